What follows belongs to an exercise in optimizing a design on an open flow for small area, a short achievable clock period and few clock cycles; a production flow would make more cautious choices. RTL that was checked went through simulation tests only; none was proved equivalent to the original. Order is by start time. A run may have started before the one above it ended, and the first run may already hold edits. The series may have gaps, and a smaller design here may also do less where the tests do not look. Only the layout flow was run in run 1; the RTL was not checked for function there.

--- design/flow/design.v ---
module l2d_core (
    input  wire        clk,
    input  wire        rst,             
    input  wire [10:0] cfg_len,         
    output reg  [9:0]  code_addr,
    input  wire [7:0]  code_rdata,
    output reg  [11:0] heap_addr,
    output reg         heap_we,
    output reg  [7:0]  heap_wdata,
    input  wire [7:0]  heap_rdata,
    output reg  [15:0] stk_addr,
    output reg         stk_we,
    output reg  [31:0] stk_wdata,
    input  wire [31:0] stk_rdata,
    output wire [2:0]  status,          
    output reg  [2:0]  fault_kind,
    output reg  [3:0]  fault_robot,
    output reg  [10:0] fault_pc,
    output reg  [12:0] fault_sp,
    output reg  [31:0] ticks,
    input  wire [3:0]  dbg_robot,
    output wire [10:0] dbg_pc,
    output wire [12:0] dbg_sp,
    output wire        dbg_running
);
    localparam [2:0] F_BADINPUT = 3'd2, F_NOTSUPP = 3'd3, F_UNDERFLOW = 3'd5,
                     F_DIVZERO = 3'd6, F_OOB = 3'd7;
    localparam [4:0] S_HDR_REQ  = 5'd0,  S_HDR_WAIT = 5'd1,  S_CHECK   = 5'd2,
                     S_ENT_REQ  = 5'd3,  S_ENT_WAIT = 5'd4,  S_SCHED   = 5'd5,
                     S_FETCH    = 5'd6,  S_DEC      = 5'd7,  S_ESC     = 5'd8,
                     S_PUSH_RD  = 5'd9,  S_PUSH_WR  = 5'd10, S_RD_REQ  = 5'd11,
                     S_RD_WAIT  = 5'd12, S_EXEC     = 5'd13, S_WR2     = 5'd14,
                     S_VISIT    = 5'd15, S_VWAIT    = 5'd16, S_RD_PUSH = 5'd17,
                     S_DIV      = 5'd18, S_DIV_WR   = 5'd19, S_DONE    = 5'd20,
                     S_FAULTED  = 5'd21, S_LOADERR  = 5'd22;
    localparam [2:0] I_PUSH = 3'd0, I_WRITE = 3'd1, I_READ = 3'd2, I_STACK = 3'd3,
                     I_JMP = 3'd4, I_JZ = 3'd5;
    reg [4:0]  state;
    reg [12:0] mem_size;
    reg [7:0]  stride;
    reg [4:0]  robot_count;
    reg [2:0]  hdr_idx;        
    reg [10:0] pc      [0:15];
    reg [12:0] sp      [0:15];
    reg [15:0] running;
    reg [4:0]  next;
    reg [3:0]  ent_idx;
    reg [3:0]  cur;
    reg [10:0] pc0;
    reg [12:0] sp0;
    reg [7:0]  b0;
    reg [7:0]  b1;
    reg [2:0]  iclass;
    reg [2:0]  nrd;            
    reg [2:0]  rd_k;
    reg [31:0] opnd [0:4];     
    reg signed [35:0] cx, cy;      
    reg [2:0]  visit;
    reg [7:0]  acc;
    reg [12:0] new_sp;
    reg [31:0] wr_next;
    reg [4:0]  div_count;
    reg [31:0] div_rem, div_quo, div_den;
    reg        div_q_neg, div_r_neg, div_is_mod;
    assign status = (state == S_DONE)    ? 3'd1 :
                    (state == S_FAULTED) ? 3'd2 :
                    (state == S_LOADERR) ? 3'd3 : 3'd0;
    assign dbg_pc      = pc[dbg_robot];
    assign dbg_sp      = sp[dbg_robot];
    assign dbg_running = running[dbg_robot];
    reg        sel_found;
    reg [3:0]  sel_idx;
    integer    n;
    always @(*) begin
        sel_found = 1'b0;
        sel_idx   = 4'd0;
        for (n = 15; n >= 0; n = n - 1) begin
            if (running[n] && n >= next) begin
                sel_found = 1'b1;
                sel_idx   = n[3:0];
            end
        end
    end
    wire [10:0] pc1 = pc0 + 11'd1;
    wire        esc_oob = (pc1 >= cfg_len);
    wire [3:0]  arg = b0[3:0];
    wire [31:0] a_op = opnd[0];
    wire [31:0] b_op = opnd[1];
    wire [31:0] mul_res = b_op * a_op;
    reg  [2:0]  alu_fault;
    reg  [12:0] alu_sp;
    reg  [1:0]  alu_wr;
    reg  [31:0] alu_top;
    reg  [31:0] alu_next;
    reg         alu_div;
    always @(*) begin
        alu_fault = 3'd0;
        alu_sp    = sp0;
        alu_wr    = 2'b00;
        alu_top   = 32'd0;
        alu_next  = 32'd0;
        alu_div   = 1'b0;
        case (arg)
            4'd0, 4'd1, 4'd2, 4'd5, 4'd6: begin
                if (sp0 < 13'd2) alu_fault = F_UNDERFLOW;
                else begin
                    alu_sp = sp0 - 13'd1;
                    alu_wr = 2'b01;
                    case (arg)
                        4'd0:    alu_top = b_op - a_op;
                        4'd1:    alu_top = b_op + a_op;
                        4'd2:    alu_top = mul_res;
                        4'd5:    alu_top = b_op & a_op;
                        default: alu_top = b_op | a_op;
                    endcase
                end
            end
            4'd3, 4'd4: begin
                if (sp0 == 13'd0)        alu_fault = F_UNDERFLOW;
                else if (a_op == 32'd0)  alu_fault = F_DIVZERO;
                else if (sp0 < 13'd2)    alu_fault = F_UNDERFLOW;
                else begin
                    alu_sp  = sp0 - 13'd1;
                    alu_div = 1'b1;
                end
            end
            4'd7: begin
                if (sp0 == 13'd0) alu_fault = F_UNDERFLOW;
                else begin alu_wr = 2'b01; alu_top = ~a_op; end
            end
            4'd8: begin
                if (sp0 == 13'd0) alu_fault = F_UNDERFLOW;
                else alu_sp = sp0 - 13'd1;
            end
            4'd9: begin
                if (sp0 < 13'd2) alu_fault = F_UNDERFLOW;
                else begin alu_wr = 2'b11; alu_top = b_op; alu_next = a_op; end
            end
            4'd10: begin
                if (sp0 == 13'd0)           alu_fault = F_UNDERFLOW;
                else if (sp0 == 13'd4096)   alu_fault = F_OOB;
                else begin alu_sp = sp0 + 13'd1; alu_wr = 2'b01; alu_top = a_op; end
            end
            default: alu_fault = F_BADINPUT;
        endcase
    end
    wire [32:0] div_trial = {div_rem, div_quo[31]} - {1'b0, div_den};
    wire        div_fits  = !div_trial[32];
    wire [31:0] div_rem_n = div_fits ? div_trial[31:0] : {div_rem[30:0], div_quo[31]};
    wire [31:0] div_quo_n = {div_quo[30:0], div_fits};
    wire signed [8:0]  stride_s = {1'b0, stride};
    wire signed [45:0] off      = cx + cy * stride_s;
    wire               off_ok   = (off >= 46'sd0) && (off < {33'd0, mem_size});
    wire               last_visit = (visit == 3'd7);
    wire [7:0]         v_byte     = opnd[4][7:0];
    wire               wr_bit     = v_byte[3'd7 - visit];
    always @(*) begin
        code_addr  = 10'd0;
        heap_addr  = 12'd0;
        heap_we    = 1'b0;
        heap_wdata = 8'd0;
        stk_addr   = 16'd0;
        stk_we     = 1'b0;
        stk_wdata  = 32'd0;
        case (state)
            S_HDR_REQ: code_addr = 10'd6 + {7'd0, hdr_idx};
            S_ENT_REQ: code_addr = 10'd11 + {6'd0, ent_idx};
            S_FETCH:   code_addr = pc0[9:0];
            S_DEC:     code_addr = pc1[9:0];
            S_PUSH_RD: heap_addr = {b0[3:0], b1};
            S_PUSH_WR: begin
                stk_addr  = {cur, sp0[11:0]};
                stk_we    = 1'b1;
                stk_wdata = {24'd0, heap_rdata};
            end
            S_RD_REQ:  stk_addr = {cur, sp0[11:0] - 12'd1 - {9'd0, rd_k}};
            S_EXEC: begin
                stk_addr  = {cur, alu_sp[11:0] - 12'd1};
                stk_we    = (iclass == I_STACK) && (alu_fault == 3'd0) && alu_wr[0];
                stk_wdata = alu_top;
            end
            S_WR2: begin
                stk_addr  = {cur, new_sp[11:0] - 12'd2};
                stk_we    = 1'b1;
                stk_wdata = wr_next;
            end
            S_VISIT: begin
                heap_addr  = off[11:0];
                heap_wdata = {7'd0, wr_bit};
                heap_we   = (iclass == I_WRITE) && off_ok;
            end
            S_RD_PUSH: begin
                stk_addr  = {cur, sp0[11:0] - 12'd4};
                stk_we    = 1'b1;
                stk_wdata = {24'd0, acc};
            end
            S_DIV_WR: begin
                stk_addr  = {cur, sp0[11:0] - 12'd2};
                stk_we    = 1'b1;
                stk_wdata = div_is_mod ? (div_r_neg ? 32'd0 - div_rem : div_rem)
                                       : (div_q_neg ? 32'd0 - div_quo : div_quo);
            end
            default: ;
        endcase
    end
    integer i;
    always @(posedge clk) begin
        if (rst) begin
            state       <= S_HDR_REQ;
            hdr_idx     <= 3'd0;
            ent_idx     <= 4'd0;
            running     <= 16'd0;
            next        <= 5'd0;
            ticks       <= 32'd0;
            fault_kind  <= 3'd0;
            fault_robot <= 4'd0;
            fault_pc    <= 11'd0;
            fault_sp    <= 13'd0;
            for (i = 0; i < 16; i = i + 1) begin
                pc[i] <= 11'd0;
                sp[i] <= 13'd0;
            end
        end else begin
            case (state)
                S_HDR_REQ: state <= S_HDR_WAIT;
                S_HDR_WAIT: begin
                    case (hdr_idx)
                        3'd0: mem_size[12:8] <= code_rdata[4:0];
                        3'd1: mem_size[7:0]  <= code_rdata;
                        3'd2: stride         <= code_rdata;
                        3'd3: ;                                   
                        default: robot_count <= code_rdata[4:0];
                    endcase
                    if (hdr_idx == 3'd0 && code_rdata[7:5] != 3'd0)
                        mem_size[12:8] <= 5'h1f;                  
                    if (hdr_idx == 3'd4 && code_rdata[7:5] != 3'd0)
                        robot_count <= 5'h1f;                     
                    hdr_idx <= hdr_idx + 3'd1;
                    state   <= (hdr_idx == 3'd4) ? S_CHECK : S_HDR_REQ;
                end
                S_CHECK: begin
                    if (robot_count > 5'd16) begin
                        fault_kind <= F_NOTSUPP;
                        state      <= S_LOADERR;
                    end else if (mem_size > 13'd4096) begin
                        fault_kind <= F_NOTSUPP;
                        state      <= S_LOADERR;
                    end else if (11'd11 + {6'd0, robot_count} > cfg_len) begin
                        fault_kind <= F_BADINPUT;
                        state      <= S_LOADERR;
                    end else if (robot_count == 5'd0) begin
                        state <= S_SCHED;
                    end else begin
                        state <= S_ENT_REQ;
                    end
                end
                S_ENT_REQ: state <= S_ENT_WAIT;
                S_ENT_WAIT: begin
                    pc[ent_idx]      <= {3'd0, code_rdata};
                    sp[ent_idx]      <= 13'd0;
                    running[ent_idx] <= 1'b1;
                    ent_idx          <= ent_idx + 4'd1;
                    state <= ({1'b0, ent_idx} + 5'd1 == robot_count) ? S_SCHED : S_ENT_REQ;
                end
                S_SCHED: begin
                    if (sel_found) begin
                        cur   <= sel_idx;
                        pc0   <= pc[sel_idx];
                        sp0   <= sp[sel_idx];
                        state <= S_FETCH;
                    end else if (running == 16'd0) begin
                        state <= S_DONE;
                    end else begin
                        next <= 5'd0;
                    end
                end
                S_FETCH: begin
                    if (pc0 >= cfg_len) fault_now(F_OOB);
                    else state <= S_DEC;
                end
                S_DEC: begin
                    b0   <= code_rdata;
                    rd_k <= 3'd0;
                    if (code_rdata[7]) begin
                        iclass <= I_PUSH;
                        if (esc_oob) fault_now(F_OOB);
                        else state <= S_ESC;
                    end else begin
                        case (code_rdata[6:4])
                            3'd0: begin                           
                                running[cur] <= 1'b0;
                                complete(pc0 + 11'd1, sp0);
                            end
                            3'd1: begin                           
                                iclass <= (code_rdata[3:0] == 4'd1) ? I_WRITE : I_READ;
                                if (code_rdata[3:0] == 4'd1) begin
                                    nrd <= 3'd5;
                                    if (sp0 < 13'd5) fault_now(F_UNDERFLOW);
                                    else state <= S_RD_REQ;
                                end else begin
                                    nrd <= 3'd4;
                                    if (sp0 < 13'd4) fault_now(F_UNDERFLOW);
                                    else state <= S_RD_REQ;
                                end
                            end
                            3'd2: begin                           
                                iclass <= I_STACK;
                                if (code_rdata[3:0] >= 4'd11) fault_now(F_BADINPUT);
                                else if (sp0 == 13'd0) state <= S_EXEC;
                                else begin
                                    nrd   <= (sp0 == 13'd1) ? 3'd1 : 3'd2;
                                    state <= S_RD_REQ;
                                end
                            end
                            3'd3: begin                           
                                iclass <= I_JMP;
                                if (code_rdata[3:0] != 4'd15)
                                    complete({7'd0, code_rdata[3:0]}, sp0);
                                else if (esc_oob) fault_now(F_OOB);
                                else state <= S_ESC;
                            end
                            3'd4: begin                           
                                iclass <= I_JZ;
                                nrd    <= 3'd1;
                                if (sp0 == 13'd0) fault_now(F_UNDERFLOW);
                                else if (code_rdata[3:0] != 4'd15) state <= S_RD_REQ;
                                else if (esc_oob) fault_now(F_OOB);
                                else state <= S_ESC;
                            end
                            default: fault_now(F_BADINPUT);       
                        endcase
                    end
                end
                S_ESC: begin
                    b1 <= code_rdata;
                    case (iclass)
                        I_PUSH: begin
                            if ({b0[6:0], code_rdata} >= {2'd0, mem_size}) fault_now(F_OOB);
                            else if (sp0 == 13'd4096) fault_now(F_OOB);
                            else state <= S_PUSH_RD;
                        end
                        I_JMP:   complete({3'd0, code_rdata}, sp0);
                        default: state <= S_RD_REQ;               
                    endcase
                end
                S_PUSH_RD: state <= S_PUSH_WR;
                S_PUSH_WR: complete(pc0 + 11'd2, sp0 + 13'd1);
                S_RD_REQ: state <= S_RD_WAIT;
                S_RD_WAIT: begin
                    opnd[rd_k] <= stk_rdata;
                    rd_k <= rd_k + 3'd1;
                    state <= (rd_k + 3'd1 == nrd) ? S_EXEC : S_RD_REQ;
                end
                S_EXEC: begin
                    case (iclass)
                        I_STACK: begin
                            if (alu_fault != 3'd0) begin
                                fault_now(alu_fault);
                            end else if (alu_div) begin
                                div_count  <= 5'd0;
                                div_rem    <= 32'd0;
                                div_quo    <= b_op[31] ? 32'd0 - b_op : b_op;
                                div_den    <= a_op[31] ? 32'd0 - a_op : a_op;
                                div_q_neg  <= a_op[31] ^ b_op[31];
                                div_r_neg  <= b_op[31];
                                div_is_mod <= (arg == 4'd4);
                                state      <= S_DIV;
                            end else if (alu_wr[1]) begin
                                new_sp  <= alu_sp;
                                wr_next <= alu_next;
                                state   <= S_WR2;
                            end else begin
                                complete(pc0 + 11'd1, alu_sp);
                            end
                        end
                        I_JZ: begin
                            if (opnd[0] == 32'd0)
                                complete((arg == 4'd15) ? {3'd0, b1} : {7'd0, arg}, sp0 - 13'd1);
                            else
                                complete((arg == 4'd15) ? pc0 + 11'd2 : pc0 + 11'd1, sp0 - 13'd1);
                        end
                        default: begin                            
                            cx    <= {{4{opnd[3][31]}}, opnd[3]};
                            cy    <= {{4{opnd[2][31]}}, opnd[2]};
                            visit <= 3'd0;
                            acc   <= 8'd0;
                            state <= S_VISIT;
                        end
                    endcase
                end
                S_WR2: complete(pc0 + 11'd1, new_sp);
                S_VISIT: begin
                    if (!off_ok) begin
                        fault_now(F_OOB);
                    end else begin
                        cx    <= cx + {{4{opnd[1][31]}}, opnd[1]};
                        cy    <= cy + {{4{opnd[0][31]}}, opnd[0]};
                        visit <= visit + 3'd1;
                        if (iclass == I_READ)
                            state <= S_VWAIT;
                        else if (last_visit)
                            complete(pc0 + 11'd1, sp0 - 13'd5);
                    end
                end
                S_VWAIT: begin
                    acc <= {acc[6:0], heap_rdata[0]};
                    state <= (visit == 3'd0) ? S_RD_PUSH : S_VISIT;    
                end
                S_RD_PUSH: complete(pc0 + 11'd1, sp0 - 13'd3);
                S_DIV: begin
                    div_rem   <= div_rem_n;
                    div_quo   <= div_quo_n;
                    div_count <= div_count + 5'd1;
                    if (div_count == 5'd31) state <= S_DIV_WR;
                end
                S_DIV_WR: complete(pc0 + 11'd1, sp0 - 13'd1);
                default: ;                                        
            endcase
        end
    end
    task complete(input [10:0] npc, input [12:0] nsp);
        begin
            pc[cur] <= npc;
            sp[cur] <= nsp;
            ticks   <= ticks + 32'd1;
            next    <= {1'b0, cur} + 5'd1;
            state   <= S_SCHED;
        end
    endtask
    task fault_now(input [2:0] kind);
        begin
            fault_kind  <= kind;
            fault_robot <= cur;
            fault_pc    <= pc0;
            fault_sp    <= sp0;
            state       <= S_FAULTED;
        end
    endtask
endmodule
--- design/flow/run.sh ---
#!/bin/bash
# synth_recipe.tcl (not shown) runs the flow's synth.tcl, then flattens the netlist and writes it again
# the make line also repeats each setting of config.mk as NAME=value (left out here)
make -C /OpenROAD-flow-scripts/flow DESIGN_CONFIG=/design/flow/config.mk WORK_HOME=/design/flow/orfs CLKGATE_MAP_FILE= SYNTH_SCRIPT=/design/flow/synth_recipe.tcl finish
--- design/flow/config.mk ---
export PLATFORM = sky130hd
export DESIGN_NAME = l2d_core
export DESIGN_NICKNAME = l2d_core
export VERILOG_FILES = /design/flow/design.v
export SDC_FILE = /design/flow/constraint.sdc
export NUM_CORES = 4
export LEC_CHECK = 0
export CAP_MARGIN = 20
export CORE_MARGIN = 2
export CORE_UTILIZATION = 40
export SLEW_MARGIN = 20
--- design/flow/constraint.sdc ---
create_clock -name core_clock -period 12.0 [get_ports {clk}]
set_input_delay 2.4000 -clock core_clock [delete_from_list [all_inputs] [get_ports {clk}]]
set_output_delay 2.4000 -clock core_clock [all_outputs]
set_load 0.01 [all_outputs]
==> results.json, run 1 <==
{
  "vias": 72340,
  "mostFrequentLayoutCells": "nand2_1 (960), edfxtp_1 (830), inv_1 (795), nor2_1 (784), fa_1 (678)",
  "overflow": 0,
  "fin_worst_skew_ns": 0.1438,
  "final_common_cell": "nand2_1",
  "synth_xor_area_frac": 0.04998,
  "endpoint_kind": "output pin",
  "synth_seq_cells": 926,
  "crit_start": "opnd[0][8]",
  "synth_comb_area_leader": "adder cells",
  "via_per_inst": 5.987,
  "grt_pass1_wl_um": 485100,
  "cts.path.max_buffers": 3,
  "fin_tns_setup_ns": 0,
  "pin_count": 236,
  "cts_tree": "done",
  "synth-seq-area-share": 0.3088,
  "outcome": "finished clean",
  "cts_buffers": 111,
  "cts_sinks": 926,
  "synth_compound_area_frac": 0.1286,
  "clk_pin_slew_worst_paths_ns": 0.06,
  "timing.fmax_mhz": 85.71,
  "min_period_over_period": 0.9723,
  "grt_antenna_before_repair": 8,
  "rsz0062_at_grt": "no",
  "max-slew-margin-rel": 0.2293,
  "grt_max_degree": 149,
  "hold_buffers": 0,
  "initial_core_util": 0.4014,
  "drt_first_pass_iters": 7,
  "period_minus_slack_ns": 11.67,
  "synth_edf_count": 830,
  "h-tree-depth": 3,
  "synthSimpleGateAreaFrac": 0.1657,
  "core_um2": 216500,
  "dieArea_um2": 221100,
  "rr_startpoint": "stride[5]",
  "crit_fanout": 11,
  "worst_pin_slew_ns": 1.155,
  "post-dp-hpwl_um": 244200,
  "diodes": 0,
  "clock_latency_ns": 0.85,
  "syn_area_um2": 86920,
  "synth_fa_ha_area_frac": 0.2211,
  "setup_viol": 0,
  "crit_type": "reg -> out",
  "die_height_um": 470.2,
  "drt_iter0_markers": 8149,
  "drt_wl_total_um": 327300,
  "die-width_um": 470.2,
  "routedWlPerCell_um": 27.08,
  "avgSynthCellArea_um2": 9.623,
  "core.rowCount": 171,
  "reg2regPathDepth": 36,
  "grt_pass1_vias": 71690,
  "synthMuxAreaShare": 0.06535,
  "drive_gt1_frac": 0.08473,
  "slew_viol_final": 0,
  "place.gp.congestion": 0.9814,
  "maxCapViolCount": 0,
  "required_ns": 9.60,
  "min_path_cells": 2,
  "portBuffers": 227,
  "grtUsageTotal": 0.2921,
  "yosysUniqueCellTypes": 99,
  "ant_nets": 0,
  "area_delta_synth_final_pct": 12.09,
  "min_path_type": "reg -> reg",
  "crit_path_start_kind": "flip-flop",
  "hold_violations": 0,
  "drc": 0,
  "arrival_ns": 9.27,
  "async_flop_share": 0,
  "yosys_warnings": 1,
  "layout.nets": 10330,
  "worstHoldStart": "fault_sp[10]",
  "postSynthCellCount": 9033,
  "ys.flop_type": "edfxtp_1",
  "cts_root_buf": "clkbuf_16"
}
sequential cells by signal, indices dropped and copies added (netlist names), 16 cells and up:
| register | cells |
|---|---|
| div_rem | 32 |
| cx | 36 |
| opnd | 136 |
| running | 16 |
| sp | 208 |
| pc | 176 |
| cy | 36 |
| div_den | 32 |
| div_quo | 32 |
| ticks | 32 |
| wr_next | 32 |
metrics by stage:
stage	util	hold WS (ns)	cell area, µm²	worst slack (ns)	instances
after floorplan	-	0.4665	86950	1.232	9040
after global placement	0.4294	0.4792	92970	0.4394	11830
after detailed placement	0.4294	0.4824	92980	0.3968	11830
after CTS	0.4486	0.4934	97130	0.005568	12060
after global routing	0.4500	0.5262	97430	0.03368	12080
final	0.4500	0.4931	97430	0.3329	12080
logic make-up after synthesis:
| kind of cell | count (synthesis) |
|---|---|
| AOI/OAI and AO/OA | 1693 |
| and+or+nand+nor | 3035 |
| xor gates and xnor gates | 496 |
| other | 1 |
| DFF | 926 |
| adders and majority gates | 1129 |
| muxes | 378 |
| buffers and inverters | 1375 |
critical path, stage by stage (launching register included):
cell,delay [ns]
edfxtp_1,0.59
buf_4,0.32
nand2_1,0.12
fa_1,0.54
inv_1,0.05
fa_1,0.42
fa_1,0.49
inv_1,0.05
fa_1,0.47
inv_1,0.06
fa_1,0.51
inv_1,0.06
fa_1,0.54
inv_1,0.05
fa_1,0.50
fa_1,0.43
ha_1,0.40
and3_1,0.18
a21oi_1,0.05
a31oi_1,0.28
a41oi_2,0.29
a211o_1,0.38
o21ai_1,0.24
nand3_1,0.13
nand3_1,0.10
nand3_1,0.08
o211ai_1,0.45
clkdlybuf4s50_1,0.69
worst paths after layout:
kind	end	slack, ns
worst max-delay path	stk_wdata[31]	0.33
worst min-delay path	fault_sp[10]	0.49
worst max register to register	sp[11][1]	1.48
worst min register to register	fault_sp[10]	0.49
metal layers:
metal	global-route usage	vias up	routed length (µm)
met2	0.4672	3634	149700
li1	-	31620	-
met5	0	-	46
met1	0.3890	36410	133100
met3	0.04704	668	27120
met4	0.1327	8	17350
layout make-up:
cell class	instances	area (µm²)
Clock inverter	62	874.6
Fill cell	20610	119100
Clock buffer	144	3002
Sequential cell	926	26850
Inverter	798	2995
Multi-Input combinational cell	6739	55150
Tap cell	2854	3571
Timing Repair Buffer	560	4994
timing repair:
item	in CTS	in global routing
resized for setup	15	16
pin swaps	2	2
setup buffers	22	22
endpoints found under the setup margin	6	10
synth_stat cells, types with 52 or more instances:
cell type / instances / area share
nor2_1: 793 / 0.034
dfxtp_1: 96 / 0.022
mux4_2: 151 / 0.039
or3_1: 65 / 0.0047
clkbuf_1: 474 / 0.020
a21o_1: 94 / 0.0081
o21a_1: 55 / 0.0048
nand2_1: 960 / 0.041
and2_1: 461 / 0.033
mux2i_1: 221 / 0.025
a31oi_1: 58 / 0.0042
xnor2_1: 300 / 0.030
ha_1: 451 / 0.065
a21oi_1: 418 / 0.024
a211oi_1: 147 / 0.013
nor3_1: 156 / 0.0090
edfxtp_1: 830 / 0.29
fa_1: 678 / 0.16
inv_1: 795 / 0.034
nor2b_1: 110 / 0.0079
buf_1: 62 / 0.0027
o31ai_1: 79 / 0.0068
and3_1: 52 / 0.0037
nand3_1: 135 / 0.0078
o21ai_0: 382 / 0.022
xor2_1: 196 / 0.020
nand2b_1: 98 / 0.0071
Power of run 1 is not shown: the default activity estimate is doubtful for this run.
==> run 2, diff against run 1 <==
==> design/flow/design.v (replaced) <==
module l2d_core (
    input  wire        clk,
    input  wire        rst,             
    input  wire [10:0] cfg_len,         
    output reg  [9:0]  code_addr,
    input  wire [7:0]  code_rdata,
    output reg  [11:0] heap_addr,
    output reg         heap_we,
    output reg  [7:0]  heap_wdata,
    input  wire [7:0]  heap_rdata,
    output reg  [15:0] stk_addr,
    output reg         stk_we,
    output reg  [31:0] stk_wdata,
    input  wire [31:0] stk_rdata,
    output wire [2:0]  status,          
    output reg  [2:0]  fault_kind,
    output reg  [3:0]  fault_robot,
    output reg  [10:0] fault_pc,
    output reg  [12:0] fault_sp,
    output reg  [31:0] ticks,
    input  wire [3:0]  dbg_robot,
    output wire [10:0] dbg_pc,
    output wire [12:0] dbg_sp,
    output wire        dbg_running
);
    localparam [2:0] F_BADINPUT = 3'd2, F_NOTSUPP = 3'd3, F_UNDERFLOW = 3'd5,
                     F_DIVZERO = 3'd6, F_OOB = 3'd7;
    localparam [2:0] P_LOAD = 3'd0, P_RUN = 3'd1, P_DONE = 3'd2, P_FAULT = 3'd3,
                     P_LERR = 3'd4;
    localparam [1:0] F_IDLE = 2'd0, F_I1 = 2'd1, F_B1 = 2'd2, F_FULL = 2'd3;
    localparam [4:0] E_IDLE = 5'd0,  E_PUSHW = 5'd1,  E_BIN1 = 5'd2,  E_BIN2 = 5'd3,
                     E_MULS = 5'd4,  E_NOT1 = 5'd5,   E_DUP1 = 5'd6,  E_JZ1 = 5'd7,
                     E_SWAP1 = 5'd8, E_SWAP2 = 5'd9,  E_DIV1 = 5'd10, E_DIV2 = 5'd11,
                     E_DIV3 = 5'd12, E_DIVS = 5'd13,  E_DIVF = 5'd14, E_PL1 = 5'd15,
                     E_PL2 = 5'd16,  E_PL3 = 5'd17,   E_PL4 = 5'd18,  E_PL5 = 5'd19,
                     E_PLM = 5'd20,  E_VIS = 5'd21,   E_RDL = 5'd22;
    reg [2:0]  ph;
    reg [4:0]  lcnt;
    reg [12:0] mem_size;
    reg        ms_big;
    reg [7:0]  stride;
    reg [4:0]  rcount;
    reg        rc_big;
    reg [10:0] pc      [0:15];
    reg [12:0] sp      [0:15];
    reg [15:0] running;
    assign status = (ph == P_DONE)  ? 3'd1 :
                    (ph == P_FAULT) ? 3'd2 :
                    (ph == P_LERR)  ? 3'd3 : 3'd0;
    assign dbg_pc      = pc[dbg_robot];
    assign dbg_sp      = sp[dbg_robot];
    assign dbg_running = running[dbg_robot];
    reg [1:0]  fst;
    reg [3:0]  f_robot;
    reg [10:0] f_pc;
    reg [12:0] f_sp;
    reg [7:0]  f_b0, f_b1;
    reg        f_oob0, f_oob1;
    wire       buf_valid = (fst == F_B1) || (fst == F_FULL);
    wire [7:0] buf_b1    = (fst == F_B1) ? code_rdata : f_b1;
    reg [3:0] tgt;
    reg       tgt_ok;
    integer   n;
    always @(*) begin
        tgt_ok = 1'b0;
        tgt    = 4'd0;
        for (n = 15; n >= 0; n = n - 1)
            if (running[n]) begin tgt_ok = 1'b1; tgt = n[3:0]; end
        for (n = 15; n >= 0; n = n - 1)
            if (running[n] && n > f_robot) tgt = n[3:0];
    end
    wire [10:0] tgt_pc = pc[tgt];
    wire [12:0] tgt_sp = sp[tgt];
    reg [4:0]  est;
    reg [3:0]  cur;
    reg [10:0] pc0;
    reg [12:0] sp0;
    reg [7:0]  eb0;
    reg [7:0]  eb1;
    reg        is_write;
    reg [31:0] opA, opB;
    reg [41:0] acc;
    reg [41:0] mreg;
    reg [32:0] qreg;
    reg        dflag, yfirst;
    reg [13:0] vd;
    reg [11:0] voff;
    reg        v_ok;
    reg [7:0]  vbits;
    reg [2:0]  vcnt;
    reg [4:0]  dcnt;
    reg        q_neg, r_neg;
    reg        pw_valid;
    reg [15:0] pw_addr;
    reg        pw_acc;       
    wire [3:0] arg = eb0[3:0];
    wire [3:0] s_arg = f_b0[3:0];
    wire [2:0] s_cls = f_b0[6:4];
    wire       s_push = f_b0[7];
    wire       s_uses_stk = !s_push && ((s_cls == 3'd1) || (s_cls == 3'd4) ||
                                        ((s_cls == 3'd2) && (s_arg != 4'd8)));
    wire       s_stall = pw_valid && s_uses_stk;
    wire       start_go = (ph == P_RUN) && (est == E_IDLE) && buf_valid && !s_stall;
    wire [14:0] s_addr = {f_b0[6:0], buf_b1};
    wire       s_sp0   = (f_sp == 13'd0);
    wire       s_sp_lt2 = (f_sp < 13'd2);
    wire       s_full  = f_sp[12];
    wire       ex_busy  = (est != E_IDLE);
    wire [3:0] act_robot = ex_busy ? cur : f_robot;
    wire       act_valid = ex_busy || start_go;
    wire       can_issue = (ph == P_RUN) && tgt_ok && !(act_valid && (tgt == act_robot)) &&
                           ((fst == F_IDLE) || (buf_valid && start_go));
    reg         b_first;
    reg  [41:0] b_acc_in, b_m_in;
    reg  [32:0] b_q_in;
    reg  [1:0]  b_src;        
    always @(*) begin
        if (b_first) begin
            if (b_src == 2'd0) begin
                b_acc_in = 42'd0;
                b_m_in   = {{10{opB[31]}}, opB};
                b_q_in   = {opA, 1'b0};
            end else begin
                b_acc_in = {{10{opA[31]}}, opA};
                b_m_in   = {{10{opB[31]}}, opB};
                b_q_in   = {24'd0, stride, 1'b0};
            end
        end else begin
            b_acc_in = acc;
            b_m_in   = mreg;
            b_q_in   = qreg;
        end
    end
    function [42:0] booth_pp;        
        input [2:0]  bits;
        input [41:0] m;
        reg   [41:0] sel;
        reg          neg;
        begin
            case (bits)
                3'b001, 3'b010: begin sel = m;        neg = 1'b0; end
                3'b011:         begin sel = {m[40:0], 1'b0}; neg = 1'b0; end
                3'b100:         begin sel = {m[40:0], 1'b0}; neg = 1'b1; end
                3'b101, 3'b110: begin sel = m;        neg = 1'b1; end
                default:        begin sel = 42'd0;    neg = 1'b0; end
            endcase
            booth_pp = {neg, neg ? ~sel : sel};
        end
    endfunction
    wire [42:0] pp0 = booth_pp(b_q_in[2:0], b_m_in);
    wire [42:0] pp1 = booth_pp(b_q_in[4:2], {b_m_in[39:0], 2'b00});
    wire [41:0] b_sum = b_acc_in + pp0[41:0] + pp1[41:0] +
                        {40'd0, pp0[42] & pp1[42], pp0[42] ^ pp1[42]};
    wire [32:0] b_q_nx = {{4{b_q_in[32]}}, b_q_in[32:4]};
    wire        b_done = (b_q_nx == 33'd0) || (b_q_nx == {33{1'b1}});
    wire        s_hi_z = (b_sum[41:12] == 30'd0);
    wire        s_hi_o = (b_sum[41:12] == {30{1'b1}});
    wire [13:0] b_vd   = s_hi_z ? {2'b00, b_sum[11:0]} :
                         s_hi_o ? {2'b11, b_sum[11:0]} :
                         (b_sum[41] ? 14'h3000 : 14'h1000);
    wire        b_inrange = (b_sum[41:13] == 29'd0) && (b_sum[12:0] < mem_size);
    wire [13:0] v_nx    = {2'b00, voff} + vd;
    wire        v_nx_ok = !v_nx[13] && (v_nx[12:0] < mem_size);
    wire [32:0] div_trial = {acc[31:0], qreg[31]} - {1'b0, opA};
    wire        div_fits  = !div_trial[32];
    wire [31:0] nabs  = opB[31] ? (32'd0 - opB) : opB;
    wire [1:0]  nskip = (nabs[31:24] != 8'd0) ? 2'd0 :
                        (nabs[23:16] != 8'd0) ? 2'd1 :
                        (nabs[15:8]  != 8'd0) ? 2'd2 : 2'd3;
    wire [31:0] nshift = (nskip == 2'd0) ? nabs :
                         (nskip == 2'd1) ? {nabs[23:0], 8'd0} :
                         (nskip == 2'd2) ? {nabs[15:0], 16'd0} : {nabs[7:0], 24'd0};
    wire [31:0] div_res = (arg == 4'd4) ? (r_neg ? 32'd0 - acc[31:0] : acc[31:0])
                                        : (q_neg ? 32'd0 - qreg[31:0] : qreg[31:0]);
    wire [31:0] alu_b   = stk_rdata;
    wire        alu_sub = (arg == 4'd0);
    wire [31:0] alu_sum = alu_b + (alu_sub ? ~opA : opA) + {31'd0, alu_sub};
    wire [31:0] alu_res = (arg == 4'd5) ? (alu_b & opA) :
                          (arg == 4'd6) ? (alu_b | opA) : alu_sum;
    wire [11:0] spm1 = sp0[11:0] - 12'd1;
    wire [11:0] spm2 = sp0[11:0] - 12'd2;
    wire [11:0] spm3 = sp0[11:0] - 12'd3;
    wire [11:0] spm4 = sp0[11:0] - 12'd4;
    wire [11:0] spm5 = sp0[11:0] - 12'd5;
    wire [11:0] s_spm1 = f_sp[11:0] - 12'd1;
    wire [11:0] s_spm2 = f_sp[11:0] - 12'd2;
    wire exec_stk = start_go ? s_uses_stk :
                    (est == E_PUSHW) || (est == E_BIN1) || (est == E_NOT1) ||
                    (est == E_DUP1) || (est == E_SWAP1) || (est == E_SWAP2) ||
                    (est == E_DIV1) || (est == E_PL1) || (est == E_PL2) ||
                    (est == E_PL3) || (est == E_PL4) || (est == E_RDL);
    always @(*) begin
        if (ph == P_LOAD)      code_addr = 10'd6 + {5'd0, lcnt};
        else if (fst == F_I1)  code_addr = f_pc[9:0] + 10'd1;
        else                   code_addr = tgt_pc[9:0];
        heap_addr  = voff;
        heap_we    = 1'b0;
        heap_wdata = {7'd0, vbits[7]};
        if (est == E_IDLE) heap_addr = s_addr[11:0];
        if ((est == E_VIS) && is_write && v_ok) heap_we = 1'b1;
        if (ph != P_RUN) heap_we = 1'b0;
        stk_addr  = {cur, spm1};
        stk_we    = 1'b0;
        stk_wdata = pw_acc ? acc[31:0] : opB;
        if (est == E_IDLE) begin
            stk_addr = {f_robot, (s_cls == 3'd1) ? s_spm2 : s_spm1};
            if (!s_uses_stk || !start_go) begin
                stk_addr = pw_addr;
                stk_we   = pw_valid && (ph == P_RUN);
            end
        end else begin
            case (est)
                E_PUSHW: begin
                    stk_addr  = {cur, sp0[11:0]};
                    stk_we    = 1'b1;
                    stk_wdata = {24'd0, heap_rdata};
                end
                E_BIN1, E_SWAP1, E_DIV1: stk_addr = {cur, spm2};
                E_NOT1: begin
                    stk_addr  = {cur, spm1};
                    stk_we    = 1'b1;
                    stk_wdata = ~stk_rdata;
                end
                E_DUP1: begin
                    stk_addr  = {cur, sp0[11:0]};
                    stk_we    = 1'b1;
                    stk_wdata = stk_rdata;
                end
                E_SWAP2: begin
                    stk_addr  = {cur, spm1};
                    stk_we    = 1'b1;
                    stk_wdata = stk_rdata;
                end
                E_PL1:   stk_addr = {cur, spm1};
                E_PL2:   stk_addr = {cur, spm4};
                E_PL3:   stk_addr = {cur, spm3};
                E_PL4:   stk_addr = {cur, spm5};
                E_RDL: begin
                    stk_addr  = {cur, spm4};
                    stk_we    = 1'b1;
                    stk_wdata = {24'd0, vbits[6:0], heap_rdata[0]};
                end
                default: begin
                    stk_addr = pw_addr;
                    stk_we   = pw_valid;
                end
            endcase
        end
        if (ph != P_RUN) stk_we = 1'b0;
    end
    reg        c_en;        
    reg        c_halt;
    reg [10:0] c_pc;
    reg [12:0] c_sp;
    reg        flt_en;
    reg [2:0]  flt_kind;
    wire [3:0] c_robot = (est == E_IDLE) ? f_robot : cur;
    always @(*) begin
        c_en = 1'b0; c_halt = 1'b0; c_pc = pc0 + 11'd1; c_sp = sp0;
        flt_en = 1'b0; flt_kind = F_OOB;
        if (ph == P_RUN) begin
            if (start_go) begin
                c_pc = f_pc + 11'd1;
                c_sp = f_sp;
                if (f_oob0) begin flt_en = 1'b1; flt_kind = F_OOB; end
                else if (s_push) begin
                    if (f_oob1 || (s_addr >= {2'd0, mem_size}) || s_full) begin
                        flt_en = 1'b1; flt_kind = F_OOB;
                    end
                end else begin
                    case (s_cls)
                        3'd0: begin c_en = 1'b1; c_halt = 1'b1; end
                        3'd1: begin
                            if ((s_arg == 4'd1) ? (f_sp < 13'd5) : (f_sp < 13'd4)) begin
                                flt_en = 1'b1; flt_kind = F_UNDERFLOW;
                            end
                        end
                        3'd2: begin
                            case (s_arg)
                                4'd0, 4'd1, 4'd2, 4'd5, 4'd6, 4'd9:
                                    if (s_sp_lt2) begin flt_en = 1'b1; flt_kind = F_UNDERFLOW; end
                                4'd3, 4'd4, 4'd7:
                                    if (s_sp0) begin flt_en = 1'b1; flt_kind = F_UNDERFLOW; end
                                4'd8: begin
                                    if (s_sp0) begin flt_en = 1'b1; flt_kind = F_UNDERFLOW; end
                                    else begin c_en = 1'b1; c_sp = f_sp - 13'd1; end
                                end
                                4'd10: begin
                                    if (s_sp0) begin flt_en = 1'b1; flt_kind = F_UNDERFLOW; end
                                    else if (s_full) begin flt_en = 1'b1; flt_kind = F_OOB; end
                                end
                                default: begin flt_en = 1'b1; flt_kind = F_BADINPUT; end
                            endcase
                        end
                        3'd3: begin
                            if (s_arg != 4'd15) begin c_en = 1'b1; c_pc = {7'd0, s_arg}; end
                            else if (f_oob1) begin flt_en = 1'b1; flt_kind = F_OOB; end
                            else begin c_en = 1'b1; c_pc = {3'd0, buf_b1}; end
                        end
                        3'd4: begin
                            if (s_sp0) begin flt_en = 1'b1; flt_kind = F_UNDERFLOW; end
                            else if ((s_arg == 4'd15) && f_oob1) begin flt_en = 1'b1; flt_kind = F_OOB; end
                        end
                        default: begin flt_en = 1'b1; flt_kind = F_BADINPUT; end
                    endcase
                end
            end else begin
                case (est)
                    E_PUSHW: begin c_en = 1'b1; c_pc = pc0 + 11'd2; c_sp = sp0 + 13'd1; end
                    E_BIN2:  if (arg != 4'd2) begin c_en = 1'b1; c_sp = sp0 - 13'd1; end
                    E_MULS:  if (b_done) begin c_en = 1'b1; c_sp = sp0 - 13'd1; end
                    E_NOT1:  c_en = 1'b1;
                    E_DUP1:  begin c_en = 1'b1; c_sp = sp0 + 13'd1; end
                    E_JZ1: begin
                        c_en = 1'b1; c_sp = sp0 - 13'd1;
                        if (stk_rdata == 32'd0) c_pc = (arg == 4'd15) ? {3'd0, eb1} : {7'd0, arg};
                        else if (arg == 4'd15) c_pc = pc0 + 11'd2;
                    end
                    E_SWAP2: c_en = 1'b1;
                    E_DIV1: begin
                        if (stk_rdata == 32'd0) begin flt_en = 1'b1; flt_kind = F_DIVZERO; end
                        else if (sp0 == 13'd1) begin flt_en = 1'b1; flt_kind = F_UNDERFLOW; end
                    end
                    E_DIVF:  begin c_en = 1'b1; c_sp = sp0 - 13'd1; end
                    E_VIS: begin
                        if (!v_ok) begin flt_en = 1'b1; flt_kind = F_OOB; end
                        else if (is_write && (vcnt == 3'd7)) begin c_en = 1'b1; c_sp = sp0 - 13'd5; end
                    end
                    E_RDL:   begin c_en = 1'b1; c_sp = sp0 - 13'd3; end
                    default: ;
                endcase
            end
        end
    end
    always @(*) begin
        b_first = 1'b0;
        b_src   = 2'd0;
        case (est)
            E_MULS: begin b_first = yfirst; b_src = 2'd0; end
            E_PL3:  begin b_first = 1'b1;   b_src = 2'd1; end
            E_PL4:  begin b_first = 1'b0;   b_src = 2'd1; end
            E_PL5, E_PLM: begin b_first = dflag ? yfirst : 1'b0; b_src = dflag ? 2'd2 : 2'd1; end
            default: ;
        endcase
    end
    wire b_step = (est == E_MULS) || (est == E_PL3) || ((est == E_PL4) && !dflag) ||
                  (est == E_PL5) || (est == E_PLM);
    integer i;
    always @(posedge clk) begin
        if (rst) begin
            ph          <= P_LOAD;
            lcnt        <= 5'd0;
            running     <= 16'd0;
            ticks       <= 32'd0;
            fault_kind  <= 3'd0;
            fault_robot <= 4'd0;
            fault_pc    <= 11'd0;
            fault_sp    <= 13'd0;
            fst         <= F_IDLE;
            f_robot     <= 4'd15;
            est         <= E_IDLE;
            pw_valid    <= 1'b0;
            for (i = 0; i < 16; i = i + 1) begin
                pc[i] <= 11'd0;
                sp[i] <= 13'd0;
            end
        end else begin
            if (ph == P_LOAD) begin
                lcnt <= lcnt + 5'd1;
                case (lcnt)
                    5'd1: begin mem_size[12:8] <= code_rdata[4:0]; ms_big <= (code_rdata[7:5] != 3'd0); end
                    5'd2: mem_size[7:0] <= code_rdata;
                    5'd3: stride <= code_rdata;
                    5'd5: begin rcount <= code_rdata[4:0]; rc_big <= (code_rdata[7:5] != 3'd0); end
                    default: ;
                endcase
                if (lcnt == 5'd6) begin
                    if (rc_big || (rcount > 5'd16) || ms_big || (mem_size > 13'd4096)) begin
                        fault_kind <= F_NOTSUPP;
                        ph         <= P_LERR;
                    end else if (11'd11 + {6'd0, rcount} > cfg_len) begin
                        fault_kind <= F_BADINPUT;
                        ph         <= P_LERR;
                    end
                end
                if (lcnt >= 5'd6) begin
                    if ({1'b0, lcnt - 5'd6} < rcount) begin
                        pc[lcnt[3:0] - 4'd6]      <= {3'd0, code_rdata};
                        running[lcnt[3:0] - 4'd6] <= 1'b1;
                    end
                end
                if (lcnt == 5'd21 && ph == P_LOAD && !(lcnt == 5'd6)) ph <= P_RUN;
            end
            if (ph == P_RUN) begin
                case (fst)
                    F_I1: begin
                        f_b0   <= code_rdata;
                        f_oob1 <= (f_pc + 11'd1 >= cfg_len);
                        fst    <= F_B1;
                    end
                    F_B1: begin
                        f_b1 <= code_rdata;
                        fst  <= start_go ? F_IDLE : F_FULL;
                    end
                    F_FULL: if (start_go) fst <= F_IDLE;
                    default: ;
                endcase
                if (can_issue) begin
                    f_robot <= tgt;
                    f_pc    <= tgt_pc;
                    f_sp    <= tgt_sp;
                    f_oob0  <= (tgt_pc >= cfg_len);
                    fst     <= F_I1;
                end
                if (!exec_stk) pw_valid <= 1'b0;
                if (c_en) begin
                    pc[c_robot] <= c_pc;
                    sp[c_robot] <= c_sp;
                    ticks       <= ticks + 32'd1;
                    if (c_halt) running[c_robot] <= 1'b0;
                end
                if (flt_en) begin
                    fault_kind  <= flt_kind;
                    fault_robot <= c_robot;
                    fault_pc    <= start_go ? f_pc : pc0;
                    fault_sp    <= start_go ? f_sp : sp0;
                    ph          <= P_FAULT;
                end
                if (b_step) begin
                    acc  <= b_sum;
                    mreg <= {b_m_in[37:0], 4'd0};
                    qreg <= b_q_nx;
                    yfirst <= 1'b0;
                end
                if (start_go) begin
                    cur <= f_robot;
                    pc0 <= f_pc;
                    sp0 <= f_sp;
                    eb0 <= f_b0;
                    eb1 <= buf_b1;
                    if (!flt_en && !c_en) begin
                        if (s_push) est <= E_PUSHW;
                        else case (s_cls)
                            3'd1: begin est <= E_PL1; is_write <= (s_arg == 4'd1); end
                            3'd2: case (s_arg)
                                4'd3, 4'd4: est <= E_DIV1;
                                4'd7:       est <= E_NOT1;
                                4'd9:       est <= E_SWAP1;
                                4'd10:      est <= E_DUP1;
                                default:    est <= E_BIN1;
                            endcase
                            default: est <= E_JZ1;       
                        endcase
                    end
                end else begin
                    case (est)
                        E_PUSHW, E_NOT1, E_DUP1, E_JZ1, E_RDL: est <= E_IDLE;
                        E_BIN1: begin opA <= stk_rdata; est <= E_BIN2; end
                        E_BIN2: begin
                            if (arg == 4'd2) begin
                                opB    <= stk_rdata;
                                yfirst <= 1'b1;
                                est    <= E_MULS;
                            end else begin
                                opB      <= alu_res;
                                pw_valid <= 1'b1;
                                pw_addr  <= {cur, spm2};
                                pw_acc   <= 1'b0;
                                est      <= E_IDLE;
                            end
                        end
                        E_MULS: if (b_done) begin
                            pw_valid <= 1'b1;
                            pw_addr  <= {cur, spm2};
                            pw_acc   <= 1'b1;
                            est      <= E_IDLE;
                        end
                        E_SWAP1: begin opA <= stk_rdata; est <= E_SWAP2; end
                        E_SWAP2: begin
                            opB      <= opA;
                            pw_valid <= 1'b1;
                            pw_addr  <= {cur, spm2};
                            pw_acc   <= 1'b0;
                            est      <= E_IDLE;
                        end
                        E_DIV1: begin opA <= stk_rdata; est <= E_DIV2; end
                        E_DIV2: begin
                            opB   <= stk_rdata;
                            opA   <= opA[31] ? 32'd0 - opA : opA;
                            q_neg <= opA[31] ^ stk_rdata[31];
                            r_neg <= stk_rdata[31];
                            est   <= E_DIV3;
                        end
                        E_DIV3: begin
                            acc[31:0]  <= 32'd0;
                            qreg[31:0] <= nshift;
                            dcnt       <= {~nskip, 3'b111};
                            est        <= E_DIVS;
                        end
                        E_DIVS: begin
                            acc[31:0]  <= div_fits ? div_trial[31:0] : {acc[30:0], qreg[31]};
                            qreg[31:0] <= {qreg[30:0], div_fits};
                            dcnt       <= dcnt - 5'd1;
                            if (dcnt == 5'd0) est <= E_DIVF;
                        end
                        E_DIVF: begin
                            opB      <= div_res;
                            pw_valid <= 1'b1;
                            pw_addr  <= {cur, spm2};
                            pw_acc   <= 1'b0;
                            est      <= E_IDLE;
                        end
                        E_PL1: begin opA <= stk_rdata; est <= E_PL2; end             
                        E_PL2: begin opB <= stk_rdata; dflag <= 1'b0; est <= E_PL3; end    
                        E_PL3: begin                                                 
                            opA <= stk_rdata;
                            if (b_done) begin dflag <= 1'b1; vd <= b_vd; end
                            yfirst <= 1'b1;
                            est <= E_PL4;
                        end
                        E_PL4: begin                                                 
                            opB <= stk_rdata;
                            if (!dflag && b_done) begin dflag <= 1'b1; vd <= b_vd; end
                            yfirst <= 1'b1;
                            est <= E_PL5;
                        end
                        E_PL5, E_PLM: begin
                            if (est == E_PL5) vbits <= stk_rdata[7:0];                  
                            if (!dflag) begin
                                yfirst <= 1'b1;
                                if (b_done) begin dflag <= 1'b1; vd <= b_vd; end
                            end else if (b_done) begin
                                voff <= b_sum[11:0];
                                v_ok <= b_inrange;
                                vcnt <= 3'd0;
                                est  <= E_VIS;
                            end
                            if (est == E_PL5) est <= (dflag && b_done) ? E_VIS : E_PLM;
                        end
                        E_VIS: begin
                            voff <= v_nx[11:0];
                            v_ok <= v_nx_ok;
                            vcnt <= vcnt + 3'd1;
                            if (is_write) vbits <= {vbits[6:0], 1'b0};
                            else if (vcnt != 3'd0) vbits <= {vbits[6:0], heap_rdata[0]};
                            if (vcnt == 3'd7) est <= is_write ? E_IDLE : E_RDL;
                        end
                        default: ;
                    endcase
                end
                if (!flt_en && (est == E_IDLE) && !buf_valid && (fst == F_IDLE) &&
                    (running == 16'd0) && !pw_valid)
                    ph <= P_DONE;
            end
        end
    end
endmodule
==> run 2 against run 1 <==
  * Still clean on timing, DRC and antenna
  * Flip-flop and latch count decreased by 91
  * Fmax up 19%
  * Sequential share of layout area up 6.5 points
  * Count of clock-buffer cells in the layout decreased by 15
  * Via count decreased by 22%
  * Global-route usage shrank 0.39 points
  * Final area decreased by 27%
  * Worst setup slack improved by 1.8 ns
  * Clock skew fell by 0.046 ns
  * Largest cell class unchanged
==> results.json, run 2 <==
{
  "grt_pass1_vias": 53950,
  "area_delta_synth_final_pct": 11.90,
  "drt_first_pass_iters": 7,
  "fin_area_um2": 70690,
  "drt_iter0_markers": 6852,
  "cts_buffers": 100,
  "cts_resized": 0,
  "dieArea_um2": 161100,
  "crit_type": "reg -> reg",
  "synth-seq-area-share": 0.3812,
  "avgSynthCellArea_um2": 9.032,
  "clock_latency_ns": 0.78,
  "drt_wl_total_um": 239000,
  "overflow": 0,
  "cts_root_buf": "clkbuf_16",
  "rsz0062_at_grt": "no",
  "via_per_inst": 6.212,
  "fillers": 15160,
  "postPlaceCellArea_um2": 67280,
  "critical_path.endpoint": "vd[9]",
  "grt_antenna_before_repair": 8,
  "pre_cts_ws_ns": 2.352,
  "setup_viol": 0,
  "grt_max_degree": 86,
  "endpoint_kind": "flip-flop",
  "synth_commonest_cells": "nor2_1 (977), edfxtp_1 (736), nand2_1 (681), a21oi_1 (488), clkbuf_1 (415)",
  "fin_tns_setup_ns": 0,
  "top_regs": "sp x208, pc x176, acc x42",
  "regArea_um2": 24080,
  "regMostFlops": "sp",
  "h-tree-depth": 3,
  "setup_ws_ns": 2.167,
  "required_ns": 12.53,
  "initial_core_util": 0.4035,
  "maxCapViolCount": 0,
  "core.rowCount": 145,
  "timing.fmax_mhz": 101.7,
  "place.gp.congestion": 0.9720,
  "grt_pass1_wl_um": 354100,
  "clk_pin_slew_worst_paths_ns": 0.06,
  "drive_gt1_frac": 0.07620,
  "async_flop_share": 0,
  "grtUsageTotal": 0.2881,
  "core_um2": 156600,
  "min_period_over_period": 0.8194,
  "synth_seq_cells": 835,
  "cts_sinks": 835,
  "crit_start": "est[2]",
  "hold_buffers": 0,
  "routedWlPerCell_um": 26.31,
  "slew_viol_final": 0,
  "pin_count": 236,
  "crit_slowest_cell": "dfxtp_1",
  "portBuffers": 227,
  "yosysUniqueCellTypes": 106,
  "hold_violations": 0,
  "crit_path_start_kind": "flip-flop",
  "ys.flop_type": "edfxtp_1",
  "reg2regPathDepth": 27,
  "drc": 0,
  "cts_tree": "done",
  "cpMostUsedCell": "buf_4",
  "postSynthCellCount": 6994,
  "rr_startpoint": "est[2]",
  "largest_reg_flops": 208,
  "vias": 56440,
  "max-slew-margin-rel": 0.1681,
  "final_common_cell": "nor2_1",
  "ys_top_cells_by_area": "edfxtp_1 (35%), nor2_1 (5.8%), ha_1 (5.7%), mux4_2 (4.5%), xnor2_1 (4.2%)",
  "crit_path_max_incr_delay_ns": 0.67,
  "fin_worst_skew_ns": 0.09809,
  "synth_most_common_cell": "nor2_1",
  "yosys.area.top_type": "edfxtp_1",
  "r2r_slack_ns": 2.17,
  "post-dp-hpwl_um": 178000,
  "die-width_um": 401.4,
  "outcome": "finished clean",
  "ant_nets": 0,
  "synth_edf_count": 736,
  "min_path_type": "reg -> reg",
  "cp.depth": 27,
  "crit_fanout": 36,
  "layout.nets": 7335,
  "cp.buffers_inverters": 5,
  "period_minus_slack_ns": 9.833,
  "synth_top_area_share": 0.3499,
  "postCtsSetupRepairBufs": 0,
  "worst_path_dominant_cell_family": "simple AND/OR/NAND/NOR gates",
  "arrival_ns": 10.36,
  "cts.path.max_buffers": 3,
  "worst_pin_slew_ns": 1.235,
  "multi_input_area_um2": 36270,
  "die_height_um": 401.4,
  "r2r-end": "vd[9]",
  "yosys_warnings": 1,
  "mostFrequentLayoutCells": "nor2_1 (962), edfxtp_1 (736), nand2_1 (679), a21oi_1 (485), o21ai_0 (366)",
  "syn_area_um2": 63170
}
==> run 2: changes by cell type in the layout (fill, tap and decap cells not counted), moves of 162 or more <==
cell,change
buf_4,-181
nor2_1,+178
inv_1,-511
fa_1,-631
ha_1,-162
nand2_1,-281
and2_1,-434
==> run 2: cell type report <==
type | count | share of cell area
Clock inverter | 60 | 0.009381
Tap cell | 2058 | 0.03643
Inverter | 295 | 0.01570
Antenna cell | 6 | 0.0002124
Timing Repair Buffer | 360 | 0.04648
Clock buffer | 129 | 0.03797
Sequential cell | 835 | 0.3407
Multi-Input combinational cell | 5342 | 0.5132
==> run 2: cells by family after synthesis <==
group	Yosys count	synth area share
compound gates	1875	0.1937
xor+xnor	431	0.05976
fa+ha+maj	337	0.07229
buf+inv	824	0.05074
flops	835	0.3812
mux	305	0.07356
other cells	1	0.00005936
simple gates	2386	0.1686
==> run 2: stage by stage <==
step,util,std cells,hold slack [ns]
after CTS,0.4511,9078,0.4860
after global placement,0.4297,8889,0.4674
after global routing,0.4515,9083,0.4965
after detailed placement,0.4297,8889,0.4700
final,0.4515,9085,0.4833
after floorplan,-,7001,0.4432
==> run 2: worst min path at each step <==
stage               start           to  slack (ns)  cells after the start
6_report           cur[0]  pw_addr[12]        0.48                      0
5_1_grt            cur[0]  pw_addr[12]        0.50                      0
4_1_cts            cur[0]  pw_addr[12]        0.49                      0
3_5_place_dp       cur[0]  pw_addr[12]        0.47                      0
3_3_place_gp       cur[3]  pw_addr[15]        0.47                      0
2_1_floorplan  f_robot[2]       cur[2]        0.44                      0
==> run 2: layer usage <==
layer / up-vias / track usage / wire (µm)
li1: 25620 / - / -
met1: 27420 / 0.3676 / 93910
met2: 2830 / 0.4747 / 112500
met3: 563 / 0.04629 / 19370
met4: 4 / 0.1409 / 13180
met5: - / 0 / 24
Testbench counts for the RTL of run 2, summed over its fixed seeds: cycles 632,222.
Power of run 2 is not shown: the default activity estimate is doubtful for this run.
==> run 3, diff against run 2 <==
--- a/design/flow/design.v
+++ b/design/flow/design.v
@@ -15,7 +15,7 @@
     output wire [2:0]  status,          
     output reg  [2:0]  fault_kind,
-    output reg  [3:0]  fault_robot,
-    output reg  [10:0] fault_pc,
-    output reg  [12:0] fault_sp,
+    output wire [3:0]  fault_robot,
+    output wire [10:0] fault_pc,
+    output wire [12:0] fault_sp,
     output reg  [31:0] ticks,
     input  wire [3:0]  dbg_robot,
@@ -27,5 +27,7 @@
                      F_DIVZERO = 3'd6, F_OOB = 3'd7;
     localparam [2:0] P_LOAD = 3'd0, P_RUN = 3'd1, P_DONE = 3'd2, P_FAULT = 3'd3,
-                     P_LERR = 3'd4;
+                     P_LERR = 3'd4, P_DRAIN = 3'd5;
+    localparam [2:0] B_IDLE = 3'd0, B_MUL = 3'd1, B_DIV3 = 3'd2, B_DIVS = 3'd3,
+                     B_DIVF = 3'd4, B_WR = 3'd5;
     localparam [1:0] F_IDLE = 2'd0, F_I1 = 2'd1, F_B1 = 2'd2, F_FULL = 2'd3;
     localparam [4:0] E_IDLE = 5'd0,  E_PUSHW = 5'd1,  E_BIN1 = 5'd2,  E_BIN2 = 5'd3,
@@ -33,6 +35,6 @@
                      E_SWAP1 = 5'd8, E_SWAP2 = 5'd9,  E_DIV1 = 5'd10, E_DIV2 = 5'd11,
                      E_DIV3 = 5'd12, E_DIVS = 5'd13,  E_DIVF = 5'd14, E_PL1 = 5'd15,
-                     E_PL2 = 5'd16,  E_PL3 = 5'd17,   E_PL4 = 5'd18,  E_PL5 = 5'd19,
-                     E_PLM = 5'd20,  E_VIS = 5'd21,   E_RDL = 5'd22;
+                     E_PL2 = 5'd16,  E_PL3 = 5'd17,   E_PL4 = 5'd18,  E_PLD = 5'd19,
+                     E_PLY = 5'd20,  E_PLS = 5'd23,   E_VIS = 5'd21,  E_RDL = 5'd22;
     reg [2:0]  ph;
     reg [4:0]  lcnt;
@@ -45,4 +47,7 @@
     reg [12:0] sp      [0:15];
     reg [15:0] running;
+    assign fault_robot = cur;
+    assign fault_pc    = pc0;
+    assign fault_sp    = sp0;
     assign status = (ph == P_DONE)  ? 3'd1 :
                     (ph == P_FAULT) ? 3'd2 :
@@ -83,5 +88,5 @@
     reg [41:0] mreg;
     reg [32:0] qreg;
-    reg        dflag, yfirst;
+    reg        dflag, vcap;
     reg [13:0] vd;
     reg [11:0] voff;
@@ -91,7 +96,10 @@
     reg [4:0]  dcnt;
     reg        q_neg, r_neg;
+    reg [2:0]  bst;
+    reg [3:0]  bu_robot;
+    reg [11:0] bu_idx;
+    reg        bu_mod;
+    wire       bu_busy = (bst != B_IDLE);
     reg        pw_valid;
-    reg [15:0] pw_addr;
-    reg        pw_acc;       
     wire [3:0] arg = eb0[3:0];
     wire [3:0] s_arg = f_b0[3:0];
@@ -100,5 +108,8 @@
     wire       s_uses_stk = !s_push && ((s_cls == 3'd1) || (s_cls == 3'd4) ||
                                         ((s_cls == 3'd2) && (s_arg != 4'd8)));
-    wire       s_stall = pw_valid && s_uses_stk;
+    wire       s_needs_bu = !s_push && ((s_cls == 3'd1) ||
+                                        ((s_cls == 3'd2) && ((s_arg == 4'd2) || (s_arg == 4'd3) || (s_arg == 4'd4))));
+    wire       s_stall = (pw_valid && s_uses_stk) ||
+                         (bu_busy && (s_needs_bu || (f_robot == bu_robot)));
     wire       start_go = (ph == P_RUN) && (est == E_IDLE) && buf_valid && !s_stall;
     wire [14:0] s_addr = {f_b0[6:0], buf_b1};
@@ -111,25 +122,7 @@
     wire       can_issue = (ph == P_RUN) && tgt_ok && !(act_valid && (tgt == act_robot)) &&
                            ((fst == F_IDLE) || (buf_valid && start_go));
-    reg         b_first;
-    reg  [41:0] b_acc_in, b_m_in;
-    reg  [32:0] b_q_in;
-    reg  [1:0]  b_src;        
-    always @(*) begin
-        if (b_first) begin
-            if (b_src == 2'd0) begin
-                b_acc_in = 42'd0;
-                b_m_in   = {{10{opB[31]}}, opB};
-                b_q_in   = {opA, 1'b0};
-            end else begin
-                b_acc_in = {{10{opA[31]}}, opA};
-                b_m_in   = {{10{opB[31]}}, opB};
-                b_q_in   = {24'd0, stride, 1'b0};
-            end
-        end else begin
-            b_acc_in = acc;
-            b_m_in   = mreg;
-            b_q_in   = qreg;
-        end
-    end
+    wire [41:0] b_acc_in = acc;
+    wire [41:0] b_m_in   = mreg;
+    wire [32:0] b_q_in   = qreg;
     function [42:0] booth_pp;        
         input [2:0]  bits;
@@ -154,15 +147,21 @@
     wire [32:0] b_q_nx = {{4{b_q_in[32]}}, b_q_in[32:4]};
     wire        b_done = (b_q_nx == 33'd0) || (b_q_nx == {33{1'b1}});
-    wire        s_hi_z = (b_sum[41:12] == 30'd0);
-    wire        s_hi_o = (b_sum[41:12] == {30{1'b1}});
-    wire [13:0] b_vd   = s_hi_z ? {2'b00, b_sum[11:0]} :
-                         s_hi_o ? {2'b11, b_sum[11:0]} :
-                         (b_sum[41] ? 14'h3000 : 14'h1000);
-    wire        b_inrange = (b_sum[41:13] == 29'd0) && (b_sum[12:0] < mem_size);
-    wire [13:0] v_nx    = {2'b00, voff} + vd;
+    wire        a_hi_z = (acc[41:12] == 30'd0);
+    wire        a_hi_o = (acc[41:12] == {30{1'b1}});
+    wire [13:0] a_vd   = a_hi_z ? {2'b00, acc[11:0]} :
+                         a_hi_o ? {2'b11, acc[11:0]} :
+                         (acc[41] ? 14'h3000 : 14'h1000);
+    wire        a_inrange = (acc[41:13] == 29'd0) && (acc[12:0] < mem_size);
+    wire [11:0] v_off   = (vcnt == 3'd0) ? acc[11:0] : voff;
+    wire        v_cok   = (vcnt == 3'd0) ? a_inrange : v_ok;
+    wire [13:0] v_nx    = {2'b00, v_off} + vd;
     wire        v_nx_ok = !v_nx[13] && (v_nx[12:0] < mem_size);
-    wire [32:0] div_trial = {acc[31:0], qreg[31]} - {1'b0, opA};
-    wire        div_fits  = !div_trial[32];
-    wire [31:0] nabs  = opB[31] ? (32'd0 - opB) : opB;
+    wire [32:0] div_t1  = {acc[31:0], qreg[31]} - {1'b0, mreg[31:0]};
+    wire        div_f1  = !div_t1[32];
+    wire [31:0] div_r1  = div_f1 ? div_t1[31:0] : {acc[30:0], qreg[31]};
+    wire [32:0] div_t2  = {div_r1, qreg[30]} - {1'b0, mreg[31:0]};
+    wire        div_f2  = !div_t2[32];
+    wire [31:0] div_r2  = div_f2 ? div_t2[31:0] : {div_r1[30:0], qreg[30]};
+    wire [31:0] nabs  = qreg[31] ? (32'd0 - qreg[31:0]) : qreg[31:0];
     wire [1:0]  nskip = (nabs[31:24] != 8'd0) ? 2'd0 :
                         (nabs[23:16] != 8'd0) ? 2'd1 :
@@ -171,5 +170,5 @@
                          (nskip == 2'd1) ? {nabs[23:0], 8'd0} :
                          (nskip == 2'd2) ? {nabs[15:0], 16'd0} : {nabs[7:0], 24'd0};
-    wire [31:0] div_res = (arg == 4'd4) ? (r_neg ? 32'd0 - acc[31:0] : acc[31:0])
+    wire [31:0] div_res = bu_mod ? (r_neg ? 32'd0 - acc[31:0] : acc[31:0])
                                         : (q_neg ? 32'd0 - qreg[31:0] : qreg[31:0]);
     wire [31:0] alu_b   = stk_rdata;
@@ -185,4 +184,5 @@
     wire [11:0] s_spm1 = f_sp[11:0] - 12'd1;
     wire [11:0] s_spm2 = f_sp[11:0] - 12'd2;
+    wire bw_go = (bst == B_WR) && !pw_valid;
     wire exec_stk = start_go ? s_uses_stk :
                     (est == E_PUSHW) || (est == E_BIN1) || (est == E_NOT1) ||
@@ -194,18 +194,18 @@
         else if (fst == F_I1)  code_addr = f_pc[9:0] + 10'd1;
         else                   code_addr = tgt_pc[9:0];
-        heap_addr  = voff;
+        heap_addr  = v_off;
         heap_we    = 1'b0;
         heap_wdata = {7'd0, vbits[7]};
         if (est == E_IDLE) heap_addr = s_addr[11:0];
-        if ((est == E_VIS) && is_write && v_ok) heap_we = 1'b1;
+        if ((est == E_VIS) && is_write && v_cok) heap_we = 1'b1;
         if (ph != P_RUN) heap_we = 1'b0;
         stk_addr  = {cur, spm1};
         stk_we    = 1'b0;
-        stk_wdata = pw_acc ? acc[31:0] : opB;
+        stk_wdata = pw_valid ? opB : acc[31:0];
         if (est == E_IDLE) begin
             stk_addr = {f_robot, (s_cls == 3'd1) ? s_spm2 : s_spm1};
             if (!s_uses_stk || !start_go) begin
-                stk_addr = pw_addr;
-                stk_we   = pw_valid && (ph == P_RUN);
+                stk_addr = pw_valid ? {cur, spm2} : {bu_robot, bu_idx};
+                stk_we   = pw_valid || bw_go;
             end
         end else begin
@@ -242,10 +242,10 @@
                 end
                 default: begin
-                    stk_addr = pw_addr;
-                    stk_we   = pw_valid;
+                    stk_addr = pw_valid ? {cur, spm2} : {bu_robot, bu_idx};
+                    stk_we   = pw_valid || bw_go;
                 end
             endcase
         end
-        if (ph != P_RUN) stk_we = 1'b0;
+        if ((ph != P_RUN) && (ph != P_DRAIN)) stk_we = 1'b0;
     end
     reg        c_en;        
@@ -308,6 +308,5 @@
                 case (est)
                     E_PUSHW: begin c_en = 1'b1; c_pc = pc0 + 11'd2; c_sp = sp0 + 13'd1; end
-                    E_BIN2:  if (arg != 4'd2) begin c_en = 1'b1; c_sp = sp0 - 13'd1; end
-                    E_MULS:  if (b_done) begin c_en = 1'b1; c_sp = sp0 - 13'd1; end
+                    E_BIN2:  begin c_en = 1'b1; c_sp = sp0 - 13'd1; end
                     E_NOT1:  c_en = 1'b1;
                     E_DUP1:  begin c_en = 1'b1; c_sp = sp0 + 13'd1; end
@@ -322,7 +321,7 @@
                         else if (sp0 == 13'd1) begin flt_en = 1'b1; flt_kind = F_UNDERFLOW; end
                     end
-                    E_DIVF:  begin c_en = 1'b1; c_sp = sp0 - 13'd1; end
+                    E_DIV2:  begin c_en = 1'b1; c_sp = sp0 - 13'd1; end
                     E_VIS: begin
-                        if (!v_ok) begin flt_en = 1'b1; flt_kind = F_OOB; end
+                        if (!v_cok) begin flt_en = 1'b1; flt_kind = F_OOB; end
                         else if (is_write && (vcnt == 3'd7)) begin c_en = 1'b1; c_sp = sp0 - 13'd5; end
                     end
@@ -333,17 +332,6 @@
         end
     end
-    always @(*) begin
-        b_first = 1'b0;
-        b_src   = 2'd0;
-        case (est)
-            E_MULS: begin b_first = yfirst; b_src = 2'd0; end
-            E_PL3:  begin b_first = 1'b1;   b_src = 2'd1; end
-            E_PL4:  begin b_first = 1'b0;   b_src = 2'd1; end
-            E_PL5, E_PLM: begin b_first = dflag ? yfirst : 1'b0; b_src = dflag ? 2'd2 : 2'd1; end
-            default: ;
-        endcase
-    end
-    wire b_step = (est == E_MULS) || (est == E_PL3) || ((est == E_PL4) && !dflag) ||
-                  (est == E_PL5) || (est == E_PLM);
+    wire b_step = (bst == B_MUL) || (est == E_PL3) || ((est == E_PL4) && !dflag) ||
+                  (est == E_PLD) || (est == E_PLS);
     integer i;
     always @(posedge clk) begin
@@ -354,7 +342,5 @@
             ticks       <= 32'd0;
             fault_kind  <= 3'd0;
-            fault_robot <= 4'd0;
-            fault_pc    <= 11'd0;
-            fault_sp    <= 13'd0;
+            bst         <= B_IDLE;
             fst         <= F_IDLE;
             f_robot     <= 4'd15;
@@ -414,4 +400,5 @@
                 end
                 if (!exec_stk) pw_valid <= 1'b0;
+                if (!exec_stk && bw_go) bst <= B_IDLE;
                 if (c_en) begin
                     pc[c_robot] <= c_pc;
@@ -422,15 +409,8 @@
                 if (flt_en) begin
                     fault_kind  <= flt_kind;
-                    fault_robot <= c_robot;
-                    fault_pc    <= start_go ? f_pc : pc0;
-                    fault_sp    <= start_go ? f_sp : sp0;
-                    ph          <= P_FAULT;
-                end
-                if (b_step) begin
-                    acc  <= b_sum;
-                    mreg <= {b_m_in[37:0], 4'd0};
-                    qreg <= b_q_nx;
-                    yfirst <= 1'b0;
+                    ph          <= bu_busy ? P_DRAIN : P_FAULT;
                 end
+                vcap <= (est == E_PL4) && !start_go;
+                if (vcap) vbits <= stk_rdata[7:0];
                 if (start_go) begin
                     cur <= f_robot;
@@ -459,20 +439,15 @@
                         E_BIN2: begin
                             if (arg == 4'd2) begin
-                                opB    <= stk_rdata;
-                                yfirst <= 1'b1;
-                                est    <= E_MULS;
+                                acc      <= 42'd0;
+                                mreg     <= {{10{stk_rdata[31]}}, stk_rdata};
+                                qreg     <= {opA, 1'b0};
+                                bst      <= B_MUL;
+                                bu_robot <= cur;
+                                bu_idx   <= spm2;
                             end else begin
                                 opB      <= alu_res;
                                 pw_valid <= 1'b1;
-                                pw_addr  <= {cur, spm2};
-                                pw_acc   <= 1'b0;
-                                est      <= E_IDLE;
                             end
-                        end
-                        E_MULS: if (b_done) begin
-                            pw_valid <= 1'b1;
-                            pw_addr  <= {cur, spm2};
-                            pw_acc   <= 1'b1;
-                            est      <= E_IDLE;
+                            est <= E_IDLE;
                         end
                         E_SWAP1: begin opA <= stk_rdata; est <= E_SWAP2; end
@@ -480,62 +455,51 @@
                             opB      <= opA;
                             pw_valid <= 1'b1;
-                            pw_addr  <= {cur, spm2};
-                            pw_acc   <= 1'b0;
                             est      <= E_IDLE;
                         end
                         E_DIV1: begin opA <= stk_rdata; est <= E_DIV2; end
                         E_DIV2: begin
-                            opB   <= stk_rdata;
-                            opA   <= opA[31] ? 32'd0 - opA : opA;
-                            q_neg <= opA[31] ^ stk_rdata[31];
-                            r_neg <= stk_rdata[31];
-                            est   <= E_DIV3;
-                        end
-                        E_DIV3: begin
-                            acc[31:0]  <= 32'd0;
-                            qreg[31:0] <= nshift;
-                            dcnt       <= {~nskip, 3'b111};
-                            est        <= E_DIVS;
-                        end
-                        E_DIVS: begin
-                            acc[31:0]  <= div_fits ? div_trial[31:0] : {acc[30:0], qreg[31]};
-                            qreg[31:0] <= {qreg[30:0], div_fits};
-                            dcnt       <= dcnt - 5'd1;
-                            if (dcnt == 5'd0) est <= E_DIVF;
-                        end
-                        E_DIVF: begin
-                            opB      <= div_res;
-                            pw_valid <= 1'b1;
-                            pw_addr  <= {cur, spm2};
-                            pw_acc   <= 1'b0;
-                            est      <= E_IDLE;
+                            qreg[31:0] <= stk_rdata;
+                            mreg[31:0] <= opA[31] ? 32'd0 - opA : opA;
+                            q_neg      <= opA[31] ^ stk_rdata[31];
+                            r_neg      <= stk_rdata[31];
+                            bu_mod     <= (arg == 4'd4);
+                            bst        <= B_DIV3;
+                            bu_robot   <= cur;
+                            bu_idx     <= spm2;
+                            est        <= E_IDLE;
                         end
                         E_PL1: begin opA <= stk_rdata; est <= E_PL2; end             
-                        E_PL2: begin opB <= stk_rdata; dflag <= 1'b0; est <= E_PL3; end    
+                        E_PL2: begin                                                 
+                            acc   <= {{10{opA[31]}}, opA};
+                            mreg  <= {{10{stk_rdata[31]}}, stk_rdata};
+                            qreg  <= {24'd0, stride, 1'b0};
+                            dflag <= 1'b0;
+                            est   <= E_PL3;
+                        end
                         E_PL3: begin                                                 
                             opA <= stk_rdata;
-                            if (b_done) begin dflag <= 1'b1; vd <= b_vd; end
-                            yfirst <= 1'b1;
+                            if (b_done) dflag <= 1'b1;
                             est <= E_PL4;
                         end
                         E_PL4: begin                                                 
                             opB <= stk_rdata;
-                            if (!dflag && b_done) begin dflag <= 1'b1; vd <= b_vd; end
-                            yfirst <= 1'b1;
-                            est <= E_PL5;
-                        end
-                        E_PL5, E_PLM: begin
-                            if (est == E_PL5) vbits <= stk_rdata[7:0];                  
-                            if (!dflag) begin
-                                yfirst <= 1'b1;
-                                if (b_done) begin dflag <= 1'b1; vd <= b_vd; end
-                            end else if (b_done) begin
-                                voff <= b_sum[11:0];
-                                v_ok <= b_inrange;
-                                vcnt <= 3'd0;
-                                est  <= E_VIS;
-                            end
-                            if (est == E_PL5) est <= (dflag && b_done) ? E_VIS : E_PLM;
+                            if (dflag) begin                                         
+                                vd   <= a_vd;
+                                acc  <= {{10{opA[31]}}, opA};
+                                mreg <= {{10{stk_rdata[31]}}, stk_rdata};
+                                qreg <= {24'd0, stride, 1'b0};
+                                est  <= E_PLS;
+                            end else
+                                est  <= b_done ? E_PLY : E_PLD;
+                        end
+                        E_PLD: if (b_done) est <= E_PLY;
+                        E_PLY: begin                                                 
+                            vd   <= a_vd;
+                            acc  <= {{10{opA[31]}}, opA};
+                            mreg <= {{10{opB[31]}}, opB};
+                            qreg <= {24'd0, stride, 1'b0};
+                            est  <= E_PLS;
                         end
+                        E_PLS: if (b_done) begin vcnt <= 3'd0; est <= E_VIS; end
                         E_VIS: begin
                             voff <= v_nx[11:0];
@@ -550,7 +514,38 @@
                 end
                 if (!flt_en && (est == E_IDLE) && !buf_valid && (fst == F_IDLE) &&
-                    (running == 16'd0) && !pw_valid)
+                    (running == 16'd0) && !pw_valid && !bu_busy)
                     ph <= P_DONE;
             end
+            if (ph == P_DRAIN) begin
+                if (bw_go) bst <= B_IDLE;
+                if (!bu_busy) ph <= P_FAULT;
+            end
+            if ((ph == P_RUN) || (ph == P_DRAIN)) begin
+                if (b_step) begin
+                    acc  <= b_sum;
+                    mreg <= {b_m_in[37:0], 4'd0};
+                    qreg <= b_q_nx;
+                end
+                case (bst)
+                    B_MUL: if (b_done) bst <= B_WR;
+                    B_DIV3: begin
+                        acc[31:0]  <= 32'd0;
+                        qreg[31:0] <= nshift;
+                        dcnt       <= {1'b0, ~nskip, 2'b11};
+                        bst        <= B_DIVS;
+                    end
+                    B_DIVS: begin
+                        acc[31:0]  <= div_r2;
+                        qreg[31:0] <= {qreg[29:0], div_f1, div_f2};
+                        dcnt       <= dcnt - 5'd1;
+                        if (dcnt == 5'd0) bst <= B_DIVF;
+                    end
+                    B_DIVF: begin
+                        acc[31:0] <= div_res;
+                        bst       <= B_WR;
+                    end
+                    default: ;
+                endcase
+            end
         end
     end
--- a/design/flow/config.mk
+++ b/design/flow/config.mk
@@ -6,6 +6,8 @@
 export NUM_CORES = 4
 export LEC_CHECK = 0
+export ABC_CLOCK_PERIOD_IN_PS = 7000
 export CAP_MARGIN = 20
 export CORE_MARGIN = 2
 export CORE_UTILIZATION = 40
+export SETUP_SLACK_MARGIN = 5
 export SLEW_MARGIN = 20
==> run 3 against run 2 <==
  * Still clean on timing, DRC and antenna
  * Utilization is 0.75 points higher
  * Sequential share of layout area fell by 2.3 points
  * Wire length increased by 16%
  * Count of clock-buffer cells in the layout is 7 lower
  * Area after synthesis grew 3.8%
  * Worst setup slack improved by 2.8 ns
  * Worst hold slack worse by 0.018 ns
  * Cell count up 5.6%
  * Fmax increased by 40%
  * Non-clock buffer count grew 106
  * Clock skew fell by 0.030 ns
  * Critical path depth decreased by 23
  * Critical path type is now in -> out
==> results.json, run 3 <==
{
  "synth_seq_cells": 814,
  "cp.buffers_inverters": 2,
  "reg2regPathDepth": 24,
  "diodes": 0,
  "final_common_cell": "nor2_1",
  "core.rowCount": 148,
  "layout.nets": 7769,
  "grt_antenna_before_repair": 5,
  "arrival_ns": 4.61,
  "outcome": "finished clean",
  "overflow": 0,
  "timing.fmax_mhz": 142.7,
  "drt_wl_total_um": 276800,
  "mostFrequentLayoutCells": "nor2_1 (1,005), edfxtp_1 (740), nand2_1 (623), a21oi_1 (493), o21ai_0 (374)",
  "synth_top_area_share": 0.3388,
  "fin_tns_setup_ns": 0,
  "yosysUniqueCellTypes": 98,
  "async_flop_share": 0,
  "ant_nets": 0,
  "synth_commonest_cells": "nor2_1 (1,021), edfxtp_1 (740), nand2_1 (624), a21oi_1 (510), clkbuf_1 (483)",
  "synth_edf_count": 740,
  "cts_buffers": 98,
  "avgSynthCellArea_um2": 8.904,
  "r2r_slack_ns": 5.15,
  "grt_pass1_vias": 58320,
  "hold_path_end": "pc0[9]",
  "ys.flop_type": "edfxtp_1",
  "fillers": 15530,
  "hold_violations": 0,
  "min_path_cells": 0,
  "yosys_warnings": 1,
  "grtUsageTotal": 0.3175,
  "crit_fanout": 6,
  "pin_count": 236,
  "drc": 0,
  "setup_viol": 0,
  "post-dp-hpwl_um": 200700,
  "hold_buffers": 0,
  "largest_reg_flops": 208,
  "yosys.area.top_type": "edfxtp_1",
  "rr_startpoint": "mreg[20]",
  "portBuffers": 227,
  "initial_core_util": 0.4030,
  "syn_area_um2": 65590,
  "min_period_over_period": 0.5840,
  "cts_sinks": 814,
  "worstHoldStart": "f_pc[9]",
  "rsz0062_at_grt": "yes",
  "min_path_type": "reg -> reg",
  "fin_worst_skew_ns": 0.06850,
  "top_regs": "sp x208, pc x176",
  "cp.depth": 4,
  "drive_gt1_frac": 0.1020,
  "clock_latency_ns": 0.76,
  "crit_path_start_kind": "input port",
  "synth-seq-area-share": 0.3614,
  "crit_slowest_cell": "mux2i_2",
  "dieArea_um2": 167200,
  "place.gp.congestion": 1.013,
  "cpMostUsedCell": "clkdlybuf4s50_1",
  "routedWlPerCell_um": 28.85,
  "regMostFlops": "sp",
  "via_per_inst": 6.426,
  "endpoint_kind": "output pin",
  "period_minus_slack_ns": 7.008,
  "h-tree-depth": 3,
  "grt_pass1_wl_um": 400000,
  "drt_first_pass_iters": 10,
  "r2r-end": "acc[27]",
  "postSynthCellCount": 7366,
  "cts_tree": "done",
  "crit_chain": "clkdlybuf4s50_1, mux2i_2, a21oi_1, clkdlybuf4s50_1",
  "vias": 61660,
  "die-width_um": 408.9,
  "crit_path_max_incr_delay_ns": 0.69,
  "required_ns": 9.60,
  "slew_viol_final": 0,
  "area_delta_synth_final_pct": 13.91,
  "core_um2": 162800,
  "maxCapViolCount": 0,
  "cts_root_buf": "clkbuf_16",
  "worst_path_dominant_cell_family": "buffers and inverters",
  "cts.path.max_buffers": 3,
  "max-slew-margin-rel": 0.1839,
  "grt_max_degree": 74,
  "worst_pin_slew_ns": 1.207,
  "die_height_um": 408.9,
  "synth_most_common_cell": "nor2_1",
  "crit_type": "in -> out",
  "clk_pin_slew_worst_paths_ns": 0.06,
  "drt_iter0_markers": 8032,
  "ys_top_cells_by_area": "edfxtp_1 (34%), ha_1 (6.0%), nor2_1 (5.8%), mux4_2 (4.5%), xnor2_1 (4.4%)"
}
## run 3: changes by cell type in the layout (fill, tap and decap cells not counted), sizes merged, moves of 45 or more
cell / delta
a211oi: +53
a22oi: +96
buf: +98
nand2: -57
nand3: +45
o22ai: -55
## run 3: worst max-delay path by stage
stage / from / endpoint / slack [ns]
final: code_rdata[7] / heap_addr[7] / 4.99
after global routing: mreg[20] / acc[27] / 4.92
after CTS: f_robot[1] / code_addr[5] / 4.81
after detailed placement: qreg[31] / acc[6] / 3.79
after global placement: qreg[31] / acc[6] / 3.85
after floorplan: mreg[21] / acc[29] / 5.20
## run 3: kinds of logic after synthesis
logic type / share of synthesized area
AND/OR/NAND/NOR: 0.1684
other: 0.00005717
multiplexers: 0.06904
XOR/XNOR: 0.06295
buffers and inverters: 0.05441
adder cells (fa/ha/maj): 0.07493
AO/OA/AOI/OAI: 0.2088
flip-flops: 0.3614
## run 3: metrics by stage
stage / setup WS (ns) / cell area, µm² / util / hold slack [ns] / std cells
after global routing: 4.916 / 74710 / 0.4590 / 0.4658 / 9596
final: 4.992 / 74710 / 0.4590 / 0.4656 / 9596
after floorplan: 5.196 / 65620 / - / 0.4064 / 7373
after global placement: 3.845 / 69670 / 0.4280 / 0.4410 / 9323
after CTS: 4.807 / 73920 / 0.4542 / 0.4629 / 9543
after detailed placement: 3.790 / 69700 / 0.4282 / 0.4494 / 9323
## run 3: layout make-up
type | count | area, µm² | share of cell area
Multi-Input combinational cell | 5646 | 39250 | 0.5253
Sequential cell | 814 | 23730 | 0.3177
Timing Repair Buffer | 466 | 4468 | 0.05980
Tap cell | 2175 | 2721 | 0.03643
Clock buffer | 122 | 2699 | 0.03612
Inverter | 314 | 1186 | 0.01588
Clock inverter | 59 | 654.4 | 0.008759
## run 3: routing by layer
layer	vias up	GRT usage	share of wire
li1	27230	-	-
met3	814	0.06277	0.090
met1	29990	0.3833	0.37
met2	3630	0.5122	0.46
met4	6	0.2134	0.081
met5	-	0	0.00011
## run 3: what timing repair did
action,4_1_cts,5_1_grt
gates resized for setup,109,71
gates cloned,8,9
pin swaps,9,24
endpoints found under the setup margin,100,62
setup buffers,31,44
Testbench counts for the RTL of run 3, summed over its fixed seeds: cycles 559,888.
Power of run 3 is not shown: the default activity estimate is doubtful for this run.
==> run 4, diff against run 3 <==
--- a/design/flow/design.v
+++ b/design/flow/design.v
@@ -36,5 +36,5 @@
                      E_DIV3 = 5'd12, E_DIVS = 5'd13,  E_DIVF = 5'd14, E_PL1 = 5'd15,
                      E_PL2 = 5'd16,  E_PL3 = 5'd17,   E_PL4 = 5'd18,  E_PLD = 5'd19,
-                     E_PLY = 5'd20,  E_PLS = 5'd23,   E_VIS = 5'd21,  E_RDL = 5'd22;
+                     E_PLY = 5'd20,  E_PLL = 5'd23,   E_VIS = 5'd21,  E_RDL = 5'd22;
     reg [2:0]  ph;
     reg [4:0]  lcnt;
@@ -64,15 +64,18 @@
     wire       buf_valid = (fst == F_B1) || (fst == F_FULL);
     wire [7:0] buf_b1    = (fst == F_B1) ? code_rdata : f_b1;
-    reg [3:0] tgt;
-    reg       tgt_ok;
-    integer   n;
-    always @(*) begin
-        tgt_ok = 1'b0;
-        tgt    = 4'd0;
-        for (n = 15; n >= 0; n = n - 1)
-            if (running[n]) begin tgt_ok = 1'b1; tgt = n[3:0]; end
-        for (n = 15; n >= 0; n = n - 1)
-            if (running[n] && n > f_robot) tgt = n[3:0];
-    end
+    reg  [15:0] above;
+    integer     n;
+    always @(*)
+        for (n = 0; n < 16; n = n + 1)
+            above[n] = running[n] && (n > f_robot);
+    wire [15:0] cand  = (above != 16'd0) ? above : running;
+    wire        t_z0  = (cand[7:0] == 8'd0);
+    wire [7:0]  cand8 = t_z0 ? cand[15:8] : cand[7:0];
+    wire        t_z1  = (cand8[3:0] == 4'd0);
+    wire [3:0]  cand4 = t_z1 ? cand8[7:4] : cand8[3:0];
+    wire        t_z2  = (cand4[1:0] == 2'd0);
+    wire [1:0]  cand2 = t_z2 ? cand4[3:2] : cand4[1:0];
+    wire [3:0]  tgt    = {t_z0, t_z1, t_z2, !cand2[0]};
+    wire        tgt_ok = (running != 16'd0);
     wire [10:0] tgt_pc = pc[tgt];
     wire [12:0] tgt_sp = sp[tgt];
@@ -88,6 +91,5 @@
     reg [41:0] mreg;
     reg [32:0] qreg;
-    reg        dflag, vcap;
-    reg [13:0] vd;
+    reg        ydone, vcap, vrd;
     reg [11:0] voff;
     reg        v_ok;
@@ -99,6 +101,7 @@
     reg [3:0]  bu_robot;
     reg [11:0] bu_idx;
-    reg        bu_mod;
+    reg        bu_mod, bu_div;
     wire       bu_busy = (bst != B_IDLE);
+    wire       b_done;
     reg        pw_valid;
     wire [3:0] arg = eb0[3:0];
@@ -108,8 +111,10 @@
     wire       s_uses_stk = !s_push && ((s_cls == 3'd1) || (s_cls == 3'd4) ||
                                         ((s_cls == 3'd2) && (s_arg != 4'd8)));
-    wire       s_needs_bu = !s_push && ((s_cls == 3'd1) ||
-                                        ((s_cls == 3'd2) && ((s_arg == 4'd2) || (s_arg == 4'd3) || (s_arg == 4'd4))));
+    wire       s_mdiv   = !s_push && (s_cls == 3'd2) && ((s_arg == 4'd2) || (s_arg == 4'd3) || (s_arg == 4'd4));
+    wire       s_plot   = !s_push && (s_cls == 3'd1);
+    wire       bu_ending = (bst == B_WR) || ((bst == B_MUL) && b_done) ||
+                           ((bst == B_DIVS) && (dcnt == 5'd0));
     wire       s_stall = (pw_valid && s_uses_stk) ||
-                         (bu_busy && (s_needs_bu || (f_robot == bu_robot)));
+                         (bu_busy && (s_plot || (s_mdiv && !bu_ending) || (f_robot == bu_robot)));
     wire       start_go = (ph == P_RUN) && (est == E_IDLE) && buf_valid && !s_stall;
     wire [14:0] s_addr = {f_b0[6:0], buf_b1};
@@ -146,15 +151,16 @@
                         {40'd0, pp0[42] & pp1[42], pp0[42] ^ pp1[42]};
     wire [32:0] b_q_nx = {{4{b_q_in[32]}}, b_q_in[32:4]};
-    wire        b_done = (b_q_nx == 33'd0) || (b_q_nx == {33{1'b1}});
+    assign      b_done = (b_q_nx == 33'd0) || (b_q_nx == {33{1'b1}});
     wire        a_hi_z = (acc[41:12] == 30'd0);
     wire        a_hi_o = (acc[41:12] == {30{1'b1}});
-    wire [13:0] a_vd   = a_hi_z ? {2'b00, acc[11:0]} :
-                         a_hi_o ? {2'b11, acc[11:0]} :
-                         (acc[41] ? 14'h3000 : 14'h1000);
+    wire        a_big  = !a_hi_z && !a_hi_o;       
     wire        a_inrange = (acc[41:13] == 29'd0) && (acc[12:0] < mem_size);
-    wire [11:0] v_off   = (vcnt == 3'd0) ? acc[11:0] : voff;
-    wire        v_cok   = (vcnt == 3'd0) ? a_inrange : v_ok;
-    wire [13:0] v_nx    = {2'b00, v_off} + vd;
-    wire        v_nx_ok = !v_nx[13] && (v_nx[12:0] < mem_size);
+    wire [13:0] v_nx    = {2'b00, voff} + acc[13:0];
+    wire        v_nx_ok = !a_big && !v_nx[13] && (v_nx[12:0] < mem_size);
+    wire        v_first = (est == E_PLD) && (vcnt == 3'd0);
+    wire        v_go    = v_first || (est == E_VIS);
+    wire [11:0] v_off   = v_first ? voff : v_nx[11:0];
+    wire        v_cok   = v_first ? v_ok : v_nx_ok;
+    wire [7:0]  v_bits  = vcap ? stk_rdata[7:0] : vbits;
     wire [32:0] div_t1  = {acc[31:0], qreg[31]} - {1'b0, mreg[31:0]};
     wire        div_f1  = !div_t1[32];
@@ -163,5 +169,5 @@
     wire        div_f2  = !div_t2[32];
     wire [31:0] div_r2  = div_f2 ? div_t2[31:0] : {div_r1[30:0], qreg[30]};
-    wire [31:0] nabs  = qreg[31] ? (32'd0 - qreg[31:0]) : qreg[31:0];
+    wire [31:0] nabs  = stk_rdata[31] ? (32'd0 - stk_rdata) : stk_rdata;
     wire [1:0]  nskip = (nabs[31:24] != 8'd0) ? 2'd0 :
                         (nabs[23:16] != 8'd0) ? 2'd1 :
@@ -183,5 +189,5 @@
     wire [11:0] spm5 = sp0[11:0] - 12'd5;
     wire [11:0] s_spm1 = f_sp[11:0] - 12'd1;
-    wire [11:0] s_spm2 = f_sp[11:0] - 12'd2;
+    wire [11:0] s_spm3 = f_sp[11:0] - 12'd3;
     wire bw_go = (bst == B_WR) && !pw_valid;
     wire exec_stk = start_go ? s_uses_stk :
@@ -196,13 +202,13 @@
         heap_addr  = v_off;
         heap_we    = 1'b0;
-        heap_wdata = {7'd0, vbits[7]};
+        heap_wdata = {7'd0, v_bits[7]};
         if (est == E_IDLE) heap_addr = s_addr[11:0];
-        if ((est == E_VIS) && is_write && v_cok) heap_we = 1'b1;
+        if (v_go && is_write && v_cok) heap_we = 1'b1;
         if (ph != P_RUN) heap_we = 1'b0;
         stk_addr  = {cur, spm1};
         stk_we    = 1'b0;
-        stk_wdata = pw_valid ? opB : acc[31:0];
+        stk_wdata = pw_valid ? opB : bu_div ? div_res : acc[31:0];
         if (est == E_IDLE) begin
-            stk_addr = {f_robot, (s_cls == 3'd1) ? s_spm2 : s_spm1};
+            stk_addr = {f_robot, (s_cls == 3'd1) ? s_spm3 : s_spm1};
             if (!s_uses_stk || !start_go) begin
                 stk_addr = pw_valid ? {cur, spm2} : {bu_robot, bu_idx};
@@ -232,7 +238,7 @@
                     stk_wdata = stk_rdata;
                 end
-                E_PL1:   stk_addr = {cur, spm1};
-                E_PL2:   stk_addr = {cur, spm4};
-                E_PL3:   stk_addr = {cur, spm3};
+                E_PL1:   stk_addr = {cur, spm4};
+                E_PL2:   stk_addr = {cur, spm1};
+                E_PL3:   stk_addr = {cur, spm2};
                 E_PL4:   stk_addr = {cur, spm5};
                 E_RDL: begin
@@ -322,4 +328,5 @@
                     end
                     E_DIV2:  begin c_en = 1'b1; c_sp = sp0 - 13'd1; end
+                    E_PLD: if (v_first && !v_cok) begin flt_en = 1'b1; flt_kind = F_OOB; end
                     E_VIS: begin
                         if (!v_cok) begin flt_en = 1'b1; flt_kind = F_OOB; end
@@ -332,6 +339,6 @@
         end
     end
-    wire b_step = (bst == B_MUL) || (est == E_PL3) || ((est == E_PL4) && !dflag) ||
-                  (est == E_PLD) || (est == E_PLS);
+    wire b_step = (bst == B_MUL) || (est == E_PL3) || ((est == E_PL4) && !ydone) ||
+                  (est == E_PLY) || (est == E_PLD);
     integer i;
     always @(posedge clk) begin
@@ -412,5 +419,12 @@
                 end
                 vcap <= (est == E_PL4) && !start_go;
+                vrd  <= v_go && !is_write;
                 if (vcap) vbits <= stk_rdata[7:0];
+                if (v_go) begin
+                    voff <= v_off;
+                    vcnt <= vcnt + 3'd1;
+                    if (is_write) vbits <= {v_bits[6:0], 1'b0};
+                end
+                if (vrd) vbits <= {vbits[6:0], heap_rdata[0]};
                 if (start_go) begin
                     cur <= f_robot;
@@ -443,4 +457,5 @@
                                 qreg     <= {opA, 1'b0};
                                 bst      <= B_MUL;
+                                bu_div   <= 1'b0;
                                 bu_robot <= cur;
                                 bu_idx   <= spm2;
@@ -459,10 +474,13 @@
                         E_DIV1: begin opA <= stk_rdata; est <= E_DIV2; end
                         E_DIV2: begin
-                            qreg[31:0] <= stk_rdata;
+                            acc[31:0]  <= 32'd0;
+                            qreg[31:0] <= nshift;
+                            dcnt       <= {1'b0, ~nskip, 2'b11};
                             mreg[31:0] <= opA[31] ? 32'd0 - opA : opA;
                             q_neg      <= opA[31] ^ stk_rdata[31];
                             r_neg      <= stk_rdata[31];
                             bu_mod     <= (arg == 4'd4);
-                            bst        <= B_DIV3;
+                            bu_div     <= 1'b1;
+                            bst        <= B_DIVS;
                             bu_robot   <= cur;
                             bu_idx     <= spm2;
@@ -471,43 +489,39 @@
                         E_PL1: begin opA <= stk_rdata; est <= E_PL2; end             
                         E_PL2: begin                                                 
-                            acc   <= {{10{opA[31]}}, opA};
-                            mreg  <= {{10{stk_rdata[31]}}, stk_rdata};
+                            acc   <= {{10{stk_rdata[31]}}, stk_rdata};
+                            mreg  <= {{10{opA[31]}}, opA};
                             qreg  <= {24'd0, stride, 1'b0};
-                            dflag <= 1'b0;
                             est   <= E_PL3;
                         end
                         E_PL3: begin                                                 
-                            opA <= stk_rdata;
-                            if (b_done) dflag <= 1'b1;
-                            est <= E_PL4;
+                            opB   <= stk_rdata;
+                            ydone <= b_done;
+                            est   <= E_PL4;
                         end
                         E_PL4: begin                                                 
-                            opB <= stk_rdata;
-                            if (dflag) begin                                         
-                                vd   <= a_vd;
-                                acc  <= {{10{opA[31]}}, opA};
-                                mreg <= {{10{stk_rdata[31]}}, stk_rdata};
+                            opA <= stk_rdata;
+                            if (ydone) begin                                         
+                                voff <= acc[11:0];
+                                v_ok <= a_inrange;
+                                acc  <= {{10{stk_rdata[31]}}, stk_rdata};
+                                mreg <= {{10{opB[31]}}, opB};
                                 qreg <= {24'd0, stride, 1'b0};
-                                est  <= E_PLS;
+                                vcnt <= 3'd0;
+                                est  <= E_PLD;
                             end else
-                                est  <= b_done ? E_PLY : E_PLD;
+                                est  <= b_done ? E_PLL : E_PLY;
                         end
-                        E_PLD: if (b_done) est <= E_PLY;
-                        E_PLY: begin                                                 
-                            vd   <= a_vd;
+                        E_PLY: if (b_done) est <= E_PLL;
+                        E_PLL: begin                                                 
+                            voff <= acc[11:0];
+                            v_ok <= a_inrange;
                             acc  <= {{10{opA[31]}}, opA};
                             mreg <= {{10{opB[31]}}, opB};
                             qreg <= {24'd0, stride, 1'b0};
-                            est  <= E_PLS;
-                        end
-                        E_PLS: if (b_done) begin vcnt <= 3'd0; est <= E_VIS; end
-                        E_VIS: begin
-                            voff <= v_nx[11:0];
-                            v_ok <= v_nx_ok;
-                            vcnt <= vcnt + 3'd1;
-                            if (is_write) vbits <= {vbits[6:0], 1'b0};
-                            else if (vcnt != 3'd0) vbits <= {vbits[6:0], heap_rdata[0]};
-                            if (vcnt == 3'd7) est <= is_write ? E_IDLE : E_RDL;
+                            vcnt <= 3'd0;
+                            est  <= E_PLD;
                         end
+                        E_PLD: if (b_done) est <= E_VIS;                             
+                        E_VIS: if (vcnt == 3'd7) est <= is_write ? E_IDLE : E_RDL;
                         default: ;
                     endcase
@@ -529,19 +543,9 @@
                 case (bst)
                     B_MUL: if (b_done) bst <= B_WR;
-                    B_DIV3: begin
-                        acc[31:0]  <= 32'd0;
-                        qreg[31:0] <= nshift;
-                        dcnt       <= {1'b0, ~nskip, 2'b11};
-                        bst        <= B_DIVS;
-                    end
                     B_DIVS: begin
                         acc[31:0]  <= div_r2;
                         qreg[31:0] <= {qreg[29:0], div_f1, div_f2};
                         dcnt       <= dcnt - 5'd1;
-                        if (dcnt == 5'd0) bst <= B_DIVF;
-                    end
-                    B_DIVF: begin
-                        acc[31:0] <= div_res;
-                        bst       <= B_WR;
+                        if (dcnt == 5'd0) bst <= B_WR;
                     end
                     default: ;
==> run 4 against run 3 <==
  * Critical path depth increased by 13
  * Die area is 1.3% lower
  * Fmax down 6.1%
  * Critical endpoint is now code_addr[5]
  * Non-clock buffer count increased by 170
  * Cell count is 1.2% higher
  * Worst setup slack lost 0.45 ns
  * Utilization up 2.0 points
  * Worst hold slack better by 0.033 ns
  * Critical path type is now reg -> out
  * Clock skew increased by 0.0096 ns
  * Global-route usage up 0.086 points
  * First-iteration DRC count grew 13%
  * Synthesized cell count fell by 0.41%
==> results.json, run 4 <==
{
  "outcome": "finished clean",
  "h-tree-depth": 3,
  "drc": 0,
  "critical_path.endpoint": "code_addr[5]",
  "mostFrequentLayoutCells": "nor2_1 (827), nand2_1 (737), edfxtp_1 (728), a21oi_1 (483), o21ai_0 (408)",
  "worst_pin_slew_ns": 1.282,
  "cts.path.max_buffers": 3,
  "via_per_inst": 6.462,
  "synth_commonest_cells": "nor2_1 (861), nand2_1 (754), edfxtp_1 (728), a21oi_1 (522), clkbuf_1 (492)",
  "grt_antenna_before_repair": 7,
  "regMostFlops": "sp",
  "largest_reg_flops": 208,
  "required_ns": 9.60,
  "cts_buffers": 97,
  "ys.flop_type": "edfxtp_1",
  "timing.fmax_mhz": 134.1,
  "arrival_ns": 5.06,
  "hold_buffers": 0,
  "crit_chain": "o21ba_4, a2111o_1, a211o_4, o31ai_4, a2111oi_4, clkbuf_16, a221o_2, buf_6, o21ai_4, nand2_8, buf_12, nand2_4, a32oi_2, a221oi_2, a31oi_4, a221o_1, buf_2",
  "portBuffers": 227,
  "clock_latency_ns": 0.77,
  "crit_path_max_incr_delay_ns": 0.44,
  "grt_pass1_wl_um": 394500,
  "ys_top_cells_by_area": "edfxtp_1 (34%), ha_1 (6.0%), nor2_1 (5.0%), mux4_2 (4.5%), nand2_1 (4.4%)",
  "crit_start": "running[6]",
  "cts_root_buf": "clkbuf_16",
  "fin_tns_setup_ns": 0,
  "worst_path_dominant_cell_family": "compound AO/OA/AOI/OAI gates",
  "fin_worst_skew_ns": 0.07812,
  "grt_max_degree": 88,
  "die-width_um": 406.3,
  "max-slew-margin-rel": 0.1454,
  "crit_type": "reg -> out",
  "cts_sinks": 802,
  "period_minus_slack_ns": 7.460,
  "drt_iter0_markers": 9069,
  "grtUsageTotal": 0.3183,
  "top_regs": "sp x208, pc x176",
  "final_common_cell": "nor2_1",
  "syn_area_um2": 64730,
  "synth_edf_count": 728,
  "cts_tree": "done",
  "cp.depth": 17,
  "yosysUniqueCellTypes": 98,
  "maxCapViolCount": 0,
  "synth_top_area_share": 0.3377,
  "r2r-end": "acc[40]",
  "die_height_um": 406.3,
  "rr_startpoint": "qreg[1]",
  "r2r_slack_ns": 5.26,
  "layout.nets": 7891,
  "core.rowCount": 147,
  "drt_first_pass_iters": 7,
  "postSynthCellCount": 7336,
  "cp.buffers_inverters": 4,
  "avgSynthCellArea_um2": 8.824,
  "crit_path_start_kind": "flip-flop",
  "hold_violations": 0,
  "clk_pin_slew_worst_paths_ns": 0.06,
  "synth_seq_cells": 802,
  "vias": 62770,
  "yosys.area.top_type": "edfxtp_1",
  "core_um2": 160600,
  "grt_pass1_vias": 58810,
  "initial_core_util": 0.4032,
  "routedWlPerCell_um": 28.06,
  "endpoint_kind": "output pin",
  "area_delta_synth_final_pct": 18.87,
  "slew_viol_final": 0,
  "crit_slowest_cell": "a2111o_1",
  "pin_count": 236,
  "ant_nets": 0,
  "synth-seq-area-share": 0.3606,
  "place.gp.congestion": 0.9779,
  "rsz0062_at_grt": "yes",
  "synth_most_common_cell": "nor2_1",
  "dieArea_um2": 165100,
  "drt_wl_total_um": 272500,
  "crit_fanout": 8,
  "drive_gt1_frac": 0.1478,
  "reg2regPathDepth": 25,
  "async_flop_share": 0,
  "min_period_over_period": 0.6216,
  "post-dp-hpwl_um": 186500,
  "min_path_type": "reg -> reg",
  "yosys_warnings": 1,
  "overflow": 0,
  "setup_viol": 0
}
[run 4: repair_timing]
action,4_1_cts,5_1_grt
pin swaps,96,88
setup buffers,158,70
resized for setup,404,167
cloned,28,8
setup endpoints to repair,244,211
[run 4: kinds of logic (layout without fill, tap and decap cells)]
group,Yosys count,count (layout),synth area share
AND/OR/NAND/NOR,2387,2394,0.1650
AO/OA/AOI/OAI,2165,2170,0.2194
buffers and inverters,936,1129,0.05644
flip-flops,802,802,0.3606
XOR/XNOR,432,432,0.05845
adder cells (fa/ha/maj),360,360,0.07515
multiplexers,253,255,0.06492
other,1,12,0.00005793
[run 4: tightest hold or removal path: stages, from the launching register on]
cell and delay, ns:
dfxtp_1 0.33, nand2_1 0.06, a21oi_1 0.05
[run 4: area by class of cell]
cell class / count / area (µm²)
clock buffer: 101 / 2452
multi-input combinational: 5619 / 39850
tap: 2160 / 2703
inverter: 310 / 1175
timing repair buffer: 636 / 6285
antenna: 4 / 10.01
sequential: 802 / 23370
fill: 15150 / 83620
clock inverter: 82 / 1100
[run 4: layer usage]
layer	vias up	global-route usage	wire (µm)
li1	27520	-	-
met3	886	0.05580	25510
met4	2	0.1889	19610
met1	30430	0.3996	103100
met5	-	0	12
met2	3935	0.5126	124300
[run 4: per-stage QoR]
step                hold WS, ns  area [µm²]  utilization  instances  setup slack, ns
global route             0.5128       76940       0.4792       9711            4.389
floorplan                0.4029       64770            -       7343            5.265
detailed placement       0.4713       68750       0.4282       9262            2.872
finish                   0.4981       76950       0.4792       9714            4.540
CTS                      0.4950       75560       0.4706       9631            4.597
global placement         0.4704       68730       0.4281       9260            2.857
[run 4: how the worst min path moves through the flow]
stage	from	end	slack, ns	cells past startpoint
after floorplan	f_robot[1]	cur[1]	0.40	0
after global placement	f_pc[10]	pc0[10]	0.47	0
after detailed placement	f_pc[10]	pc0[10]	0.47	0
after CTS	f_pc[10]	pc0[10]	0.50	0
after global routing	f_pc[10]	pc0[10]	0.51	0
final	ticks[29]	ticks[29]	0.50	2
Testbench counts for the RTL of run 4, summed over its fixed seeds: cycles 532,449.
Power of run 4 is not shown: the default activity estimate is doubtful for this run.
==> run 5, diff against run 4 <==
--- a/design/flow/design.v
+++ b/design/flow/design.v
@@ -183,11 +183,17 @@
     wire [31:0] alu_res = (arg == 4'd5) ? (alu_b & opA) :
                           (arg == 4'd6) ? (alu_b | opA) : alu_sum;
-    wire [11:0] spm1 = sp0[11:0] - 12'd1;
-    wire [11:0] spm2 = sp0[11:0] - 12'd2;
-    wire [11:0] spm3 = sp0[11:0] - 12'd3;
-    wire [11:0] spm4 = sp0[11:0] - 12'd4;
-    wire [11:0] spm5 = sp0[11:0] - 12'd5;
-    wire [11:0] s_spm1 = f_sp[11:0] - 12'd1;
-    wire [11:0] s_spm3 = f_sp[11:0] - 12'd3;
+    wire        a_start = (est == E_IDLE) && start_go && s_uses_stk;
+    reg  [2:0]  a_neg;        
+    always @(*) begin
+        case (est)
+            E_PUSHW, E_DUP1:        a_neg = 3'd0;
+            E_NOT1, E_SWAP2, E_PL2: a_neg = 3'd1;
+            E_PL1, E_RDL:           a_neg = 3'd4;
+            E_PL4:                  a_neg = 3'd5;
+            default:                a_neg = 3'd2;
+        endcase
+        if (a_start) a_neg = (s_cls == 3'd1) ? 3'd3 : 3'd1;
+    end
+    wire [11:0] a_idx = (a_start ? f_sp[11:0] : sp0[11:0]) - {9'd0, a_neg};
     wire bw_go = (bst == B_WR) && !pw_valid;
     wire exec_stk = start_go ? s_uses_stk :
@@ -206,49 +212,31 @@
         if (v_go && is_write && v_cok) heap_we = 1'b1;
         if (ph != P_RUN) heap_we = 1'b0;
-        stk_addr  = {cur, spm1};
+        stk_addr  = {cur, a_idx};
         stk_we    = 1'b0;
         stk_wdata = pw_valid ? opB : bu_div ? div_res : acc[31:0];
-        if (est == E_IDLE) begin
-            stk_addr = {f_robot, (s_cls == 3'd1) ? s_spm3 : s_spm1};
-            if (!s_uses_stk || !start_go) begin
-                stk_addr = pw_valid ? {cur, spm2} : {bu_robot, bu_idx};
-                stk_we   = pw_valid || bw_go;
-            end
+        if (a_start)
+            stk_addr = {f_robot, a_idx};
+        else if (!exec_stk) begin
+            if (!pw_valid) stk_addr = {bu_robot, bu_idx};
+            stk_we = pw_valid || bw_go;
         end else begin
             case (est)
                 E_PUSHW: begin
-                    stk_addr  = {cur, sp0[11:0]};
                     stk_we    = 1'b1;
                     stk_wdata = {24'd0, heap_rdata};
                 end
-                E_BIN1, E_SWAP1, E_DIV1: stk_addr = {cur, spm2};
                 E_NOT1: begin
-                    stk_addr  = {cur, spm1};
                     stk_we    = 1'b1;
                     stk_wdata = ~stk_rdata;
                 end
-                E_DUP1: begin
-                    stk_addr  = {cur, sp0[11:0]};
+                E_DUP1, E_SWAP2: begin
                     stk_we    = 1'b1;
                     stk_wdata = stk_rdata;
                 end
-                E_SWAP2: begin
-                    stk_addr  = {cur, spm1};
-                    stk_we    = 1'b1;
-                    stk_wdata = stk_rdata;
-                end
-                E_PL1:   stk_addr = {cur, spm4};
-                E_PL2:   stk_addr = {cur, spm1};
-                E_PL3:   stk_addr = {cur, spm2};
-                E_PL4:   stk_addr = {cur, spm5};
                 E_RDL: begin
-                    stk_addr  = {cur, spm4};
                     stk_we    = 1'b1;
                     stk_wdata = {24'd0, vbits[6:0], heap_rdata[0]};
                 end
-                default: begin
-                    stk_addr = pw_valid ? {cur, spm2} : {bu_robot, bu_idx};
-                    stk_we   = pw_valid || bw_go;
-                end
+                default: ;
             endcase
         end
@@ -259,14 +247,18 @@
     reg [10:0] c_pc;
     reg [12:0] c_sp;
+    reg [2:0]  c_spd;       
+    reg        c_sp5;       
+    reg        c_pc2;       
+    reg        c_jmp;       
+    reg [10:0] c_tgt;
     reg        flt_en;
     reg [2:0]  flt_kind;
     wire [3:0] c_robot = (est == E_IDLE) ? f_robot : cur;
     always @(*) begin
-        c_en = 1'b0; c_halt = 1'b0; c_pc = pc0 + 11'd1; c_sp = sp0;
+        c_en = 1'b0; c_halt = 1'b0;
+        c_spd = 3'd0; c_sp5 = 1'b0; c_pc2 = 1'b0; c_jmp = 1'b0; c_tgt = {7'd0, arg};
         flt_en = 1'b0; flt_kind = F_OOB;
         if (ph == P_RUN) begin
             if (start_go) begin
-                c_pc = f_pc + 11'd1;
-                c_sp = f_sp;
                 if (f_oob0) begin flt_en = 1'b1; flt_kind = F_OOB; end
                 else if (s_push) begin
@@ -290,5 +282,5 @@
                                 4'd8: begin
                                     if (s_sp0) begin flt_en = 1'b1; flt_kind = F_UNDERFLOW; end
-                                    else begin c_en = 1'b1; c_sp = f_sp - 13'd1; end
+                                    else begin c_en = 1'b1; c_spd = 3'b111; end
                                 end
                                 4'd10: begin
@@ -300,7 +292,8 @@
                         end
                         3'd3: begin
-                            if (s_arg != 4'd15) begin c_en = 1'b1; c_pc = {7'd0, s_arg}; end
-                            else if (f_oob1) begin flt_en = 1'b1; flt_kind = F_OOB; end
-                            else begin c_en = 1'b1; c_pc = {3'd0, buf_b1}; end
+                            c_jmp = 1'b1;
+                            c_tgt = (s_arg != 4'd15) ? {7'd0, s_arg} : {3'd0, buf_b1};
+                            if ((s_arg == 4'd15) && f_oob1) begin flt_en = 1'b1; flt_kind = F_OOB; end
+                            else c_en = 1'b1;
                         end
                         3'd4: begin
@@ -313,12 +306,13 @@
             end else begin
                 case (est)
-                    E_PUSHW: begin c_en = 1'b1; c_pc = pc0 + 11'd2; c_sp = sp0 + 13'd1; end
-                    E_BIN2:  begin c_en = 1'b1; c_sp = sp0 - 13'd1; end
+                    E_PUSHW: begin c_en = 1'b1; c_pc2 = 1'b1; c_spd = 3'd1; end
+                    E_BIN2:  begin c_en = 1'b1; c_spd = 3'b111; end
                     E_NOT1:  c_en = 1'b1;
-                    E_DUP1:  begin c_en = 1'b1; c_sp = sp0 + 13'd1; end
+                    E_DUP1:  begin c_en = 1'b1; c_spd = 3'd1; end
                     E_JZ1: begin
-                        c_en = 1'b1; c_sp = sp0 - 13'd1;
-                        if (stk_rdata == 32'd0) c_pc = (arg == 4'd15) ? {3'd0, eb1} : {7'd0, arg};
-                        else if (arg == 4'd15) c_pc = pc0 + 11'd2;
+                        c_en = 1'b1; c_spd = 3'b111;
+                        c_tgt = (arg == 4'd15) ? {3'd0, eb1} : {7'd0, arg};
+                        c_jmp = (stk_rdata == 32'd0);
+                        c_pc2 = (arg == 4'd15);
                     end
                     E_SWAP2: c_en = 1'b1;
@@ -327,26 +321,39 @@
                         else if (sp0 == 13'd1) begin flt_en = 1'b1; flt_kind = F_UNDERFLOW; end
                     end
-                    E_DIV2:  begin c_en = 1'b1; c_sp = sp0 - 13'd1; end
+                    E_DIV2:  begin c_en = 1'b1; c_spd = 3'b111; end
                     E_PLD: if (v_first && !v_cok) begin flt_en = 1'b1; flt_kind = F_OOB; end
                     E_VIS: begin
                         if (!v_cok) begin flt_en = 1'b1; flt_kind = F_OOB; end
-                        else if (is_write && (vcnt == 3'd7)) begin c_en = 1'b1; c_sp = sp0 - 13'd5; end
+                        else if (is_write && (vcnt == 3'd7)) begin c_en = 1'b1; c_sp5 = 1'b1; end
                     end
-                    E_RDL:   begin c_en = 1'b1; c_sp = sp0 - 13'd3; end
+                    E_RDL:   begin c_en = 1'b1; c_spd = 3'b101; end
                     default: ;
                 endcase
             end
         end
+        c_sp = (start_go ? f_sp : sp0) + (c_sp5 ? 13'h1ffb : {{10{c_spd[2]}}, c_spd});
+        c_pc = c_jmp ? c_tgt : (start_go ? f_pc : pc0) + (c_pc2 ? 11'd2 : 11'd1);
     end
     wire b_step = (bst == B_MUL) || (est == E_PL3) || ((est == E_PL4) && !ydone) ||
                   (est == E_PLY) || (est == E_PLD);
-    integer i;
+    wire        w_load  = (ph == P_LOAD) && (lcnt >= 5'd6);
+    wire [3:0]  w_robot = w_load ? (lcnt[3:0] - 4'd6) : c_robot;
+    wire        w_exist = ({1'b0, lcnt - 5'd6} < rcount);
+    wire [10:0] w_pc    = w_load ? (w_exist ? {3'd0, code_rdata} : 11'd0) : c_pc;
+    wire [12:0] w_sp    = w_load ? 13'd0 : c_sp;
+    wire        w_en    = w_load || ((ph == P_RUN) && c_en);
+    always @(posedge clk) begin
+        if (w_en) begin
+            pc[w_robot] <= w_pc;
+            sp[w_robot] <= w_sp;
+        end
+        if (w_load) running[w_robot] <= w_exist;
+        else if ((ph == P_RUN) && c_en && c_halt) running[c_robot] <= 1'b0;
+    end
     always @(posedge clk) begin
         if (rst) begin
             ph          <= P_LOAD;
             lcnt        <= 5'd0;
-            running     <= 16'd0;
             ticks       <= 32'd0;
-            fault_kind  <= 3'd0;
             bst         <= B_IDLE;
             fst         <= F_IDLE;
@@ -354,8 +361,4 @@
             est         <= E_IDLE;
             pw_valid    <= 1'b0;
-            for (i = 0; i < 16; i = i + 1) begin
-                pc[i] <= 11'd0;
-                sp[i] <= 13'd0;
-            end
         end else begin
             if (ph == P_LOAD) begin
@@ -377,10 +380,4 @@
                     end
                 end
-                if (lcnt >= 5'd6) begin
-                    if ({1'b0, lcnt - 5'd6} < rcount) begin
-                        pc[lcnt[3:0] - 4'd6]      <= {3'd0, code_rdata};
-                        running[lcnt[3:0] - 4'd6] <= 1'b1;
-                    end
-                end
                 if (lcnt == 5'd21 && ph == P_LOAD && !(lcnt == 5'd6)) ph <= P_RUN;
             end
@@ -409,8 +406,5 @@
                 if (!exec_stk && bw_go) bst <= B_IDLE;
                 if (c_en) begin
-                    pc[c_robot] <= c_pc;
-                    sp[c_robot] <= c_sp;
                     ticks       <= ticks + 32'd1;
-                    if (c_halt) running[c_robot] <= 1'b0;
                 end
                 if (flt_en) begin
@@ -459,5 +453,5 @@
                                 bu_div   <= 1'b0;
                                 bu_robot <= cur;
-                                bu_idx   <= spm2;
+                                bu_idx   <= a_idx;
                             end else begin
                                 opB      <= alu_res;
@@ -484,5 +478,5 @@
                             bst        <= B_DIVS;
                             bu_robot   <= cur;
-                            bu_idx     <= spm2;
+                            bu_idx     <= a_idx;
                             est        <= E_IDLE;
                         end
==> run 5 against run 4 <==
  * Via count shrank 10%
  * Critical path depth up 2
  * Cell count shrank 10%
  * Global-route usage decreased by 0.75 points
  * Critical endpoint is now stk_addr[6]
==> results.json, run 5 <==
{
  "post-dp-hpwl_um": 168100,
  "min_path_type": "reg -> reg",
  "grt_max_degree": 87,
  "cp.buffers_inverters": 4,
  "regMostFlops": "sp",
  "yosysUniqueCellTypes": 104,
  "maxCapViolCount": 0,
  "vias": 56500,
  "fin_tns_setup_ns": 0,
  "cts_sinks": 805,
  "drt_wl_total_um": 251900,
  "arrival_ns": 5.56,
  "worst_pin_slew_ns": 1.375,
  "synth_most_common_cell": "edfxtp_1",
  "crit_type": "reg -> out",
  "regArea_um2": 23610,
  "worstHoldStart": "ticks[14]",
  "hold_violations": 0,
  "yosys.area.top_type": "edfxtp_1",
  "fin_worst_skew_ns": 0.09332,
  "outcome": "finished clean",
  "synth_commonest_cells": "edfxtp_1 (747), a21oi_1 (487), nand2_1 (487), o21ai_0 (439), nor2_1 (382)",
  "clk_pin_slew_worst_paths_ns": 0.06,
  "dieArea_um2": 155100,
  "yosys_warnings": 1,
  "overflow": 0,
  "crit_start": "qreg[18]",
  "core.rowCount": 143,
  "portBuffers": 227,
  "postSynthCellCount": 6294,
  "setup_viol": 0,
  "area_delta_synth_final_pct": 21.31,
  "max-slew-margin-rel": 0.07153,
  "timing.fmax_mhz": 125.7,
  "drc": 0,
  "multi_input_area_um2": 36490,
  "final_common_cell": "edfxtp_1",
  "ys_top_cells_by_area": "edfxtp_1 (37%), ha_1 (6.3%), mux4_2 (4.7%), a21oi_1 (4.0%), xnor2_1 (3.9%)",
  "ys.flop_type": "edfxtp_1",
  "drt_iter0_markers": 7357,
  "rr_startpoint": "qreg[31]",
  "async_flop_share": 0,
  "drt_first_pass_iters": 9,
  "slew_viol_final": 0,
  "clock_latency_ns": 0.78,
  "cts_root_buf": "clkbuf_16",
  "avgSynthCellArea_um2": 9.660,
  "top_regs": "sp x208, pc x176",
  "synth_edf_count": 747,
  "synth_seq_cells": 805,
  "postPlaceCellArea_um2": 65470,
  "worst_path_dominant_cell_family": "simple AND/OR/NAND/NOR gates",
  "largest_reg_flops": 208,
  "setup_ws_ns": 4.042,
  "place.gp.congestion": 0.9644,
  "initial_core_util": 0.4017,
  "grtUsageTotal": 0.3108,
  "grt_pass1_wl_um": 364500,
  "grt_antenna_before_repair": 5,
  "crit_path_max_incr_delay_ns": 0.56,
  "endpoint_kind": "output pin",
  "via_per_inst": 6.467,
  "min_period_over_period": 0.6632,
  "h-tree-depth": 3,
  "rsz0062_at_grt": "yes",
  "period_minus_slack_ns": 7.958,
  "routedWlPerCell_um": 28.84,
  "fin_area_um2": 73760,
  "syn_area_um2": 60800,
  "grt_pass1_vias": 54090,
  "crit_chain": "or4_4, or4b_4, or4_4, a21oi_4, o21a_4, o21bai_4, nor3b_4, buf_12, buf_4, a31oi_2, buf_4, fa_2, a21o_4, nor4_4, xor2_1, nor2_1, a21oi_2, mux2_4, buf_6",
  "worst_hold_slack_ns": 0.4984,
  "cts_buffers": 96,
  "mostFrequentLayoutCells": "edfxtp_1 (747), nand2_1 (481), a21oi_1 (443), o21ai_0 (395), buf_4 (383)",
  "crit_path_start_kind": "flip-flop",
  "core_um2": 151400,
  "die_height_um": 393.9,
  "die-width_um": 393.9,
  "ant_nets": 0,
  "synth-seq-area-share": 0.3880,
  "fillers": 13880,
  "pre_cts_ws_ns": 2.574,
  "layout.nets": 7045,
  "required_ns": 9.60,
  "cts.path.max_buffers": 3,
  "crit_fanout": 6,
  "crit_slowest_cell": "or4_4",
  "synth_top_area_share": 0.3689,
  "cts_tree": "done",
  "drive_gt1_frac": 0.1836,
  "pin_count": 236
}
run 5: cell count changes after synthesis, moves of 50 or more:
cell / change
xor2_1: -52
nand3_1: -50
clkbuf_1: -135
a31oi_1: -53
nand2_1: -267
a22oi_1: +63
nor2_1: -479
run 5: metal layers:
| layer | GRT usage | vias to the layer above | wire (µm) |
|---|---|---|---|
| met3 | 0.06205 | 873 | 23390 |
| met5 | 0 | - | 86 |
| met2 | 0.4987 | 3285 | 114600 |
| li1 | - | 24700 | - |
| met1 | 0.3839 | 27630 | 93760 |
| met4 | 0.1953 | 10 | 20100 |
run 5: final timing paths:
kind                               endpoint  slack, ns  depth (start not counted)
worst max-delay path            stk_addr[6]       4.04                         19
worst min-delay path              ticks[14]       0.50                          2
worst max register to register      acc[27]       5.09                         31
worst min register to register    ticks[14]       0.50                          2
run 5: repair_timing:
action	4_1_cts	5_1_grt
pin swaps	127	147
setup buffers	170	102
gates cloned	22	3
resized for setup	438	198
hold buffers	0	0
setup endpoints to repair	285	180
run 5: cell type report:
class / instances / area share
antenna: 1 / 0.00003393
timing repair buffer: 692 / 0.08945
clock buffer: 119 / 0.03544
sequential: 805 / 0.3201
clock inverter: 61 / 0.009601
tap: 2030 / 0.03444
multi-input combinational: 4712 / 0.4946
inverter: 316 / 0.01632
run 5: cell families after synthesis:
logic type	after synthesis	share of synthesized area
mux	273	0.07180
xor+xnor	414	0.05964
compound gates	2064	0.2237
other cells	1	0.00006168
flops	805	0.3880
fa+ha+maj	357	0.07964
buf+inv	790	0.05079
simple gates	1590	0.1264
run 5: worst reg2reg max path, delay by kind of cell, from the launching register on:
| kind | cells | cell delay, ns |
|---|---|---|
| XOR/XNOR | 1 | 0.15 |
| adder cells (fa/ha/maj) | 3 | 0.82 |
| buffers and inverters | 7 | 0.77 |
| flip-flops | 1 | 0.38 |
| AND/OR/NAND/NOR | 3 | 0.41 |
| AO/OA/AOI/OAI | 17 | 4.10 |
run 5: per-stage QoR:
| stage | utilization | instances |
|---|---|---|
| floorplan | - | 6301 |
| global placement | 0.4324 | 8257 |
| detailed placement | 0.4325 | 8257 |
| CTS | 0.4760 | 8629 |
| global route | 0.4873 | 8735 |
| finish | 0.4873 | 8736 |
Testbench counts for the RTL of run 5, summed over its fixed seeds: cycles 532,449.
Power of run 5 is not shown: the default activity estimate is doubtful for this run.
==> run 6, diff against run 5 <==
--- a/design/flow/design.v
+++ b/design/flow/design.v
@@ -30,5 +30,5 @@
     localparam [2:0] B_IDLE = 3'd0, B_MUL = 3'd1, B_DIV3 = 3'd2, B_DIVS = 3'd3,
                      B_DIVF = 3'd4, B_WR = 3'd5;
-    localparam [1:0] F_IDLE = 2'd0, F_I1 = 2'd1, F_B1 = 2'd2, F_FULL = 2'd3;
+    localparam [1:0] F_IDLE = 2'd0, F_I1 = 2'd1, F_B1 = 2'd2, F_HOLD = 2'd3;
     localparam [4:0] E_IDLE = 5'd0,  E_PUSHW = 5'd1,  E_BIN1 = 5'd2,  E_BIN2 = 5'd3,
                      E_MULS = 5'd4,  E_NOT1 = 5'd5,   E_DUP1 = 5'd6,  E_JZ1 = 5'd7,
@@ -36,5 +36,6 @@
                      E_DIV3 = 5'd12, E_DIVS = 5'd13,  E_DIVF = 5'd14, E_PL1 = 5'd15,
                      E_PL2 = 5'd16,  E_PL3 = 5'd17,   E_PL4 = 5'd18,  E_PLD = 5'd19,
-                     E_PLY = 5'd20,  E_PLL = 5'd23,   E_VIS = 5'd21,  E_RDL = 5'd22;
+                     E_PLY = 5'd20,  E_PLL = 5'd23,   E_VIS = 5'd21,  E_RDL = 5'd22,
+                     E_MULW = 5'd24, E_DIVW = 5'd25,  E_PLW = 5'd26;
     reg [2:0]  ph;
     reg [4:0]  lcnt;
@@ -62,11 +63,29 @@
     reg [7:0]  f_b0, f_b1;
     reg        f_oob0, f_oob1;
-    wire       buf_valid = (fst == F_B1) || (fst == F_FULL);
-    wire [7:0] buf_b1    = (fst == F_B1) ? code_rdata : f_b1;
+    reg        r_valid;
+    reg [3:0]  r_robot;
+    reg [10:0] r_pc;
+    reg [12:0] r_sp;
+    reg [7:0]  r_b0, r_b1;
+    reg        r_oob0, r_oob1;
+    reg        q_valid;
+    reg [3:0]  q_robot;
+    reg [10:0] q_pc;
+    reg [12:0] q_sp;
+    reg [7:0]  q_b0, q_b1;
+    reg        q_oob0, q_oob1;
+    wire       f_nb1    = (fst == F_I1) && !code_rdata[7] && (code_rdata != 8'h3f) &&
+                          (code_rdata != 8'h4f);
+    wire       f_done   = (fst == F_B1) || (fst == F_HOLD) || f_nb1;
+    wire [7:0] f_b0_now = (fst == F_I1) ? code_rdata : f_b0;
+    wire [7:0] f_b1_now = (fst == F_B1) ? code_rdata : f_b1;
+    reg  [3:0]  tgt;
+    wire        can_issue;
+    wire [3:0]  nx_from = can_issue ? tgt : f_robot;
     reg  [15:0] above;
     integer     n;
     always @(*)
         for (n = 0; n < 16; n = n + 1)
-            above[n] = running[n] && (n > f_robot);
+            above[n] = running[n] && (n > nx_from);
     wire [15:0] cand  = (above != 16'd0) ? above : running;
     wire        t_z0  = (cand[7:0] == 8'd0);
@@ -76,6 +95,7 @@
     wire        t_z2  = (cand4[1:0] == 2'd0);
     wire [1:0]  cand2 = t_z2 ? cand4[3:2] : cand4[1:0];
-    wire [3:0]  tgt    = {t_z0, t_z1, t_z2, !cand2[0]};
-    wire        tgt_ok = (running != 16'd0);
+    wire [3:0]  tgt_nx = {t_z0, t_z1, t_z2, !cand2[0]};
+    wire        tgt_ok = running[tgt];
+    always @(posedge clk) tgt <= tgt_nx;
     wire [10:0] tgt_pc = pc[tgt];
     wire [12:0] tgt_sp = sp[tgt];
@@ -93,9 +113,10 @@
     reg        ydone, vcap, vrd;
     reg [11:0] voff;
+    reg [13:0] vhi;          
     reg        v_ok;
     reg [7:0]  vbits;
     reg [2:0]  vcnt;
     reg [4:0]  dcnt;
-    reg        q_neg, r_neg;
+    reg        q_neg, r_neg, d_pos;
     reg [2:0]  bst;
     reg [3:0]  bu_robot;
@@ -105,26 +126,30 @@
     wire       b_done;
     reg        pw_valid;
+    reg        pp;           
+    reg        pq;           
+    reg [15:0] pq_addr;
+    reg [7:0]  pq_data;
     wire [3:0] arg = eb0[3:0];
-    wire [3:0] s_arg = f_b0[3:0];
-    wire [2:0] s_cls = f_b0[6:4];
-    wire       s_push = f_b0[7];
+    wire [3:0] s_arg = r_b0[3:0];
+    wire [2:0] s_cls = r_b0[6:4];
+    wire       s_push = r_b0[7];
     wire       s_uses_stk = !s_push && ((s_cls == 3'd1) || (s_cls == 3'd4) ||
                                         ((s_cls == 3'd2) && (s_arg != 4'd8)));
     wire       s_mdiv   = !s_push && (s_cls == 3'd2) && ((s_arg == 4'd2) || (s_arg == 4'd3) || (s_arg == 4'd4));
     wire       s_plot   = !s_push && (s_cls == 3'd1);
-    wire       bu_ending = (bst == B_WR) || ((bst == B_MUL) && b_done) ||
-                           ((bst == B_DIVS) && (dcnt == 5'd0));
-    wire       s_stall = (pw_valid && s_uses_stk) ||
-                         (bu_busy && (s_plot || (s_mdiv && !bu_ending) || (f_robot == bu_robot)));
-    wire       start_go = (ph == P_RUN) && (est == E_IDLE) && buf_valid && !s_stall;
-    wire [14:0] s_addr = {f_b0[6:0], buf_b1};
-    wire       s_sp0   = (f_sp == 13'd0);
-    wire       s_sp_lt2 = (f_sp < 13'd2);
-    wire       s_full  = f_sp[12];
+    wire       s_stall = ((pw_valid || pq || (pp && (r_robot == cur))) && s_uses_stk) ||
+                         (bu_busy && (r_robot == bu_robot));
+    wire       start_go = (ph == P_RUN) && (est == E_IDLE) && r_valid && !s_stall;
+    wire [14:0] s_addr = {r_b0[6:0], r_b1};
+    wire       s_sp0   = (r_sp == 13'd0);
+    wire       s_sp_lt2 = (r_sp < 13'd2);
+    wire       s_full  = r_sp[12];
     wire       ex_busy  = (est != E_IDLE);
-    wire [3:0] act_robot = ex_busy ? cur : f_robot;
-    wire       act_valid = ex_busy || start_go;
-    wire       can_issue = (ph == P_RUN) && tgt_ok && !(act_valid && (tgt == act_robot)) &&
-                           ((fst == F_IDLE) || (buf_valid && start_go));
+    wire       f_move   = f_done && (!q_valid || start_go);
+    wire       f_free   = (fst == F_IDLE) || f_move;
+    wire       pend_hit = (ex_busy && (tgt == cur)) || (r_valid && (tgt == r_robot)) ||
+                          (q_valid && (tgt == q_robot)) ||
+                          ((fst != F_IDLE) && (tgt == f_robot));
+    assign     can_issue = (ph == P_RUN) && tgt_ok && f_free && !pend_hit;
     wire [41:0] b_acc_in = acc;
     wire [41:0] b_m_in   = mreg;
@@ -157,5 +182,6 @@
     wire        a_inrange = (acc[41:13] == 29'd0) && (acc[12:0] < mem_size);
     wire [13:0] v_nx    = {2'b00, voff} + acc[13:0];
-    wire        v_nx_ok = !a_big && !v_nx[13] && (v_nx[12:0] < mem_size);
+    wire        v_nx_ok = !a_big && !v_nx[13] && ({~acc[13], acc[12:0]} < {~vhi[13], vhi[12:0]});
+    wire [13:0] vhi_0   = {1'b0, mem_size} - {2'b00, acc[11:0]};
     wire        v_first = (est == E_PLD) && (vcnt == 3'd0);
     wire        v_go    = v_first || (est == E_VIS);
@@ -163,11 +189,9 @@
     wire        v_cok   = v_first ? v_ok : v_nx_ok;
     wire [7:0]  v_bits  = vcap ? stk_rdata[7:0] : vbits;
-    wire [32:0] div_t1  = {acc[31:0], qreg[31]} - {1'b0, mreg[31:0]};
+    wire [32:0] div_t1  = {acc[31:0], qreg[31]} + {1'b1, mreg[31:0]} + {32'd0, d_pos};
     wire        div_f1  = !div_t1[32];
     wire [31:0] div_r1  = div_f1 ? div_t1[31:0] : {acc[30:0], qreg[31]};
-    wire [32:0] div_t2  = {div_r1, qreg[30]} - {1'b0, mreg[31:0]};
-    wire        div_f2  = !div_t2[32];
-    wire [31:0] div_r2  = div_f2 ? div_t2[31:0] : {div_r1[30:0], qreg[30]};
-    wire [31:0] nabs  = stk_rdata[31] ? (32'd0 - stk_rdata) : stk_rdata;
+    wire [31:0] mdb   = ((est == E_BIN2) || (est == E_DIV2)) ? stk_rdata : opB;    
+    wire [31:0] nabs  = mdb[31] ? (32'd0 - mdb) : mdb;
     wire [1:0]  nskip = (nabs[31:24] != 8'd0) ? 2'd0 :
                         (nabs[23:16] != 8'd0) ? 2'd1 :
@@ -176,6 +200,7 @@
                          (nskip == 2'd1) ? {nabs[23:0], 8'd0} :
                          (nskip == 2'd2) ? {nabs[15:0], 16'd0} : {nabs[7:0], 24'd0};
-    wire [31:0] div_res = bu_mod ? (r_neg ? 32'd0 - acc[31:0] : acc[31:0])
-                                        : (q_neg ? 32'd0 - qreg[31:0] : qreg[31:0]);
+    wire [31:0] div_sel = bu_mod ? acc[31:0] : qreg[31:0];
+    wire        div_neg = bu_mod ? r_neg : q_neg;
+    wire [31:0] div_res = div_neg ? 32'd0 - div_sel : div_sel;
     wire [31:0] alu_b   = stk_rdata;
     wire        alu_sub = (arg == 4'd0);
@@ -187,22 +212,25 @@
     always @(*) begin
         case (est)
-            E_PUSHW, E_DUP1:        a_neg = 3'd0;
-            E_NOT1, E_SWAP2, E_PL2: a_neg = 3'd1;
+            E_DUP1:                 a_neg = 3'd0;
+            E_NOT1, E_SWAP2, E_PL2, E_PLW: a_neg = 3'd1;
             E_PL1, E_RDL:           a_neg = 3'd4;
             E_PL4:                  a_neg = 3'd5;
             default:                a_neg = 3'd2;
         endcase
-        if (a_start) a_neg = (s_cls == 3'd1) ? 3'd3 : 3'd1;
     end
-    wire [11:0] a_idx = (a_start ? f_sp[11:0] : sp0[11:0]) - {9'd0, a_neg};
-    wire bw_go = (bst == B_WR) && !pw_valid;
+    wire [11:0] a_idx   = sp0[11:0] - {9'd0, a_neg};
+    wire [11:0] a_idx_s = r_sp[11:0] - ((s_cls == 3'd1) ? 12'd3 : 12'd1);
+    wire bw_go = (bst == B_WR) && !pw_valid && !pp;
+    wire bu_ready = (bst == B_IDLE) || bw_go;    
+    wire pq_go = pq && !pw_valid && !pp && (bst != B_WR);
     wire exec_stk = start_go ? s_uses_stk :
-                    (est == E_PUSHW) || (est == E_BIN1) || (est == E_NOT1) ||
+                    (est == E_BIN1) || (est == E_NOT1) ||
                     (est == E_DUP1) || (est == E_SWAP1) || (est == E_SWAP2) ||
                     (est == E_DIV1) || (est == E_PL1) || (est == E_PL2) ||
+                    ((est == E_PLW) && (bst == B_IDLE)) ||
                     (est == E_PL3) || (est == E_PL4) || (est == E_RDL);
     always @(*) begin
         if (ph == P_LOAD)      code_addr = 10'd6 + {5'd0, lcnt};
-        else if (fst == F_I1)  code_addr = f_pc[9:0] + 10'd1;
+        else if ((fst == F_I1) && !f_nb1) code_addr = f_pc[9:0] + 10'd1;
         else                   code_addr = tgt_pc[9:0];
         heap_addr  = v_off;
@@ -214,16 +242,22 @@
         stk_addr  = {cur, a_idx};
         stk_we    = 1'b0;
-        stk_wdata = pw_valid ? opB : bu_div ? div_res : acc[31:0];
+        stk_wdata = pw_valid ? opB : acc[31:0];
         if (a_start)
-            stk_addr = {f_robot, a_idx};
+            stk_addr = {r_robot, a_idx_s};
         else if (!exec_stk) begin
-            if (!pw_valid) stk_addr = {bu_robot, bu_idx};
-            stk_we = pw_valid || bw_go;
+            if (pp) begin                           
+                stk_addr  = {cur, sp0[11:0]};
+                stk_we    = 1'b1;
+                stk_wdata = {24'd0, heap_rdata};
+            end else if (pq_go) begin
+                stk_addr  = pq_addr;
+                stk_we    = 1'b1;
+                stk_wdata = {24'd0, pq_data};
+            end else begin
+                if (!pw_valid) stk_addr = {bu_robot, bu_idx};
+                stk_we = pw_valid || bw_go;
+            end
         end else begin
             case (est)
-                E_PUSHW: begin
-                    stk_we    = 1'b1;
-                    stk_wdata = {24'd0, heap_rdata};
-                end
                 E_NOT1: begin
                     stk_we    = 1'b1;
@@ -254,21 +288,21 @@
     reg        flt_en;
     reg [2:0]  flt_kind;
-    wire [3:0] c_robot = (est == E_IDLE) ? f_robot : cur;
+    wire [3:0] c_robot = (est == E_IDLE) ? r_robot : cur;
     always @(*) begin
         c_en = 1'b0; c_halt = 1'b0;
-        c_spd = 3'd0; c_sp5 = 1'b0; c_pc2 = 1'b0; c_jmp = 1'b0; c_tgt = {7'd0, arg};
         flt_en = 1'b0; flt_kind = F_OOB;
         if (ph == P_RUN) begin
             if (start_go) begin
-                if (f_oob0) begin flt_en = 1'b1; flt_kind = F_OOB; end
+                if (r_oob0) begin flt_en = 1'b1; flt_kind = F_OOB; end
                 else if (s_push) begin
-                    if (f_oob1 || (s_addr >= {2'd0, mem_size}) || s_full) begin
+                    if (r_oob1 || (s_addr >= {2'd0, mem_size}) || s_full) begin
                         flt_en = 1'b1; flt_kind = F_OOB;
-                    end
+                    end else
+                        c_en = 1'b1;
                 end else begin
                     case (s_cls)
                         3'd0: begin c_en = 1'b1; c_halt = 1'b1; end
                         3'd1: begin
-                            if ((s_arg == 4'd1) ? (f_sp < 13'd5) : (f_sp < 13'd4)) begin
+                            if ((s_arg == 4'd1) ? (r_sp < 13'd5) : (r_sp < 13'd4)) begin
                                 flt_en = 1'b1; flt_kind = F_UNDERFLOW;
                             end
@@ -282,5 +316,5 @@
                                 4'd8: begin
                                     if (s_sp0) begin flt_en = 1'b1; flt_kind = F_UNDERFLOW; end
-                                    else begin c_en = 1'b1; c_spd = 3'b111; end
+                                    else c_en = 1'b1;
                                 end
                                 4'd10: begin
@@ -292,12 +326,10 @@
                         end
                         3'd3: begin
-                            c_jmp = 1'b1;
-                            c_tgt = (s_arg != 4'd15) ? {7'd0, s_arg} : {3'd0, buf_b1};
-                            if ((s_arg == 4'd15) && f_oob1) begin flt_en = 1'b1; flt_kind = F_OOB; end
+                            if ((s_arg == 4'd15) && r_oob1) begin flt_en = 1'b1; flt_kind = F_OOB; end
                             else c_en = 1'b1;
                         end
                         3'd4: begin
                             if (s_sp0) begin flt_en = 1'b1; flt_kind = F_UNDERFLOW; end
-                            else if ((s_arg == 4'd15) && f_oob1) begin flt_en = 1'b1; flt_kind = F_OOB; end
+                            else if ((s_arg == 4'd15) && r_oob1) begin flt_en = 1'b1; flt_kind = F_OOB; end
                         end
                         default: begin flt_en = 1'b1; flt_kind = F_BADINPUT; end
@@ -306,32 +338,49 @@
             end else begin
                 case (est)
-                    E_PUSHW: begin c_en = 1'b1; c_pc2 = 1'b1; c_spd = 3'd1; end
-                    E_BIN2:  begin c_en = 1'b1; c_spd = 3'b111; end
-                    E_NOT1:  c_en = 1'b1;
-                    E_DUP1:  begin c_en = 1'b1; c_spd = 3'd1; end
-                    E_JZ1: begin
-                        c_en = 1'b1; c_spd = 3'b111;
-                        c_tgt = (arg == 4'd15) ? {3'd0, eb1} : {7'd0, arg};
-                        c_jmp = (stk_rdata == 32'd0);
-                        c_pc2 = (arg == 4'd15);
-                    end
-                    E_SWAP2: c_en = 1'b1;
+                    E_BIN2:  c_en = (arg != 4'd2) || bu_ready;
+                    E_MULW, E_DIVW: c_en = bu_ready;
+                    E_NOT1, E_DUP1, E_JZ1, E_SWAP2: c_en = 1'b1;
                     E_DIV1: begin
                         if (stk_rdata == 32'd0) begin flt_en = 1'b1; flt_kind = F_DIVZERO; end
                         else if (sp0 == 13'd1) begin flt_en = 1'b1; flt_kind = F_UNDERFLOW; end
                     end
-                    E_DIV2:  begin c_en = 1'b1; c_spd = 3'b111; end
+                    E_DIV2:  c_en = bu_ready;
                     E_PLD: if (v_first && !v_cok) begin flt_en = 1'b1; flt_kind = F_OOB; end
                     E_VIS: begin
                         if (!v_cok) begin flt_en = 1'b1; flt_kind = F_OOB; end
-                        else if (is_write && (vcnt == 3'd7)) begin c_en = 1'b1; c_sp5 = 1'b1; end
+                        else if (is_write && (vcnt == 3'd7)) c_en = 1'b1;
                     end
-                    E_RDL:   begin c_en = 1'b1; c_spd = 3'b101; end
+                    E_RDL:   c_en = 1'b1;
                     default: ;
                 endcase
             end
         end
-        c_sp = (start_go ? f_sp : sp0) + (c_sp5 ? 13'h1ffb : {{10{c_spd[2]}}, c_spd});
-        c_pc = c_jmp ? c_tgt : (start_go ? f_pc : pc0) + (c_pc2 ? 11'd2 : 11'd1);
+    end
+    always @(*) begin
+        c_spd = 3'd0; c_sp5 = 1'b0; c_pc2 = 1'b0; c_jmp = 1'b0; c_tgt = {7'd0, arg};
+        case (est)
+            E_BIN2, E_DIV2, E_MULW, E_DIVW: c_spd = 3'b111;
+            E_DUP1:         c_spd = 3'd1;
+            E_JZ1: begin
+                c_spd = 3'b111;
+                c_tgt = (arg == 4'd15) ? {3'd0, eb1} : {7'd0, arg};
+                c_jmp = (stk_rdata == 32'd0);
+                c_pc2 = (arg == 4'd15);
+            end
+            E_VIS:          c_sp5 = 1'b1;
+            E_RDL:          c_spd = 3'b101;
+            default: ;
+        endcase
+    end
+    wire        s_is_pop = !s_push && (s_cls == 3'd2) && (s_arg == 4'd8);
+    wire        s_is_jmp = !s_push && (s_cls == 3'd3);
+    wire [12:0] c_sp_s = r_sp + (s_push ? 13'd1 : s_is_pop ? 13'h1fff : 13'd0);
+    wire [10:0] c_pc_s = s_is_jmp ? ((s_arg != 4'd15) ? {7'd0, s_arg} : {3'd0, r_b1}) :
+                                    r_pc + (s_push ? 11'd2 : 11'd1);
+    wire [12:0] c_sp_e = sp0 + (c_sp5 ? 13'h1ffb : {{10{c_spd[2]}}, c_spd});
+    wire [10:0] c_pc_e = c_jmp ? c_tgt : pc0 + (c_pc2 ? 11'd2 : 11'd1);
+    always @(*) begin
+        c_sp = start_go ? c_sp_s : c_sp_e;
+        c_pc = start_go ? c_pc_s : c_pc_e;
     end
     wire b_step = (bst == B_MUL) || (est == E_PL3) || ((est == E_PL4) && !ydone) ||
@@ -358,4 +407,8 @@
             bst         <= B_IDLE;
             fst         <= F_IDLE;
+            r_valid     <= 1'b0;
+            q_valid     <= 1'b0;
+            pp          <= 1'b0;
+            pq          <= 1'b0;
             f_robot     <= 4'd15;
             est         <= E_IDLE;
@@ -387,13 +440,43 @@
                         f_b0   <= code_rdata;
                         f_oob1 <= (f_pc + 11'd1 >= cfg_len);
-                        fst    <= F_B1;
+                        fst    <= !f_nb1 ? F_B1 : f_move ? F_IDLE : F_HOLD;
                     end
                     F_B1: begin
                         f_b1 <= code_rdata;
-                        fst  <= start_go ? F_IDLE : F_FULL;
+                        fst  <= f_move ? F_IDLE : F_HOLD;
                     end
-                    F_FULL: if (start_go) fst <= F_IDLE;
+                    F_HOLD: if (f_move) fst <= F_IDLE;
                     default: ;
                 endcase
+                if (start_go ? q_valid : !r_valid) begin
+                    r_valid <= q_valid || f_move;
+                    r_robot <= q_valid ? q_robot : f_robot;
+                    r_pc    <= q_valid ? q_pc    : f_pc;
+                    r_sp    <= q_valid ? q_sp    : f_sp;
+                    r_b0    <= q_valid ? q_b0    : f_b0_now;
+                    r_b1    <= q_valid ? q_b1    : f_b1_now;
+                    r_oob0  <= q_valid ? q_oob0  : f_oob0;
+                    r_oob1  <= q_valid ? q_oob1  : f_oob1;
+                end else if (start_go) begin
+                    r_valid <= f_move;
+                    r_robot <= f_robot;
+                    r_pc    <= f_pc;
+                    r_sp    <= f_sp;
+                    r_b0    <= f_b0_now;
+                    r_b1    <= f_b1_now;
+                    r_oob0  <= f_oob0;
+                    r_oob1  <= f_oob1;
+                end
+                if ((start_go ? q_valid : r_valid) && f_move) begin
+                    q_valid <= 1'b1;
+                    q_robot <= f_robot;
+                    q_pc    <= f_pc;
+                    q_sp    <= f_sp;
+                    q_b0    <= f_b0_now;
+                    q_b1    <= f_b1_now;
+                    q_oob0  <= f_oob0;
+                    q_oob1  <= f_oob1;
+                end else if (start_go || !r_valid)
+                    q_valid <= 1'b0;
                 if (can_issue) begin
                     f_robot <= tgt;
@@ -403,5 +486,12 @@
                     fst     <= F_I1;
                 end
-                if (!exec_stk) pw_valid <= 1'b0;
+                pp <= start_go && s_push && !flt_en;
+                if (pp && exec_stk) begin               
+                    pq      <= 1'b1;
+                    pq_addr <= {cur, sp0[11:0]};
+                    pq_data <= heap_rdata;
+                end else if (!exec_stk && pq_go)
+                    pq <= 1'b0;
+                if (!exec_stk && !pp) pw_valid <= 1'b0;
                 if (!exec_stk && bw_go) bst <= B_IDLE;
                 if (c_en) begin
@@ -410,5 +500,5 @@
                 if (flt_en) begin
                     fault_kind  <= flt_kind;
-                    ph          <= bu_busy ? P_DRAIN : P_FAULT;
+                    ph          <= (bu_busy || pq || (pp && exec_stk)) ? P_DRAIN : P_FAULT;
                 end
                 vcap <= (est == E_PL4) && !start_go;
@@ -417,4 +507,5 @@
                 if (v_go) begin
                     voff <= v_off;
+                    if (!v_first) vhi <= vhi - acc[13:0];
                     vcnt <= vcnt + 3'd1;
                     if (is_write) vbits <= {v_bits[6:0], 1'b0};
@@ -422,12 +513,11 @@
                 if (vrd) vbits <= {vbits[6:0], heap_rdata[0]};
                 if (start_go) begin
-                    cur <= f_robot;
-                    pc0 <= f_pc;
-                    sp0 <= f_sp;
-                    eb0 <= f_b0;
-                    eb1 <= buf_b1;
+                    cur <= r_robot;
+                    pc0 <= r_pc;
+                    sp0 <= r_sp;
+                    eb0 <= r_b0;
+                    eb1 <= r_b1;
                     if (!flt_en && !c_en) begin
-                        if (s_push) est <= E_PUSHW;
-                        else case (s_cls)
+                        case (s_cls)
                             3'd1: begin est <= E_PL1; is_write <= (s_arg == 4'd1); end
                             3'd2: case (s_arg)
@@ -443,10 +533,10 @@
                 end else begin
                     case (est)
-                        E_PUSHW, E_NOT1, E_DUP1, E_JZ1, E_RDL: est <= E_IDLE;
+                        E_NOT1, E_DUP1, E_JZ1, E_RDL: est <= E_IDLE;
                         E_BIN1: begin opA <= stk_rdata; est <= E_BIN2; end
-                        E_BIN2: begin
-                            if (arg == 4'd2) begin
+                        E_BIN2, E_MULW: begin
+                            if ((arg == 4'd2) && bu_ready) begin
                                 acc      <= 42'd0;
-                                mreg     <= {{10{stk_rdata[31]}}, stk_rdata};
+                                mreg     <= {{10{mdb[31]}}, mdb};
                                 qreg     <= {opA, 1'b0};
                                 bst      <= B_MUL;
@@ -454,9 +544,13 @@
                                 bu_robot <= cur;
                                 bu_idx   <= a_idx;
+                                est      <= E_IDLE;
+                            end else if (arg == 4'd2) begin
+                                opB      <= mdb;
+                                est      <= E_MULW;
                             end else begin
                                 opB      <= alu_res;
                                 pw_valid <= 1'b1;
+                                est      <= E_IDLE;
                             end
-                            est <= E_IDLE;
                         end
                         E_SWAP1: begin opA <= stk_rdata; est <= E_SWAP2; end
@@ -467,11 +561,15 @@
                         end
                         E_DIV1: begin opA <= stk_rdata; est <= E_DIV2; end
-                        E_DIV2: begin
+                        E_DIV2, E_DIVW: if (!bu_ready) begin
+                            opB <= mdb;
+                            est <= E_DIVW;
+                        end else begin
                             acc[31:0]  <= 32'd0;
                             qreg[31:0] <= nshift;
-                            dcnt       <= {1'b0, ~nskip, 2'b11};
-                            mreg[31:0] <= opA[31] ? 32'd0 - opA : opA;
-                            q_neg      <= opA[31] ^ stk_rdata[31];
-                            r_neg      <= stk_rdata[31];
+                            dcnt       <= {~nskip, 3'b111};
+                            mreg[31:0] <= opA[31] ? opA : ~opA;
+                            d_pos      <= !opA[31];
+                            q_neg      <= opA[31] ^ mdb[31];
+                            r_neg      <= mdb[31];
                             bu_mod     <= (arg == 4'd4);
                             bu_div     <= 1'b1;
@@ -482,6 +580,10 @@
                         end
                         E_PL1: begin opA <= stk_rdata; est <= E_PL2; end             
-                        E_PL2: begin                                                 
-                            acc   <= {{10{stk_rdata[31]}}, stk_rdata};
+                        E_PL2, E_PLW: if (bst != B_IDLE) begin                      
+                            if (est == E_PL2) opB <= stk_rdata;
+                            est <= E_PLW;
+                        end else begin                                               
+                            acc   <= (est == E_PL2) ? {{10{stk_rdata[31]}}, stk_rdata} :
+                                                      {{10{opB[31]}}, opB};
                             mreg  <= {{10{opA[31]}}, opA};
                             qreg  <= {24'd0, stride, 1'b0};
@@ -497,4 +599,5 @@
                             if (ydone) begin                                         
                                 voff <= acc[11:0];
+                                vhi  <= vhi_0;
                                 v_ok <= a_inrange;
                                 acc  <= {{10{stk_rdata[31]}}, stk_rdata};
@@ -509,4 +612,5 @@
                         E_PLL: begin                                                 
                             voff <= acc[11:0];
+                            vhi  <= vhi_0;
                             v_ok <= a_inrange;
                             acc  <= {{10{opA[31]}}, opA};
@@ -521,11 +625,12 @@
                     endcase
                 end
-                if (!flt_en && (est == E_IDLE) && !buf_valid && (fst == F_IDLE) &&
-                    (running == 16'd0) && !pw_valid && !bu_busy)
+                if (!flt_en && (est == E_IDLE) && !r_valid && !q_valid && (fst == F_IDLE) &&
+                    (running == 16'd0) && !pw_valid && !bu_busy && !pp && !pq)
                     ph <= P_DONE;
             end
             if (ph == P_DRAIN) begin
                 if (bw_go) bst <= B_IDLE;
-                if (!bu_busy) ph <= P_FAULT;
+                if (pq_go) pq <= 1'b0;
+                if (!bu_busy && !pq) ph <= P_FAULT;
             end
             if ((ph == P_RUN) || (ph == P_DRAIN)) begin
@@ -538,8 +643,12 @@
                     B_MUL: if (b_done) bst <= B_WR;
                     B_DIVS: begin
-                        acc[31:0]  <= div_r2;
-                        qreg[31:0] <= {qreg[29:0], div_f1, div_f2};
+                        acc[31:0]  <= div_r1;
+                        qreg[31:0] <= {qreg[30:0], div_f1};
                         dcnt       <= dcnt - 5'd1;
-                        if (dcnt == 5'd0) bst <= B_WR;
+                        if (dcnt == 5'd0) bst <= B_DIVF;
+                    end
+                    B_DIVF: begin
+                        acc[31:0] <= div_res;
+                        bst       <= B_WR;
                     end
                     default: ;
--- a/design/flow/config.mk
+++ b/design/flow/config.mk
@@ -9,5 +9,5 @@
 export CAP_MARGIN = 20
 export CORE_MARGIN = 2
-export CORE_UTILIZATION = 40
+export CORE_UTILIZATION = 55
 export SETUP_SLACK_MARGIN = 5
 export SLEW_MARGIN = 20
==> run 6 against run 5 <==
  * Worst hold slack worse by 0.056 ns
  * Largest cell class unchanged
  * Final area up 1.5%
  * Critical path type is now in -> out
  * Wire length down 2.0%
  * Die area down 20%
  * First-iteration DRC count down 1.3%
  * Highest routed layer unchanged
  * Global-route usage up 8.3 points
  * Non-clock buffer count down 271
  * Critical path depth down 14
  * Worst setup slack better by 0.93 ns
  * Register-to-register slack better by 0.17 ns
==> results.json, run 6 <==
{
  "regMostFlops": "sp",
  "cts.path.max_buffers": 3,
  "synth_commonest_cells": "edfxtp_1 (877), nor2_1 (558), nand2_1 (442), a21oi_1 (425), o21ai_0 (368)",
  "yosys_warnings": 1,
  "max-slew-margin-rel": 0.1292,
  "largest_reg_flops": 208,
  "cts_root_buf": "clkbuf_16",
  "synth_edf_count": 877,
  "maxCapViolCount": 0,
  "worst_pin_slew_ns": 1.293,
  "yosys.area.top_type": "edfxtp_1",
  "h-tree-depth": 3,
  "core.rowCount": 127,
  "drt_iter0_markers": 7259,
  "synth_most_common_cell": "edfxtp_1",
  "crit_fanout": 11,
  "fin_worst_skew_ns": 0.09784,
  "die-width_um": 351.6,
  "min_period_over_period": 0.5853,
  "clk_pin_slew_worst_paths_ns": 0.06,
  "period_minus_slack_ns": 7.024,
  "cts_buffers": 106,
  "dieArea_um2": 123600,
  "routedWlPerCell_um": 30.63,
  "cts_tree": "done",
  "final_common_cell": "edfxtp_1",
  "crit_path_max_incr_delay_ns": 0.87,
  "ant_nets": 0,
  "area_delta_synth_final_pct": 12.69,
  "required_ns": 9.60,
  "setup_viol": 0,
  "synth_top_area_share": 0.3964,
  "grt_pass1_vias": 52930,
  "grt_antenna_before_repair": 4,
  "synth_seq_cells": 943,
  "crit_type": "in -> out",
  "postSynthCellCount": 6293,
  "vias": 55550,
  "place.gp.congestion": 1.015,
  "drc": 0,
  "clock_latency_ns": 0.78,
  "crit_chain": "clkdlybuf4s50_1, nor2_1, a221oi_2, o211ai_1, clkdlybuf4s50_1",
  "fin_tns_setup_ns": 0,
  "synth-seq-area-share": 0.4162,
  "endpoint_kind": "output pin",
  "mostFrequentLayoutCells": "edfxtp_1 (877), nor2_1 (541), nand2_1 (439), a21oi_1 (416), o21ai_0 (359)",
  "drive_gt1_frac": 0.1382,
  "drt_first_pass_iters": 10,
  "pin_count": 236,
  "placed_cells": 7842,
  "core_um2": 119800,
  "overflow": 0,
  "die_height_um": 351.6,
  "worstHoldStart": "f_sp[9]",
  "final_cells": 8062,
  "timing.fmax_mhz": 142.4,
  "async_flop_share": 0,
  "cpMostUsedCell": "clkdlybuf4s50_1",
  "layout.nets": 6793,
  "min_path_type": "reg -> reg",
  "rr_startpoint": "qreg[0]",
  "drt_wl_total_um": 247000,
  "cts_sinks": 943,
  "syn_area_um2": 66440,
  "grtUsageTotal": 0.3934,
  "hold_violations": 0,
  "portBuffers": 227,
  "postPlaceCellArea_um2": 70560,
  "crit_start": "stk_rdata[5]",
  "via_per_inst": 6.890,
  "fin_area_um2": 74880,
  "top_regs": "sp x208, pc x176",
  "arrival_ns": 4.62,
  "post-dp-hpwl_um": 173000,
  "yosysUniqueCellTypes": 106,
  "grt_pass1_wl_um": 357100,
  "crit_slowest_cell": "clkdlybuf4s50_1",
  "ys_top_cells_by_area": "edfxtp_1 (40%), mux4_2 (8.4%), ha_1 (5.9%), xnor2_1 (3.2%), a21oi_1 (3.2%)",
  "initial_core_util": 0.5546,
  "avgSynthCellArea_um2": 10.56,
  "rsz0062_at_grt": "yes",
  "ys.flop_type": "edfxtp_1",
  "worst_hold_slack_ns": 0.4425,
  "outcome": "finished clean",
  "slew_viol_final": 0,
  "crit_path_start_kind": "input port",
  "grt_max_degree": 71
}
-- run 6: cell count changes in the layout (fill, tap and decap cells not counted), sizes merged, moves of 55 or more --
cell / previous run / this run
mux2i: 102 / 179
mux4: 126 / 249
inv: 314 / 204
buf: 483 / 199
a22oi: 173 / 118
mux2: 45 / 103
edfxtp: 747 / 877
o22ai: 133 / 54
nor2: 385 / 563
a21oi: 492 / 428
-- run 6: cells by family after synthesis --
kind of cell,Yosys count,synth area share
compound gates,1681,0.1659
simple gates,1662,0.1164
flops,943,0.4162
buf+inv,678,0.04030
mux,531,0.1291
xor+xnor,430,0.05668
fa+ha+maj,367,0.07532
other cells,1,0.00005644
-- run 6: worst paths after layout --
path	slack [ns]	to	cells past startpoint
max	4.98	stk_wdata[5]	5
min	0.44	q_sp[9]	0
max reg2reg	5.26	acc[41]	25
min reg2reg	0.44	q_sp[9]	0
-- run 6: area by class of cell --
cell class              count  area (µm²)
clock buffers             116        2690
flip-flops and latches    943       27670
well taps                1612        2017
inverters                 209       802.0
clock inverters            80        1045
repair buffers            421        3919
multi-input cells        4680       36730
diodes                      1       2.502
fillers                  9756       44930
-- run 6: layer usage --
layer	global-route usage	wire, µm	vias up
li1	-	-	24140
met1	0.4721	87570	27120
met2	0.6391	115000	3344
met5	0	13	-
met3	0.07463	22440	939
met4	0.2788	21960	2
-- run 6: timing repair --
item	CTS	global route
hold buffers	0	0
setup buffers	7	11
setup endpoints to repair	76	68
pin swaps	1	4
gates cloned	2	1
resized for setup	68	37
-- run 6: per-stage QoR --
stage	util	worst slack, ns
after global placement	0.5885	4.021
final	0.6250	4.976
after floorplan	-	5.099
after detailed placement	0.5889	3.983
after global routing	0.6249	4.823
after CTS	0.6226	4.861
-- run 6: critical path: cells and delay by family --
kind                   cells  cell delay [ns]
AOI/OAI and AO/OA          2             0.67
buffers and inverters      2             1.41
and+or+nand+nor            1             0.13
Testbench counts for the RTL of run 6, summed over its fixed seeds: cycles 486,289.
Power of run 6 is not shown: the default activity estimate is doubtful for this run.
==> run 7, diff against run 6 <==
--- a/design/flow/config.mk
+++ b/design/flow/config.mk
@@ -9,5 +9,5 @@
 export CAP_MARGIN = 20
 export CORE_MARGIN = 2
-export CORE_UTILIZATION = 55
+export CORE_UTILIZATION = 65
 export SETUP_SLACK_MARGIN = 5
 export SLEW_MARGIN = 20
==> run 7 against run 6 <==
  * Still clean
  * Via count up 2.9%
  * Area after synthesis unchanged
  * Worst setup slack better by 0.037 ns
  * Utilization up 10 points
  * Flip-flop and latch count unchanged
  * First-iteration DRC count up 17%
  * Final area down 1.0%
  * Worst hold slack better by 0.0043 ns
  * Count of clock-buffer cells in the layout unchanged
  * Die area down 15%
  * Cell count down 3.2%
  * Highest routed layer unchanged
==> results.json, run 7 <==
{
  "cts_root_buf": "clkbuf_16",
  "top_regs": "sp x208, pc x176",
  "grt_antenna_before_repair": 10,
  "drt_iter0_markers": 8472,
  "grt_max_degree": 81,
  "crit_fanout": 33,
  "synth_most_common_cell": "edfxtp_1",
  "fin_tns_setup_ns": 0,
  "cts_tree": "done",
  "die_height_um": 323.7,
  "period_minus_slack_ns": 6.987,
  "hold_buffers": 0,
  "outcome": "finished clean",
  "worst_path_dominant_cell_family": "multiplexers",
  "routedWlPerCell_um": 31.56,
  "min_path_type": "reg -> reg",
  "h-tree-depth": 3,
  "yosysUniqueCellTypes": 106,
  "vias": 57160,
  "timing.fmax_mhz": 143.1,
  "synth_commonest_cells": "edfxtp_1 (877), nor2_1 (558), nand2_1 (442), a21oi_1 (425), o21ai_0 (368)",
  "cpMostUsedCell": "mux4_2",
  "crit_path_max_incr_delay_ns": 0.56,
  "ys.flop_type": "edfxtp_1",
  "syn_area_um2": 66440,
  "crit_chain": "buf_16, clkbuf_16, mux4_2, mux4_2, clkdlybuf4s50_1",
  "synth_edf_count": 877,
  "grt_pass1_wl_um": 358600,
  "rsz0062_at_grt": "yes",
  "drt_wl_total_um": 246200,
  "cts_sinks": 943,
  "required_ns": 9.60,
  "area_delta_synth_final_pct": 11.52,
  "crit_path_start_kind": "input port",
  "maxCapViolCount": 0,
  "endpoint_kind": "output pin",
  "setup_viol": 0,
  "avgSynthCellArea_um2": 10.56,
  "arrival_ns": 4.59,
  "post-dp-hpwl_um": 164900,
  "dieArea_um2": 104800,
  "cts.path.max_buffers": 3,
  "core.rowCount": 117,
  "hold_violations": 0,
  "portBuffers": 227,
  "cp.buffers_inverters": 3,
  "die-width_um": 323.7,
  "core_um2": 101600,
  "postSynthCellCount": 6293,
  "crit_slowest_cell": "mux4_2",
  "synth-seq-area-share": 0.4162,
  "clock_latency_ns": 0.74,
  "overflow": 0,
  "grtUsageTotal": 0.4641,
  "fin_worst_skew_ns": 0.05067,
  "worst_pin_slew_ns": 1.214,
  "setup_ws_ns": 5.013,
  "min_period_over_period": 0.5822,
  "ys_top_cells_by_area": "edfxtp_1 (40%), mux4_2 (8.4%), ha_1 (5.9%), xnor2_1 (3.2%), a21oi_1 (3.2%)",
  "mostFrequentLayoutCells": "edfxtp_1 (877), nor2_1 (541), nand2_1 (439), a21oi_1 (413), o21ai_0 (364)",
  "layout.nets": 6775,
  "ant_nets": 0,
  "slew_viol_final": 0,
  "synth_seq_cells": 943,
  "grt_pass1_vias": 55030,
  "max-slew-margin-rel": 0.1887,
  "place.gp.congestion": 1.030,
  "drt_first_pass_iters": 13,
  "pre_cts_ws_ns": 3.978,
  "r2r_slack_ns": 5.26,
  "crit_type": "in -> out",
  "clk_pin_slew_worst_paths_ns": 0.06,
  "synth_top_area_share": 0.3964,
  "via_per_inst": 7.327,
  "cts_buffers": 99,
  "drc": 0,
  "pin_count": 236,
  "yosys.area.top_type": "edfxtp_1",
  "largest_reg_flops": 208,
  "regMostFlops": "sp",
  "final_common_cell": "edfxtp_1",
  "worst_hold_slack_ns": 0.4469,
  "drive_gt1_frac": 0.1341,
  "initial_core_util": 0.6540,
  "async_flop_share": 0,
  "yosys_warnings": 1
}
-- run 7: cell types whose count changed in the layout (fill, tap and decap cells not counted), moves of 5 or more --
cell        delta
buf_4         -11
clkinvlp_4     -7
a221oi_2       -6
clkbuf_2       +6
a21oi_2        +5
a221oi_1       +5
clkbuf_1       +5
clkbuf_16      -5
o21ai_0        +5
o221ai_1       +5
-- run 7: path summary, 6_finish.rpt --
| path | from | end | cells after the start |
|---|---|---|---|
| max | dbg_robot[0] | dbg_sp[5] | 5 |
| max reg2reg | qreg[0] | acc[41] | 25 |
| min | f_sp[10] | q_sp[10] | 0 |
| min reg2reg | f_sp[10] | q_sp[10] | 0 |
-- run 7: cell type report --
| cell class | instances | area [µm²] |
|---|---|---|
| Tap cell | 1368 | 1712 |
| Antenna cell | 4 | 10.01 |
| Fill cell | 7169 | 27500 |
| Multi-Input combinational cell | 4680 | 36690 |
| Clock inverter | 71 | 867.1 |
| Clock buffer | 116 | 2561 |
| Timing Repair Buffer | 410 | 3799 |
| Inverter | 209 | 790.8 |
| Sequential cell | 943 | 27670 |
-- run 7: worst register-to-register path: cells and delay by family, from the launching register on --
family / cells / cell delay (ns)
AOI/OAI and AO/OA: 11 / 2.64
adders and majority gates: 5 / 1.87
DFF: 1 / 0.51
muxes: 1 / 0.45
and+or+nand+nor: 3 / 0.40
xor gates and xnor gates: 2 / 0.30
buffers and inverters: 3 / 0.29
-- run 7: per-layer routing --
| metal | global-route usage | share of wire | wire (µm) |
|---|---|---|---|
| met4 | 0.3987 | 0.11 | 26400 |
| met1 | 0.5233 | 0.32 | 78870 |
| met2 | 0.7394 | 0.46 | 112800 |
| met3 | 0.1174 | 0.11 | 28020 |
| met5 | 0 | 0.00042 | 104 |
-- run 7: metrics by stage --
stage / utilization / area [µm²] / std cells
2_1_floorplan: - / 66490 / 6300
3_3_place_gp: 0.6899 / 70090 / 7585
3_5_place_dp: 0.6899 / 70090 / 7585
4_1_cts: 0.7261 / 73770 / 7778
5_1_grt: 0.7293 / 74090 / 7798
6_report: 0.7293 / 74100 / 7801
-- run 7: cells by family after synthesis --
group	synth area share
AO/OA/AOI/OAI	0.1659
XOR/XNOR	0.05668
adder cells (fa/ha/maj)	0.07532
buffers and inverters	0.04030
flip-flops	0.4162
multiplexers	0.1291
other	0.00005644
AND/OR/NAND/NOR	0.1164
-- run 7: what timing repair did --
action	in CTS	in global routing
setup endpoints to repair	80	47
setup buffers	4	14
cloned	2	3
pin swaps	2	4
resized for setup	55	33
Power of run 7 is not shown: the default activity estimate is doubtful for this run.
==> run 8, diff against run 7 <==
--- a/design/flow/config.mk
+++ b/design/flow/config.mk
@@ -9,5 +9,6 @@
 export CAP_MARGIN = 20
 export CORE_MARGIN = 2
-export CORE_UTILIZATION = 65
+export CORE_UTILIZATION = 55
+export CTS_BUF_LIST = sky130_fd_sc_hd__clkbuf_8
 export SETUP_SLACK_MARGIN = 5
 export SLEW_MARGIN = 20
==> run 8 against run 7 <==
  * Critical path depth up 9
  * Sequential share of layout area fell by 0.19 points
  * Count of clock-buffer cells in the layout rose by 59
  * Wire length rose by 0.15%
  * Non-clock buffer count up 20
  * Area after synthesis stayed put
  * First-iteration DRC count fell by 18%
  * Clock skew decreased by 0.00073 ns
  * Flip-flop and latch count stayed put
  * Synthesized cell count did not move
  * Die area up 18%
  * Worst hold slack improved by 0.00073 ns
  * Critical endpoint is now stk_wdata[20]
==> results.json, run 8 <==
{
  "outcome": "finished clean",
  "crit_chain": "nand2b_1, buf_4, nor2_2, buf_6, o2111ai_2, a21o_1, buf_12, nor2_2, nor2_1, buf_6, a21boi_4, buf_12, o221ai_1, clkdlybuf4s50_1",
  "fillers": 9911,
  "clk_pin_slew_worst_paths_ns": 0.06,
  "arrival_ns": 4.56,
  "die-width_um": 351.6,
  "drive_gt1_frac": 0.1477,
  "ys_top_cells_by_area": "edfxtp_1 (40%), mux4_2 (8.4%), ha_1 (5.9%), xnor2_1 (3.2%), a21oi_1 (3.2%)",
  "clock_latency_ns": 0.95,
  "crit_path_start_kind": "flip-flop",
  "largest_reg_flops": 208,
  "final_common_cell": "edfxtp_1",
  "via_per_inst": 6.820,
  "grt_antenna_before_repair": 6,
  "core.rowCount": 127,
  "h-tree-depth": 4,
  "grt_pass1_wl_um": 356200,
  "yosys_warnings": 1,
  "worst_path_dominant_cell_family": "buffers and inverters",
  "synth_commonest_cells": "edfxtp_1 (877), nor2_1 (558), nand2_1 (442), a21oi_1 (425), o21ai_0 (368)",
  "area_delta_synth_final_pct": 12.10,
  "ys.flop_type": "edfxtp_1",
  "postSynthCellCount": 6293,
  "drt_iter0_markers": 6972,
  "crit_fanout": 24,
  "cts.path.max_buffers": 3,
  "cts_tree": "done",
  "crit_type": "reg -> out",
  "syn_area_um2": 66440,
  "cts_buffers": 168,
  "regMostFlops": "sp",
  "yosys.area.top_type": "edfxtp_1",
  "setup_viol": 0,
  "maxCapViolCount": 0,
  "avgSynthCellArea_um2": 10.56,
  "grt_pass1_vias": 53350,
  "layout.nets": 6864,
  "drc": 0,
  "cp.buffers_inverters": 6,
  "cts_root_buf": "clkbuf_8",
  "hold_violations": 0,
  "synth_top_area_share": 0.3964,
  "final_util": 0.6217,
  "synth_most_common_cell": "edfxtp_1",
  "async_flop_share": 0,
  "period_minus_slack_ns": 6.959,
  "drt_wl_total_um": 246600,
  "die_height_um": 351.6,
  "place.gp.congestion": 1.015,
  "pin_count": 236,
  "timing.fmax_mhz": 143.7,
  "top_regs": "sp x208, pc x176",
  "dieArea_um2": 123600,
  "hold_buffers": 0,
  "core_um2": 119800,
  "min_period_over_period": 0.5799,
  "grt_max_degree": 71,
  "vias": 55860,
  "drt_first_pass_iters": 15,
  "mostFrequentLayoutCells": "edfxtp_1 (877), nor2_1 (541), nand2_1 (439), a21oi_1 (416), o21ai_0 (356)",
  "max-slew-margin-rel": 0.1763,
  "min_path_type": "reg -> reg",
  "fin_worst_skew_ns": 0.04994,
  "synth_edf_count": 877,
  "ant_nets": 0,
  "required_ns": 9.60,
  "synth-seq-area-share": 0.4162,
  "rsz0062_at_grt": "yes",
  "crit_slowest_cell": "clkdlybuf4s50_1",
  "grtUsageTotal": 0.3940,
  "initial_core_util": 0.5546,
  "overflow": 0,
  "fin_tns_setup_ns": 0,
  "worst_pin_slew_ns": 1.224,
  "cts_sinks": 943,
  "post-dp-hpwl_um": 173000,
  "routedWlPerCell_um": 30.11,
  "endpoint_kind": "output pin",
  "portBuffers": 227,
  "slew_viol_final": 0,
  "yosysUniqueCellTypes": 106,
  "synth_seq_cells": 943,
  "crit_path_max_incr_delay_ns": 0.61
}
[run 8: cell count changes in the layout (fill, tap and decap cells not counted), moves of 8 or more]
cell       change
inv_1         +45
buf_4         +16
clkinv_1      +16
o21ai_0        -8
bufinv_16     -14
clkbuf_16    -100
clkbuf_1      -15
clkinv_2      +14
clkbuf_8     +172
[run 8: final timing paths]
check,depth (start not counted),from,slack [ns],endpoint
setup / recovery,14,ph[1],5.04,stk_wdata[20]
hold / removal,0,f_sp[6],0.45,q_sp[6]
setup reg to reg,25,qreg[0],5.33,acc[41]
hold reg to reg,0,f_sp[6],0.45,q_sp[6]
[run 8: cell families (layout without fill, tap and decap cells)]
kind of cell	count (synthesis)	count (layout)	share of synthesized area
adder cells (fa/ha/maj)	367	367	0.07532
other	1	14	0.00005644
XOR/XNOR	430	430	0.05668
AND/OR/NAND/NOR	1662	1663	0.1164
buffers and inverters	678	949	0.04030
flip-flops	943	943	0.4162
AO/OA/AOI/OAI	1681	1681	0.1659
multiplexers	531	531	0.1291
[run 8: repair_timing]
item | in CTS | in global routing
setup buffers | 13 | 13
resized for setup | 88 | 36
cloned | 3 | 2
pin swaps | 3 | 4
setup endpoints to repair | 89 | 56
[run 8: routing by layer]
metal,up-vias,track usage,wire length [µm]
li1,24320,-,-
met1,27170,0.4634,86750
met2,3377,0.6376,115000
met3,981,0.08866,23170
met4,2,0.2850,21630
met5,-,0,11
[run 8: layout make-up]
class / instances / area [µm²] / share of cell area
multi-input cells: 4680 / 36750 / 0.4935
flip-flops and latches: 943 / 27670 / 0.3715
repair buffers: 430 / 4016 / 0.05392
clock buffers: 175 / 2409 / 0.03234
well taps: 1612 / 2017 / 0.02708
inverters: 209 / 800.8 / 0.01075
clock inverters: 135 / 797.0 / 0.01070
diodes: 6 / 15.01 / 0.0002016
[run 8: stage by stage]
stage | hold WS, ns | setup WS [ns] | instances | area [µm²]
finish | 0.4476 | 5.041 | 8190 | 74480
global route | 0.4561 | 4.928 | 8187 | 74470
CTS | 0.4486 | 4.976 | 8168 | 74200
detailed placement | 0.4337 | 3.983 | 7842 | 70560
global placement | 0.4274 | 4.021 | 7841 | 70510
floorplan | 0.4204 | 5.099 | 6300 | 66490
[run 8: worst reg2reg max path, stage by stage, from the launching register on]
cell and delay [ns]:
edfxtp_1 0.47, inv_1 0.13, ha_1 0.24, mux2_8 0.42, a22oi_1 0.24, xnor2_1 0.12
fa_1 0.51, inv_1 0.06, fa_1 0.53, ha_1 0.17, inv_1 0.05, fa_1 0.40
nor2b_1 0.16, o21ai_0 0.13, a21boi_1 0.27, nor2_1 0.13, o311a_1 0.35, o31a_1 0.28
o211a_1 0.26, o21ai_0 0.32, a311oi_1 0.19, o21ai_1 0.23, nand2_1 0.12, o31ai_1 0.36
xnor2_1 0.17, a21oi_1 0.08
Power of run 8 is not shown: the default activity estimate is doubtful for this run.

## port drivers added, routing unchanged
The flow's constraints put no driver on any port. The routed layouts listed below were extracted and timed again, unchanged, in two steps.
Step 1, drivers: a clkbuf_16 drives clk and a buf_2 each remaining input, both assumed.
Step 2, shift: input delay + t, output delay - t, t = (earliest + latest rising clock arrival at the registers) / 2. This alone moves slack from input paths to output paths.
Three values: ideal ports, drivers, drivers and shift; two values: the first two.
run | t, ns | setup slack, ns | clock arrival spread, ns | slew at the worst register clock pin (ns)
run 1 | 0.871 | 0.333 / 0.241 / 1.112 | 0.144 / 0.144 | 0.08 / 0.08
run 2 | 0.811 | 2.167 / 2.167 / 2.167 | 0.099 / 0.099 | 0.07 / 0.07
run 3 | 0.812 | 4.992 / 4.876 / 4.829 | 0.069 / 0.069 | 0.07 / 0.07
run 4 | 0.823 | 4.540 / 4.451 / 4.383 | 0.078 / 0.078 | 0.07 / 0.07
run 5 | 0.811 | 4.042 / 3.966 / 4.532 | 0.096 / 0.096 | 0.07 / 0.07
run 6 | 0.810 | 4.976 / 4.929 / 4.471 | 0.098 / 0.099 | 0.07 / 0.07
run 7 | 0.795 | 5.013 / 4.870 / 4.644 | 0.052 / 0.052 | 0.07 / 0.07
run 8 | 1.002 | 5.041 / 4.955 / 4.553 | 0.050 / 0.050 | 0.07 / 0.07
After both steps every run listed still meets setup and hold. The setup slack of run 6, which loses most, moves by -0.047 ns with the drivers and by -0.505 ns with both steps.
